What follows belongs to an exercise in optimizing a design on an open flow for small area, a short achievable clock period and few clock cycles per item; a production flow would make more cautious choices. At most, simulation tests tie the RTL to the original design; equivalence was not proved. Order is by start time. A run may have started before the one above it ended, and the first run may already hold edits. Some runs may be left out. An edit can pass the tests and still lose a function that they never use. Only the layout flow was run in run 1; the RTL was not checked for function there.

**flow/design.v**
```verilog
module lamp_display_mux (
    input  wire        clk,
    input  wire        rst,
    input  wire        cmd_valid,
    output wire        cmd_ready,
    input  wire [63:0] cmd,
    output reg         rsp_valid,
    output reg  [31:0] rsp,
    input  wire        step_valid,
    output wire        step_ready,
    output reg         step_done,
    output reg  [7:0]  lamp_strobe,
    output reg  [7:0]  lamp_data,
    output reg  [7:0]  disp_strobe,
    output reg  [7:0]  disp_data_a,
    output reg  [7:0]  disp_data_b
);
    localparam [7:0] OP_UPDATE    = 8'h3F;
    localparam [7:0] OP_LAMPSET   = 8'h40;
    localparam [7:0] OP_LAMPOFF   = 8'h41;
    localparam [7:0] OP_DISPVAL   = 8'h48;
    localparam [7:0] OP_DISPBLANK = 8'h49;
    localparam [7:0] OP_DISPGETB  = 8'h4A;
    localparam [3:0] ST_OK          = 4'd0;
    localparam [3:0] ST_INVALID_ID  = 4'd4;
    localparam [3:0] ST_RESERVED_OP = 4'd5;
    localparam DIM_DIV1 = 2;
    localparam DIM_DIV2 = 3;
    localparam [2:0] S_IDLE  = 3'd0;
    localparam [2:0] S_EXEC  = 3'd1;
    localparam [2:0] S_BCD   = 3'd2;
    localparam [2:0] S_FLASH = 3'd3;
    localparam [2:0] S_DIV   = 3'd4;
    reg [63:0]  lamp_on;
    reg [63:0]  lamp_dim1;
    reg [63:0]  lamp_dim2;
    reg [511:0] lamp_fp;         
    reg [2:0]   lamp_bank;
    reg [1:0]   dimc1;
    reg [1:0]   dimc2;
    reg [143:0] disp_digit;      
    reg [47:0]  disp_blank;      
    reg [3:0]   disp_slot;
    reg [2:0]   state;
    reg [63:0]  cmd_q;
    reg [39:0]  bcd;             
    reg [31:0]  shreg;           
    reg [5:0]   iter;
    reg [5:0]   lamp_idx;
    reg [11:0]  divisor;         
    reg [11:0]  rem;
    wire [7:0]  op    = cmd_q[63:56];
    wire [7:0]  arg_a = cmd_q[55:48];
    wire [7:0]  arg_b = cmd_q[47:40];
    wire        flag0 = cmd_q[32];
    wire [31:0] arg_w = cmd_q[31:0];
    assign cmd_ready  = (state == S_IDLE) && !step_valid;
    assign step_ready = (state == S_IDLE);
    wire [2:0] next_bank = lamp_bank + 3'd1;
    wire       pass_wrap = (next_bank == 3'd0);
    wire [1:0] next_dimc1 = pass_wrap ? ((dimc1 == DIM_DIV1 - 1) ? 2'd0 : dimc1 + 2'd1) : dimc1;
    wire [1:0] next_dimc2 = pass_wrap ? ((dimc2 == DIM_DIV2 - 1) ? 2'd0 : dimc2 + 2'd1) : dimc2;
    wire [7:0] bank_on   = lamp_on[8*next_bank +: 8];
    wire [7:0] bank_dim1 = lamp_dim1[8*next_bank +: 8];
    wire [7:0] bank_dim2 = lamp_dim2[8*next_bank +: 8];
    wire [7:0] lamp_full = bank_on & ~bank_dim1 & ~bank_dim2;
    wire [7:0] lamp_aux1 = (next_dimc1 == 2'd0) ? (bank_on & bank_dim1) : 8'h00;
    wire [7:0] lamp_aux2 = (next_dimc2 == 2'd0) ? (bank_on & bank_dim2) : 8'h00;
    wire [7:0] lamp_byte = lamp_full | lamp_aux1 | lamp_aux2;
    wire [3:0] next_slot = disp_slot + 4'd1;
    function [3:0] nib;
        input [2:0] f;
        input [2:0] p;
        begin
            if (disp_blank[8*f + p])
                nib = disp_digit[24*f + 4*p +: 4];
            else
                nib = 4'hF;
        end
    endfunction
    reg [3:0] lane0, lane1, lane2, lane3;
    always @(*) begin
        lane0 = 4'hF;
        lane1 = 4'hF;
        lane2 = 4'hF;
        lane3 = 4'hF;
        if (next_slot < 4'd6) begin
            lane0 = nib(3'd0, next_slot[2:0]);
            lane1 = nib(3'd1, next_slot[2:0]);
            lane2 = nib(3'd2, next_slot[2:0]);
            lane3 = nib(3'd3, next_slot[2:0]);
        end else if (next_slot == 4'd8) begin
            lane0 = nib(3'd4, 3'd0);
            lane1 = nib(3'd5, 3'd0);
        end else if (next_slot == 4'd9) begin
            lane0 = nib(3'd4, 3'd1);
            lane1 = nib(3'd5, 3'd1);
        end
    end
    wire [15:0] period_ms  = arg_w[15:0];
    wire [11:0] period_clp = (period_ms > 16'd2550) ? 12'd2550 : period_ms[11:0];
    wire [7:0]  period_q0  = period_clp / 12'd10;
    wire [7:0]  flash_q    = (period_ms == 16'd0) ? 8'd0 :
                             (period_q0 == 8'd0)  ? 8'd1 : period_q0;
    wire [3:0] field_w = (arg_a < 8'd4) ? 4'd6 : 4'd2;
    reg [3:0] sig;
    always @(*) begin
        if (arg_a < 8'd4) begin
            if      (arg_w >= 32'd100000) sig = 4'd6;
            else if (arg_w >= 32'd10000)  sig = 4'd5;
            else if (arg_w >= 32'd1000)   sig = 4'd4;
            else if (arg_w >= 32'd100)    sig = 4'd3;
            else if (arg_w >= 32'd10)     sig = 4'd2;
            else if (arg_w >= 32'd1)      sig = 4'd1;
            else                          sig = 4'd0;
        end else begin
            if      (arg_w >= 32'd10)     sig = 4'd2;
            else if (arg_w >= 32'd1)      sig = 4'd1;
            else                          sig = 4'd0;
        end
    end
    wire [3:0] min_lim = (arg_b > {4'd0, field_w}) ? field_w : arg_b[3:0];
    wire [3:0] active  = !flag0 ? field_w : ((sig > min_lim) ? sig : min_lim);
    wire [7:0] val_mask = ((8'd1 << active) - 8'd1) << (field_w - active);
    wire [7:0] wid_mask = (8'd1 << field_w) - 8'd1;
    reg [39:0] bcd_adj;
    integer k;
    always @(*) begin
        for (k = 0; k < 10; k = k + 1)
            bcd_adj[4*k +: 4] = (bcd[4*k +: 4] >= 4'd5) ? bcd[4*k +: 4] + 4'd3 : bcd[4*k +: 4];
    end
    wire [39:0] bcd_next = {bcd_adj[38:0], shreg[31]};
    wire [12:0] rem_sh   = {rem, shreg[31]};
    wire        rem_ge   = (rem_sh >= {1'b0, divisor});
    wire [11:0] rem_next = rem_ge ? (rem_sh - {1'b0, divisor}) : rem_sh[11:0];
    wire [7:0]  cur_fp   = lamp_fp[8*lamp_idx +: 8];
    integer i;
    always @(posedge clk) begin
        if (rst) begin
            lamp_on     <= 64'd0;
            lamp_dim1   <= 64'd0;
            lamp_dim2   <= 64'd0;
            lamp_fp     <= 512'd0;
            lamp_bank   <= 3'd0;
            dimc1       <= 2'd0;
            dimc2       <= 2'd0;
            disp_digit  <= 144'd0;
            disp_blank  <= 48'd0;
            disp_slot   <= 4'd0;
            state       <= S_IDLE;
            cmd_q       <= 64'd0;
            bcd         <= 40'd0;
            shreg       <= 32'd0;
            iter        <= 6'd0;
            lamp_idx    <= 6'd0;
            divisor     <= 12'd0;
            rem         <= 12'd0;
            rsp_valid   <= 1'b0;
            rsp         <= 32'd0;
            step_done   <= 1'b0;
            lamp_strobe <= 8'd0;
            lamp_data   <= 8'd0;
            disp_strobe <= 8'd0;
            disp_data_a <= 8'd0;
            disp_data_b <= 8'd0;
        end else begin
            rsp_valid <= 1'b0;
            step_done <= 1'b0;
            case (state)
            S_IDLE: begin
                if (step_valid) begin
                    lamp_bank   <= next_bank;
                    dimc1       <= next_dimc1;
                    dimc2       <= next_dimc2;
                    disp_slot   <= next_slot;
                    lamp_strobe <= 8'd1 << next_bank;
                    lamp_data   <= lamp_byte;
                    disp_strobe <= {4'd0, next_slot};
                    disp_data_a <= {lane1, lane0};
                    disp_data_b <= {lane3, lane2};
                    step_done   <= 1'b1;
                end else if (cmd_valid) begin
                    cmd_q <= cmd;
                    state <= S_EXEC;
                end
            end
            S_EXEC: begin
                state     <= S_IDLE;
                rsp_valid <= 1'b1;
                rsp       <= {ST_OK, 28'd0};
                case (op)
                OP_LAMPSET: begin
                    if (arg_a > 8'd63) begin
                        rsp <= {ST_INVALID_ID, 28'd0};
                    end else if (!flag0) begin
                        lamp_on[arg_a[5:0]]        <= 1'b0;
                        lamp_dim1[arg_a[5:0]]      <= 1'b0;
                        lamp_dim2[arg_a[5:0]]      <= 1'b0;
                        lamp_fp[8*arg_a[5:0] +: 8] <= 8'd0;
                    end else begin
                        lamp_dim1[arg_a[5:0]]      <= arg_b[0];
                        lamp_dim2[arg_a[5:0]]      <= arg_b[1];
                        lamp_fp[8*arg_a[5:0] +: 8] <= flash_q;
                        if (period_ms == 16'd0)
                            lamp_on[arg_a[5:0]]    <= 1'b1;
                    end
                end
                OP_LAMPOFF: begin
                    lamp_on   <= 64'd0;
                    lamp_dim1 <= 64'd0;
                    lamp_dim2 <= 64'd0;
                    lamp_fp   <= 512'd0;
                end
                OP_DISPVAL: begin
                    if (arg_a > 8'd5) begin
                        rsp <= {ST_INVALID_ID, 28'd0};
                    end else begin
                        rsp_valid <= 1'b0;
                        bcd       <= 40'd0;
                        shreg     <= arg_w;
                        iter      <= 6'd0;
                        state     <= S_BCD;
                    end
                end
                OP_DISPBLANK: begin
                    if (arg_a > 8'd5)
                        rsp <= {ST_INVALID_ID, 28'd0};
                    else
                        disp_blank[8*arg_a[2:0] +: 8] <= arg_w[7:0] & wid_mask;
                end
                OP_DISPGETB: begin
                    if (arg_a > 8'd5)
                        rsp <= {ST_INVALID_ID, 28'd0};
                    else
                        rsp <= {ST_OK, 20'd0, disp_blank[8*arg_a[2:0] +: 8]};
                end
                OP_UPDATE: begin
                    rsp_valid <= 1'b0;
                    lamp_idx  <= 6'd0;
                    state     <= S_FLASH;
                end
                default: begin
                    rsp <= {ST_RESERVED_OP, 28'd0};
                end
                endcase
            end
            S_BCD: begin
                bcd   <= bcd_next;
                shreg <= {shreg[30:0], 1'b0};
                iter  <= iter + 6'd1;
                if (iter == 6'd31) begin
                    for (i = 0; i < 6; i = i + 1) begin
                        if (i < field_w)
                            disp_digit[24*arg_a[2:0] + 4*i +: 4] <= bcd_next[4*(field_w - 1 - i) +: 4];
                    end
                    disp_blank[8*arg_a[2:0] +: 8] <= val_mask;
                    rsp_valid <= 1'b1;
                    rsp       <= {ST_OK, 28'd0};
                    state     <= S_IDLE;
                end
            end
            S_FLASH: begin
                if (cur_fp != 8'd0) begin
                    divisor <= cur_fp * 4'd10;
                    rem     <= 12'd0;
                    shreg   <= arg_w;
                    iter    <= 6'd0;
                    state   <= S_DIV;
                end else if (lamp_idx == 6'd63) begin
                    rsp_valid <= 1'b1;
                    rsp       <= {ST_OK, 28'd0};
                    state     <= S_IDLE;
                end else begin
                    lamp_idx <= lamp_idx + 6'd1;
                end
            end
            S_DIV: begin
                rem   <= rem_next;
                shreg <= {shreg[30:0], 1'b0};
                iter  <= iter + 6'd1;
                if (iter == 6'd31) begin
                    lamp_on[lamp_idx] <= (rem_next < {1'b0, divisor[11:1]});
                    if (lamp_idx == 6'd63) begin
                        rsp_valid <= 1'b1;
                        rsp       <= {ST_OK, 28'd0};
                        state     <= S_IDLE;
                    end else begin
                        lamp_idx <= lamp_idx + 6'd1;
                        state    <= S_FLASH;
                    end
                end
            end
            default: state <= S_IDLE;
            endcase
        end
    end
endmodule
```
**flow/run.sh**
```bash
#!/bin/bash
# synth_recipe.tcl (not shown) runs the flow's synth.tcl, then flattens the netlist and writes it again
# the make line also repeats each setting of config.mk as NAME=value (left out here)
make -C /OpenROAD-flow-scripts/flow DESIGN_CONFIG=/design/flow/config.mk WORK_HOME=/design/flow/orfs CLKGATE_MAP_FILE= SYNTH_SCRIPT=/design/flow/synth_recipe.tcl finish
```
**flow/config.mk**
```make
export PLATFORM = sky130hd
export DESIGN_NAME = lamp_display_mux
export DESIGN_NICKNAME = lamp_display_mux
export VERILOG_FILES = /design/flow/design.v
export SDC_FILE = /design/flow/constraint.sdc
export NUM_CORES = 4
export LEC_CHECK = 0
export CAP_MARGIN = 20
export CORE_MARGIN = 2
export CORE_UTILIZATION = 40
export PLACE_DENSITY = 0.6
export SLEW_MARGIN = 20
```
**flow/constraint.sdc**
```tcl
create_clock -name core_clock -period 8.0 [get_ports {clk}]
set_input_delay 1.6000 -clock core_clock [delete_from_list [all_inputs] [get_ports {clk}]]
set_output_delay 1.6000 -clock core_clock [all_outputs]
set_load 0.01 [all_outputs]
```
==> results of run 1 <==
==> path summary, 6_finish.rpt <==
check,start,to,slack [ns],cells after the start
hold / removal,lamp_fp[248],lamp_fp[248],0.45,2
setup / recovery,cmd_q[11],disp_blank[12],0.67,26
setup reg to reg,cmd_q[11],disp_blank[12],0.67,26
hold reg to reg,lamp_fp[248],lamp_fp[248],0.45,2
==> state kept, by name, indices dropped and copies added (netlist names), 10 cells and up <==
signal,count
bcd,24
cmd_q,57
disp_blank,48
disp_digit,112
divisor,11
lamp_dim1,64
lamp_dim2,64
lamp_fp,512
lamp_on,64
rem,12
rsp,10
shreg,32
==> worst reg2reg max path, cell delays in order, from the launching register on <==
cell,delay [ns]
dfxtp_1,0.53
nor4_1,0.62
or3b_2,0.55
nor4_1,0.66
nor3_1,0.15
nor2_1,0.28
ha_1,0.30
nor2b_1,0.14
o21a_1,0.17
o21ai_0,0.45
o311a_1,0.25
buf_4,0.21
clkinv_1,0.27
ha_1,0.38
and2_1,0.20
inv_1,0.06
ha_1,0.22
inv_1,0.11
a211oi_1,0.24
nand2_1,0.11
nor2_1,0.10
a211oi_1,0.07
a21oi_1,0.17
a21oi_1,0.08
o21ai_0,0.63
a32oi_1,0.21
nor2_1,0.12
==> stage by stage <==
step	std cells	worst slack, ns	instance area (um^2)	utilization, %
2_1_floorplan	7786	1.56	60600	-
3_3_place_gp	9426	0.997	63100	42.0
3_5_place_dp	9427	0.877	63100	42.0
4_1_cts	9655	0.854	67400	44.9
5_1_grt	9657	0.267	67500	44.9
6_report	9659	0.671	67500	44.9
==> kinds of logic after synthesis <==
group	Yosys count	synth area share, %
other	1	0.00619
flip-flops	1070	35.4
adder cells (fa/ha/maj)	101	2.12
buffers and inverters	703	4.67
AND/OR/NAND/NOR	2966	20.3
AO/OA/AOI/OAI	2464	25.1
XOR/XNOR	58	0.839
multiplexers	398	11.6
==> layout make-up <==
cell class / instances / area, um^2 / area share (%)
sequential: 1070 / 21400 / 31.8
antenna: 2 / 5.00 / 0.00742
multi-input combinational: 6013 / 36600 / 54.3
inverter: 78 / 295 / 0.438
timing repair buffer: 252 / 2260 / 3.35
clock buffer: 157 / 3380 / 5.01
clock inverter: 71 / 953 / 1.41
tap: 2016 / 2520 / 3.74
==> cell usage in the layout, fill, tap and decap left out, types with 121 or more instances in the layout <==
master	n
o21ai_0	501
buf_4	134
dfxtp_1	1061
a21oi_1	958
nand2_1	1265
a22oi_1	323
nor3_1	134
clkbuf_16	121
mux2i_1	141
nor2_1	1152
mux4_2	242
==> routing by layer <==
| layer | vias to the layer above | track usage [%] |
|---|---|---|
| met2 | 3167 | 45.4 |
| li1 | 27400 | - |
| met5 | - | 0 |
| met3 | 624 | 5.72 |
| met4 | 6 | 15.5 |
| met1 | 29300 | 40.4 |
==> results_dict.tcl, run 1 <==
set metrics [dict create \
    grt_pass1_vias 55500 \
    grt_max_degree 129 \
    via_per_inst 6.26 \
    fin_setup_tns_ns 0 \
    cp_slowest_cell "nor4_1" \
    cts_buffers 120 \
    die_y_um 393 \
    status "no timing/DRC/antenna violations" \
    cts_resized 0 \
    cp.buffers_inverters 4 \
    hp-class "flip-flop to flip-flop" \
    drt_first_pass_iters 8 \
    cap_viol_max_count 0 \
    async_flop_share_pct 0 \
    synthFlopType "dfxtp_1" \
    path_delay_family "simple AND/OR/NAND/NOR gates" \
    critPathArrivalTime_ns 8.04 \
    ys_top_cells_by_count "nand2_1 (1,271), nor2_1 (1,160), dfxtp_1 (1,070), a21oi_1 (960), o21ai_0 (502)" \
    synth.most_common_cell "nand2_1" \
    max_freq_mhz 136 \
    slew_headroom_pct 12.5 \
    synth_top_area_share_pct 35.4 \
    netlist_area_mm2 0.0606 \
    synth-edff-count 0 \
    max_stage_delay_ns 0.66 \
    core_mm2 0.150 \
    wl_met1_mm 97.7 \
    ys_ff_latch 1070 \
    hold_slack_ns 0.445 \
    initial_core_util_pct 40.3 \
    hpwl_mm 160 \
    dr.first_iter.drc_count 7409 \
    clkSlewWorstSetupHoldPaths_ns 0.06 \
    rows 142 \
    period_minus_slack_ns 7.33 \
    synth.yosys.seq_area_share_pct 35.4 \
    io_buffer_count 110 \
    yosys-top-cells-area "dfxtp_1 (35%), mux4_2 (9.0%), a21oi_1 (7.9%)" \
    cts_tree "done" \
    post_cts_buffers 0 \
    post-route-period-util_pct 91.6 \
    worst_pin_slew_ns 1.31 \
    setup_violations 0 \
    cts_root_buffer "clkbuf_16" \
    cp.required_ns 8.71 \
    cp-start-kind "flip-flop" \
    ys_warn_count 1 \
    wl_met3_mm 24.2 \
    routabilityCongestion 0.988 \
    routed_wl_mm 239 \
    crit_path_max_fanout 21 \
    dieArea_mm2 0.155 \
    slew_violations 0 \
    skew_ns 0.0539 \
    antenna_found_initial 6 \
    grt_usage_pct 30.0 \
    layout-drive-gt1-share_pct 9.23 \
    clkLatencyLatePin_ns 0.78 \
    grt.overflow.total 0 \
    fillers 15000 \
    grt_pass1_wl_mm 357 \
    post-route-drc-count 0 \
    cts_max_level 3 \
    hold_viol_final 0 \
    die_w_um 393 \
    avgSynthCellArea_um2 7.80 \
    clock_path_buffers 3 \
    rsz0062_at_grt "false" \
    areaGrowthSynthToFinish_pct 11.4 \
    nets 7704 \
    synth_cell_types 97 \
    routed-wl-met2_mm 104 \
    wire_per_inst_um 24.8 \
    cts_sinks 1070 \
    io_pins 144 \
    postCtsHoldBufs 0 \
    ant_nets 0 \
    syn_inst 7761 \
    top_layer "met5" \
    vias 60500 \
    yosysTopAreaCell "dfxtp_1" \
    critPathKind "flip-flop to flip-flop" \
    endpoint_kind "flip-flop" \
]
Power of run 1 is not shown: the default activity estimate is doubtful for this run.
==> inputs of run 2 (changes only) <==
==> flow/design.v (replaced) <==
module ldm_dd #(parameter N = 6) (
    input  wire [23:0]  bcd_in,
    input  wire [N-1:0] bits,
    output reg  [23:0]  bcd_out
);
    integer k, n;
    reg [3:0] dg;
    always @(*) begin
        bcd_out = bcd_in;
        for (n = N - 1; n >= 0; n = n - 1) begin
            for (k = 0; k < 6; k = k + 1) begin
                dg = bcd_out[4*k +: 4];
                case (dg)
                    4'd5: dg = 4'd8;
                    4'd6: dg = 4'd9;
                    4'd7: dg = 4'd10;
                    4'd8: dg = 4'd11;
                    4'd9: dg = 4'd12;
                    default: dg = dg;
                endcase
                bcd_out[4*k +: 4] = dg;
            end
            bcd_out = {bcd_out[22:0], bits[n]};
        end
    end
endmodule
module ldm_div_stage #(parameter RB = 6) (
    input  wire [7:0]    r_in,
    input  wire [RB-1:0] bits,
    input  wire [7:0]    d,
    output reg  [7:0]    r_out,
    output reg           q_last
);
    integer k;
    reg [8:0] x;
    reg [9:0] s;
    always @(*) begin
        r_out  = r_in;
        q_last = 1'b0;
        for (k = RB - 1; k >= 0; k = k - 1) begin
            x = {r_out, bits[k]};
            s = {1'b0, x} - {2'b00, d};
            q_last = !s[9];
            r_out  = s[9] ? x[7:0] : s[7:0];
        end
    end
endmodule
module ldm_sel (
    input  wire [511:0] fp,
    input  wire [5:0]   ptr,
    input  wire         use_ptr,
    output wire         found,
    output reg  [5:0]   idx,
    output reg  [7:0]   idx_fp
);
    integer i, g;
    reg [7:0]  gt_hi, eq_hi, gt_lo;
    reg [63:0] cand, oh;
    reg [7:0]  gor;
    reg        below;
    always @(*) begin
        for (i = 0; i < 8; i = i + 1) begin
            gt_hi[i] = !use_ptr || (i > ptr[5:3]);
            eq_hi[i] = use_ptr && (i == ptr[5:3]);
            gt_lo[i] = (i > ptr[2:0]);
        end
        for (i = 0; i < 64; i = i + 1)
            cand[i] = (fp[8*i +: 8] != 8'd0) &&
                      (gt_hi[i / 8] || (eq_hi[i / 8] && gt_lo[i % 8]));
        for (g = 0; g < 8; g = g + 1)
            gor[g] = (cand[8*g +: 8] != 8'd0);
        for (g = 0; g < 8; g = g + 1) begin
            below = 1'b0;
            for (i = 0; i < g; i = i + 1)
                below = below | gor[i];
            for (i = 0; i < 8; i = i + 1) begin
                oh[8*g + i] = cand[8*g + i] && !below;
                below = below | cand[8*g + i];
            end
        end
        idx    = 6'd0;
        idx_fp = 8'd0;
        for (i = 0; i < 64; i = i + 1) begin
            if (oh[i]) begin
                idx    = idx | i;
                idx_fp = idx_fp | fp[8*i +: 8];
            end
        end
    end
    assign found = (gor != 8'd0);
endmodule
module ldm_flashq (
    input  wire [15:0] x,
    output wire [7:0]  q
);
    wire       big = (x > 16'd2550);
    wire [7:0] q0  = x[11:0] / 12'd10;
    wire       nz  = (x != 16'd0);
    assign q = big ? 8'd255 : {q0[7:1], q0[0] | (nz && q0[7:1] == 7'd0)};
endmodule
module lamp_display_mux (
    input  wire        clk,
    input  wire        rst,
    input  wire        cmd_valid,
    output wire        cmd_ready,
    input  wire [63:0] cmd,
    output reg         rsp_valid,
    output wire [31:0] rsp,
    input  wire        step_valid,
    output wire        step_ready,
    output reg         step_done,
    output wire [7:0]  lamp_strobe,
    output wire [7:0]  lamp_data,
    output wire [7:0]  disp_strobe,
    output wire [7:0]  disp_data_a,
    output wire [7:0]  disp_data_b
);
    localparam [7:0] OP_UPDATE    = 8'h3F;
    localparam [7:0] OP_LAMPSET   = 8'h40;
    localparam [7:0] OP_LAMPOFF   = 8'h41;
    localparam [7:0] OP_DISPVAL   = 8'h48;
    localparam [7:0] OP_DISPBLANK = 8'h49;
    localparam [7:0] OP_DISPGETB  = 8'h4A;
    localparam R1 = 6;
    localparam RB = 3;
    localparam TW = 30 - R1;         
    localparam NS = 1 + TW / RB;
    integer i, j;
    reg [63:0]  lamp_on;
    reg [63:0]  lamp_dim1;
    reg [63:0]  lamp_dim2;
    reg [511:0] lamp_fp;         
    reg [2:0]   lamp_bank;
    reg         dimc1;
    reg [1:0]   dimc2;
    reg [95:0]  dig_main;        
    reg [15:0]  dig_aux;         
    reg [23:0]  blank_main;      
    reg [3:0]   blank_aux;       
    reg [3:0]   disp_slot;
    reg         st_dv;           
    reg         st_upd;          
    wire        busy = st_dv | st_upd;
    assign step_ready = !busy;
    assign cmd_ready  = !busy && !step_valid;
    wire acc_step = step_valid && !busy;
    wire acc_cmd  = cmd_valid && !busy && !step_valid;
    wire [7:0]  op    = cmd[63:56];
    wire [7:0]  arg_a = cmd[55:48];
    wire [7:0]  arg_b = cmd[47:40];
    wire        flag0 = cmd[32];
    wire [31:0] arg_w = cmd[31:0];
    wire op_lampset = (op == OP_LAMPSET);
    wire op_lampoff = (op == OP_LAMPOFF);
    wire op_dispval = (op == OP_DISPVAL);
    wire op_dispblk = (op == OP_DISPBLANK);
    wire op_dispgtb = (op == OP_DISPGETB);
    wire op_update  = (op == OP_UPDATE);
    wire op_field   = op_dispval | op_dispblk | op_dispgtb;
    wire op_known   = op_lampset | op_lampoff | op_field | op_update;
    wire lamp_id_ok  = (arg_a[7:6] == 2'b00);
    wire field_id_ok = (arg_a[7:3] == 5'd0) && !(arg_a[2] && arg_a[1]);
    wire field_aux   = arg_a[2];             
    assign lamp_strobe = 8'd1 << lamp_bank;
    reg [7:0] bank_on, bank_dim1, bank_dim2;
    always @(*) begin
        bank_on   = 8'd0;
        bank_dim1 = 8'd0;
        bank_dim2 = 8'd0;
        for (i = 0; i < 8; i = i + 1) begin
            if (lamp_strobe[i]) begin
                bank_on   = bank_on   | lamp_on[8*i +: 8];
                bank_dim1 = bank_dim1 | lamp_dim1[8*i +: 8];
                bank_dim2 = bank_dim2 | lamp_dim2[8*i +: 8];
            end
        end
    end
    assign lamp_data   = bank_on & ((~bank_dim1 & ~bank_dim2) |
                                    (dimc1 ? 8'h00 : bank_dim1) |
                                    ((dimc2 == 2'd0) ? bank_dim2 : 8'h00));
    assign disp_strobe = {4'd0, disp_slot};
    reg [3:0] lane0, lane1, lane2, lane3;
    always @(*) begin
        lane0 = 4'hF;
        lane1 = 4'hF;
        lane2 = 4'hF;
        lane3 = 4'hF;
        if (disp_slot < 4'd6) begin
            if (blank_main[0  + disp_slot[2:0]]) lane0 = dig_main[0  + 4*disp_slot[2:0] +: 4];
            if (blank_main[6  + disp_slot[2:0]]) lane1 = dig_main[24 + 4*disp_slot[2:0] +: 4];
            if (blank_main[12 + disp_slot[2:0]]) lane2 = dig_main[48 + 4*disp_slot[2:0] +: 4];
            if (blank_main[18 + disp_slot[2:0]]) lane3 = dig_main[72 + 4*disp_slot[2:0] +: 4];
        end else if (disp_slot[3:1] == 3'b100) begin
            if (blank_aux[0 + disp_slot[0]]) lane0 = dig_aux[0 + 4*disp_slot[0] +: 4];
            if (blank_aux[2 + disp_slot[0]]) lane1 = dig_aux[8 + 4*disp_slot[0] +: 4];
        end
    end
    assign disp_data_a = {lane1, lane0};
    assign disp_data_b = {lane3, lane2};
    reg       rsp_err;           
    reg       rsp_rsv;           
    reg [5:0] rsp_data;
    assign rsp = {1'b0, rsp_err, 1'b0, rsp_rsv, 22'd0, rsp_data};
    wire [15:0] period_ms = arg_w[15:0];
    wire [7:0]  flash_q;
    ldm_flashq u_fq (.x(period_ms), .q(flash_q));
    wire [5:0] ge_pow;           
    function ge_const;           
        input [31:0] x;
        input [31:0] c;
        integer k;
        begin
            ge_const = 1'b1;
            for (k = 0; k < 32; k = k + 1)
                ge_const = c[k] ? (x[k] && ge_const) : (x[k] || ge_const);
        end
    endfunction
    assign ge_pow[0] = ge_const(arg_w, 32'd1);
    assign ge_pow[1] = ge_const(arg_w, 32'd10);
    assign ge_pow[2] = ge_const(arg_w, 32'd100);
    assign ge_pow[3] = ge_const(arg_w, 32'd1000);
    assign ge_pow[4] = ge_const(arg_w, 32'd10000);
    assign ge_pow[5] = ge_const(arg_w, 32'd100000);
    reg [5:0] mask_main;
    reg [1:0] mask_aux;
    always @(*) begin
        for (i = 0; i < 6; i = i + 1)
            mask_main[i] = !flag0 || ge_pow[5 - i] || ge_const({24'd0, arg_b}, 6 - i);
        for (i = 0; i < 2; i = i + 1)
            mask_aux[i] = !flag0 || ge_pow[1 - i] || ge_const({24'd0, arg_b}, 2 - i);
    end
    reg [TW-1:0] treg;           
    reg [R1-1:0] tq_hi;          
    reg [2:0]    rem5;
    reg [NS-2:0] d5_sel;         
    reg  [23:0] bcd;
    reg  [1:0]  dv_k;            
    reg  [2:0]  dv_field;
    wire [1:0]  dv_n1 = (arg_w[31:24] != 8'd0) ? 2'd3 :
                        (arg_w[23:16] != 8'd0) ? 2'd2 :
                        (arg_w[15:8]  != 8'd0) ? 2'd1 : 2'd0;
    reg  [7:0]  dv_top, dv_chunk;
    always @(*) begin
        dv_top   = 8'd0;
        dv_chunk = 8'd0;
        for (i = 0; i < 4; i = i + 1)
            if (dv_n1 == i) dv_top = dv_top | arg_w[8*i +: 8];
        for (i = 0; i < 3; i = i + 1)
            if (dv_k == i) dv_chunk = dv_chunk | treg[8*i +: 8];
    end
    wire [23:0] bcd_first, bcd_cont;
    ldm_dd #(.N(8)) u_dd_first (.bcd_in(24'd0), .bits(dv_top), .bcd_out(bcd_first));
    ldm_dd #(.N(8)) u_dd_cont  (.bcd_in(bcd), .bits(dv_chunk), .bcd_out(bcd_cont));
    wire [23:0] bcd_new   = st_dv ? bcd_cont : bcd_first;
    wire acc_dispval = acc_cmd && op_dispval && field_id_ok;
    wire dv_last     = st_dv ? (dv_k == 2'd0) : (dv_n1 == 2'd0);
    wire dv_write    = (st_dv || acc_dispval) && dv_last;
    wire [2:0] dv_wfield = st_dv ? dv_field : arg_a[2:0];
    function [3:0] div5_bit;     
        input [2:0] r;
        input       b;
        reg   [3:0] x;
        begin
            x = {r, b};
            case (x)
                4'd5: div5_bit = {1'b1, 3'd0};
                4'd6: div5_bit = {1'b1, 3'd1};
                4'd7: div5_bit = {1'b1, 3'd2};
                4'd8: div5_bit = {1'b1, 3'd3};
                4'd9: div5_bit = {1'b1, 3'd4};
                default: div5_bit = {1'b0, x[2:0]};
            endcase
        end
    endfunction
    reg [R1+1:0] q5_first;
    reg [2:0]    r5_first;
    reg [3:0]    t5;
    always @(*) begin
        r5_first = 3'd0;
        for (i = R1 + 1; i >= 0; i = i - 1) begin
            t5 = div5_bit(r5_first, arg_w[TW + i]);
            q5_first[i] = t5[3];
            r5_first = t5[2:0];
        end
    end
    reg [RB-1:0] d5_in;
    reg [RB-1:0] q5_next;
    reg [2:0]    r5_next;
    reg [3:0]    t5n;
    always @(*) begin
        d5_in = {RB{1'b0}};
        for (i = 0; i < NS - 1; i = i + 1)
            if (d5_sel[i]) d5_in = d5_in | treg[TW - RB - RB*i +: RB];
        r5_next = rem5;
        for (i = RB - 1; i >= 0; i = i - 1) begin
            t5n = div5_bit(r5_next, d5_in[i]);
            q5_next[i] = t5n[3];
            r5_next = t5n[2:0];
        end
    end
    reg  [5:0] ptr;
    wire       found;
    wire [5:0] sel_idx;
    wire [7:0] sel_fp;
    ldm_sel u_sel (.fp(lamp_fp), .ptr(ptr), .use_ptr(st_upd),
                   .found(found), .idx(sel_idx), .idx_fp(sel_fp));
    reg        pv   [1:NS];
    reg  [5:0] pidx [1:NS];
    reg  [7:0] pfp  [1:NS];
    reg  [7:0] prem [2:NS];
    wire [7:0] srem [1:NS];
    wire       sq   [1:NS];
    genvar g;
    generate
        for (g = 1; g <= NS; g = g + 1) begin : g_stage
            if (g == 1) begin : g_first
                ldm_div_stage #(.RB(R1)) u_st (
                    .r_in(8'd0), .bits(tq_hi), .d(pfp[g]),
                    .r_out(srem[g]), .q_last(sq[g]));
            end else begin : g_next
                ldm_div_stage #(.RB(RB)) u_st (
                    .r_in(prem[g]), .bits(treg[TW - RB*(g-1) +: RB]), .d(pfp[g]),
                    .r_out(srem[g]), .q_last(sq[g]));
            end
        end
    endgenerate
    wire upd_on = !sq[NS];
    reg  pv_mid;                 
    always @(*) begin
        pv_mid = 1'b0;
        for (i = 1; i < NS; i = i + 1)
            pv_mid = pv_mid | pv[i];
    end
    wire acc_update = acc_cmd && op_update;
    wire upd_issue  = (acc_update || st_upd) && found;
    wire upd_drain  = !found && !pv_mid;
    wire upd_wr     = st_upd && pv[NS];
    wire        clr_lamps = rst || (acc_cmd && op_lampoff);
    wire        ls_wr     = acc_cmd && op_lampset && lamp_id_ok;
    wire [5:0]  widx      = st_upd ? pidx[NS] : arg_a[5:0];
    wire [63:0] wdec      = 64'd1 << widx;
    wire        on_sel    = (ls_wr && (!flag0 || period_ms == 16'd0)) || upd_wr;
    wire        on_wd     = !clr_lamps && (st_upd ? upd_on : flag0);
    wire [7:0]  fp_wd     = (clr_lamps || !flag0) ? 8'd0 : flash_q;
    wire        d1_wd     = !clr_lamps && flag0 && arg_b[0];
    wire        d2_wd     = !clr_lamps && flag0 && arg_b[1];
    always @(posedge clk) begin
        for (i = 0; i < 64; i = i + 1) begin
            if (clr_lamps || (ls_wr && wdec[i])) begin
                lamp_fp[8*i +: 8] <= fp_wd;
                lamp_dim1[i]      <= d1_wd;
                lamp_dim2[i]      <= d2_wd;
            end
            if (clr_lamps || (on_sel && wdec[i]))
                lamp_on[i] <= on_wd;
        end
    end
    always @(posedge clk) begin
        for (i = 0; i < 4; i = i + 1) begin
            if (rst)
                blank_main[6*i +: 6] <= 6'd0;
            else if (acc_cmd && (op_dispval || op_dispblk) && arg_a == i)
                blank_main[6*i +: 6] <= op_dispblk ? arg_w[5:0] : mask_main;
            if (rst)
                dig_main[24*i +: 24] <= 24'd0;
            else if (dv_write && dv_wfield == i)
                for (j = 0; j < 6; j = j + 1)
                    dig_main[24*i + 4*j +: 4] <= bcd_new[4*(5 - j) +: 4];
        end
        for (i = 0; i < 2; i = i + 1) begin
            if (rst)
                blank_aux[2*i +: 2] <= 2'd0;
            else if (acc_cmd && (op_dispval || op_dispblk) && arg_a == 4 + i)
                blank_aux[2*i +: 2] <= op_dispblk ? arg_w[1:0] : mask_aux;
            if (rst)
                dig_aux[8*i +: 8] <= 8'd0;
            else if (dv_write && dv_wfield == 4 + i)
                dig_aux[8*i +: 8] <= {bcd_new[3:0], bcd_new[7:4]};
        end
    end
    always @(posedge clk) begin
        if (rst) begin
            lamp_bank <= 3'd0;
            dimc1     <= 1'b0;
            dimc2     <= 2'd0;
            disp_slot <= 4'd0;
            st_dv     <= 1'b0;
            st_upd    <= 1'b0;
            rsp_valid <= 1'b0;
            step_done <= 1'b0;
        end else begin
            step_done <= acc_step;
            if (acc_step) begin
                lamp_bank <= lamp_bank + 3'd1;
                if (lamp_bank == 3'd7) begin
                    dimc1 <= !dimc1;
                    dimc2 <= (dimc2 == 2'd2) ? 2'd0 : dimc2 + 2'd1;
                end
                disp_slot <= disp_slot + 4'd1;
            end
            rsp_valid <= 1'b0;
            if (acc_cmd) begin
                if (acc_dispval)
                    rsp_valid <= dv_last;
                else if (acc_update)
                    rsp_valid <= !found;
                else
                    rsp_valid <= 1'b1;
                st_dv  <= acc_dispval && !dv_last;
                st_upd <= acc_update && found;
            end
            if (st_dv && dv_last) begin
                rsp_valid <= 1'b1;
                st_dv     <= 1'b0;
            end
            if (st_upd && upd_drain) begin
                rsp_valid <= 1'b1;
                st_upd    <= 1'b0;
            end
        end
    end
    always @(posedge clk) begin
        if (acc_cmd) begin
            rsp_rsv  <= !op_known;
            rsp_err  <= !op_known || (op_lampset && !lamp_id_ok) || (op_field && !field_id_ok);
            rsp_data <= 6'd0;
            if (op_dispgtb && field_id_ok)
                rsp_data <= field_aux ? {4'd0, blank_aux[2*arg_a[0] +: 2]}
                                      : blank_main[6*arg_a[1:0] +: 6];
        end
    end
    always @(posedge clk) begin
        if (acc_cmd) begin
            treg     <= arg_w[TW-1:0];
            tq_hi    <= q5_first[R1-1:0];
            rem5     <= r5_first;
            d5_sel   <= {{(NS-2){1'b0}}, 1'b1};
            bcd      <= bcd_new;
            dv_k     <= dv_n1 - 2'd1;
            dv_field <= arg_a[2:0];
        end else begin
            if (st_dv) begin
                bcd  <= bcd_new;
                dv_k <= dv_k - 2'd1;
            end
            if (st_upd) begin
                d5_sel <= d5_sel << 1;
                for (i = 0; i < NS - 1; i = i + 1)
                    if (d5_sel[i]) treg[TW - RB - RB*i +: RB] <= q5_next;
                if (d5_sel != 0)
                    rem5 <= r5_next;
            end
        end
    end
    always @(posedge clk) begin
        if (rst) begin
            for (i = 1; i <= NS; i = i + 1)
                pv[i] <= 1'b0;
        end else begin
            pv[1] <= upd_issue;
            for (i = 2; i <= NS; i = i + 1)
                pv[i] <= pv[i - 1];
        end
        if (upd_issue) begin
            ptr     <= sel_idx;
            pidx[1] <= sel_idx;
            pfp[1]  <= sel_fp;
        end
        for (i = 2; i <= NS; i = i + 1) begin
            pidx[i] <= pidx[i - 1];
            pfp[i]  <= pfp[i - 1];
            prem[i] <= srem[i - 1];
        end
    end
endmodule
--- a/flow/config.mk
+++ b/flow/config.mk
@@ -6,7 +6,9 @@
 export NUM_CORES = 4
 export LEC_CHECK = 0
+export ABC_AREA = 1
 export CAP_MARGIN = 20
 export CORE_MARGIN = 2
 export CORE_UTILIZATION = 40
 export PLACE_DENSITY = 0.6
+export SETUP_SLACK_MARGIN = 2.5
 export SLEW_MARGIN = 20
==> results_dict.tcl, run 2 <==
set metrics [dict create \
    cts_sinks 1135 \
    ant_nets 0 \
    die_y_um 398 \
    so.violations "negative setup slack" \
    reg.largest.list "lamp_fp: 512 flops, dig_main: 96 flops, pfp: 72 flops" \
    period_minus_slack_ns 9.41 \
    regMostFlops "lamp_fp" \
    drt_first_pass_iters 8 \
    hp-class "flip-flop to flip-flop" \
    final_cell_mix "nand2_1 (1,337), edfxtp_1 (788), inv_1 (779)" \
    initial_core_util_pct 40.3 \
    max_freq_mhz 106 \
    io_buffer_count 108 \
    grt_usage_pct 24.7 \
    nets 8244 \
    post-route-drc-count 0 \
    max_stage_delay_ns 0.40 \
    fin_setup_tns_ns -10.97 \
    clock_path_buffers 3 \
    io_pins 144 \
    clkSlewWorstSetupHoldPaths_ns 0.07 \
    grt_pass1_wl_mm 303 \
    synthFlopType "edfxtp_1" \
    avgSynthCellArea_um2 8.62 \
    cts_max_level 3 \
    fin_ws_ns -1.41 \
    wire_per_inst_um 20.4 \
    via_per_inst 5.48 \
    layout-drive-gt1-share_pct 21.2 \
    grt_use_met1_pct 32.9 \
    dpl_cell_area_mm2 0.0672 \
    grt_util_met2_pct 39.8 \
    die_w_um 398 \
    postCtsHoldBufs 0 \
    cts_root_buffer "clkbuf_16" \
    clkLatencyLatePin_ns 0.77 \
    final_common_cell "nand2_1" \
    vias 55000 \
    synth.yosys.seq_area_share_pct 49.3 \
    path_common_cell "buf_4" \
    largest_register_ffs 512 \
    synth_top_area_share_pct 38.1 \
    dieArea_mm2 0.159 \
    cts_tree "done" \
    critPathKind "flip-flop to flip-flop" \
    post-route-period-util_pct 118 \
    grt_pass1_vias 51400 \
    hold_viol_final 0 \
    cp_slowest_cell "edfxtp_1" \
    crit_path_max_fanout 8 \
    skew_ns 0.0709 \
    place_ws_ns -2.11 \
    rows 144 \
    cap_viol_max_count 0 \
    yosys-top-cells-area "edfxtp_1 (38%), dfxtp_1 (11%), nand2_1 (8.8%)" \
    ys_top_cells_by_count "nand2_1 (1,457), inv_1 (877), edfxtp_1 (788), o21ai_0 (711), nor2_1 (558)" \
    grt.overflow.total 0 \
    netlist_area_mm2 0.0621 \
    cts_buffers 117 \
    routabilityCongestion 0.968 \
    core_mm2 0.154 \
    slew_headroom_pct 19.8 \
    synth-edff-count 788 \
    slew_violations 0 \
    critPathArrivalTime_ns 10.01 \
    areaGrowthSynthToFinish_pct 24.6 \
    yosysTopAreaCell "edfxtp_1" \
    synth.most_common_cell "nand2_1" \
    cp.required_ns 8.60 \
    status "failed layout checks" \
    hpwl_mm 145 \
    dr.first_iter.drc_count 4997 \
    grt_max_degree 87 \
    setup_violations 8 \
    ys_warn_count 13 \
    synth_cell_types 74 \
    rsz0062_at_grt "true" \
    async_flop_share_pct 0 \
    ys_ff_latch 1135 \
    routed_wl_mm 205 \
    syn_inst 7206 \
    worst_pin_slew_ns 1.19 \
    use_met3_pct 4.16 \
    fin_util_pct 50.2 \
    finish.instance_area_mm2 0.0774 \
    endpoint_kind "flip-flop" \
    top_usage_layer "met2" \
    cp-start-kind "flip-flop" \
    antenna_found_initial 14 \
]
==> run 2: stage by stage <==
stage	hold WS, ns	cells
5_1_grt	0.332	10000
2_1_floorplan	0.310	7236
3_3_place_gp	0.310	9419
4_1_cts	0.326	9869
3_5_place_dp	0.312	9419
6_report	0.326	10000
==> run 2: what timing repair did <==
action | in CTS | in global routing
gates cloned | 9 | 8
gates resized for setup | 431 | 537
endpoints found under the setup margin | 361 | 482
pin swaps | 199 | 308
setup buffers | 236 | 153
hold endpoints to repair | 0 | 0
==> run 2: routing by layer <==
metal  routed length (um)  vias to the layer above
met2                94400                     2090
met3                16400                      407
met1                85300                    26200
met4                 8840                       12
met5                   69                        -
li1                     -                    26300
==> run 2: final timing paths <==
check                   from    endpoint  slack [ns]  cells after the start
setup reg to reg   pfp[1][4]  prem[2][3]       -1.41                     74
hold reg to reg   pidx[8][3]  pidx[9][3]        0.33                      0
setup / recovery   pfp[1][4]  prem[2][3]       -1.41                     74
hold / removal    pidx[8][3]  pidx[9][3]        0.33                      0
==> run 2: cells by family (layout without fill, tap and decap cells) <==
| kind of cell | Yosys count | in the layout | share of synthesized area [%] |
|---|---|---|---|
| XOR/XNOR | 151 | 151 | 2.15 |
| AND/OR/NAND/NOR | 2877 | 2877 | 20.3 |
| flip-flops | 1135 | 1135 | 49.3 |
| AO/OA/AOI/OAI | 1638 | 1638 | 15.3 |
| other | 1 | 36 | 0.00603 |
| adder cells (fa/ha/maj) | 275 | 275 | 5.88 |
| buffers and inverters | 1125 | 1876 | 7.00 |
| multiplexers | 4 | 4 | 0.0685 |
==> run 2: worst max-delay path, delay by kind of cell (launching register included) <==
kind	cells	cell delay [ns]
buf+inv	26	2.96
compound gates	26	2.96
simple gates	18	1.79
fa+ha+maj	4	1.11
flops	1	0.40
==> run 2: cell type report <==
type,instances,area [um^2]
diodes,5,12.5
inverters,941,3710
fillers,14000,76800
repair buffers,720,6140
multi-input cells,4976,30400
clock buffers,145,3160
well taps,2044,2560
repair inverters,10,71.3
flip-flops and latches,1135,30700
clock inverters,60,663
Testbench counts for the RTL of run 2, summed over its fixed seeds: cycles 7,274, items 3,200.
Power of run 2 is not shown: the default activity estimate is doubtful for this run.
==> inputs of run 3 (changes only) <==
--- a/flow/design.v
+++ b/flow/design.v
@@ -48,9 +48,13 @@
 module ldm_sel (
     input  wire [511:0] fp,
+    input  wire [2:0]   sb,
+    input  wire [2:0]   sbp,         
     input  wire [5:0]   ptr,
     input  wire         use_ptr,
     output wire         found,
     output reg  [5:0]   idx,
-    output reg  [7:0]   idx_fp
+    output reg  [7:0]   idx_fp,
+    output reg  [63:0]  flash,
+    output reg  [63:0]  after        
 );
     integer i, g;
@@ -59,19 +63,28 @@
     reg [7:0]  gor;
     reg        below;
+    reg [2:0]  rb, rb2;
+    wire [2:0] rptr_hi = ptr[5:3] - sbp;
     always @(*) begin
         for (i = 0; i < 8; i = i + 1) begin
-            gt_hi[i] = !use_ptr || (i > ptr[5:3]);
-            eq_hi[i] = use_ptr && (i == ptr[5:3]);
+            rb = i[2:0] - sbp;
+            gt_hi[i] = !use_ptr || (rb > rptr_hi);
+            eq_hi[i] = use_ptr && (rb == rptr_hi);
             gt_lo[i] = (i > ptr[2:0]);
         end
-        for (i = 0; i < 64; i = i + 1)
-            cand[i] = (fp[8*i +: 8] != 8'd0) &&
-                      (gt_hi[i / 8] || (eq_hi[i / 8] && gt_lo[i % 8]));
+        for (i = 0; i < 64; i = i + 1) begin
+            flash[i] = (fp[8*i +: 8] != 8'd0);
+            after[i] = gt_hi[i / 8] || (eq_hi[i / 8] && gt_lo[i % 8]);
+            cand[i]  = flash[i] && after[i];
+        end
         for (g = 0; g < 8; g = g + 1)
             gor[g] = (cand[8*g +: 8] != 8'd0);
         for (g = 0; g < 8; g = g + 1) begin
             below = 1'b0;
-            for (i = 0; i < g; i = i + 1)
-                below = below | gor[i];
+            rb = g[2:0] - sb;
+            for (i = 0; i < 8; i = i + 1) begin
+                rb2 = i[2:0] - sb;
+                if (rb2 < rb)
+                    below = below | gor[i];
+            end
             for (i = 0; i < 8; i = i + 1) begin
                 oh[8*g + i] = cand[8*g + i] && !below;
@@ -122,5 +135,5 @@
     localparam [7:0] OP_DISPBLANK = 8'h49;
     localparam [7:0] OP_DISPGETB  = 8'h4A;
-    localparam R1 = 6;
+    localparam R1 = 3;
     localparam RB = 3;
     localparam TW = 30 - R1;         
@@ -141,9 +154,10 @@
     reg         st_dv;           
     reg         st_upd;          
-    wire        busy = st_dv | st_upd;
-    assign step_ready = !busy;
-    assign cmd_ready  = !busy && !step_valid;
-    wire acc_step = step_valid && !busy;
-    wire acc_cmd  = cmd_valid && !busy && !step_valid;
+    wire        step_blocked;
+    wire        cmd_blocked;
+    assign step_ready = !st_dv && !step_blocked;
+    assign cmd_ready  = !st_dv && !step_valid && !cmd_blocked;
+    wire acc_step = step_valid && step_ready;
+    wire acc_cmd  = cmd_valid && cmd_ready;
     wire [7:0]  op    = cmd[63:56];
     wire [7:0]  arg_a = cmd[55:48];
@@ -235,4 +249,5 @@
     reg [NS-2:0] d5_sel;         
     reg  [23:0] bcd;
+    reg  [23:0] dvreg;           
     reg  [1:0]  dv_k;            
     reg  [2:0]  dv_field;
@@ -247,5 +262,5 @@
             if (dv_n1 == i) dv_top = dv_top | arg_w[8*i +: 8];
         for (i = 0; i < 3; i = i + 1)
-            if (dv_k == i) dv_chunk = dv_chunk | treg[8*i +: 8];
+            if (dv_k == i) dv_chunk = dv_chunk | dvreg[8*i +: 8];
     end
     wire [23:0] bcd_first, bcd_cont;
@@ -303,6 +318,11 @@
     wire [5:0] sel_idx;
     wire [7:0] sel_fp;
-    ldm_sel u_sel (.fp(lamp_fp), .ptr(ptr), .use_ptr(st_upd),
-                   .found(found), .idx(sel_idx), .idx_fp(sel_fp));
+    wire [63:0] flash;
+    wire [63:0] after_ptr;
+    reg  [2:0]  upd_sb;          
+    wire [2:0]  sel_sb = st_upd ? upd_sb : lamp_bank + 3'd1;
+    ldm_sel u_sel (.fp(lamp_fp), .sb(sel_sb), .sbp(upd_sb), .ptr(ptr), .use_ptr(st_upd),
+                   .found(found), .idx(sel_idx), .idx_fp(sel_fp), .flash(flash),
+                   .after(after_ptr));
     reg        pv   [1:NS];
     reg  [5:0] pidx [1:NS];
@@ -336,10 +356,31 @@
     wire upd_drain  = !found && !pv_mid;
     wire upd_wr     = st_upd && pv[NS];
+    reg        wnone;            
+    reg  [2:0] wr_hi;            
+    reg  [2:0] wr_lo;            
+    wire [2:0] next_bank  = lamp_bank + 3'd1;
+    reg  [63:0] pend;
+    reg  [2:0]  rb_i;
+    reg  [7:0]  bank_pend;
+    always @(*) begin
+        for (i = 0; i < 64; i = i + 1) begin
+            rb_i = i[5:3] - upd_sb;
+            pend[i] = flash[i] && (wnone || (rb_i > wr_hi) ||
+                                   (rb_i == wr_hi && i[2:0] > wr_lo));
+        end
+        bank_pend = 8'd0;
+        for (i = 0; i < 8; i = i + 1)
+            if (next_bank == i) bank_pend = bank_pend | pend[8*i +: 8];
+    end
+    assign step_blocked = st_upd && (bank_pend != 8'd0);
+    wire ls_fp_zero = !flag0 || (period_ms == 16'd0);
+    wire ls_pend    = pend[arg_a[5:0]];
+    wire ls_safe    = !lamp_id_ok || (!ls_pend && (!after_ptr[arg_a[5:0]] || ls_fp_zero));
+    assign cmd_blocked  = st_upd && ((op_lampset && !ls_safe) || op_lampoff || op_update);
     wire        clr_lamps = rst || (acc_cmd && op_lampoff);
     wire        ls_wr     = acc_cmd && op_lampset && lamp_id_ok;
-    wire [5:0]  widx      = st_upd ? pidx[NS] : arg_a[5:0];
-    wire [63:0] wdec      = 64'd1 << widx;
-    wire        on_sel    = (ls_wr && (!flag0 || period_ms == 16'd0)) || upd_wr;
-    wire        on_wd     = !clr_lamps && (st_upd ? upd_on : flag0);
+    wire [63:0] ls_dec    = 64'd1 << arg_a[5:0];
+    wire [63:0] up_dec    = 64'd1 << pidx[NS];
+    wire        ls_on     = ls_wr && ls_fp_zero;
     wire [7:0]  fp_wd     = (clr_lamps || !flag0) ? 8'd0 : flash_q;
     wire        d1_wd     = !clr_lamps && flag0 && arg_b[0];
@@ -347,11 +388,15 @@
     always @(posedge clk) begin
         for (i = 0; i < 64; i = i + 1) begin
-            if (clr_lamps || (ls_wr && wdec[i])) begin
+            if (clr_lamps || (ls_wr && ls_dec[i])) begin
                 lamp_fp[8*i +: 8] <= fp_wd;
                 lamp_dim1[i]      <= d1_wd;
                 lamp_dim2[i]      <= d2_wd;
             end
-            if (clr_lamps || (on_sel && wdec[i]))
-                lamp_on[i] <= on_wd;
+            if (clr_lamps)
+                lamp_on[i] <= 1'b0;
+            else if (ls_on && ls_dec[i])
+                lamp_on[i] <= flag0;
+            else if (upd_wr && up_dec[i])
+                lamp_on[i] <= upd_on;
         end
     end
@@ -403,10 +448,9 @@
                 if (acc_dispval)
                     rsp_valid <= dv_last;
-                else if (acc_update)
-                    rsp_valid <= !found;
                 else
                     rsp_valid <= 1'b1;
                 st_dv  <= acc_dispval && !dv_last;
-                st_upd <= acc_update && found;
+                if (acc_update)
+                    st_upd <= found;
             end
             if (st_dv && dv_last) begin
@@ -414,8 +458,6 @@
                 st_dv     <= 1'b0;
             end
-            if (st_upd && upd_drain) begin
-                rsp_valid <= 1'b1;
+            if (st_upd && upd_drain)
                 st_upd    <= 1'b0;
-            end
         end
     end
@@ -431,24 +473,32 @@
     end
     always @(posedge clk) begin
-        if (acc_cmd) begin
-            treg     <= arg_w[TW-1:0];
-            tq_hi    <= q5_first[R1-1:0];
-            rem5     <= r5_first;
-            d5_sel   <= {{(NS-2){1'b0}}, 1'b1};
-            bcd      <= bcd_new;
-            dv_k     <= dv_n1 - 2'd1;
+        if (acc_update)
+            treg <= arg_w[TW-1:0];
+        else if (st_upd)
+            for (i = 0; i < NS - 1; i = i + 1)
+                if (d5_sel[i]) treg[TW - RB - RB*i +: RB] <= q5_next;
+        if (acc_update) begin
+            tq_hi  <= q5_first[R1-1:0];
+            rem5   <= r5_first;
+            d5_sel <= {{(NS-2){1'b0}}, 1'b1};
+            wnone  <= 1'b1;
+            upd_sb <= lamp_bank + 3'd1;
+        end else if (st_upd) begin
+            d5_sel <= d5_sel << 1;
+            if (d5_sel != 0)
+                rem5 <= r5_next;
+            if (upd_wr) begin
+                wnone <= 1'b0;
+                wr_hi <= pidx[NS][5:3] - upd_sb;
+                wr_lo <= pidx[NS][2:0];
+            end
+        end
+        if (acc_dispval || st_dv) begin
+            bcd  <= bcd_new;
+            dv_k <= st_dv ? dv_k - 2'd1 : dv_n1 - 2'd1;
+        end
+        if (acc_dispval) begin
             dv_field <= arg_a[2:0];
-        end else begin
-            if (st_dv) begin
-                bcd  <= bcd_new;
-                dv_k <= dv_k - 2'd1;
-            end
-            if (st_upd) begin
-                d5_sel <= d5_sel << 1;
-                for (i = 0; i < NS - 1; i = i + 1)
-                    if (d5_sel[i]) treg[TW - RB - RB*i +: RB] <= q5_next;
-                if (d5_sel != 0)
-                    rem5 <= r5_next;
-            end
+            dvreg    <= arg_w[23:0];
         end
     end
==> results_dict.tcl, run 3 <==
set metrics [dict create \
    clkLatencyLatePin_ns 0.82 \
    avgSynthCellArea_um2 8.07 \
    final_common_cell "nand2_1" \
    yosysTopAreaCell "edfxtp_1" \
    synthFlopType "edfxtp_1" \
    crit_path_max_fanout 9 \
    cp_slowest_cell "clkdlybuf4s50_1" \
    grt_pass1_wl_mm 404 \
    routabilityCongestion 1.06 \
    place_ws_ns 0.654 \
    hold_viol_final 0 \
    syn_inst 8526 \
    path_cells "clkdlybuf4s50_1 > buf_4 > nor2_1 > buf_4 > inv_1 > nor2_1 > nand2_1 > nand3_1 > a221oi_2 > nand4_1 > nand2_1 > nand4_1 > nand2_4 > nand2_2 > nand2_1 > nand2_2 > nand2_2 > nor2_1 > buf_2" \
    critPathKind "input pin to primary output" \
    synth-edff-count 757 \
    cts_tree "done" \
    die_y_um 419 \
    path_delay_family "buffers and inverters" \
    cts_root_buffer "clkbuf_16" \
    ant_nets 0 \
    post-route-period-util_pct 78.8 \
    wire_per_inst_um 24.4 \
    synth.yosys.seq_area_share_pct 45.7 \
    dr.first_iter.drc_count 6683 \
    cp.required_ns 6.40 \
    slew_violations 0 \
    clock_path_buffers 3 \
    final_cell_mix "nand2_1 (1,657), inv_1 (909), nor2_1 (783)" \
    status "no timing/DRC/antenna violations" \
    fin_setup_tns_ns 0 \
    cap_viol_max_count 0 \
    max_stage_delay_ns 0.48 \
    setup_violations 0 \
    nets 9791 \
    rows 152 \
    via_per_inst 5.67 \
    hpwl_mm 205 \
    reg.largest.list "lamp_fp: 512 flops, dig_main: 96 flops, pfp: 80 flops" \
    synth_cell_types 72 \
    fin_ws_ns 1.70 \
    grt_max_degree 115 \
    dieArea_mm2 0.175 \
    io_buffer_count 108 \
    synth.most_common_cell "nand2_1" \
    core_mm2 0.171 \
    die_w_um 419 \
    areaGrowthSynthToFinish_pct 30.1 \
    cp-start-kind "input pin" \
    async_flop_share_pct 0 \
    max_freq_mhz 159 \
    grt_pass1_vias 63800 \
    antenna_found_initial 19 \
    yosys-top-cells-area "edfxtp_1 (33%), dfxtp_1 (13%), nand2_1 (10%)" \
    worst_pin_slew_ns 1.29 \
    finalNonFillerCells 11800 \
    cts_max_level 4 \
    slew_headroom_pct 13.5 \
    initial_core_util_pct 40.2 \
    ys_warn_count 12 \
    io_pins 144 \
    vias 67000 \
    cts_buffers 136 \
    cts_sinks 1193 \
    grt.overflow.total 0 \
    endpoint_kind "primary output" \
    largest_register_ffs 512 \
    ys_ff_latch 1193 \
    fillers 15400 \
    layout-drive-gt1-share_pct 24.6 \
    synth_top_area_share_pct 33.0 \
    hp-class "flip-flop to flip-flop" \
    rsz0062_at_grt "true" \
    drt_first_pass_iters 6 \
    period_minus_slack_ns 6.30 \
    netlist_area_mm2 0.0688 \
    cp.buffers_inverters 5 \
    routed_wl_mm 289 \
    place_inst 10900 \
    clkSlewWorstSetupHoldPaths_ns 0.06 \
    regMostFlops "lamp_fp" \
    post-route-drc-count 0 \
    skew_ns 0.0678 \
    critPathArrivalTime_ns 4.70 \
    grt_usage_pct 31.0 \
    ys_top_cells_by_count "nand2_1 (1,905), inv_1 (1,037), nor2_1 (867), o21ai_0 (763), edfxtp_1 (757)" \
]
==> run 3: changes by cell type in the layout (fill, tap and decap cells not counted), moves of 50 or more <==
| cell | previous run | this run |
|---|---|---|
| nand2_1 | 1337 | 1657 |
| nor2_1 | 518 | 783 |
| inv_1 | 779 | 909 |
| buf_4 | 547 | 654 |
| nand2_4 | 39 | 124 |
| dfxtp_1 | 321 | 405 |
| o21ai_1 | 83 | 162 |
| o21ai_0 | 508 | 458 |
==> run 3: final cells by class <==
cell class	count	area, um^2	share of cell area [%]
timing repair inverter	9	67.6	0.0755
sequential	1193	31500	35.2
clock inverter	65	803	0.898
inverter	1119	4430	4.94
multi-input combinational	6023	37500	41.9
antenna	10	25.0	0.0280
tap	2310	2890	3.23
clock buffer	187	3860	4.32
timing repair buffer	911	8410	9.40
==> run 3: final timing paths <==
kind,startpoint,end,slack [ns],depth (start not counted)
max,cmd[50],cmd_ready,1.70,19
max reg2reg,treg[2],lamp_on[28],1.87,42
min,pidx[6][1],pidx[7][1],0.32,0
min reg2reg,pidx[6][1],pidx[7][1],0.32,0
==> run 3: cell families after synthesis <==
logic type	after synthesis	share of synthesized area, %
simple gates	3728	23.3
compound gates	1757	14.8
buf+inv	1341	7.52
flops	1193	45.7
fa+ha+maj	330	6.33
xor+xnor	154	1.96
mux	22	0.351
other cells	1	0.00545
==> run 3: per-layer routing <==
metal / track usage [%] / wire length, um
met5: 0 / 25
met4: 19.8 / 22400
met3: 4.74 / 21000
met2: 52.1 / 136000
met1: 37.1 / 110000
==> run 3: timing repair <==
action,CTS,global route
cloned,19,8
endpoints found under the setup margin,1754,1685
hold buffers,0,0
setup buffers,444,169
resized for setup,887,767
pin swaps,268,397
endpoints found under the hold margin,0,0
==> run 3: through the flow <==
step	util, %	area [um^2]	hold WS [ns]
6_report	52.2	89500	0.322
5_1_grt	52.2	89500	0.327
4_1_cts	49.8	85300	0.324
3_5_place_dp	43.1	73900	0.312
3_3_place_gp	43.1	73900	0.310
2_1_floorplan	-	69400	0.310
Testbench counts for the RTL of run 3, summed over its fixed seeds: cycles 6,254, items 3,200.
Power of run 3 is not shown: the default activity estimate is doubtful for this run.
==> inputs of run 4 (changes only) <==
--- a/flow/config.mk
+++ b/flow/config.mk
@@ -11,4 +11,3 @@
 export CORE_UTILIZATION = 40
 export PLACE_DENSITY = 0.6
-export SETUP_SLACK_MARGIN = 2.5
 export SLEW_MARGIN = 20
==> results_dict.tcl, run 4 <==
set metrics [dict create \
    grt_pass1_wl_mm 369 \
    wire_per_inst_um 22.5 \
    skew_ns 0.0383 \
    routed_wl_mm 251 \
    use_met3_pct 3.95 \
    r2r_setup_slack_ns 0.65 \
    postCtsHoldBufs 0 \
    cts_max_level 4 \
    hpwl_mm 192 \
    cap_viol_max_count 0 \
    finish.instance_area_mm2 0.0781 \
    critPathKind "flip-flop to primary output" \
    areaGrowthSynthToFinish_pct 13.5 \
    ys_warn_count 12 \
    hold_depth 0 \
    cp.required_ns 6.40 \
    ant_nets 0 \
    synth_cell_types 72 \
    synth.most_common_cell "nand2_1" \
    place_inst 10900 \
    avgSynthCellArea_um2 8.07 \
    critPathArrivalTime_ns 6.12 \
    endpoint_kind "primary output" \
    io_buffer_count 108 \
    period_minus_slack_ns 7.72 \
    dpl_cell_area_mm2 0.0734 \
    rsz0062_at_grt "false" \
    routabilityCongestion 1.02 \
    core_mm2 0.171 \
    cts_buffers 136 \
    post-route-period-util_pct 96.5 \
    rr_startpoint "pidx[1][3]" \
    drt_first_pass_iters 8 \
    via_per_inst 5.53 \
    slew_headroom_pct 23.9 \
    post-route-drc-count 0 \
    status "no timing/DRC/antenna violations" \
    cp_slowest_cell "clkdlybuf4s50_1" \
    max_stage_delay_ns 0.56 \
    hp-class "flip-flop to flip-flop" \
    nets 9138 \
    io_pins 144 \
    regMostFlops "lamp_fp" \
    hold_path_end "pidx[10][4]" \
    largest_register_ffs 512 \
    synth_top_area_share_pct 33.0 \
    cts_sinks 1193 \
    syn_inst 8526 \
    layout-drive-gt1-share_pct 7.58 \
    rr_endpoint "lamp_on[8]" \
    fin_setup_tns_ns 0 \
    dieArea_mm2 0.175 \
    finalNonFillerCells 11200 \
    synth-edff-count 757 \
    synthFlopType "edfxtp_1" \
    dr.first_iter.drc_count 6462 \
    vias 61800 \
    crit_path_max_fanout 5 \
    fillers 16700 \
    ys_top_cells_by_count "nand2_1 (1,905), inv_1 (1,037), nor2_1 (867), o21ai_0 (763), edfxtp_1 (757)" \
    yosys-top-cells-area "edfxtp_1 (33%), dfxtp_1 (13%), nand2_1 (10%)" \
    top_usage_layer "met2" \
    clock_path_buffers 3 \
    max_freq_mhz 130 \
    setup_violations 0 \
    ys_ff_latch 1193 \
    hold_viol_final 0 \
    clkLatencyLatePin_ns 0.82 \
    grt_use_met1_pct 37.1 \
    async_flop_share_pct 0 \
    grt.overflow.total 0 \
    path_common_cell "nand2_1" \
    cts_tree "done" \
    reg.largest.list "lamp_fp: 512 flops, dig_main: 96 flops, pfp: 80 flops" \
    clkSlewWorstSetupHoldPaths_ns 0.06 \
    yosysTopAreaCell "edfxtp_1" \
    rows 152 \
    antenna_found_initial 6 \
    synth.yosys.seq_area_share_pct 45.7 \
    final_cell_mix "nand2_1 (1,905), inv_1 (1,030), nor2_1 (856)" \
    initial_core_util_pct 40.2 \
    die_w_um 419 \
    die_y_um 419 \
    grt_util_met2_pct 45.5 \
    grt_max_degree 128 \
    grt_usage_pct 28.1 \
    final_common_cell "nand2_1" \
    fin_ws_ns 0.282 \
    place_ws_ns 0.601 \
    r2r_cells 32 \
    slew_violations 0 \
    netlist_area_mm2 0.0688 \
    worst_pin_slew_ns 1.14 \
    grt_pass1_vias 58600 \
    min_from "pidx[9][4]" \
    cp-start-kind "flip-flop" \
    cts_root_buffer "clkbuf_16" \
]
[run 4: worst max-delay path by stage]
stage                from           end  slack (ns)
3_5_place_dp    pfp[4][1]    prem[5][4]        0.60
4_1_cts        pidx[1][3]     cmd_ready        0.24
6_report       pidx[1][3]     cmd_ready        0.28
3_3_place_gp      cmd[49]    lamp_on[8]        0.67
2_1_floorplan   upd_sb[0]  lamp_fp[107]        1.24
5_1_grt        pidx[1][3]     cmd_ready       0.002
[run 4: logic make-up (layout without fill, tap and decap cells)]
kind of cell	count (synthesis)	in the layout	share of synthesized area, %
xor gates and xnor gates	154	154	1.96
AOI/OAI and AO/OA	1757	1757	14.8
buffers and inverters	1341	1636	7.52
adders and majority gates	330	330	6.33
muxes	22	22	0.351
other	1	37	0.00545
and+or+nand+nor	3728	3728	23.3
DFF	1193	1193	45.7
[run 4: layer usage]
metal | vias up | wire length [um]
li1 | 29400 | -
met1 | 29300 | 106000
met2 | 2616 | 114000
met3 | 491 | 19000
met4 | 2 | 12500
met5 | - | 13
[run 4: metrics by stage]
step	util, %	hold WS (ns)
2_1_floorplan	-	0.310
3_3_place_gp	42.8	0.311
3_5_place_dp	42.8	0.312
4_1_cts	45.5	0.311
5_1_grt	45.6	0.322
6_report	45.6	0.314
[run 4: layout make-up]
| class | count | area (um^2) | area share, % |
|---|---|---|---|
| antenna | 6 | 15.0 | 0.0192 |
| clock inverter | 77 | 881 | 1.13 |
| tap | 2310 | 2890 | 3.70 |
| sequential | 1193 | 31500 | 40.3 |
| timing repair buffer | 268 | 2480 | 3.17 |
| multi-input combinational | 6022 | 32500 | 41.6 |
| clock buffer | 172 | 3710 | 4.76 |
| inverter | 1119 | 4200 | 5.38 |
[run 4: worst max-delay path, delay by kind of cell, from the launching register on]
family	cells	cell delay, ns
buf+inv	4	0.84
xor+xnor	1	0.25
fa+ha+maj	3	0.96
compound gates	5	0.98
simple gates	14	1.87
flops	1	0.42
[run 4: repair_timing]
item                                    4_1_cts  5_1_grt
resized for setup                             0        6
endpoints found under the setup margin        0       22
setup buffers                                 0        2
Power of run 4 is not shown: the default activity estimate is doubtful for this run.
==> inputs of run 5 (changes only) <==
--- a/flow/design.v
+++ b/flow/design.v
@@ -5,5 +5,5 @@
 );
     integer k, n;
-    reg [3:0] dg;
+    reg [3:0] dg, ad;
     always @(*) begin
         bcd_out = bcd_in;
@@ -11,13 +11,9 @@
             for (k = 0; k < 6; k = k + 1) begin
                 dg = bcd_out[4*k +: 4];
-                case (dg)
-                    4'd5: dg = 4'd8;
-                    4'd6: dg = 4'd9;
-                    4'd7: dg = 4'd10;
-                    4'd8: dg = 4'd11;
-                    4'd9: dg = 4'd12;
-                    default: dg = dg;
-                endcase
-                bcd_out[4*k +: 4] = dg;
+                ad[3] = dg[3] | (dg[2] & (dg[1] | dg[0]));
+                ad[2] = (dg[2] & ~dg[1] & ~dg[0]) | (dg[3] & dg[0]);
+                ad[1] = (~dg[2] & dg[1]) | (dg[2] & dg[1] & dg[0]) | (dg[3] & ~dg[0]);
+                ad[0] = (~dg[3] & ~dg[2] & dg[0]) | (dg[2] & dg[1] & ~dg[0]) | (dg[3] & ~dg[0]);
+                bcd_out[4*k +: 4] = ad;
             end
             bcd_out = {bcd_out[22:0], bits[n]};
@@ -29,18 +25,32 @@
     input  wire [RB-1:0] bits,
     input  wire [7:0]    d,
+    input  wire [9:0]    d3,
     output reg  [7:0]    r_out,
     output reg           q_last
 );
     integer k;
-    reg [8:0] x;
-    reg [9:0] s;
+    reg [9:0]  x;
+    reg [10:0] s1, s2, s3;
     always @(*) begin
         r_out  = r_in;
         q_last = 1'b0;
-        for (k = RB - 1; k >= 0; k = k - 1) begin
-            x = {r_out, bits[k]};
-            s = {1'b0, x} - {2'b00, d};
-            q_last = !s[9];
-            r_out  = s[9] ? x[7:0] : s[7:0];
+        for (k = RB / 2 - 1; k >= 0; k = k - 1) begin
+            x  = {r_out, bits[2*k +: 2]};
+            s1 = {1'b0, x} - {3'b000, d};
+            s2 = {1'b0, x} - {2'b00, d, 1'b0};
+            s3 = {1'b0, x} - {1'b0, d3};
+            if (!s3[10]) begin
+                r_out  = s3[7:0];
+                q_last = 1'b1;
+            end else if (!s2[10]) begin
+                r_out  = s2[7:0];
+                q_last = 1'b0;
+            end else if (!s1[10]) begin
+                r_out  = s1[7:0];
+                q_last = 1'b1;
+            end else begin
+                r_out  = x[7:0];
+                q_last = 1'b0;
+            end
         end
     end
@@ -135,6 +145,6 @@
     localparam [7:0] OP_DISPBLANK = 8'h49;
     localparam [7:0] OP_DISPGETB  = 8'h4A;
-    localparam R1 = 3;
-    localparam RB = 3;
+    localparam R1 = 2;
+    localparam RB = 4;
     localparam TW = 30 - R1;         
     localparam NS = 1 + TW / RB;
@@ -278,12 +288,8 @@
         begin
             x = {r, b};
-            case (x)
-                4'd5: div5_bit = {1'b1, 3'd0};
-                4'd6: div5_bit = {1'b1, 3'd1};
-                4'd7: div5_bit = {1'b1, 3'd2};
-                4'd8: div5_bit = {1'b1, 3'd3};
-                4'd9: div5_bit = {1'b1, 3'd4};
-                default: div5_bit = {1'b0, x[2:0]};
-            endcase
+            div5_bit[3] = x[3] | (x[2] & (x[1] | x[0]));
+            div5_bit[2] = (x[2] & ~x[1] & ~x[0]) | (x[3] & x[0]);
+            div5_bit[1] = (~x[2] & x[1]) | (x[2] & x[1] & x[0]) | (x[3] & ~x[0]);
+            div5_bit[0] = (~x[3] & ~x[2] & x[0]) | (x[2] & x[1] & ~x[0]) | (x[3] & ~x[0]);
         end
     endfunction
@@ -328,5 +334,7 @@
     reg  [5:0] pidx [1:NS];
     reg  [7:0] pfp  [1:NS];
+    reg  [9:0] pd3  [2:NS];      
     reg  [7:0] prem [2:NS];
+    wire [9:0] d3_first = {2'b00, pfp[1]} + {1'b0, pfp[1], 1'b0};
     wire [7:0] srem [1:NS];
     wire       sq   [1:NS];
@@ -336,9 +344,9 @@
             if (g == 1) begin : g_first
                 ldm_div_stage #(.RB(R1)) u_st (
-                    .r_in(8'd0), .bits(tq_hi), .d(pfp[g]),
+                    .r_in(8'd0), .bits(tq_hi), .d(pfp[g]), .d3(d3_first),
                     .r_out(srem[g]), .q_last(sq[g]));
             end else begin : g_next
                 ldm_div_stage #(.RB(RB)) u_st (
-                    .r_in(prem[g]), .bits(treg[TW - RB*(g-1) +: RB]), .d(pfp[g]),
+                    .r_in(prem[g]), .bits(treg[TW - RB*(g-1) +: RB]), .d(pfp[g]), .d3(pd3[g]),
                     .r_out(srem[g]), .q_last(sq[g]));
             end
@@ -377,5 +385,8 @@
     wire ls_pend    = pend[arg_a[5:0]];
     wire ls_safe    = !lamp_id_ok || (!ls_pend && (!after_ptr[arg_a[5:0]] || ls_fp_zero));
-    assign cmd_blocked  = st_upd && ((op_lampset && !ls_safe) || op_lampoff || op_update);
+    reg  ls_safe_q;              
+    reg  offer_q;                
+    assign cmd_blocked  = st_upd && ((op_lampset && !(offer_q && ls_safe_q)) ||
+                                     op_lampoff || op_update);
     wire        clr_lamps = rst || (acc_cmd && op_lampoff);
     wire        ls_wr     = acc_cmd && op_lampset && lamp_id_ok;
@@ -434,6 +445,9 @@
             rsp_valid <= 1'b0;
             step_done <= 1'b0;
+            offer_q   <= 1'b0;
         end else begin
             step_done <= acc_step;
+            offer_q   <= cmd_valid && !acc_cmd;
+            ls_safe_q <= ls_safe;
             if (acc_step) begin
                 lamp_bank <= lamp_bank + 3'd1;
@@ -517,4 +531,7 @@
             pfp[1]  <= sel_fp;
         end
+        pd3[2] <= d3_first;
+        for (i = 3; i <= NS; i = i + 1)
+            pd3[i] <= pd3[i - 1];
         for (i = 2; i <= NS; i = i + 1) begin
             pidx[i] <= pidx[i - 1];
--- a/flow/config.mk
+++ b/flow/config.mk
@@ -11,3 +11,4 @@
 export CORE_UTILIZATION = 40
 export PLACE_DENSITY = 0.6
+export SETUP_SLACK_MARGIN = 2.0
 export SLEW_MARGIN = 20
==> results_dict.tcl, run 5 <==
set metrics [dict create \
    die_w_um 431 \
    final_common_cell "nand2_1" \
    antenna_found_initial 6 \
    cts_tree "done" \
    clock_path_buffers 3 \
    synth_cell_types 88 \
    initial_core_util_pct 40.3 \
    yosysTopAreaCell "edfxtp_1" \
    critPathKind "flip-flop to primary output" \
    final_cell_mix "nand2_1 (1,610), inv_1 (1,155), o21ai_0 (759)" \
    hold_viol_final 0 \
    rr_endpoint "pfp[1][1]" \
    r2r_cells 31 \
    layout-drive-gt1-share_pct 8.98 \
    fin_util_pct 46.1 \
    synth.yosys.seq_area_share_pct 43.7 \
    critPathArrivalTime_ns 4.48 \
    endpoint_kind "primary output" \
    cp.required_ns 6.40 \
    path_common_cell "o21ai_0" \
    skew_ns 0.0329 \
    routabilityCongestion 1.05 \
    cp-start-kind "flip-flop" \
    setup_violations 0 \
    clkSlewWorstSetupHoldPaths_ns 0.06 \
    period_minus_slack_ns 6.08 \
    crit_end "step_ready" \
    critical_path_depth 13 \
    ant_nets 0 \
    grt_usage_pct 28.1 \
    areaGrowthSynthToFinish_pct 14.4 \
    slew_headroom_pct 22.4 \
    max_freq_mhz 164 \
    worstSetupStartpoint "upd_sb[0]" \
    synthFlopType "edfxtp_1" \
    synth-edff-count 758 \
    ys_ff_latch 1210 \
    dieArea_mm2 0.185 \
    drt_first_pass_iters 7 \
    core_mm2 0.181 \
    status "no timing/DRC/antenna violations" \
    path_delay_family "compound AO/OA/AOI/OAI gates" \
    hp-class "flip-flop to flip-flop" \
    cap_viol_max_count 0 \
    fin_setup_tns_ns 0 \
    avgSynthCellArea_um2 8.21 \
    yosys-top-cells-area "edfxtp_1 (31%), dfxtp_1 (12%), nand2_1 (8.5%)" \
    io_pins 144 \
    slew_violations 0 \
    synth_top_area_share_pct 31.3 \
    ys_warn_count 15 \
    async_flop_share_pct 0 \
    grt_pass1_wl_mm 394 \
    rsz0062_at_grt "true" \
    syn_inst 8863 \
    routed_wl_mm 270 \
    cp_slowest_cell "o21ai_0" \
    regMostFlops "lamp_fp" \
    fin_ws_ns 1.92 \
    place_ws_ns 1.03 \
    max_stage_delay_ns 0.58 \
    via_per_inst 5.74 \
    post-route-drc-count 0 \
    synth.most_common_cell "nand2_1" \
    dr.first_iter.drc_count 7321 \
    netlist_area_mm2 0.0728 \
    path_cells "inv_2 > ha_2 > inv_1 > nand3_2 > o21ai_0 > nand2_1 > o21ai_0 > o22ai_1 > nor4_1 > and3_1 > nand4_1 > a21oi_2 > buf_2" \
    ys_top_cells_by_count "nand2_1 (1,640), inv_1 (1,185), o21ai_0 (811), nor2_1 (779), edfxtp_1 (758)" \
    wire_per_inst_um 23.2 \
    crit_path_max_fanout 8 \
    reg.largest.list "lamp_fp: 512 flops, dig_main: 96 flops, pd3: 70 flops" \
    post-route-period-util_pct 76.0 \
    rr_startpoint "upd_sb[0]" \
    cts_sinks 1210 \
    largest_register_ffs 512 \
    r2r_setup_slack_ns 2.05 \
    nets 9661 \
    die_y_um 431 \
    grt.overflow.total 0 \
    cp.buffers_inverters 3 \
    grt_pass1_vias 62400 \
    rows 156 \
    clkLatencyLatePin_ns 0.82 \
    cts_max_level 4 \
    worst_pin_slew_ns 1.16 \
    hpwl_mm 203 \
    vias 66500 \
    cts_buffers 133 \
    cts_root_buffer "clkbuf_16" \
    io_buffer_count 108 \
    grt_max_degree 116 \
]
[run 5: cell count changes after synthesis, sizes merged, moves of 34 or more]
cell     previous run  this run
ha                300       435
xor2               78       138
inv              1088      1240
o211ai             38        94
nor3               89       131
o21ai             815       868
nor2              916       795
o2111ai            16        50
a21oi             458       641
nand2            1979      1667
nand3             418       357
[run 5: worst min path at each step]
stage                     startpoint  cells past startpoint  slack [ns]          to
after floorplan           pidx[2][0]                      0        0.31  pidx[3][0]
after CTS                 pidx[4][2]                      0        0.33  pidx[5][2]
after global placement    pidx[2][5]                      0        0.31  pidx[3][5]
final                     pidx[3][3]                      0        0.32  pidx[4][3]
after global routing      pidx[6][4]                      0        0.33  pidx[7][4]
after detailed placement  pidx[5][5]                      0        0.31  pidx[6][5]
[run 5: cells by family after synthesis]
group                    share of synthesized area (%)
flip-flops                                        43.7
AND/OR/NAND/NOR                                   19.6
AO/OA/AOI/OAI                                     17.4
buffers and inverters                             7.98
XOR/XNOR                                          2.36
other                                          0.00515
multiplexers                                     0.234
adder cells (fa/ha/maj)                           8.69
[run 5: routing by layer]
metal	track usage [%]	part of all wire, %	vias to the layer above	routed length [um]
met5	0	0.0037	-	10
met4	14.2	5.8	2	15700
met3	4.85	8.8	689	23800
met2	44.6	45	3203	121000
met1	36.7	41	31500	109000
li1	-	-	31100	-
[run 5: what timing repair did]
| action | CTS | global route |
|---|---|---|
| pin swaps | 9 | 49 |
| setup buffers | 24 | 53 |
| cloned | 0 | 2 |
| gates resized for setup | 71 | 216 |
| hold buffers | 0 | 0 |
| setup endpoints to repair | 71 | 286 |
[run 5: layout make-up]
type | count | area [um^2]
clock buffers | 173 | 3670
repair inverters | 1 | 5.00
diodes | 3 | 7.51
inverters | 1267 | 4830
well taps | 2370 | 2970
flip-flops and latches | 1210 | 31800
fillers | 17500 | 97500
multi-input cells | 6178 | 36300
repair buffers | 323 | 2890
clock inverters | 72 | 776
[run 5: per-stage QoR]
step | hold WS, ns | std cells | area, um^2
after floorplan | 0.310 | 8890 | 72900
after global placement | 0.312 | 11300 | 77000
after global routing | 0.330 | 11600 | 83300
after detailed placement | 0.313 | 11300 | 77000
final | 0.324 | 11600 | 83300
after CTS | 0.328 | 11500 | 81900
Testbench counts for the RTL of run 5, summed over its fixed seeds: cycles 5,894, items 3,200.
Power of run 5 is not shown: the default activity estimate is doubtful for this run.
==> inputs of run 6 (changes only) <==
--- a/flow/design.v
+++ b/flow/design.v
@@ -367,5 +367,4 @@
     reg  [2:0] wr_hi;            
     reg  [2:0] wr_lo;            
-    wire [2:0] next_bank  = lamp_bank + 3'd1;
     reg  [63:0] pend;
     reg  [2:0]  rb_i;
@@ -377,9 +376,15 @@
                                    (rb_i == wr_hi && i[2:0] > wr_lo));
         end
-        bank_pend = 8'd0;
         for (i = 0; i < 8; i = i + 1)
-            if (next_bank == i) bank_pend = bank_pend | pend[8*i +: 8];
+            bank_pend[i] = (pend[8*i +: 8] != 8'd0);
     end
-    assign step_blocked = st_upd && (bank_pend != 8'd0);
+    reg  bp1_q, bp2_q;           
+    reg  stepped_q;              
+    always @(posedge clk) begin
+        bp1_q     <= acc_update || bank_pend[lamp_bank + 3'd1];
+        bp2_q     <= acc_update || bank_pend[lamp_bank + 3'd2];
+        stepped_q <= acc_step;
+    end
+    assign step_blocked = st_upd && (stepped_q ? bp2_q : bp1_q);
     wire ls_fp_zero = !flag0 || (period_ms == 16'd0);
     wire ls_pend    = pend[arg_a[5:0]];
--- a/flow/config.mk
+++ b/flow/config.mk
@@ -11,4 +11,4 @@
 export CORE_UTILIZATION = 40
 export PLACE_DENSITY = 0.6
-export SETUP_SLACK_MARGIN = 2.0
+export SETUP_SLACK_MARGIN = 2.7
 export SLEW_MARGIN = 20
==> results_dict.tcl, run 6 <==
set metrics [dict create \
    max_freq_mhz 191 \
    post-route-drc-count 0 \
    synth-edff-count 758 \
    worst_pin_slew_ns 1.22 \
    cts_sinks 1213 \
    io_buffer_count 108 \
    status "no timing/DRC/antenna violations" \
    nets 9831 \
    synth_fa_ha_area_share_pct 8.63 \
    period_minus_slack_ns 5.23 \
    multiInputGateArea_mm2 0.0378 \
    ys_warn_count 15 \
    skew_ns 0.0418 \
    clkLatencyLatePin_ns 0.81 \
    grt_pass1_vias 63000 \
    endpoint_kind "flip-flop" \
    final_common_cell "nand2_1" \
    slew_violations 0 \
    ys_top_cells_by_count "nand2_1 (1,639), inv_1 (1,181), nor2_1 (813), o21ai_0 (773), edfxtp_1 (758)" \
    regMostFlops "lamp_fp" \
    areaGrowthSynthToFinish_pct 17.9 \
    place_ws_ns 1.20 \
    synth_top_area_share_pct 31.1 \
    core_mm2 0.181 \
    async_flop_share_pct 0 \
    cp-start-kind "flip-flop" \
    die_y_um 432 \
    via_per_inst 5.68 \
    cp.required_ns 8.63 \
    routed_wl_mm 272 \
    synthSimpleGateAreaFrac_pct 19.7 \
    dr.first_iter.drc_count 7780 \
    critPathKind "flip-flop to flip-flop" \
    crit_path_max_fanout 7 \
    fin_setup_tns_ns 0 \
    die_w_um 432 \
    antenna_found_initial 14 \
    fillers 17200 \
    avgSynthCellArea_um2 8.22 \
    yosys-top-cells-area "edfxtp_1 (31%), dfxtp_1 (12%), nand2_1 (8.4%)" \
    clkSlewWorstSetupHoldPaths_ns 0.06 \
    layout-drive-gt1-share_pct 13.5 \
    synth.most_common_cell "nand2_1" \
    regArea_mm2 0.0319 \
    routabilityCongestion 1.02 \
    largest_register_ffs 512 \
    ant_nets 0 \
    cp_slowest_cell "edfxtp_1" \
    hpwl_mm 201 \
    grt.overflow.total 0 \
    cts_tree "done" \
    synth.yosys.seq_area_share_pct 43.6 \
    grt_max_degree 117 \
    initial_core_util_pct 40.4 \
    ys_ff_latch 1213 \
    slew_headroom_pct 17.6 \
    cap_viol_max_count 0 \
    fin_util_pct 47.6 \
    io_pins 144 \
    synth_comb_area_leader "simple AND/OR/NAND/NOR gates" \
    post-route-period-util_pct 65.4 \
    clock_path_buffers 3 \
    wire_per_inst_um 23.1 \
    reg.largest.list "lamp_fp: 512 flops, dig_main: 96 flops, pd3: 70 flops" \
    hold_viol_final 0 \
    hp-class "flip-flop to flip-flop" \
    synthFlopType "edfxtp_1" \
    max_stage_delay_ns 0.42 \
    cts_max_level 4 \
    yosysTopAreaCell "edfxtp_1" \
    netlist_area_mm2 0.0731 \
    rsz0062_at_grt "true" \
    syn_inst 8901 \
    rows 156 \
    setup_violations 0 \
    cts_buffers 134 \
    synthXorXnorAreaFrac_pct 2.27 \
    cts_root_buffer "clkbuf_16" \
    vias 66900 \
    grt_pass1_wl_mm 396 \
    synth_cell_types 86 \
    synth_compound_area_share_pct 17.6 \
    critPathArrivalTime_ns 5.86 \
    fin_ws_ns 2.77 \
    drt_first_pass_iters 6 \
    final_cell_mix "nand2_1 (1,561), inv_1 (1,107), edfxtp_1 (758)" \
    dieArea_mm2 0.186 \
    grt_usage_pct 28.1 \
    synth_mux_area_share_pct 0.219 \
    hold_slack_ns 0.315 \
]
-- run 6: worst max-delay path, delay by kind of cell, from the launching register on --
kind                       cells  cell delay, ns
adders and majority gates      3            0.80
buffers and inverters          6            0.58
DFF                            1            0.42
AOI/OAI and AO/OA              5            0.68
and+or+nand+nor               18            2.55
-- run 6: cell type report --
cell class | count | share of cell area, %
repair inverters | 4 | 0.0276
clock buffers | 177 | 4.32
diodes | 12 | 0.0348
well taps | 2370 | 3.44
multi-input cells | 6208 | 43.8
flip-flops and latches | 1213 | 37.0
inverters | 1291 | 5.85
clock inverters | 66 | 0.882
repair buffers | 433 | 4.63
-- run 6: metrics by stage --
stage               area (um^2)  instances
finish                    86200      11800
global route              86200      11800
CTS                       84100      11700
detailed placement        77400      11300
global placement          77400      11300
floorplan                 73300       8928
-- run 6: kinds of logic after synthesis --
kind of cell / Yosys count
XOR/XNOR: 189
adder cells (fa/ha/maj): 478
AO/OA/AOI/OAI: 2159
flip-flops: 1213
multiplexers: 16
buffers and inverters: 1513
other: 1
AND/OR/NAND/NOR: 3332
-- run 6: per-layer routing --
metal	vias to the layer above	wire, um	global-route usage (%)
li1	31500	-	-
met5	-	40	0
met2	2903	121000	44.3
met3	666	22900	5.59
met4	6	17800	16.2
met1	31900	110000	36.0
-- run 6: path summary, 6_finish.rpt --
check / depth (start not counted) / startpoint / slack (ns) / endpoint
setup / recovery: 32 / ptr[3] / 2.77 / pfp[1][7]
hold / removal: 0 / pidx[2][2] / 0.32 / pidx[3][2]
setup reg to reg: 32 / ptr[3] / 2.77 / pfp[1][7]
hold reg to reg: 0 / pidx[2][2] / 0.32 / pidx[3][2]
-- run 6: what timing repair did --
action | 4_1_cts | 5_1_grt
resized for setup | 381 | 362
gates cloned | 6 | 5
setup buffers | 91 | 94
setup endpoints to repair | 396 | 522
hold buffers | 0 | 0
hold endpoints to repair | 0 | 0
pin swaps | 49 | 99
Testbench counts for the RTL of run 6, summed over its fixed seeds: cycles 5,950, items 3,200.
Power of run 6 is not shown: the default activity estimate is doubtful for this run.
==> inputs of run 7 (changes only) <==
--- a/flow/config.mk
+++ b/flow/config.mk
@@ -11,4 +11,4 @@
 export CORE_UTILIZATION = 40
 export PLACE_DENSITY = 0.6
-export SETUP_SLACK_MARGIN = 2.7
+export SETUP_SLACK_MARGIN = 2.3
 export SLEW_MARGIN = 20
==> results_dict.tcl, run 7 <==
set metrics [dict create \
    syn_inst 8901 \
    cts_max_level 4 \
    clkLatencyLatePin_ns 0.80 \
    largest_register_ffs 512 \
    top_usage_layer "met2" \
    initial_core_util_pct 40.4 \
    yosysTopAreaCell "edfxtp_1" \
    use_met3_pct 4.91 \
    skew_ns 0.0364 \
    dr.first_iter.drc_count 7067 \
    yosys-top-cells-area "edfxtp_1 (31%), dfxtp_1 (12%), nand2_1 (8.4%)" \
    synth-edff-count 758 \
    post-route-period-util_pct 70.8 \
    via_per_inst 5.70 \
    synth_top_area_share_pct 31.1 \
    rsz0062_at_grt "true" \
    ys_ff_latch 1213 \
    core_mm2 0.181 \
    final_common_cell "nand2_1" \
    period_minus_slack_ns 5.66 \
    max_freq_mhz 177 \
    finish.instance_area_mm2 0.0845 \
    synth.most_common_cell "nand2_1" \
    routabilityCongestion 1.02 \
    async_flop_share_pct 0 \
    die_y_um 432 \
    min_from "pidx[6][5]" \
    worstSetupStartpoint "lamp_bank[0]" \
    wire_per_inst_um 23.3 \
    io_pins 144 \
    grt_usage_pct 28.2 \
    grt.overflow.total 0 \
    die_w_um 432 \
    final_cell_mix "nand2_1 (1,589), inv_1 (1,136), edfxtp_1 (758)" \
    dieArea_mm2 0.186 \
    cts_buffers 131 \
    vias 66700 \
    cts_root_buffer "clkbuf_16" \
    synthFlopType "edfxtp_1" \
    slew_headroom_pct 19.7 \
    ys_warn_count 15 \
    crit_path_max_fanout 15 \
    post-route-drc-count 0 \
    path_common_cell "clkinvlp_4" \
    cts_sinks 1213 \
    rows 156 \
    netlist_area_mm2 0.0731 \
    antenna_found_initial 13 \
    clkSlewWorstSetupHoldPaths_ns 0.06 \
    grt_pass1_wl_mm 395 \
    reg.largest.list "lamp_fp: 512 flops, dig_main: 96 flops, pd3: 70 flops" \
    hold_viol_final 0 \
    fin_setup_tns_ns 0 \
    regMostFlops "lamp_fp" \
    rr_startpoint "ptr[3]" \
    ys_top_cells_by_count "nand2_1 (1,639), inv_1 (1,181), nor2_1 (813), o21ai_0 (773), edfxtp_1 (758)" \
    cp.required_ns 6.40 \
    r2r_cells 30 \
    drt_first_pass_iters 7 \
    layout-drive-gt1-share_pct 11.0 \
    cap_viol_max_count 0 \
    synth.yosys.seq_area_share_pct 43.6 \
    fin_util_pct 46.7 \
    hold_slack_ns 0.315 \
    hold_depth 0 \
    routed_wl_mm 272 \
    clock_path_buffers 3 \
    cp_slowest_cell "clkdlybuf4s50_1" \
    avgSynthCellArea_um2 8.22 \
    grt_use_met1_pct 36.2 \
    nets 9758 \
    hpwl_mm 204 \
    hp-class "flip-flop to flip-flop" \
    grt_max_degree 127 \
    setup_violations 0 \
    cp-start-kind "flip-flop" \
    areaGrowthSynthToFinish_pct 15.6 \
    io_buffer_count 108 \
    status "no timing/DRC/antenna violations" \
    dpl_cell_area_mm2 0.0774 \
    grt_util_met2_pct 44.8 \
    path_cells "clkinvlp_4 > ha_1 > nand2_2 > clkinvlp_4 > buf_4 > a22oi_1 > o221ai_1 > a221o_1 > a221oi_1 > a21oi_1 > a21oi_2 > clkdlybuf4s50_1" \
    endpoint_kind "primary output" \
    slew_violations 0 \
    ant_nets 0 \
    synth_cell_types 86 \
    max_stage_delay_ns 0.57 \
    critPathKind "flip-flop to primary output" \
    cts_tree "done" \
    critPathArrivalTime_ns 4.06 \
    worst_pin_slew_ns 1.19 \
    grt_pass1_vias 62200 \
]
-- run 7: timing repair --
item,in CTS,in global routing
gates resized for setup,135,312
setup buffers,56,59
pin swaps,23,57
setup endpoints to repair,167,389
cloned,1,6
hold buffers,0,0
-- run 7: cell families after synthesis --
group / share of synthesized area (%)
AO/OA/AOI/OAI: 17.6
XOR/XNOR: 2.27
adder cells (fa/ha/maj): 8.63
buffers and inverters: 8.01
flip-flops: 43.6
multiplexers: 0.219
other: 0.00513
AND/OR/NAND/NOR: 19.7
-- run 7: worst max-delay path: cells and delay by family, from the launching register on --
family / cells / cell delay, ns
DFF: 1 / 0.45
buffers and inverters: 4 / 1.10
adders and majority gates: 1 / 0.24
and+or+nand+nor: 1 / 0.20
AOI/OAI and AO/OA: 6 / 1.29
-- run 7: area by class of cell --
cell class	instances	area (um^2)
diodes	4	10.0
clock buffers	168	3600
clock inverters	71	795
fillers	17500	96600
inverters	1291	4970
multi-input cells	6208	37000
flip-flops and latches	1213	31900
well taps	2370	2970
repair buffers	366	3360
repair inverters	1	5.00
-- run 7: routing by layer --
metal	wire length [um]	part of all wire, %
met3	22300	8.2
met1	110000	40
met2	121000	45
met5	13	0.0048
met4	18600	6.8
-- run 7: path summary, 6_finish.rpt --
check | endpoint | slack [ns]
setup / recovery | lamp_data[4] | 2.34
hold / removal | pidx[7][5] | 0.31
setup reg to reg | pfp[1][6] | 2.42
hold reg to reg | pidx[7][5] | 0.31
-- run 7: metrics by stage --
stage          std cells  setup slack (ns)
2_1_floorplan       8928              2.01
3_3_place_gp       11300              1.27
3_5_place_dp       11300              1.24
4_1_cts            11600              2.18
5_1_grt            11700              2.16
6_report           11700              2.34
Power of run 7 is not shown: the default activity estimate is doubtful for this run.
==> inputs of run 8 (changes only) <==
--- a/flow/design.v
+++ b/flow/design.v
@@ -70,6 +70,8 @@
     integer i, g;
     reg [7:0]  gt_hi, eq_hi, gt_lo;
-    reg [63:0] cand, oh;
-    reg [7:0]  gor;
+    reg [63:0] cand;
+    reg [7:0]  gor, goh;
+    reg [2:0]  bank_lo [0:7];
+    reg [7:0]  bank_fp [0:7];
     reg        below;
     reg [2:0]  rb, rb2;
@@ -87,6 +89,17 @@
             cand[i]  = flash[i] && after[i];
         end
-        for (g = 0; g < 8; g = g + 1)
-            gor[g] = (cand[8*g +: 8] != 8'd0);
+        for (g = 0; g < 8; g = g + 1) begin
+            gor[g]   = (cand[8*g +: 8] != 8'd0);
+            below    = 1'b0;
+            bank_lo[g] = 3'd0;
+            bank_fp[g] = 8'd0;
+            for (i = 0; i < 8; i = i + 1) begin
+                if (cand[8*g + i] && !below) begin
+                    bank_lo[g] = bank_lo[g] | i[2:0];
+                    bank_fp[g] = bank_fp[g] | fp[8*(8*g + i) +: 8];
+                end
+                below = below | cand[8*g + i];
+            end
+        end
         for (g = 0; g < 8; g = g + 1) begin
             below = 1'b0;
@@ -97,15 +110,12 @@
                     below = below | gor[i];
             end
-            for (i = 0; i < 8; i = i + 1) begin
-                oh[8*g + i] = cand[8*g + i] && !below;
-                below = below | cand[8*g + i];
-            end
+            goh[g] = gor[g] && !below;
         end
         idx    = 6'd0;
         idx_fp = 8'd0;
-        for (i = 0; i < 64; i = i + 1) begin
-            if (oh[i]) begin
-                idx    = idx | i;
-                idx_fp = idx_fp | fp[8*i +: 8];
+        for (g = 0; g < 8; g = g + 1) begin
+            if (goh[g]) begin
+                idx    = idx | {g[2:0], bank_lo[g]};
+                idx_fp = idx_fp | bank_fp[g];
             end
         end
@@ -134,5 +144,5 @@
     output reg         step_done,
     output wire [7:0]  lamp_strobe,
-    output wire [7:0]  lamp_data,
+    output reg  [7:0]  lamp_data,
     output wire [7:0]  disp_strobe,
     output wire [7:0]  disp_data_a,
@@ -187,4 +197,8 @@
     wire field_aux   = arg_a[2];             
     assign lamp_strobe = 8'd1 << lamp_bank;
+    wire [2:0] step_bank = lamp_bank + 3'd1;
+    wire [7:0] step_dec  = 8'd1 << step_bank;
+    wire       step_c1z  = (step_bank == 3'd0) ? dimc1 : !dimc1;
+    wire       step_c2z  = (step_bank == 3'd0) ? (dimc2 == 2'd2) : (dimc2 == 2'd0);
     reg [7:0] bank_on, bank_dim1, bank_dim2;
     always @(*) begin
@@ -193,5 +207,5 @@
         bank_dim2 = 8'd0;
         for (i = 0; i < 8; i = i + 1) begin
-            if (lamp_strobe[i]) begin
+            if (step_dec[i]) begin
                 bank_on   = bank_on   | lamp_on[8*i +: 8];
                 bank_dim1 = bank_dim1 | lamp_dim1[8*i +: 8];
@@ -200,7 +214,9 @@
         end
     end
-    assign lamp_data   = bank_on & ((~bank_dim1 & ~bank_dim2) |
-                                    (dimc1 ? 8'h00 : bank_dim1) |
-                                    ((dimc2 == 2'd0) ? bank_dim2 : 8'h00));
+    always @(posedge clk)
+        if (acc_step)
+            lamp_data <= bank_on & ((~bank_dim1 & ~bank_dim2) |
+                                    (step_c1z ? bank_dim1 : 8'h00) |
+                                    (step_c2z ? bank_dim2 : 8'h00));
     assign disp_strobe = {4'd0, disp_slot};
     reg [3:0] lane0, lane1, lane2, lane3;
@@ -259,25 +275,27 @@
     reg [NS-2:0] d5_sel;         
     reg  [23:0] bcd;
-    reg  [23:0] dvreg;           
+    reg  [27:0] dvreg;           
     reg  [1:0]  dv_k;            
     reg  [2:0]  dv_field;
-    wire [1:0]  dv_n1 = (arg_w[31:24] != 8'd0) ? 2'd3 :
-                        (arg_w[23:16] != 8'd0) ? 2'd2 :
-                        (arg_w[15:8]  != 8'd0) ? 2'd1 : 2'd0;
-    reg  [7:0]  dv_top, dv_chunk;
+    wire [2:0]  dv_n1 = (arg_w[31:28] != 4'd0) ? 3'd4 :
+                        (arg_w[27:21] != 7'd0) ? 3'd3 :
+                        (arg_w[20:14] != 7'd0) ? 3'd2 :
+                        (arg_w[13:7]  != 7'd0) ? 3'd1 : 3'd0;
+    reg  [6:0]  dv_top, dv_chunk;
     always @(*) begin
-        dv_top   = 8'd0;
-        dv_chunk = 8'd0;
+        dv_top   = 7'd0;
+        dv_chunk = 7'd0;
+        for (i = 0; i < 4; i = i + 1)
+            if (dv_n1 == i) dv_top = dv_top | arg_w[7*i +: 7];
+        if (dv_n1 == 3'd4) dv_top = dv_top | {3'd0, arg_w[31:28]};
         for (i = 0; i < 4; i = i + 1)
-            if (dv_n1 == i) dv_top = dv_top | arg_w[8*i +: 8];
-        for (i = 0; i < 3; i = i + 1)
-            if (dv_k == i) dv_chunk = dv_chunk | dvreg[8*i +: 8];
+            if (dv_k == i) dv_chunk = dv_chunk | dvreg[7*i +: 7];
     end
     wire [23:0] bcd_first, bcd_cont;
-    ldm_dd #(.N(8)) u_dd_first (.bcd_in(24'd0), .bits(dv_top), .bcd_out(bcd_first));
-    ldm_dd #(.N(8)) u_dd_cont  (.bcd_in(bcd), .bits(dv_chunk), .bcd_out(bcd_cont));
+    ldm_dd #(.N(7)) u_dd_first (.bcd_in(24'd0), .bits(dv_top), .bcd_out(bcd_first));
+    ldm_dd #(.N(7)) u_dd_cont  (.bcd_in(bcd), .bits(dv_chunk), .bcd_out(bcd_cont));
     wire [23:0] bcd_new   = st_dv ? bcd_cont : bcd_first;
     wire acc_dispval = acc_cmd && op_dispval && field_id_ok;
-    wire dv_last     = st_dv ? (dv_k == 2'd0) : (dv_n1 == 2'd0);
+    wire dv_last     = st_dv ? (dv_k == 2'd0) : (dv_n1 == 3'd0);
     wire dv_write    = (st_dv || acc_dispval) && dv_last;
     wire [2:0] dv_wfield = st_dv ? dv_field : arg_a[2:0];
@@ -515,9 +533,9 @@
         if (acc_dispval || st_dv) begin
             bcd  <= bcd_new;
-            dv_k <= st_dv ? dv_k - 2'd1 : dv_n1 - 2'd1;
+            dv_k <= st_dv ? dv_k - 2'd1 : dv_n1[1:0] - 2'd1;
         end
         if (acc_dispval) begin
             dv_field <= arg_a[2:0];
-            dvreg    <= arg_w[23:0];
+            dvreg    <= arg_w[27:0];
         end
     end
--- a/flow/config.mk
+++ b/flow/config.mk
@@ -11,4 +11,4 @@
 export CORE_UTILIZATION = 40
 export PLACE_DENSITY = 0.6
-export SETUP_SLACK_MARGIN = 2.3
+export SETUP_SLACK_MARGIN = 3.0
 export SLEW_MARGIN = 20
==> results_dict.tcl, run 8 <==
set metrics [dict create \
    min_from "pidx[2][5]" \
    synth_top_area_share_pct 31.8 \
    routed_wl_mm 249 \
    max_freq_mhz 198 \
    die_w_um 430 \
    nets 9543 \
    synth.most_common_cell "nand2_1" \
    clkSlewWorstSetupHoldPaths_ns 0.07 \
    top_usage_layer "met2" \
    postCtsHoldBufs 0 \
    rsz0062_at_grt "true" \
    slew_violations 0 \
    vias 65000 \
    cts_sinks 1225 \
    status "no timing/DRC/antenna violations" \
    async_flop_share_pct 0 \
    final_cell_mix "nand2_1 (1,270), inv_1 (1,212), o21ai_0 (832)" \
    areaGrowthSynthToFinish_pct 17.0 \
    cts_root_buffer "clkbuf_16" \
    yosysTopAreaCell "edfxtp_1" \
    skew_ns 0.0325 \
    via_per_inst 5.66 \
    core_mm2 0.181 \
    slew_headroom_pct 27.5 \
    dr.first_iter.drc_count 6822 \
    grt_usage_pct 25.6 \
    cap_viol_max_count 0 \
    cp-start-kind "flip-flop" \
    initial_core_util_pct 40.2 \
    ys_top_cells_by_count "nand2_1 (1,307), inv_1 (1,266), o21ai_0 (907), edfxtp_1 (770), a21oi_1 (681)" \
    grt.overflow.total 0 \
    final_common_cell "nand2_1" \
    path_common_cell "inv_1" \
    post-route-period-util_pct 63.1 \
    cts_tree "done" \
    layout-drive-gt1-share_pct 11.9 \
    fillers 17000 \
    wire_per_inst_um 21.7 \
    r2r_cells 14 \
    rows 156 \
    synth_cell_types 82 \
    setup_violations 0 \
    ant_nets 0 \
    r2r_setup_slack_ns 2.95 \
    grt_max_degree 111 \
    routabilityCongestion 0.952 \
    max_stage_delay_ns 0.85 \
    clock_path_buffers 3 \
    cp.required_ns 8.52 \
    dieArea_mm2 0.185 \
    grt_pass1_vias 60700 \
    path_cells "inv_1 > ha_1 > buf_4 > nand2_1 > inv_1 > buf_4 > a32o_1 > a221oi_1 > o21ai_0 > a221oi_1 > o21a_1 > inv_1 > a21oi_1 > a41oi_1" \
    largest_register_ffs 512 \
    use_met3_pct 4.29 \
    synthFlopType "edfxtp_1" \
    cp_slowest_cell "a221oi_1" \
    worst_pin_slew_ns 1.09 \
    fin_setup_tns_ns 0 \
    clkLatencyLatePin_ns 0.81 \
    hold_slack_ns 0.320 \
    synth.yosys.seq_area_share_pct 44.4 \
    grt_pass1_wl_mm 365 \
    ys_warn_count 17 \
    critPathKind "flip-flop to flip-flop" \
    grt_util_met2_pct 40.9 \
    period_minus_slack_ns 5.05 \
    reg.largest.list "lamp_fp: 512 flops, dig_main: 96 flops, pd3: 70 flops" \
    antenna_found_initial 8 \
    regMostFlops "lamp_fp" \
    grt_use_met1_pct 33.7 \
    cts_buffers 135 \
    hold_path_end "pidx[3][5]" \
    endpoint_kind "flip-flop" \
    hp-class "flip-flop to flip-flop" \
    post-route-drc-count 0 \
    rr_startpoint "lamp_bank[2]" \
    rr_endpoint "lamp_data[2]" \
    path_delay_family "compound AO/OA/AOI/OAI gates" \
    io_pins 144 \
    cp.buffers_inverters 5 \
    cts_max_level 4 \
    drt_first_pass_iters 6 \
    synth-edff-count 770 \
    hold_viol_final 0 \
    io_buffer_count 108 \
    hold_depth 0 \
    die_y_um 430 \
    netlist_area_mm2 0.0726 \
    avgSynthCellArea_um2 8.43 \
    crit_path_max_fanout 27 \
    yosys-top-cells-area "edfxtp_1 (32%), dfxtp_1 (13%), ha_1 (7.6%)" \
    ys_ff_latch 1225 \
    hpwl_mm 181 \
    syn_inst 8617 \
    critPathArrivalTime_ns 5.57 \
]
## run 8: worst max-delay path by stage
stage                            start             to  slack [ns]  cells after the start
after floorplan                cmd[62]  lamp_dim1[32]        2.78                     17
after CTS                      cmd[55]   dig_main[59]        2.73                     16
after detailed placement       cmd[20]         bcd[4]        1.46                     28
after global routing         pfp[6][2]     prem[7][1]        2.89                     38
after global placement         cmd[18]         bcd[4]        1.51                     28
final                     lamp_bank[2]   lamp_data[2]        2.95                     14
## run 8: stage by stage
step / utilization, % / area [um^2] / setup WS (ns) / instances
5_1_grt: 47.1 / 85000 / 2.89 / 11500
3_3_place_gp: 42.5 / 76800 / 1.51 / 11000
4_1_cts: 45.7 / 82500 / 2.73 / 11300
6_report: 47.1 / 85000 / 2.95 / 11500
3_5_place_dp: 42.5 / 76800 / 1.46 / 11000
2_1_floorplan: - / 72800 / 2.78 / 8644
## run 8: cell type report
cell class,instances,area [um^2],share of cell area (%)
diodes,4,10.0,0.0118
clock buffers,174,3700,4.35
clock inverters,76,886,1.04
inverters,1352,5200,6.12
multi-input cells,5852,36100,42.5
flip-flops and latches,1225,32300,38.0
well taps,2370,2970,3.49
repair buffers,423,3830,4.51
## run 8: kinds of logic (layout without fill, tap and decap cells)
| group | count (synthesis) | count (layout) | share of synthesized area (%) |
|---|---|---|---|
| compound gates | 2370 | 2370 | 19.3 |
| simple gates | 2757 | 2763 | 16.6 |
| xor+xnor | 190 | 190 | 2.32 |
| buf+inv | 1573 | 2025 | 8.35 |
| mux | 15 | 15 | 0.208 |
| flops | 1225 | 1225 | 44.4 |
| other cells | 1 | 32 | 0.00516 |
| fa+ha+maj | 486 | 486 | 8.83 |
## run 8: layer usage
layer  part of all wire (%)  wire, um  vias up
met3                    8.3     20700      595
li1                       -         -    30700
met4                    5.3     13300        4
met2                     45    112000     2766
met1                     41    103000    30900
met5                  0.010        26        -
## run 8: what timing repair did
item / CTS / global route
setup buffers: 58 / 131
gates cloned: 3 / 11
endpoints found under the setup margin: 639 / 954
resized for setup: 169 / 353
pin swaps: 32 / 101
Testbench counts for the RTL of run 8, summed over its fixed seeds: cycles 6,035, items 3,200.
Power of run 8 is not shown: the default activity estimate is doubtful for this run.
==> inputs of run 9 (changes only) <==
--- a/flow/config.mk
+++ b/flow/config.mk
@@ -11,4 +11,4 @@
 export CORE_UTILIZATION = 40
 export PLACE_DENSITY = 0.6
-export SETUP_SLACK_MARGIN = 3.0
+export SETUP_SLACK_MARGIN = 3.4
 export SLEW_MARGIN = 20
==> results_dict.tcl, run 9 <==
set metrics [dict create \
    status "no timing/DRC/antenna violations" \
    async_flop_share_pct 0 \
    grt_pass1_wl_mm 380 \
    routabilityCongestion 0.953 \
    max_stage_delay_ns 0.56 \
    dr.first_iter.drc_count 6954 \
    rows 156 \
    post-route-period-util_pct 59.8 \
    final_common_cell "nand2_1" \
    path_cells "inv_2 > ha_4 > inv_2 > fa_2 > clkinv_4 > ha_4 > inv_4 > nand2_2 > inv_4 > nand3_4 > buf_12 > o21ai_4 > a21oi_4 > buf_4 > nand3_1 > clkinv_2 > nand2_1 > o2111ai_1 > a221oi_2 > nand3_1 > nand2_1 > nand3_2 > a21oi_4 > nand4_1" \
    ys_top_cells_by_count "nand2_1 (1,307), inv_1 (1,266), o21ai_0 (907), edfxtp_1 (770), a21oi_1 (681)" \
    avgSynthCellArea_um2 8.43 \
    r2r_cells 24 \
    cp.required_ns 8.45 \
    synth.most_common_cell "nand2_1" \
    layout-drive-gt1-share_pct 19.0 \
    worst_pin_slew_ns 1.41 \
    grt.overflow.total 0 \
    yosysTopAreaCell "edfxtp_1" \
    grt_max_degree 91 \
    synth_top_area_share_pct 31.8 \
    synth_cell_types 82 \
    rsz0062_at_grt "true" \
    clock_path_buffers 3 \
    rr_endpoint "pfp[1][2]" \
    initial_core_util_pct 40.2 \
    cts_tree "done" \
    slew_headroom_pct 4.86 \
    post-route-drc-count 0 \
    hpwl_mm 185 \
    hold_viol_final 0 \
    clkSlewWorstSetupHoldPaths_ns 0.07 \
    io_pins 144 \
    cap_viol_max_count 0 \
    cts_root_buffer "clkbuf_16" \
    critPathKind "flip-flop to flip-flop" \
    via_per_inst 5.75 \
    fin_setup_tns_ns 0 \
    critPathArrivalTime_ns 5.23 \
    ys_warn_count 17 \
    dieArea_mm2 0.185 \
    io_buffer_count 108 \
    cts_sinks 1225 \
    setup_violations 0 \
    netlist_area_mm2 0.0726 \
    syn_inst 8617 \
    ant_nets 0 \
    grt_pass1_vias 62400 \
    die_w_um 430 \
    crit_path_max_fanout 9 \
    areaGrowthSynthToFinish_pct 24.0 \
    min_from "pidx[4][0]" \
    clkLatencyLatePin_ns 0.81 \
    wire_per_inst_um 22.7 \
    drt_first_pass_iters 6 \
    r2r_setup_slack_ns 3.22 \
    final_cell_mix "nand2_1 (1,164), inv_1 (1,158), edfxtp_1 (770)" \
    vias 67100 \
    ys_ff_latch 1225 \
    hold_path_end "pidx[5][0]" \
    routed_wl_mm 265 \
    slew_violations 0 \
    synth-edff-count 770 \
    largest_register_ffs 512 \
    max_freq_mhz 209 \
    endpoint_kind "flip-flop" \
    fillers 16500 \
    regMostFlops "lamp_fp" \
    antenna_found_initial 22 \
    synth.yosys.seq_area_share_pct 44.4 \
    yosys-top-cells-area "edfxtp_1 (32%), dfxtp_1 (13%), ha_1 (7.6%)" \
    skew_ns 0.0355 \
    hp-class "flip-flop to flip-flop" \
    reg.largest.list "lamp_fp: 512 flops, dig_main: 96 flops, pd3: 70 flops" \
    core_mm2 0.181 \
    cts_buffers 132 \
    nets 9735 \
    rr_startpoint "ptr[3]" \
    die_y_um 430 \
    postCtsHoldBufs 0 \
    hold_depth 0 \
    cts_max_level 4 \
    cp_slowest_cell "fa_2" \
    period_minus_slack_ns 4.78 \
    cp-start-kind "flip-flop" \
    grt_usage_pct 26.8 \
    synthFlopType "edfxtp_1" \
]
run 9: cell count changes in the layout (fill, tap and decap cells not counted), moves of 30 or more:
cell	delta
buf_6	+33
nand2_1	-106
o21ai_2	+30
o21ai_1	+43
ha_1	-31
nand2_2	+44
nand2_4	+61
inv_1	-54
o21ai_0	-100
a21oi_2	+54
a21oi_1	-75
buf_4	+123
run 9: how the worst max path moves through the flow:
stage	startpoint	to	slack [ns]	cells after the start
floorplan	cmd[9]	lamp_fp[0]	3.14	35
global placement	cmd[10]	lamp_fp[416]	1.09	37
detailed placement	cmd[10]	lamp_fp[416]	1.16	37
CTS	ptr[3]	pfp[1][2]	3.33	28
global route	treg[2]	lamp_on[14]	2.95	31
finish	ptr[3]	pfp[1][2]	3.22	24
run 9: cells by family (layout without fill, tap and decap cells):
family / Yosys count / in the layout / share of synthesized area (%)
AOI/OAI and AO/OA: 2370 / 2370 / 19.3
xor gates and xnor gates: 190 / 190 / 2.32
adders and majority gates: 486 / 486 / 8.83
buffers and inverters: 1573 / 2208 / 8.35
DFF: 1225 / 1225 / 44.4
muxes: 15 / 15 / 0.208
other: 1 / 35 / 0.00516
and+or+nand+nor: 2757 / 2768 / 16.6
run 9: what timing repair did:
action,in CTS,in global routing
resized for setup,583,821
setup buffers,188,172
setup endpoints to repair,1441,687
gates cloned,22,22
pin swaps,132,299
run 9: cell type report:
class,instances,area (um^2),share of cell area [%]
diodes,7,17.5,0.0194
clock buffers,175,3710,4.12
well taps,2370,2970,3.29
repair buffers,605,5820,6.46
repair inverters,8,58.8,0.0653
inverters,1352,5350,5.94
flip-flops and latches,1225,32300,35.8
clock inverters,68,788,0.875
multi-input cells,5857,39100,43.4
run 9: critical path, delay by kind of cell, from the launching register on:
kind                     cells  cell delay [ns]
AND/OR/NAND/NOR              8             1.22
adder cells (fa/ha/maj)      3             0.96
buffers and inverters        8             0.90
AO/OA/AOI/OAI                5             0.89
flip-flops                   1             0.43
run 9: through the flow:
stage | cell area (um^2) | util [%] | cells | setup WS (ns) | hold slack, ns
floorplan | 73100 | - | 8644 | 3.14 | 0.310
global placement | 77100 | 42.7 | 11000 | 1.09 | 0.311
detailed placement | 77100 | 42.7 | 11000 | 1.16 | 0.312
CTS | 85400 | 47.3 | 11500 | 3.33 | 0.318
global route | 90100 | 49.9 | 11700 | 2.95 | 0.324
finish | 90100 | 49.9 | 11700 | 3.22 | 0.317
run 9: metal layers:
layer	up-vias	GRT usage, %	routed length (um)
met3	790	4.55	22400
met2	3125	43.3	120000
met1	32000	34.2	106000
met5	-	0	31
li1	31200	-	-
met4	4	14.6	17300
Power of run 9 is not shown: the default activity estimate is doubtful for this run.
==> inputs of run 10 (changes only) <==
--- a/flow/design.v
+++ b/flow/design.v
@@ -146,6 +146,6 @@
     output reg  [7:0]  lamp_data,
     output wire [7:0]  disp_strobe,
-    output wire [7:0]  disp_data_a,
-    output wire [7:0]  disp_data_b
+    output reg  [7:0]  disp_data_a,
+    output reg  [7:0]  disp_data_b
 );
     localparam [7:0] OP_UPDATE    = 8'h3F;
@@ -220,4 +220,5 @@
                                     (step_c2z ? bank_dim2 : 8'h00));
     assign disp_strobe = {4'd0, disp_slot};
+    wire [3:0] step_slot = disp_slot + 4'd1;
     reg [3:0] lane0, lane1, lane2, lane3;
     always @(*) begin
@@ -226,16 +227,19 @@
         lane2 = 4'hF;
         lane3 = 4'hF;
-        if (disp_slot < 4'd6) begin
-            if (blank_main[0  + disp_slot[2:0]]) lane0 = dig_main[0  + 4*disp_slot[2:0] +: 4];
-            if (blank_main[6  + disp_slot[2:0]]) lane1 = dig_main[24 + 4*disp_slot[2:0] +: 4];
-            if (blank_main[12 + disp_slot[2:0]]) lane2 = dig_main[48 + 4*disp_slot[2:0] +: 4];
-            if (blank_main[18 + disp_slot[2:0]]) lane3 = dig_main[72 + 4*disp_slot[2:0] +: 4];
-        end else if (disp_slot[3:1] == 3'b100) begin
-            if (blank_aux[0 + disp_slot[0]]) lane0 = dig_aux[0 + 4*disp_slot[0] +: 4];
-            if (blank_aux[2 + disp_slot[0]]) lane1 = dig_aux[8 + 4*disp_slot[0] +: 4];
+        if (step_slot < 4'd6) begin
+            if (blank_main[0  + step_slot[2:0]]) lane0 = dig_main[0  + 4*step_slot[2:0] +: 4];
+            if (blank_main[6  + step_slot[2:0]]) lane1 = dig_main[24 + 4*step_slot[2:0] +: 4];
+            if (blank_main[12 + step_slot[2:0]]) lane2 = dig_main[48 + 4*step_slot[2:0] +: 4];
+            if (blank_main[18 + step_slot[2:0]]) lane3 = dig_main[72 + 4*step_slot[2:0] +: 4];
+        end else if (step_slot[3:1] == 3'b100) begin
+            if (blank_aux[0 + step_slot[0]]) lane0 = dig_aux[0 + 4*step_slot[0] +: 4];
+            if (blank_aux[2 + step_slot[0]]) lane1 = dig_aux[8 + 4*step_slot[0] +: 4];
         end
     end
-    assign disp_data_a = {lane1, lane0};
-    assign disp_data_b = {lane3, lane2};
+    always @(posedge clk)
+        if (acc_step) begin
+            disp_data_a <= {lane1, lane0};
+            disp_data_b <= {lane3, lane2};
+        end
     reg       rsp_err;           
     reg       rsp_rsv;           
--- a/flow/config.mk
+++ b/flow/config.mk
@@ -11,4 +11,4 @@
 export CORE_UTILIZATION = 40
 export PLACE_DENSITY = 0.6
-export SETUP_SLACK_MARGIN = 3.4
+export SETUP_SLACK_MARGIN = 3.2
 export SLEW_MARGIN = 20
==> results_dict.tcl, run 10 <==
set metrics [dict create \
    status "no timing/DRC/antenna violations" \
    routabilityCongestion 0.978 \
    async_flop_share_pct 0 \
    grt_pass1_vias 62000 \
    finalNonFillerCells 11600 \
    synth-edff-count 786 \
    cp_slowest_cell "edfxtp_1" \
    synth_top_area_share_pct 32.3 \
    worst_pin_slew_ns 1.28 \
    cts_buffers 141 \
    synth.yosys.seq_area_share_pct 44.7 \
    rr_startpoint "ptr[3]" \
    synthFlopType "edfxtp_1" \
    core_mm2 0.181 \
    fin_setup_tns_ns 0 \
    rsz0062_at_grt "true" \
    fin_ws_ns 3.11 \
    cts_sinks 1241 \
    nets 9633 \
    crit_end "pfp[1][2]" \
    via_per_inst 5.69 \
    fillers 17100 \
    syn_inst 8694 \
    max_freq_mhz 204 \
    r2r_setup_slack_ns 3.11 \
    initial_core_util_pct 40.4 \
    skew_ns 0.0453 \
    final_common_cell "nand2_1" \
    clkSlewWorstSetupHoldPaths_ns 0.07 \
    ys_warn_count 17 \
    rows 156 \
    die_y_um 432 \
    hold_viol_final 0 \
    post-route-drc-count 0 \
    place_ws_ns 1.49 \
    postCtsHoldBufs 0 \
    grt_usage_pct 26.5 \
    post-route-period-util_pct 61.2 \
    synth.most_common_cell "nand2_1" \
    hpwl_mm 187 \
    final_cell_mix "nand2_1 (1,300), inv_1 (1,214), edfxtp_1 (786)" \
    ys_top_cells_by_count "nand2_1 (1,425), inv_1 (1,293), o21ai_0 (804), edfxtp_1 (786), a21oi_1 (678)" \
    die_w_um 432 \
    avgSynthCellArea_um2 8.42 \
    grt.overflow.total 0 \
    wire_per_inst_um 22.4 \
    place_inst 11100 \
    critPathArrivalTime_ns 5.48 \
    slew_violations 0 \
    cp-start-kind "flip-flop" \
    vias 65900 \
    io_pins 144 \
    regMostFlops "lamp_fp" \
    clkLatencyLatePin_ns 0.81 \
    endpoint_kind "flip-flop" \
    period_minus_slack_ns 4.89 \
    critPathKind "flip-flop to flip-flop" \
    cts_root_buffer "clkbuf_16" \
    yosys-top-cells-area "edfxtp_1 (32%), dfxtp_1 (12%), ha_1 (7.6%)" \
    r2r_cells 28 \
    cp.required_ns 8.58 \
    cap_viol_max_count 0 \
    ys_ff_latch 1241 \
    drt_first_pass_iters 8 \
    layout-drive-gt1-share_pct 14.2 \
    dieArea_mm2 0.186 \
    rr_endpoint "pfp[1][2]" \
    crit_path_max_fanout 6 \
    io_buffer_count 108 \
    path_common_cell "nand2_2" \
    netlist_area_mm2 0.0732 \
    antenna_found_initial 11 \
    grt_max_degree 125 \
    clock_path_buffers 3 \
    worstSetupStartpoint "ptr[3]" \
    routed_wl_mm 259 \
    grt_pass1_wl_mm 377 \
    slew_headroom_pct 14.3 \
    cts_max_level 4 \
    reg.largest.list "lamp_fp: 512 flops, dig_main: 96 flops, pd3: 70 flops" \
    hp-class "flip-flop to flip-flop" \
    setup_violations 0 \
    areaGrowthSynthToFinish_pct 19.2 \
    largest_register_ffs 512 \
    max_stage_delay_ns 0.46 \
    yosysTopAreaCell "edfxtp_1" \
    ant_nets 0 \
    dr.first_iter.drc_count 6675 \
    synth_cell_types 76 \
    cts_tree "done" \
]
## run 10: repair_timing
action                                 4_1_cts  5_1_grt
endpoints found under the hold margin        0        0
setup endpoints to repair                 1187     1270
setup buffers                               96      121
pin swaps                                   61      158
resized for setup                          321      558
cloned                                       6       12
## run 10: cell families after synthesis
group	after synthesis	synth area share (%)
adder cells (fa/ha/maj)	486	8.76
flip-flops	1241	44.7
XOR/XNOR	188	2.25
AND/OR/NAND/NOR	2880	16.9
other	1	0.00512
AO/OA/AOI/OAI	2293	18.7
buffers and inverters	1583	8.33
multiplexers	22	0.304
## run 10: worst min-delay path by stage
stage	from	to	slack, ns	cells after the start
floorplan	pidx[2][0]	pidx[3][0]	0.31	0
global placement	pidx[5][2]	pidx[6][2]	0.31	0
detailed placement	pidx[6][2]	pidx[7][2]	0.31	0
CTS	pidx[6][5]	pidx[7][5]	0.33	0
global route	pidx[5][1]	pidx[6][1]	0.32	0
finish	pidx[5][1]	pidx[6][1]	0.32	0
## run 10: stage by stage
| stage | cell area, um^2 | hold WS, ns | utilization [%] |
|---|---|---|---|
| 2_1_floorplan | 73400 | 0.310 | - |
| 3_3_place_gp | 77300 | 0.311 | 42.6 |
| 3_5_place_dp | 77300 | 0.312 | 42.6 |
| 4_1_cts | 84000 | 0.327 | 46.3 |
| 5_1_grt | 87200 | 0.323 | 48.1 |
| 6_report | 87200 | 0.316 | 48.1 |
## run 10: layout make-up
class / instances / area [um^2] / area share (%)
multi-input cells: 5902 / 37500 / 43.0
flip-flops and latches: 1241 / 32800 / 37.6
inverters: 1347 / 5180 / 5.94
repair buffers: 443 / 4110 / 4.71
clock buffers: 178 / 3810 / 4.37
well taps: 2370 / 2970 / 3.40
clock inverters: 79 / 817 / 0.937
diodes: 14 / 35.0 / 0.0402
repair inverters: 3 / 22.5 / 0.0258
## run 10: worst max-delay path: cells and delay by family, from the launching register on
kind | cells | cell delay [ns]
compound gates | 9 | 1.29
fa+ha+maj | 3 | 0.76
buf+inv | 5 | 0.57
xor+xnor | 1 | 0.31
simple gates | 10 | 1.27
flops | 1 | 0.46
## run 10: per-layer routing
| metal | global-route usage (%) | share of wire, % |
|---|---|---|
| met1 | 34.4 | 41 |
| met2 | 42.2 | 45 |
| met3 | 4.69 | 8.0 |
| met4 | 13.7 | 5.8 |
| met5 | 0 | 0 |
Testbench counts for the RTL of run 10, summed over its fixed seeds: cycles 6,035, items 3,200.
Power of run 10 is not shown: the default activity estimate is doubtful for this run.
==> inputs of run 11 (changes only) <==
--- a/flow/config.mk
+++ b/flow/config.mk
@@ -9,6 +9,6 @@
 export CAP_MARGIN = 20
 export CORE_MARGIN = 2
-export CORE_UTILIZATION = 40
-export PLACE_DENSITY = 0.6
+export CORE_UTILIZATION = 48
+export PLACE_DENSITY = 0.65
 export SETUP_SLACK_MARGIN = 3.2
 export SLEW_MARGIN = 20
==> results_dict.tcl, run 11 <==
set metrics [dict create \
    max_freq_mhz 203 \
    worst_pin_slew_ns 1.23 \
    cts_max_level 4 \
    place_inst 10700 \
    hold_viol_final 0 \
    ant_nets 0 \
    ys_warn_count 17 \
    ys_ff_latch 1241 \
    routabilityCongestion 1.01 \
    synth_cell_types 76 \
    critPathArrivalTime_ns 5.35 \
    skew_ns 0.0575 \
    synth_top_area_share_pct 32.3 \
    post-route-period-util_pct 61.6 \
    regMostFlops "lamp_fp" \
    rr_startpoint "ptr[3]" \
    regArea_mm2 0.0328 \
    r2r_setup_slack_ns 3.07 \
    yosysTopAreaCell "edfxtp_1" \
    nets 9662 \
    rr_endpoint "pfp[1][4]" \
    final_cell_mix "nand2_1 (1,315), inv_1 (1,210), edfxtp_1 (786)" \
    ys_top_cells_by_count "nand2_1 (1,425), inv_1 (1,293), o21ai_0 (804), edfxtp_1 (786), a21oi_1 (678)" \
    min_from "pidx[4][4]" \
    rsz0062_at_grt "true" \
    layout-drive-gt1-share_pct 14.4 \
    slew_violations 0 \
    yosys-top-cells-area "edfxtp_1 (32%), dfxtp_1 (12%), ha_1 (7.6%)" \
    vias 66700 \
    grt_pass1_wl_mm 379 \
    status "no timing/DRC/antenna violations" \
    critPathKind "input pin to flip-flop" \
    fin_setup_tns_ns 0 \
    cts_sinks 1241 \
    hpwl_mm 186 \
    finalNonFillerCells 11300 \
    crit_path_max_fanout 13 \
    synth-edff-count 786 \
    grt_pass1_vias 62600 \
    largest_register_ffs 512 \
    hp-class "flip-flop to flip-flop" \
    cts_tree "done" \
    die_y_um 394 \
    max_stage_delay_ns 0.70 \
    fin_ws_ns 3.07 \
    io_buffer_count 108 \
    finish.instance_area_mm2 0.0870 \
    synth.most_common_cell "nand2_1" \
    endpoint_kind "flip-flop" \
    slew_headroom_pct 18.1 \
    clkLatencyLatePin_ns 0.79 \
    path_cells "clkdlybuf4s50_1 > buf_4 > nor2_2 > buf_4 > inv_1 > nor2_1 > inv_1 > o221ai_1 > a221oi_1 > nand3_1 > o21ai_0 > a21oi_1 > o211ai_1 > nand3_1" \
    r2r_cells 30 \
    io_pins 144 \
    cts_buffers 138 \
    place_ws_ns 1.18 \
    grt_usage_pct 31.7 \
    clock_path_buffers 3 \
    period_minus_slack_ns 4.93 \
    setup_violations 0 \
    post-route-drc-count 0 \
    grt.overflow.total 0 \
    grt_max_degree 83 \
    dr.first_iter.drc_count 7695 \
    die_w_um 394 \
    via_per_inst 5.93 \
    wire_per_inst_um 23.0 \
    synth.yosys.seq_area_share_pct 44.7 \
    initial_core_util_pct 48.2 \
    antenna_found_initial 9 \
    netlist_area_mm2 0.0732 \
    clkSlewWorstSetupHoldPaths_ns 0.07 \
    areaGrowthSynthToFinish_pct 18.9 \
    hold_depth 0 \
    hold_path_end "pidx[5][4]" \
    drt_first_pass_iters 6 \
    routed_wl_mm 259 \
    dpl_cell_area_mm2 0.0769 \
    async_flop_share_pct 0 \
    cap_viol_max_count 0 \
    core_mm2 0.152 \
    reg.largest.list "lamp_fp: 512 flops, dig_main: 96 flops, pd3: 70 flops" \
    dieArea_mm2 0.156 \
    rows 143 \
    avgSynthCellArea_um2 8.42 \
    final_common_cell "nand2_1" \
    cts_root_buffer "clkbuf_16" \
    synthFlopType "edfxtp_1" \
    fillers 13600 \
    cp-start-kind "input pin" \
    cp.required_ns 8.42 \
    syn_inst 8694 \
    multiInputGateArea_mm2 0.0377 \
    cp_slowest_cell "inv_1" \
]
-- run 11: worst max-delay path: cells and delay by family --
family | cells | cell delay [ns]
buf+inv | 5 | 1.98
compound gates | 5 | 1.04
simple gates | 4 | 0.69
-- run 11: per-layer routing --
layer / track usage, % / routed length, um / vias to the layer above
met2: 49.0 / 114000 / 3331
met5: 0 / 185 / -
li1: - / - / 31100
met4: 15.0 / 13200 / 8
met1: 42.6 / 105000 / 31600
met3: 6.79 / 26300 / 667
-- run 11: cells by family (layout without fill, tap and decap cells) --
| logic type | count (synthesis) | after routing | share of synthesized area, % |
|---|---|---|---|
| buf+inv | 1583 | 2074 | 8.33 |
| simple gates | 2880 | 2885 | 16.9 |
| flops | 1241 | 1241 | 44.7 |
| xor+xnor | 188 | 188 | 2.25 |
| compound gates | 2293 | 2295 | 18.7 |
| other cells | 1 | 33 | 0.00512 |
| mux | 22 | 22 | 0.304 |
| fa+ha+maj | 486 | 486 | 8.76 |
-- run 11: repair_timing --
item,4_1_cts,5_1_grt
setup buffers,117,125
pin swaps,86,184
gates cloned,10,10
endpoints found under the setup margin,1471,1151
hold buffers,0,0
gates resized for setup,357,570
-- run 11: area by class of cell --
type / instances / share of cell area, %
Timing Repair Buffer: 474 / 4.97
Inverter: 1347 / 5.99
Multi-Input combinational cell: 5904 / 43.3
Tap cell: 2030 / 2.92
Sequential cell: 1241 / 37.6
Antenna cell: 5 / 0.0144
Clock buffer: 179 / 4.32
Timing Repair inverter: 2 / 0.0173
Clock inverter: 72 / 0.838
-- run 11: through the flow --
stage	hold WS, ns	utilization, %
after floorplan	0.310	-
after global placement	0.310	50.7
after detailed placement	0.312	50.7
after CTS	0.309	55.2
after global routing	0.327	57.4
final	0.325	57.4
-- run 11: worst max path at each step --
stage,start,end,cells past startpoint
after global routing,ptr[3],pfp[1][4],30
after detailed placement,cmd[10],lamp_fp[257],35
after floorplan,cmd[60],lamp_dim1[0],12
after CTS,cmd[60],cmd_ready,8
final,cmd[49],ls_safe_q,14
after global placement,cmd[10],lamp_fp[265],31
Power of run 11 is not shown: the default activity estimate is doubtful for this run.
==> inputs of run 12 (changes only) <==
--- a/flow/config.mk
+++ b/flow/config.mk
@@ -9,6 +9,6 @@
 export CAP_MARGIN = 20
 export CORE_MARGIN = 2
-export CORE_UTILIZATION = 48
-export PLACE_DENSITY = 0.65
-export SETUP_SLACK_MARGIN = 3.2
+export CORE_UTILIZATION = 40
+export PLACE_DENSITY = 0.6
+export SETUP_SLACK_MARGIN = 3.6
 export SLEW_MARGIN = 20
==> results_dict.tcl, run 12 <==
set metrics [dict create \
    cp_slowest_cell "fa_2" \
    core_mm2 0.181 \
    slew_violations 0 \
    grt.overflow.total 0 \
    cp.required_ns 8.42 \
    reg.largest.list "lamp_fp: 512 flops, dig_main: 96 flops, pd3: 70 flops" \
    slew_headroom_pct 21.4 \
    die_y_um 432 \
    io_pins 144 \
    hp-class "flip-flop to flip-flop" \
    initial_core_util_pct 40.4 \
    largest_register_ffs 512 \
    max_stage_delay_ns 0.55 \
    critPathArrivalTime_ns 5.24 \
    grt_pass1_vias 64600 \
    nets 9961 \
    grt_pass1_wl_mm 400 \
    postCtsHoldBufs 0 \
    post-route-period-util_pct 60.1 \
    period_minus_slack_ns 4.81 \
    cts_sinks 1241 \
    dr.first_iter.drc_count 6961 \
    cts_buffers 135 \
    path_cells "inv_2 > ha_4 > inv_2 > fa_2 > clkinv_4 > ha_4 > inv_4 > nor2_4 > nand3_4 > o31ai_2 > nand2_1 > nand3_2 > nor2_1 > a221oi_2 > o2111ai_1 > nand2_4 > nand2_4 > a21oi_4 > nand4_1" \
    critPathKind "flip-flop to flip-flop" \
    grt_max_degree 133 \
    synth.yosys.seq_area_share_pct 44.7 \
    async_flop_share_pct 0 \
    crit_path_max_fanout 10 \
    wire_per_inst_um 23.7 \
    fin_setup_tns_ns 0 \
    routabilityCongestion 0.990 \
    setup_violations 0 \
    final_common_cell "nand2_1" \
    max_freq_mhz 208 \
    ant_nets 0 \
    grt_usage_pct 28.4 \
    synthFlopType "edfxtp_1" \
    drt_first_pass_iters 6 \
    regMostFlops "lamp_fp" \
    ys_ff_latch 1241 \
    cap_viol_max_count 0 \
    clkLatencyLatePin_ns 0.81 \
    hold_viol_final 0 \
    post-route-drc-count 0 \
    layout-drive-gt1-share_pct 22.3 \
    ys_top_cells_by_count "nand2_1 (1,425), inv_1 (1,293), o21ai_0 (804), edfxtp_1 (786), a21oi_1 (678)" \
    netlist_area_mm2 0.0732 \
    worst_pin_slew_ns 1.17 \
    avgSynthCellArea_um2 8.42 \
    hpwl_mm 193 \
    yosys-top-cells-area "edfxtp_1 (32%), dfxtp_1 (12%), ha_1 (7.6%)" \
    rows 156 \
    vias 69200 \
    skew_ns 0.0382 \
    syn_inst 8694 \
    synth.most_common_cell "nand2_1" \
    ys_warn_count 17 \
    die_w_um 432 \
    yosysTopAreaCell "edfxtp_1" \
    synth_cell_types 76 \
    place_ws_ns 1.16 \
    cts_tree "done" \
    rsz0062_at_grt "true" \
    antenna_found_initial 11 \
    cts_max_level 4 \
    endpoint_kind "flip-flop" \
    io_buffer_count 108 \
    clock_path_buffers 3 \
    dieArea_mm2 0.186 \
    final_cell_mix "nand2_1 (1,238), inv_1 (1,149), edfxtp_1 (786)" \
    clkSlewWorstSetupHoldPaths_ns 0.06 \
    cp-start-kind "flip-flop" \
    via_per_inst 5.82 \
    routed_wl_mm 282 \
    synth_top_area_share_pct 32.3 \
    status "no timing/DRC/antenna violations" \
    synth-edff-count 786 \
    fin_ws_ns 3.19 \
    areaGrowthSynthToFinish_pct 27.9 \
    cts_root_buffer "clkbuf_16" \
]
run 12: cell count changes in the layout (fill, tap and decap cells not counted), moves of 37 or more:
cell     before   now
buf_4       305   498
a21oi_1     600   484
o21ai_1      87   131
buf_6        25    83
a21oi_2      75   169
nand2_1    1315  1238
ha_4         32    76
ha_1        400   350
nand2_2     107   149
inv_1      1210  1149
o21ai_0     707   611
nand2_4      28    65
run 12: critical path: cells and delay by family (launching register included):
family	cells	cell delay, ns
compound gates	4	1.31
buf+inv	4	0.28
flops	1	0.47
simple gates	8	1.39
fa+ha+maj	3	0.97
run 12: final cells by class:
cell class | instances | area, um^2
Fill cell | 16300 | 87700
Multi-Input combinational cell | 5916 | 40600
Timing Repair inverter | 7 | 71.3
Inverter | 1347 | 5380
Clock inverter | 68 | 767
Tap cell | 2370 | 2970
Antenna cell | 1 | 2.50
Clock buffer | 178 | 3700
Timing Repair Buffer | 759 | 7300
Sequential cell | 1241 | 32800
run 12: kinds of logic after synthesis:
kind of cell / Yosys count / synth area share (%)
and+or+nand+nor: 2880 / 16.9
DFF: 1241 / 44.7
other: 1 / 0.00512
xor gates and xnor gates: 188 / 2.25
AOI/OAI and AO/OA: 2293 / 18.7
buffers and inverters: 1583 / 8.33
adders and majority gates: 486 / 8.76
muxes: 22 / 0.304
run 12: final timing paths:
kind | depth (start not counted) | slack [ns] | end | startpoint
worst max-delay path | 19 | 3.19 | pfp[1][7] | ptr[3]
worst min-delay path | 0 | 0.32 | pidx[5][1] | pidx[4][1]
worst max register to register | 19 | 3.19 | pfp[1][7] | ptr[3]
worst min register to register | 0 | 0.32 | pidx[5][1] | pidx[4][1]
run 12: per-layer routing:
metal	up-vias	part of all wire [%]	track usage (%)
li1	31800	-	-
met1	33300	40	36.1
met2	3270	46	45.6
met3	855	8.6	5.61
met4	8	6.1	14.8
met5	-	0.022	0
run 12: what timing repair did:
action	in CTS	in global routing
gates resized for setup	871	925
setup endpoints to repair	1580	964
cloned	34	22
setup buffers	318	201
pin swaps	222	351
run 12: through the flow:
stage | hold slack [ns] | cell area, um^2 | std cells | util, %
after floorplan | 0.310 | 73700 | 8721 | -
after global placement | 0.313 | 77600 | 11100 | 42.8
after detailed placement | 0.312 | 77600 | 11100 | 42.8
after CTS | 0.323 | 88100 | 11700 | 48.6
after global routing | 0.328 | 93600 | 11900 | 51.6
final | 0.319 | 93600 | 11900 | 51.6
Power of run 12 is not shown: the default activity estimate is doubtful for this run.
==> inputs of run 13 (changes only) <==
--- a/flow/config.mk
+++ b/flow/config.mk
@@ -7,8 +7,9 @@
 export LEC_CHECK = 0
 export ABC_AREA = 1
+export ABC_CLOCK_PERIOD_IN_PS = 5000
 export CAP_MARGIN = 20
 export CORE_MARGIN = 2
 export CORE_UTILIZATION = 40
 export PLACE_DENSITY = 0.6
-export SETUP_SLACK_MARGIN = 3.6
+export SETUP_SLACK_MARGIN = 3.2
 export SLEW_MARGIN = 20
==> results_dict.tcl, run 13 <==
set metrics [dict create \
    synth.most_common_cell "nand2_1" \
    grt_usage_pct 26.5 \
    antenna_found_initial 11 \
    hpwl_mm 187 \
    core_mm2 0.181 \
    nets 9633 \
    rows 156 \
    setup_violations 0 \
    cts_buffers 141 \
    grt_pass1_vias 62000 \
    synth-edff-count 786 \
    synth_fa_ha_area_share_pct 8.76 \
    fin_util_pct 48.1 \
    cts_root_buffer "clkbuf_16" \
    dr.first_iter.drc_count 6675 \
    crit_end "pfp[1][2]" \
    via_per_inst 5.69 \
    rsz0062_at_grt "true" \
    skew_ns 0.0453 \
    postCtsHoldBufs 0 \
    synthXorXnorAreaFrac_pct 2.25 \
    cts_tree "done" \
    synth_cell_types 76 \
    top_layer "met4" \
    io_buffer_count 108 \
    ys_ff_latch 1241 \
    slew_headroom_pct 14.3 \
    post-route-period-util_pct 61.2 \
    ys_warn_count 17 \
    yosys-top-cells-area "edfxtp_1 (32%), dfxtp_1 (12%), ha_1 (7.6%)" \
    routabilityCongestion 0.978 \
    wire_per_inst_um 22.4 \
    synthSimpleGateAreaFrac_pct 16.9 \
    hp-class "flip-flop to flip-flop" \
    cts_max_level 4 \
    critPathArrivalTime_ns 5.48 \
    period_minus_slack_ns 4.89 \
    cp_slowest_cell "edfxtp_1" \
    die_w_um 432 \
    synth.yosys.seq_area_share_pct 44.7 \
    rr_endpoint "pfp[1][2]" \
    critPathKind "flip-flop to flip-flop" \
    cp-start-kind "flip-flop" \
    yosysTopAreaCell "edfxtp_1" \
    synth_top_area_share_pct 32.3 \
    synthFlopType "edfxtp_1" \
    synth_mux_area_share_pct 0.304 \
    final_common_cell "nand2_1" \
    synth_comb_area_leader "compound AO/OA/AOI/OAI gates" \
    avgSynthCellArea_um2 8.42 \
    reg.largest.list "lamp_fp: 512 flops, dig_main: 96 flops, pd3: 70 flops" \
    max_stage_delay_ns 0.46 \
    syn_inst 8694 \
    dieArea_mm2 0.186 \
    clkSlewWorstSetupHoldPaths_ns 0.07 \
    clock_path_buffers 3 \
    slew_violations 0 \
    areaGrowthSynthToFinish_pct 19.2 \
    fillers 17100 \
    ant_nets 0 \
    worst_pin_slew_ns 1.28 \
    path_common_cell "nand2_2" \
    r2r_setup_slack_ns 3.11 \
    rr_startpoint "ptr[3]" \
    routed_wl_mm 259 \
    max_freq_mhz 204 \
    largest_register_ffs 512 \
    status "no timing/DRC/antenna violations" \
    clkLatencyLatePin_ns 0.81 \
    final_cell_mix "nand2_1 (1,300), inv_1 (1,214), edfxtp_1 (786)" \
    wl_met1_mm 106 \
    cp.required_ns 8.58 \
    worstSetupStartpoint "ptr[3]" \
    r2r_cells 28 \
    grt_max_degree 125 \
    regMostFlops "lamp_fp" \
    vias 65900 \
    ys_top_cells_by_count "nand2_1 (1,425), inv_1 (1,293), o21ai_0 (804), edfxtp_1 (786), a21oi_1 (678)" \
    io_pins 144 \
    crit_path_max_fanout 6 \
    async_flop_share_pct 0 \
    endpoint_kind "flip-flop" \
    initial_core_util_pct 40.4 \
    netlist_area_mm2 0.0732 \
    routed-wl-met2_mm 117 \
    grt.overflow.total 0 \
    grt_pass1_wl_mm 377 \
    hold_viol_final 0 \
    die_y_um 432 \
    fin_setup_tns_ns 0 \
    drt_first_pass_iters 8 \
    cts_sinks 1241 \
    post-route-drc-count 0 \
    synth_compound_area_share_pct 18.7 \
    layout-drive-gt1-share_pct 14.2 \
    wl_met3_mm 20.8 \
    cap_viol_max_count 0 \
]
## run 13: cells by family after synthesis
kind of cell	after synthesis
adder cells (fa/ha/maj)	486
other	1
buffers and inverters	1583
XOR/XNOR	188
AND/OR/NAND/NOR	2880
multiplexers	22
AO/OA/AOI/OAI	2293
flip-flops	1241
## run 13: metal layers
metal	vias up	track usage [%]
met4	0	13.7
met2	2782	42.2
met3	606	4.69
li1	31100	-
met1	31400	34.4
met5	-	0
## run 13: worst min path at each step
stage	slack, ns	cells after the start	to	from
after floorplan	0.31	0	pidx[3][0]	pidx[2][0]
after CTS	0.33	0	pidx[7][5]	pidx[6][5]
after detailed placement	0.31	0	pidx[7][2]	pidx[6][2]
after global routing	0.32	0	pidx[6][1]	pidx[5][1]
after global placement	0.31	0	pidx[6][2]	pidx[5][2]
final	0.32	0	pidx[6][1]	pidx[5][1]
## run 13: cell type report
class | instances | area, um^2 | share of cell area [%]
Multi-Input combinational cell | 5902 | 37500 | 43.0
Sequential cell | 1241 | 32800 | 37.6
Inverter | 1347 | 5180 | 5.94
Timing Repair Buffer | 443 | 4110 | 4.71
Clock buffer | 178 | 3810 | 4.37
Tap cell | 2370 | 2970 | 3.40
Clock inverter | 79 | 817 | 0.937
Antenna cell | 14 | 35.0 | 0.0402
Timing Repair inverter | 3 | 22.5 | 0.0258
## run 13: per-stage QoR
stage	hold slack [ns]	cell area, um^2	worst slack [ns]	cells
after floorplan	0.310	73400	2.60	8721
after global placement	0.311	77300	1.48	11100
after detailed placement	0.312	77300	1.49	11100
after CTS	0.327	84000	3.15	11400
after global routing	0.323	87200	2.98	11600
final	0.316	87200	3.11	11600
## run 13: repair_timing
action / 4_1_cts / 5_1_grt
pin swaps: 61 / 158
setup buffers: 96 / 121
setup endpoints to repair: 1187 / 1270
gates resized for setup: 321 / 558
gates cloned: 6 / 12
## run 13: critical path, delay by kind of cell, from the launching register on
family,cells,cell delay [ns]
compound gates,9,1.29
xor+xnor,1,0.31
fa+ha+maj,3,0.76
buf+inv,5,0.57
flops,1,0.46
simple gates,10,1.27
Power of run 13 is not shown: the default activity estimate is doubtful for this run.

[what the ideal ports hide]
Ports are ideal in the flow. The routed layouts listed here were re-timed in OpenROAD. Step 1 assumes that a clkbuf_16 drives the clock port and a buf_2 every other input. Step 2 adds t to the input delays and takes it off the output delays; t is the mean of the earliest and latest rising clock arrival at the registers after step 1. Input paths then give back, and output paths get back, about the clock's delay inside the block. a / b / c = ideal / step 1 / step 2; a / b = the first two.
run | t, ns | setup WS [ns] | worst data-port slew with drivers (ns)
run 1 | 0.839 | 0.671 / 0.671 / 0.671 | 0.05
run 2 | 0.816 | -1.407 / -1.407 / -1.407 | 0.17
run 3 | 0.875 | 1.696 / 1.542 / 1.345 | 0.15
run 4 | 0.879 | 0.282 / 0.202 / 0.379 | 0.10
run 5 | 0.885 | 1.919 / 1.831 / 1.377 | 0.21
run 6 | 0.878 | 2.769 / 2.697 / 2.009 | 0.26
run 7 | 0.866 | 2.338 / 2.246 / 1.799 | 0.19
run 8 | 0.874 | 2.950 / 2.950 / 2.161 | 0.23
run 9 | 0.875 | 3.217 / 3.217 / 2.359 | 0.19
run 10 | 0.873 | 3.106 / 3.106 / 2.467 | 0.24
run 11 | 0.855 | 3.072 / 3.074 / 2.268 | 0.19
run 12 | 0.875 | 3.190 / 3.190 / 2.466 | 0.23
run 13 | 0.873 | 3.106 / 3.106 / 2.467 | 0.24
The setup slack of run 9, which loses most, moves by 0.000 ns with the drivers and by -0.858 ns with both steps.
